Context: an optimization exercise on an open-source flow, tuned for small area, a short achievable clock period and few clock cycles. The choices shown serve that exercise and are no tape-out recipe.
At most, simulation tests tie the RTL to the original design; equivalence was not proved.
Order is by start time. A run may have started before the one above it ended, and the first run may already hold edits.
Some runs may be left out. An edit can pass the tests and still lose a function that they never use.
The RTL of runs 2, 3, 7 to 11 and 20 was laid out without a check of its function.
Power figures rest on the tool's default switching activity, not on a simulated workload.

[design/flow/config.mk]
export PLATFORM = sky130hd
export DESIGN_NAME = fenc
export DESIGN_NICKNAME = fenc
export VERILOG_FILES = /design/flow/design.v
export SDC_FILE = /design/flow/constraint.sdc
export NUM_CORES = 4
export LEC_CHECK = 0
export CAP_MARGIN = 20
export CORE_MARGIN = 2
export CORE_UTILIZATION = 40
export SLEW_MARGIN = 20
[design/flow/constraint.sdc]
create_clock -name core_clock -period 20.0 [get_ports {clk}]
set_input_delay 4.0000 -clock core_clock [delete_from_list [all_inputs] [get_ports {clk}]]
set_output_delay 4.0000 -clock core_clock [all_outputs]
set_load 0.01 [all_outputs]
[design/flow/design.v]
module fenc_crc8 (
    input  wire [7:0] crc_in,
    input  wire [7:0] data,
    output wire [7:0] crc_out
);
    wire [7:0] s [0:8];
    assign s[0] = crc_in ^ data;
    genvar i;
    generate
        for (i = 0; i < 8; i = i + 1) begin : g_step
            assign s[i+1] = s[i][7] ? ({s[i][6:0], 1'b0} ^ 8'hD5) : {s[i][6:0], 1'b0};
        end
    endgenerate
    assign crc_out = s[8];
endmodule
module fenc_clamp #(
    parameter integer W  = 16,
    parameter integer LO = 0,
    parameter integer HI = 2047
) (
    input  wire signed [W-1:0] v,
    output wire        [10:0]  c
);
    localparam signed [W-1:0] LO_W = LO[W-1:0];
    localparam signed [W-1:0] HI_W = HI[W-1:0];
    assign c = (v < LO_W) ? LO_W[10:0] :
               (v > HI_W) ? HI_W[10:0] : v[10:0];
endmodule
module fenc_map (
    input  wire [63:0]  ax,
    input  wire         armed,
    input  wire         proto,         
    input  wire         ord_msp,       
    input  wire         ord_crsf,      
    input  wire [10:0]  aux1off_msp,
    input  wire [10:0]  thrmax_msp,
    input  wire [10:0]  aux1off_crsf,
    input  wire [10:0]  thrmax_crsf,
    output wire [255:0] ch
);
    wire signed [15:0] k_roll  = ax[15:0];
    wire signed [15:0] k_pitch = ax[31:16];
    wire signed [15:0] k_yaw   = ax[47:32];
    wire signed [15:0] k_thr   = ax[63:48];
    wire signed [31:0] ms_roll  = 32'sd1500 + ((k_roll  * 32'sd500)  >>> 12);
    wire signed [31:0] ms_pitch = 32'sd1500 + ((k_pitch * 32'sd500)  >>> 12);
    wire signed [31:0] ms_yaw   = 32'sd1500 + ((k_yaw   * 32'sd500)  >>> 12);
    wire signed [31:0] ms_thr   = 32'sd1000 + ((k_thr   * 32'sd1000) >>> 12);
    wire [10:0] mc_roll, mc_pitch, mc_yaw, mc_thr;
    fenc_clamp #(.W(32), .LO(1000), .HI(2000)) u_mroll  (.v(ms_roll),  .c(mc_roll));
    fenc_clamp #(.W(32), .LO(1000), .HI(2000)) u_mpitch (.v(ms_pitch), .c(mc_pitch));
    fenc_clamp #(.W(32), .LO(1000), .HI(2000)) u_myaw   (.v(ms_yaw),   .c(mc_yaw));
    fenc_clamp #(.W(32), .LO(1000), .HI(2000)) u_mthr   (.v(ms_thr),   .c(mc_thr));
    wire [10:0] mc_thr_cap = (mc_thr < thrmax_msp) ? mc_thr : thrmax_msp;
    wire signed [31:0] cs_roll  = 32'sd992 + ((k_roll  * 32'sd800)  >>> 12);
    wire signed [31:0] cs_pitch = 32'sd992 + ((k_pitch * 32'sd800)  >>> 12);
    wire signed [31:0] cs_yaw   = 32'sd992 + ((k_yaw   * 32'sd800)  >>> 12);
    wire signed [31:0] cs_thr   = 32'sd191 + ((k_thr   * 32'sd1600) >>> 12);
    wire [10:0] cc_roll, cc_pitch, cc_yaw, cc_thr;
    fenc_clamp #(.W(32), .LO(191), .HI(1792)) u_croll  (.v(cs_roll),  .c(cc_roll));
    fenc_clamp #(.W(32), .LO(191), .HI(1792)) u_cpitch (.v(cs_pitch), .c(cc_pitch));
    fenc_clamp #(.W(32), .LO(191), .HI(1792)) u_cyaw   (.v(cs_yaw),   .c(cc_yaw));
    fenc_clamp #(.W(32), .LO(191), .HI(1792)) u_cthr   (.v(cs_thr),   .c(cc_thr));
    wire [10:0] cc_thr_cap = (cc_thr < thrmax_crsf) ? cc_thr : thrmax_crsf;
    wire [10:0] r, p, y, t, a1, aux_off;
    wire        ord;
    assign r   = !armed ? (proto ? 11'd992  : 11'd1500) : (proto ? cc_roll    : mc_roll);
    assign p   = !armed ? (proto ? 11'd992  : 11'd1500) : (proto ? cc_pitch   : mc_pitch);
    assign y   = !armed ? (proto ? 11'd992  : 11'd1500) : (proto ? cc_yaw     : mc_yaw);
    assign t   = !armed ? (proto ? 11'd191  : 11'd1000) : (proto ? cc_thr_cap : mc_thr_cap);
    assign a1  = !armed ? (proto ? aux1off_crsf : aux1off_msp) : (proto ? 11'd1792 : 11'd2000);
    assign aux_off = proto ? 11'd191 : 11'd1000;
    assign ord = proto ? ord_crsf : ord_msp;
    assign ch[15:0]  = {5'd0, r};
    assign ch[31:16] = {5'd0, p};
    assign ch[47:32] = {5'd0, ord ? t : y};
    assign ch[63:48] = {5'd0, ord ? y : t};
    assign ch[79:64] = {5'd0, a1};
    genvar i;
    generate
        for (i = 5; i < 16; i = i + 1) begin : g_aux
            assign ch[16*i +: 16] = {5'd0, aux_off};
        end
    endgenerate
endmodule
module fenc_fmt (
    input  wire [255:0] ch,
    input  wire         proto,
    input  wire         n16,           
    output wire [303:0] fb,
    output wire [5:0]   flen,
    output wire [7:0]   chk            
);
    genvar i;
    wire [10:0]  mc   [0:15];
    wire [255:0] mpay;                 
    generate
        for (i = 0; i < 16; i = i + 1) begin : g_msp
            fenc_clamp #(.W(16), .LO(1000), .HI(2000)) u_clamp (.v(ch[16*i +: 16]), .c(mc[i]));
            assign mpay[16*i +: 16] = {5'd0, mc[i]};
        end
    endgenerate
    wire [7:0] mlen = n16 ? 8'h20 : 8'h10;
    reg  [7:0] msum;
    integer b;
    always @* begin
        msum = mlen ^ 8'hC8;
        for (b = 0; b < 32; b = b + 1)
            if (b < 16 || n16)
                msum = msum ^ mpay[8*b +: 8];
    end
    wire [303:0] mfb8  = {128'd0, msum, mpay[127:0], 8'hC8, mlen, 8'h3C, 8'h4D, 8'h24};
    wire [303:0] mfb16 = {msum, mpay, 8'hC8, mlen, 8'h3C, 8'h4D, 8'h24};
    wire [303:0] mfb   = n16 ? mfb16 : mfb8;
    wire [10:0]  cc [0:15];
    wire [175:0] cpay;                 
    generate
        for (i = 0; i < 16; i = i + 1) begin : g_crsf
            fenc_clamp #(.W(16), .LO(191), .HI(1792)) u_clamp (.v(ch[16*i +: 16]), .c(cc[i]));
            assign cpay[11*i +: 11] = cc[i];
        end
    endgenerate
    wire [7:0] crc [0:22];
    fenc_crc8 u_crc_type (.crc_in(8'h00), .data(8'h16), .crc_out(crc[0]));
    generate
        for (i = 0; i < 22; i = i + 1) begin : g_crc
            fenc_crc8 u_crc (.crc_in(crc[i]), .data(cpay[8*i +: 8]), .crc_out(crc[i+1]));
        end
    endgenerate
    wire [7:0] csum = crc[22];
    wire [303:0] cfb = {96'd0, csum, cpay, 8'h16, 8'h18, 8'hC8};
    assign fb   = proto ? cfb : mfb;
    assign chk  = proto ? csum : msum;
    assign flen = proto ? 6'd26 : (n16 ? 6'd38 : 6'd22);
endmodule
module fenc (
    input  wire        clk,
    input  wire        rst,           
    input  wire        cmd_valid,
    output wire        cmd_ready,
    input  wire [31:0] cmd,
    output wire        rsp_valid,
    output wire        rsp_ok,
    output wire [15:0] rsp_data
);
    localparam [7:0] OP_NOP    = 8'h00, OP_LDAX   = 8'h01, OP_LDCH   = 8'h02,
                     OP_SETARM = 8'h03, OP_CSRW   = 8'h04, OP_CSRR   = 8'h05,
                     OP_RDAX   = 8'h06, OP_RDCH   = 8'h07, OP_RDFB   = 8'h08,
                     OP_POP    = 8'h09, OP_REWIND = 8'h0A, OP_RST    = 8'h0F,
                     OP_XORI   = 8'h10, OP_XORB   = 8'h11, OP_CRCI   = 8'h12,
                     OP_CRCB   = 8'h13, OP_MAPM   = 8'h20, OP_MAPC   = 8'h21,
                     OP_FMTM   = 8'h30, OP_FMTC   = 8'h31, OP_ENC    = 8'h40;
    localparam [3:0] E_ILLEGAL = 4'd1, E_CSR = 4'd2, E_RANGE = 4'd3, E_NOFRAME = 4'd4;
    localparam [1:0] S_IDLE = 2'd0, S_EXEC = 2'd1, S_FMT = 2'd2, S_RESP = 2'd3;
    reg [1:0]   state;
    reg [31:0]  cmd_q;
    reg         fmt_proto;            
    reg         rsp_ok_q;
    reg [15:0]  rsp_data_q;
    reg [63:0]  ax_q;                 
    reg         armed_q;
    reg [255:0] ch_q;                 
    reg [7:0]   xsum_q;
    reg [7:0]   crc_q;
    reg [303:0] fb_q;                 
    reg [5:0]   flen_q;
    reg         fvalid_q;
    reg         fproto_q;
    reg [5:0]   optr_q;
    reg         err_q;
    reg [3:0]   ecode_q;
    reg [3:0]   cfg_q;                
    reg [10:0]  aux1off_msp_q, thrmax_msp_q, aux1off_crsf_q, thrmax_crsf_q;
    assign cmd_ready = (state == S_IDLE) && !rst;
    assign rsp_valid = (state == S_RESP) && !rst;
    assign rsp_ok    = rsp_ok_q;
    assign rsp_data  = rsp_data_q;
    wire [7:0]  op  = cmd_q[31:24];
    wire [7:0]  idx = cmd_q[23:16];
    wire [15:0] imm = cmd_q[15:0];
    wire idx0 = (idx == 8'd0);
    wire imm0 = (imm == 16'd0);
    reg legal;
    always @* begin
        case (op)
            OP_NOP, OP_POP, OP_REWIND, OP_RST, OP_XORI, OP_CRCI,
            OP_MAPM, OP_MAPC, OP_FMTM, OP_FMTC, OP_ENC:
                           legal = idx0 && imm0;
            OP_LDAX:       legal = (idx[7:2] == 6'd0);
            OP_LDCH:       legal = (idx[7:4] == 4'd0);
            OP_SETARM:     legal = idx0 && (imm[15:1] == 15'd0);
            OP_CSRW:       legal = 1'b1;
            OP_CSRR:       legal = imm0;
            OP_RDAX:       legal = (idx[7:2] == 6'd0) && imm0;
            OP_RDCH:       legal = (idx[7:4] == 4'd0) && imm0;
            OP_RDFB:       legal = imm0;
            OP_XORB, OP_CRCB:
                           legal = idx0 && (imm[15:8] == 8'd0);
            default:       legal = 1'b0;
        endcase
    end
    wire csr_rd_ok = (idx <= 8'h05) || (idx >= 8'h08 && idx <= 8'h0B);
    wire csr_wr_ok = (idx == 8'h00) || (idx >= 8'h08 && idx <= 8'h0B);
    reg [15:0] csr_rdata;
    always @* begin
        case (idx)
            8'h00:   csr_rdata = {12'd0, cfg_q};
            8'h01:   csr_rdata = {8'd0, ecode_q, 1'b0, err_q, fproto_q, fvalid_q};
            8'h02:   csr_rdata = {10'd0, flen_q};
            8'h03:   csr_rdata = {10'd0, optr_q};
            8'h04:   csr_rdata = {8'd0, xsum_q};
            8'h05:   csr_rdata = {8'd0, crc_q};
            8'h08:   csr_rdata = {5'd0, aux1off_msp_q};
            8'h09:   csr_rdata = {5'd0, thrmax_msp_q};
            8'h0A:   csr_rdata = {5'd0, aux1off_crsf_q};
            8'h0B:   csr_rdata = {5'd0, thrmax_crsf_q};
            default: csr_rdata = 16'd0;
        endcase
    end
    wire [10:0] imm_msp, imm_crsf;
    fenc_clamp #(.W(16), .LO(1000), .HI(2000)) u_imm_msp  (.v(imm), .c(imm_msp));
    fenc_clamp #(.W(16), .LO(191),  .HI(1792)) u_imm_crsf (.v(imm), .c(imm_crsf));
    wire map_proto = (op == OP_MAPC) || (op == OP_ENC && cfg_q[0]);
    wire [255:0] map_ch;
    fenc_map u_map (
        .ax(ax_q), .armed(armed_q), .proto(map_proto),
        .ord_msp(cfg_q[2]), .ord_crsf(cfg_q[3]),
        .aux1off_msp(aux1off_msp_q), .thrmax_msp(thrmax_msp_q),
        .aux1off_crsf(aux1off_crsf_q), .thrmax_crsf(thrmax_crsf_q),
        .ch(map_ch)
    );
    wire [303:0] fmt_fb;
    wire [5:0]   fmt_flen;
    wire [7:0]   fmt_chk;
    fenc_fmt u_fmt (
        .ch(ch_q), .proto(fmt_proto), .n16(cfg_q[1]),
        .fb(fmt_fb), .flen(fmt_flen), .chk(fmt_chk)
    );
    wire [7:0] crcb_out;
    fenc_crc8 u_crcb (.crc_in(crc_q), .data(imm[7:0]), .crc_out(crcb_out));
    wire [7:0] fb_at_idx  = fb_q[8*idx[5:0]   +: 8];
    wire [7:0] fb_at_optr = fb_q[8*optr_q     +: 8];
    task automatic do_reset;
        begin
            ax_q           <= 64'd0;
            armed_q        <= 1'b0;
            ch_q           <= 256'd0;
            xsum_q         <= 8'd0;
            crc_q          <= 8'd0;
            fb_q           <= 304'd0;
            flen_q         <= 6'd0;
            fvalid_q       <= 1'b0;
            fproto_q       <= 1'b0;
            optr_q         <= 6'd0;
            err_q          <= 1'b0;
            ecode_q        <= 4'd0;
            cfg_q          <= 4'b1000;
            aux1off_msp_q  <= 11'd1000;
            thrmax_msp_q   <= 11'd2000;
            aux1off_crsf_q <= 11'd191;
            thrmax_crsf_q  <= 11'd1792;
        end
    endtask
    task automatic fail(input [3:0] code);
        begin
            if (!err_q) ecode_q <= code;
            err_q      <= 1'b1;
            rsp_ok_q   <= 1'b0;
            rsp_data_q <= 16'd0;
        end
    endtask
    always @(posedge clk) begin
        if (rst) begin
            state      <= S_IDLE;
            cmd_q      <= 32'd0;
            fmt_proto  <= 1'b0;
            rsp_ok_q   <= 1'b0;
            rsp_data_q <= 16'd0;
            do_reset;
        end else begin
            case (state)
                S_IDLE: begin
                    if (cmd_valid) begin
                        cmd_q <= cmd;
                        state <= S_EXEC;
                    end
                end
                S_EXEC: begin
                    rsp_ok_q   <= 1'b1;
                    rsp_data_q <= 16'd0;
                    state      <= S_RESP;
                    if (!legal) begin
                        fail(E_ILLEGAL);
                    end else begin
                        case (op)
                            OP_LDAX:   ax_q[16*idx[1:0] +: 16] <= imm;
                            OP_LDCH:   ch_q[16*idx[3:0] +: 16] <= imm;
                            OP_SETARM: armed_q <= imm[0];
                            OP_CSRW: begin
                                if (!csr_wr_ok) fail(E_CSR);
                                else case (idx)
                                    8'h00: cfg_q          <= imm[3:0];
                                    8'h08: aux1off_msp_q  <= imm_msp;
                                    8'h09: thrmax_msp_q   <= imm_msp;
                                    8'h0A: aux1off_crsf_q <= imm_crsf;
                                    default: thrmax_crsf_q <= imm_crsf;
                                endcase
                            end
                            OP_CSRR: begin
                                if (!csr_rd_ok) fail(E_CSR);
                                else rsp_data_q <= csr_rdata;
                            end
                            OP_RDAX:   rsp_data_q <= ax_q[16*idx[1:0] +: 16];
                            OP_RDCH:   rsp_data_q <= ch_q[16*idx[3:0] +: 16];
                            OP_RDFB: begin
                                if (!fvalid_q)                 fail(E_NOFRAME);
                                else if ({2'b00, flen_q} <= idx) fail(E_RANGE);
                                else rsp_data_q <= {8'd0, fb_at_idx};
                            end
                            OP_POP: begin
                                if (!fvalid_q)              fail(E_NOFRAME);
                                else if (optr_q == flen_q)  fail(E_RANGE);
                                else begin
                                    rsp_data_q <= {8'd0, fb_at_optr};
                                    optr_q     <= optr_q + 6'd1;
                                end
                            end
                            OP_REWIND: optr_q <= 6'd0;
                            OP_RST:    do_reset;
                            OP_XORI:   xsum_q <= 8'd0;
                            OP_XORB:   xsum_q <= xsum_q ^ imm[7:0];
                            OP_CRCI:   crc_q  <= 8'd0;
                            OP_CRCB:   crc_q  <= crcb_out;
                            OP_MAPM, OP_MAPC: ch_q <= map_ch;
                            OP_FMTM, OP_FMTC: begin
                                fmt_proto <= op[0];
                                state     <= S_FMT;
                            end
                            OP_ENC: begin
                                ch_q      <= map_ch;
                                fmt_proto <= cfg_q[0];
                                state     <= S_FMT;
                            end
                            default: ;   
                        endcase
                    end
                end
                S_FMT: begin
                    fb_q     <= fmt_fb;
                    flen_q   <= fmt_flen;
                    optr_q   <= 6'd0;
                    fvalid_q <= 1'b1;
                    fproto_q <= fmt_proto;
                    if (fmt_proto) crc_q  <= fmt_chk;
                    else           xsum_q <= fmt_chk;
                    state    <= S_RESP;
                end
                default: begin   
                    state <= S_IDLE;
                end
            endcase
        end
    end
endmodule
[design/flow/run.sh]
#!/bin/bash
# synth_recipe.tcl (not shown) runs the flow's synth.tcl, then flattens the netlist and writes it again
# the make line also repeats each setting of config.mk as NAME=value (left out here)
make -C /OpenROAD-flow-scripts/flow DESIGN_CONFIG=/design/flow/config.mk WORK_HOME=/design/flow/orfs CLKGATE_MAP_FILE= SYNTH_SCRIPT=/design/flow/synth_recipe.tcl finish
==> results of run 1 <==
routing by layer:
| layer | vias to the layer above | global-route usage, % |
|---|---|---|
| li1 | 28900 | - |
| met1 | 32500 | 44.5 |
| met2 | 4268 | 52.8 |
| met3 | 1109 | 9.71 |
| met4 | 18 | 24.7 |
| met5 | - | 0 |
synthesized netlist by cell type (all sizes together), types with 54 or more instances:
cell and count:
a211oi 59, a21oi 787, a22oi 247, and3 60, buf 65, clkbuf 567, dfxtp 702, fa 283
ha 401, inv 506, mux2i 91, mux4 214, nand2 652, nand2b 61, nand3 202, nand4 54
nor2 981, nor2b 81, nor3 239, o211ai 128, o21ai 385, xnor2 507, xnor3 160, xor2 258
cells in the final DEF (no fill, tap or decap), types with 148 or more instances in the layout:
master / count
a21oi_1: 784
xnor2_1: 494
nand2_1: 646
xnor3_1: 148
o21ai_0: 367
a22oi_1: 247
inv_1: 505
nor2_1: 972
xor2_1: 249
ha_1: 400
buf_4: 148
fa_1: 283
nand3_1: 201
mux4_2: 214
nor3_1: 237
dfxtp_1: 693
state kept, by name, summed over array words and instances, names as in the netlist, 2 cells and up:
name,flops
rsp_data_q,16
xsum_q,8
ecode_q,3
thrmax_crsf_q,11
cfg_q,4
aux1off_crsf_q,11
ax_q,64
ch_q,256
cmd_q,32
state,2
thrmax_msp_q,11
aux1off_msp_q,11
fb_q,253
crc_q,8
optr_q,6
flen_q,2
cell families after synthesis:
logic type / after synthesis / synth area share (%)
and+or+nand+nor: 2552 / 16.4
AOI/OAI and AO/OA: 2062 / 18.2
buffers and inverters: 1142 / 6.11
xor gates and xnor gates: 951 / 15.8
DFF: 702 / 20.0
adders and majority gates: 684 / 15.2
muxes: 320 / 8.38
worst max path at each step:
stage                     startpoint         to  slack (ns)  cells past startpoint
after floorplan             ch_q[11]  fb_q[206]        7.46                     36
after global placement      ch_q[11]   crc_q[6]        5.71                     34
after detailed placement     ch_q[7]   crc_q[6]        5.54                     33
after CTS                    ch_q[7]   crc_q[6]        5.46                     33
after global routing         ch_q[6]   crc_q[6]        4.64                     34
final                        ch_q[7]   crc_q[6]        5.29                     33
worst min-delay path: cells and delay by family (launching register included):
family / cells / cell delay (ns)
flops: 1 / 0.31
compound gates: 1 / 0.05
simple gates: 1 / 0.05
layout make-up:
type | count | area share, %
multi-input combinational | 6569 | 68.9
sequential | 702 | 18.6
tap | 2340 | 3.86
clock buffer | 121 | 3.25
inverter | 510 | 2.52
timing repair buffer | 206 | 2.29
clock inverter | 29 | 0.612
antenna | 12 | 0.0396
metrics by stage:
step	cell area, um2	hold WS, ns	setup slack [ns]	instances	utilization (%)
final	75900	0.463	5.29	10500	43.2
after global routing	75800	0.482	4.64	10500	43.2
after CTS	75800	0.461	5.46	10500	43.2
after detailed placement	72900	0.454	5.54	10300	41.5
after global placement	72800	0.445	5.71	10300	41.5
after floorplan	70400	0.436	7.46	8413	-
==> metrics.md, run 1 <==
| Metric | Value |
|---|---|
| Outcome | `no timing/DRC/antenna violations` |
| # hold bufs at CTS | `0` |
| Wire length on met3 | `38400 um` |
| Port bufs | `53` |
| Async SR Flop Fraction | `0%` |
| Number of global-route vias before repair | `63200` |
| Multi-input gate area | `52300 um2` |
| Synth top area cells | `dfxtp_1 (20%), fa_1 (8.0%), ha_1 (7.1%), mux4_2 (6.8%), xnor2_1 (6.2%)` |
| Worst path max stage delay | `0.80 ns` |
| Fin crit period | `14.71 ns` |
| Hold path depth | `2` |
| Core region area | `176000 um2` |
| Max Fanout on Critical Path | `13` |
| DRC | `0` |
| Reg2reg path depth | `33` |
| Synth area leader | `dfxtp_1` |
| Synth cell types | `95` |
| WS Path Type | `reg -> reg` |
| Initial core utilization | `40.1%` |
| # IOs | `54` |
| Worst reg-to-reg setup slack | `5.29 ns` |
| Routed vias | `66800` |
| Routability cong. | `1.06` |
| RSZ-0062 raised after global routing | `no` |
| Post-synth top area share | `20.0%` |
| CP Buf/Inv Count | `0` |
| RR Endpoint | `crc_q[6]` |
| Nets@finish | `8794` |
| Reg2reg start | `ch_q[7]` |
| CTS tree | `built` |
| Worst slew pin tran | `1.37 ns` |
| Fin crit share | `73.5%` |
| Drt initial violations | `9643` |
| Clk pin slew, worst setup/hold paths | `0.06 ns` |
| Hold worst-path end | `fb_q[61]` |
| CP Data Required Time | `20.59 ns` |
| Crit start category | `register` |
| CTS Root Cell | `clkbuf_16` |
| CP delay by family, top | `XOR/XNOR gates` |
| Max Cap Viol | `0` |
| Yosys warning count | `3` |
| Avg Synthesized Cell Area | `8.37 um2` |
| P&R area growth vs syn | `7.72%` |
| Post-synth EDFFs | `0` |
| Post-CTS resize count | `0` |
| Synth Cell Area | `70400 um2` |
| Hold Crit Start | `fb_q[61]` |
| Top routing layer in use | `met5` |
| First-pass GRT wire length | `464000 um` |
| Critical path capture point type | `register` |
| Sum of negative setup slack | `0 ns` |
| Vias per cell | `6.37` |
| Die height | `424 um` |
| DR pass1 iterations | `7` |
| Worst Path Arrival | `15.30 ns` |
| WL met1 | `123000 um` |
| Largest net degree at the start of global routing | `207` |
| Skew final | `0.0715 ns` |
| Crit path top cell by count | `xnor3_1` |
| Clock Latency Late Sink | `0.76 ns` |
| Worst path slowest cell | `dfxtp_1` |
| Postcts setup bufs | `0` |
| DRT Wirelength | `327000 um` |
| Met2 WL | `138000 um` |
| Number of endpoints failing setup at the final stage | `0` |
| Register bit total from synthesis | `702` |
| # rows | `154` |
| Routed Antenna Nets | `0` |
| Hold WC Path Type | `reg -> reg` |
| Synth Flop Type | `dfxtp_1` |
| Seq. cell area | `14100 um2` |
| Post-Syn Instances | `8413` |
| Maximum buffer depth of the clock tree | `3` |
| Die X | `424 um` |
| Slew Limit Fails | `0` |
| GRT Residual Overflow | `0` |
| WL per Instance | `31.2 um` |
| Post-detail-place hpwl | `247000 um` |
| Fillers | `17500` |
| Clk sink count | `702` |
| Initial antenna violation count | `25` |
| Final hold violations | `0` |
| Die area | `179000 um2` |
| Inserted Clock Buffers | `86` |
| Syn Nets | `9132` |
| Htree depth | `3` |
| Slew HR | `8.92%` |
| Maximum clock frequency | `68.0 MHz` |
| Sequential share of the synthesized area | `20.0%` |
| Share of layout cells above drive strength 1 | `8.05%` |
| Total track usage | `35.5%` |
Testbench counts, summed over its fixed seeds: cycles 866,841.
Power of run 1 is left out: the tool's default activity adds up to more than one toggle a clock period on the data nets, which glitch-free logic cannot reach.
==> run 2, diff against run 1 <==
==> design/flow/design.v (replaced) <==
module fenc_crc8 (
    input  wire [7:0] crc_in,
    input  wire [7:0] data,
    output wire [7:0] crc_out
);
    wire [15:0] v = {data, crc_in};
    assign crc_out[0] = ^(v & 16'hcbcb);
    assign crc_out[1] = ^(v & 16'h9696);
    assign crc_out[2] = ^(v & 16'he7e7);
    assign crc_out[3] = ^(v & 16'hcece);
    assign crc_out[4] = ^(v & 16'h5757);
    assign crc_out[5] = ^(v & 16'haeae);
    assign crc_out[6] = ^(v & 16'h9797);
    assign crc_out[7] = ^(v & 16'he5e5);
endmodule
module fenc_crc40 (
    input  wire [7:0] crc_in,
    input  wire [39:0] data,
    output wire [7:0] crc_out
);
    wire [47:0] v = {data, crc_in};
    assign crc_out[0] = ^(v & 48'hcbe117ed3e3e);
    assign crc_out[1] = ^(v & 48'h96c32fda7d7d);
    assign crc_out[2] = ^(v & 48'he7664859c5c5);
    assign crc_out[3] = ^(v & 48'hcecd90b28a8a);
    assign crc_out[4] = ^(v & 48'h577a36882b2b);
    assign crc_out[5] = ^(v & 48'haef46c105757);
    assign crc_out[6] = ^(v & 48'h9708cecd9090);
    assign crc_out[7] = ^(v & 48'he5f08b761f1f);
endmodule
module fenc_crc48 (
    input  wire [7:0] crc_in,
    input  wire [47:0] data,
    output wire [7:0] crc_out
);
    wire [55:0] v = {data, crc_in};
    assign crc_out[0] = ^(v & 56'hcbe117ed3e4646);
    assign crc_out[1] = ^(v & 56'h96c32fda7d8c8c);
    assign crc_out[2] = ^(v & 56'he7664859c55e5e);
    assign crc_out[3] = ^(v & 56'hcecd90b28abdbd);
    assign crc_out[4] = ^(v & 56'h577a36882b3d3d);
    assign crc_out[5] = ^(v & 56'haef46c10577a7a);
    assign crc_out[6] = ^(v & 56'h9708cecd90b2b2);
    assign crc_out[7] = ^(v & 56'he5f08b761f2323);
endmodule
module fenc_clamp (
    input  wire [15:0] v,
    input  wire        p,
    output wire [10:0] c
);
    wire big = v[14] | v[13] | v[12] | v[11];
    wire lo  = v[15] | (!big && (p ? fenc_lt(v[10:0], 11'd191) : fenc_lt(v[10:0], 11'd1000)));
    wire hi  = !v[15] && (big || (p ? fenc_gt(v[10:0], 11'd1792) : fenc_gt(v[10:0], 11'd2000)));
    assign c = lo ? (p ? 11'd191 : 11'd1000) : hi ? (p ? 11'd1792 : 11'd2000) : v[10:0];
    function fenc_lt(input [10:0] x, input [10:0] k);
        integer i;
        begin
            fenc_lt = 1'b0;
            for (i = 0; i < 11; i = i + 1)
                fenc_lt = k[i] ? (!x[i] || fenc_lt) : (!x[i] && fenc_lt);
        end
    endfunction
    function fenc_gt(input [10:0] x, input [10:0] k);
        integer i;
        begin
            fenc_gt = 1'b0;
            for (i = 0; i < 11; i = i + 1)
                fenc_gt = k[i] ? (x[i] && fenc_gt) : (x[i] || fenc_gt);
        end
    endfunction
endmodule
module fenc_add #(parameter integer W = 25) (
    input  wire [W-1:0] a,
    input  wire [W-1:0] b,
    output wire [W-1:0] s
);
    localparam integer L = $clog2(W);
    wire [W-1:0] g [0:L];
    wire [W-1:0] p [0:L];
    assign g[0] = a & b;
    assign p[0] = a ^ b;
    genvar l, i;
    generate
        for (l = 0; l < L; l = l + 1) begin : g_lvl
            for (i = 0; i < W; i = i + 1) begin : g_bit
                if (((i >> l) & 1) == 1) begin : g_comb
                    localparam integer J = ((i >> l) << l) - 1;
                    assign g[l+1][i] = g[l][i] | (p[l][i] & g[l][J]);
                    assign p[l+1][i] = p[l][i] & p[l][J];
                end else begin : g_pass
                    assign g[l+1][i] = g[l][i];
                    assign p[l+1][i] = p[l][i];
                end
            end
        end
    endgenerate
    assign s = p[0] ^ {g[L][W-2:0], 1'b0};
endmodule
module fenc_map (
    input  wire [15:0] a,
    input  wire        proto,         
    input  wire        thr,           
    input  wire        armed,
    input  wire [10:0] thrmax,
    output wire [10:0] v
);
    wire [24:0] a25 = {{9{a[15]}}, a};
    wire [24:0] o1 = a25 << 7;
    wire [24:0] o2 = proto ? (a25 << 6) : ~(a25 << 2);
    wire [24:0] o3 = proto ? (a25 << 3) : a25;
    wire [24:0] o4 = proto ? (thr ? (25'd191 << 9) : (25'd992 << 10))
                           : (thr ? (25'd1000 << 9) + 25'd1 : (25'd1500 << 10) + 25'd1);
    wire [24:0] s1 = o1 ^ o2 ^ o3;
    wire [24:0] c1 = ((o1 & o2) | (o1 & o3) | (o2 & o3)) << 1;
    wire [24:0] s2 = s1 ^ c1 ^ o4;
    wire [24:0] c2 = ((s1 & c1) | (s1 & o4) | (c1 & o4)) << 1;
    wire [24:0] z;
    fenc_add #(.W(25)) u_add (.a(s2), .b(c2), .s(z));
    wire [15:0] y = thr ? z[24:9] : {z[24], z[24:10]};
    wire big = y[14] | y[13] | y[12] | y[11];
    wire lo  = y[15] | (!big && (proto ? lt_c(y[10:0], 11'd191) : lt_c(y[10:0], 11'd1000)));
    wire hi  = !y[15] && (big || (thr ? gt_v(y[10:0], thrmax) :
                                  proto ? gt_v(y[10:0], 11'd1792) : gt_v(y[10:0], 11'd2000)));
    wire [10:0] hv  = thr ? thrmax : proto ? 11'd1792 : 11'd2000;
    wire [10:0] c   = lo ? (proto ? 11'd191 : 11'd1000) : hi ? hv : y[10:0];
    wire [10:0] dis = proto ? (thr ? 11'd191 : 11'd992) : (thr ? 11'd1000 : 11'd1500);
    assign v = armed ? c : dis;
    function lt_c(input [10:0] x, input [10:0] k);
        integer i;
        begin
            lt_c = 1'b0;
            for (i = 0; i < 11; i = i + 1)
                lt_c = k[i] ? (!x[i] || lt_c) : (!x[i] && lt_c);
        end
    endfunction
    function gt_v(input [10:0] x, input [10:0] k);
        integer i;
        begin
            gt_v = 1'b0;
            for (i = 0; i < 11; i = i + 1)
                gt_v = (x[i] && !k[i]) || (!(x[i] ^ k[i]) && gt_v);
        end
    endfunction
endmodule
module fenc_fbrd (
    input  wire [175:0] v,
    input  wire [7:0]   chk,
    input  wire         proto,        
    input  wire         n16,
    input  wire [5:0]   addr,
    output wire [7:0]   byte_o
);
    reg [7:0] cb, mb;
    always @* begin
        case (addr)
            6'd0: cb = 8'hC8;
            6'd1: cb = 8'h18;
            6'd2: cb = 8'h16;
            6'd3: cb = v[7:0];
            6'd4: cb = v[15:8];
            6'd5: cb = v[23:16];
            6'd6: cb = v[31:24];
            6'd7: cb = v[39:32];
            6'd8: cb = v[47:40];
            6'd9: cb = v[55:48];
            6'd10: cb = v[63:56];
            6'd11: cb = v[71:64];
            6'd12: cb = v[79:72];
            6'd13: cb = v[87:80];
            6'd14: cb = v[95:88];
            6'd15: cb = v[103:96];
            6'd16: cb = v[111:104];
            6'd17: cb = v[119:112];
            6'd18: cb = v[127:120];
            6'd19: cb = v[135:128];
            6'd20: cb = v[143:136];
            6'd21: cb = v[151:144];
            6'd22: cb = v[159:152];
            6'd23: cb = v[167:160];
            6'd24: cb = v[175:168];
            default: cb = chk;
        endcase
        case (addr)
            6'd0: mb = 8'h24;
            6'd1: mb = 8'h4D;
            6'd2: mb = 8'h3C;
            6'd3: mb = n16 ? 8'h20 : 8'h10;
            6'd4: mb = 8'hC8;
            6'd5: mb = v[7:0];
            6'd6: mb = {5'd0, v[10:8]};
            6'd7: mb = v[18:11];
            6'd8: mb = {5'd0, v[21:19]};
            6'd9: mb = v[29:22];
            6'd10: mb = {5'd0, v[32:30]};
            6'd11: mb = v[40:33];
            6'd12: mb = {5'd0, v[43:41]};
            6'd13: mb = v[51:44];
            6'd14: mb = {5'd0, v[54:52]};
            6'd15: mb = v[62:55];
            6'd16: mb = {5'd0, v[65:63]};
            6'd17: mb = v[73:66];
            6'd18: mb = {5'd0, v[76:74]};
            6'd19: mb = v[84:77];
            6'd20: mb = {5'd0, v[87:85]};
            6'd21: mb = n16 ? v[95:88] : chk;
            6'd22: mb = {5'd0, v[98:96]};
            6'd23: mb = v[106:99];
            6'd24: mb = {5'd0, v[109:107]};
            6'd25: mb = v[117:110];
            6'd26: mb = {5'd0, v[120:118]};
            6'd27: mb = v[128:121];
            6'd28: mb = {5'd0, v[131:129]};
            6'd29: mb = v[139:132];
            6'd30: mb = {5'd0, v[142:140]};
            6'd31: mb = v[150:143];
            6'd32: mb = {5'd0, v[153:151]};
            6'd33: mb = v[161:154];
            6'd34: mb = {5'd0, v[164:162]};
            6'd35: mb = v[172:165];
            6'd36: mb = {5'd0, v[175:173]};
            default: mb = chk;
        endcase
    end
    assign byte_o = proto ? cb : mb;
endmodule
module fenc (
    input  wire        clk,
    input  wire        rst,           
    input  wire        cmd_valid,
    output wire        cmd_ready,
    input  wire [31:0] cmd,
    output wire        rsp_valid,
    output wire        rsp_ok,
    output wire [15:0] rsp_data
);
    localparam [7:0] OP_NOP    = 8'h00, OP_LDAX   = 8'h01, OP_LDCH   = 8'h02,
                     OP_SETARM = 8'h03, OP_CSRW   = 8'h04, OP_CSRR   = 8'h05,
                     OP_RDAX   = 8'h06, OP_RDCH   = 8'h07, OP_RDFB   = 8'h08,
                     OP_POP    = 8'h09, OP_REWIND = 8'h0A, OP_RST    = 8'h0F,
                     OP_XORI   = 8'h10, OP_XORB   = 8'h11, OP_CRCI   = 8'h12,
                     OP_CRCB   = 8'h13, OP_MAPM   = 8'h20, OP_MAPC   = 8'h21,
                     OP_FMTM   = 8'h30, OP_FMTC   = 8'h31, OP_ENC    = 8'h40;
    reg         busy;                 
    reg         sq_map, sq_fmt;       
    reg [1:0]   sq_k;
    reg         sq_enc;               
    reg         sq_proto;             
    reg         rsp_ok_q;
    reg         rs_csr, rs_ax, rs_ch, rs_fb;    
    reg [5:0]   raddr;                
    reg [15:0]  ax [0:3];
    reg         armed_q;
    reg [15:0]  ch [0:15];
    reg [7:0]   xsum_q, crc_q;
    reg [175:0] fbp;                  
    reg [7:0]   fbchk;                
    reg         fvalid_q, fproto_q, fn16_q;
    reg [5:0]   optr_q;
    reg         err_q;
    reg [2:0]   ecode_q;
    reg [3:0]   cfg_q;                
    reg [10:0]  aom_q, tmm_q, aoc_q, tmc_q;    
    wire seq  = sq_map || sq_fmt;
    wire take = cmd_valid && !busy && !seq && !rst;
    assign cmd_ready = !busy && !seq && !rst;
    assign rsp_valid = busy && !rst;
    assign rsp_ok    = rsp_ok_q;
    wire [7:0]  op  = cmd[31:24];
    wire [7:0]  idx = cmd[23:16];
    wire [15:0] imm = cmd[15:0];
    wire idx0 = (idx == 8'd0);
    wire imm0 = (imm == 16'd0);
    reg legal;
    always @* begin
        case (op)
            OP_NOP, OP_POP, OP_REWIND, OP_RST, OP_XORI, OP_CRCI,
            OP_MAPM, OP_MAPC, OP_FMTM, OP_FMTC, OP_ENC:
                           legal = idx0 && imm0;
            OP_LDAX:       legal = (idx[7:2] == 6'd0);
            OP_LDCH:       legal = (idx[7:4] == 4'd0);
            OP_SETARM:     legal = idx0 && (imm[15:1] == 15'd0);
            OP_CSRW:       legal = 1'b1;
            OP_CSRR:       legal = imm0;
            OP_RDAX:       legal = (idx[7:2] == 6'd0) && imm0;
            OP_RDCH:       legal = (idx[7:4] == 4'd0) && imm0;
            OP_RDFB:       legal = imm0;
            OP_XORB, OP_CRCB:
                           legal = idx0 && (imm[15:8] == 8'd0);
            default:       legal = 1'b0;
        endcase
    end
    wire [5:0] flen = !fvalid_q ? 6'd0 : fproto_q ? 6'd26 : fn16_q ? 6'd38 : 6'd22;
    wire csr_rd_ok = (idx[7:3] == 5'd0 && idx[2:0] <= 3'd5) || (idx[7:2] == 6'd2);
    wire csr_wr_ok = idx0 || (idx[7:2] == 6'd2);
    reg [2:0] ecode_new;
    always @* begin
        ecode_new = 3'd0;
        if (!legal) ecode_new = 3'd1;
        else case (op)
            OP_CSRW: if (!csr_wr_ok) ecode_new = 3'd2;
            OP_CSRR: if (!csr_rd_ok) ecode_new = 3'd2;
            OP_RDFB: if (!fvalid_q) ecode_new = 3'd4;
                     else if ({2'b00, flen} <= idx) ecode_new = 3'd3;
            OP_POP:  if (!fvalid_q) ecode_new = 3'd4;
                     else if (optr_q == flen) ecode_new = 3'd3;
            default: ;
        endcase
    end
    wire ok = (ecode_new == 3'd0);
    wire go = take && ok;             
    wire do_rst = rst || (go && op == OP_RST);
    wire [1:0]  ax_sel = sq_map ? sq_k : raddr[1:0];
    wire [15:0] ax_rd  = ax[ax_sel];
    wire [1:0]  ch_q = sq_fmt ? sq_k : raddr[3:2];
    wire [15:0] ch_a [0:3];
    genvar gi;
    generate
        for (gi = 0; gi < 4; gi = gi + 1) begin : g_cha
            assign ch_a[gi] = ch[{ch_q, 2'b00} + gi];
        end
    endgenerate
    wire [15:0] ch_rd = ch_a[raddr[1:0]];
    wire [7:0] fb_byte;
    fenc_fbrd u_fbrd (.v(fbp), .chk(fbchk), .proto(fproto_q), .n16(fn16_q),
                      .addr(raddr), .byte_o(fb_byte));
    reg [15:0] csr_rdata;
    always @* begin
        case (raddr[3:0])
            4'h0:    csr_rdata = {12'd0, cfg_q};
            4'h1:    csr_rdata = {8'd0, 1'b0, ecode_q, 1'b0, err_q, fproto_q, fvalid_q};
            4'h2:    csr_rdata = {10'd0, flen};
            4'h3:    csr_rdata = {10'd0, optr_q};
            4'h4:    csr_rdata = {8'd0, xsum_q};
            4'h5:    csr_rdata = {8'd0, crc_q};
            4'h8:    csr_rdata = {5'd0, aom_q};
            4'h9:    csr_rdata = {5'd0, tmm_q};
            4'hA:    csr_rdata = {5'd0, aoc_q};
            default: csr_rdata = {5'd0, tmc_q};
        endcase
    end
    assign rsp_data = ({16{rs_csr}} & csr_rdata) | ({16{rs_ax}} & ax_rd) |
                      ({16{rs_ch}} & ch_rd) | {8'd0, {8{rs_fb}} & fb_byte};
    wire [43:0] f_vals;
    generate
        for (gi = 0; gi < 4; gi = gi + 1) begin : g_fcl
            fenc_clamp u_c (.v(ch_a[gi]), .p(sq_proto), .c(f_vals[11 * gi +: 11]));
        end
    endgenerate
    wire [10:0] imm_c;
    fenc_clamp u_cimm (.v(imm), .p(idx[1]), .c(imm_c));
    wire        m_thr = (sq_k == 2'd3);
    wire [10:0] m_out;
    fenc_map u_map (.a(ax_rd), .proto(sq_proto), .thr(m_thr), .armed(armed_q),
                    .thrmax(sq_proto ? tmc_q : tmm_q), .v(m_out));
    wire        m_ord  = sq_proto ? cfg_q[3] : cfg_q[2];
    wire [1:0]  m_slot = sq_k[1] ? {1'b1, sq_k[0] ^ m_ord} : sq_k;
    wire [10:0] m_aux  = (sq_k == 2'd0) ? (sq_proto ? 11'd191 : 11'd1000) :
                         armed_q ? (sq_proto ? 11'd1792 : 11'd2000) : (sq_proto ? aoc_q : aom_q);
    wire        ldch   = go && op == OP_LDCH;
    wire [15:0] bus_a  = do_rst ? 16'd0 : ldch ? imm : {5'd0, m_out};
    wire [15:0] bus_b  = do_rst ? 16'd0 : ldch ? imm : {5'd0, m_aux};
    wire [3:0] f_nib    = sq_k[1] ? fbp[131:128] : fbp[43:40];
    wire [7:0] f_crc_in = (sq_k == 2'd0) ? 8'hD3 : fbchk;      
    wire [7:0] f_crc_e, f_crc_o;
    fenc_crc40 u_crc_e (.crc_in(f_crc_in), .data(f_vals[39:0]), .crc_out(f_crc_e));
    fenc_crc48 u_crc_o (.crc_in(fbchk), .data({f_vals[43:0], f_nib}), .crc_out(f_crc_o));
    reg  [7:0] f_x;
    integer fi;
    always @* begin
        f_x = (sq_k == 2'd0) ? ((cfg_q[1] ? 8'h20 : 8'h10) ^ 8'hC8) : fbchk;
        if (!sq_k[1] || cfg_q[1])
            for (fi = 0; fi < 4; fi = fi + 1)
                f_x = f_x ^ f_vals[11 * fi +: 8] ^ {5'd0, f_vals[11 * fi + 8 +: 3]};
    end
    wire [7:0] f_chk = sq_proto ? (sq_k[0] ? f_crc_o : f_crc_e) : f_x;
    wire       f_end = sq_fmt && (sq_k == 2'd3);
    wire [7:0] crcb_out;
    fenc_crc8 u_crcb (.crc_in(crc_q), .data(imm[7:0]), .crc_out(crcb_out));
    integer k;
    always @(posedge clk) begin
        rsp_ok_q <= ok;
        rs_csr   <= ok && op == OP_CSRR;
        rs_ax    <= ok && op == OP_RDAX;
        rs_ch    <= ok && op == OP_RDCH;
        rs_fb    <= ok && (op == OP_RDFB || op == OP_POP);
        raddr    <= (op == OP_POP) ? optr_q : idx[5:0];
        if (rst) begin
            busy   <= 1'b0;
            sq_map <= 1'b0;
            sq_fmt <= 1'b0;
        end else begin
            busy <= take;
            if (go && (op == OP_MAPM || op == OP_MAPC || op == OP_ENC)) begin
                sq_map   <= 1'b1;
                sq_k     <= 2'd0;
                sq_enc   <= (op == OP_ENC);
                sq_proto <= (op == OP_ENC) ? cfg_q[0] : op[0];
            end else if (go && (op == OP_FMTM || op == OP_FMTC)) begin
                sq_fmt   <= 1'b1;
                sq_k     <= 2'd0;
                sq_proto <= op[0];
            end else if (seq) begin
                sq_k <= sq_k + 2'd1;
                if (sq_k == 2'd3) begin
                    sq_map <= 1'b0;
                    sq_fmt <= sq_map && sq_enc;
                end
            end
        end
        for (k = 0; k < 4; k = k + 1)
            if (do_rst || (ldch && idx[3:0] == k) || (sq_map && m_slot == k))
                ch[k] <= bus_a;
        if (do_rst || (ldch && idx[3:0] == 4) || (sq_map && sq_k == 2'd1))
            ch[4] <= bus_b;
        for (k = 5; k < 16; k = k + 1)
            if (do_rst || (ldch && idx[3:0] == k) || (sq_map && sq_k == 2'd0))
                ch[k] <= bus_b;
        if (sq_fmt) begin
            case (sq_k)
                2'd0: fbp[43:0]    <= f_vals;
                2'd1: fbp[87:44]   <= f_vals;
                2'd2: fbp[131:88]  <= f_vals;
                2'd3: fbp[175:132] <= f_vals;
            endcase
            fbchk <= f_chk;
        end
        if (do_rst) begin
            for (k = 0; k < 4; k = k + 1) ax[k] <= 16'd0;
            armed_q  <= 1'b0;
            xsum_q   <= 8'd0;
            crc_q    <= 8'd0;
            fvalid_q <= 1'b0;
            fproto_q <= 1'b0;
            fn16_q   <= 1'b0;
            optr_q   <= 6'd0;
            err_q    <= 1'b0;
            ecode_q  <= 3'd0;
            cfg_q    <= 4'b1000;
            aom_q    <= 11'd1000;
            tmm_q    <= 11'd2000;
            aoc_q    <= 11'd191;
            tmc_q    <= 11'd1792;
        end else begin
            if (take && !ok) begin
                err_q <= 1'b1;
                if (!err_q) ecode_q <= ecode_new;
            end
            if (go) case (op)
                OP_LDAX:   ax[idx[1:0]] <= imm;
                OP_SETARM: armed_q <= imm[0];
                OP_CSRW: case (idx[3:0])
                    4'h0:    cfg_q <= imm[3:0];
                    4'h8:    aom_q <= imm_c;
                    4'h9:    tmm_q <= imm_c;
                    4'hA:    aoc_q <= imm_c;
                    default: tmc_q <= imm_c;
                endcase
                OP_POP:    optr_q <= optr_q + 6'd1;
                OP_REWIND: optr_q <= 6'd0;
                OP_XORI:   xsum_q <= 8'd0;
                OP_XORB:   xsum_q <= xsum_q ^ imm[7:0];
                OP_CRCI:   crc_q  <= 8'd0;
                OP_CRCB:   crc_q  <= crcb_out;
                default: ;
            endcase
            if (f_end) begin
                if (sq_proto) crc_q  <= f_chk;
                else          xsum_q <= f_chk;
                fvalid_q <= 1'b1;
                fproto_q <= sq_proto;
                fn16_q   <= cfg_q[1];
                optr_q   <= 6'd0;
            end
        end
    end
endmodule
==> metrics.md, run 2 <==
| Metric | Value |
|---|---|
| Commonest non-fill, non-tap cell in the layout | `edfxtp_1 (was nor2_1)` |
| Sequential share of power | `40.0%` |
| CTS tree | `built (unchanged)` |
| Inserted Clock Buffers | `61 (was 86)` |
| Initial core utilization | `40.5% (was 40.1%)` |
| Clk sink count | `600 (was 702)` |
| Post-detail-place hpwl | `107000 um (was 247000 um)` |
| Crit start category | `register (unchanged)` |
| Die area | `93700 um2 (was 179000 um2)` |
| Clock power frac | `32.2%` |
| # rows | `110 (was 154)` |
| Vias per cell | `6.50 (was 6.37)` |
| Power Internal | `2390 uW` |
| Die height | `306 um (was 424 um)` |
| Maximum buffer depth of the clock tree | `3 (unchanged)` |
| Worst path slowest cell | `mux2i_4 (was dfxtp_1)` |
| Area post-placement | `38500 um2 (was 72900 um2)` |
| Slew HR | `14.9% (was 8.92%)` |
| Synth Cell Area | `36500 um2 (was 70400 um2)` |
| Total track usage | `30.3% (was 35.5%)` |
| Post-route cell area | `40500 um2 (was 75900 um2)` |
| First-pass GRT wire length | `205000 um (was 464000 um)` |
| Number of endpoints failing setup at the final stage | `0 (unchanged)` |
| Yosys warning count | `7 (was 3)` |
| Nets@finish | `3437 (was 8794)` |
| Slew Limit Fails | `0 (unchanged)` |
| Skew final | `0.0379 ns (was 0.0715 ns)` |
| Number of global-route vias before repair | `27600 (was 63200)` |
| # IOs | `54 (unchanged)` |
| Drt initial violations | `4428 (was 9643)` |
| Post-synth top cells | `edfxtp_1 (508), nor2_1 (290), nand2_1 (269) (was nor2_1 (979), a21oi_1 (787), dfxtp_1 (702))` |
| Worst slew pin tran | `1.26 ns (was 1.37 ns)` |
| Postcts setup bufs | `0 (unchanged)` |
| Post-synth EDFFs | `508 (was 0)` |
| Async SR Flop Fraction | `0% (unchanged)` |
| Syn Nets | `3423 (was 9132)` |
| Max Fanout on Critical Path | `17 (was 13)` |
| Largest regs | `ch (256), fbp (176), ax (64) (was ch_q (256), fb_q (253), ax_q (64))` |
| Worst path max stage delay | `0.94 ns (was 0.80 ns)` |
| Htree depth | `2 (was 3)` |
| Ant. Diodes | `0 (was 12)` |
| Critical path capture point type | `register (unchanged)` |
| Outcome | `no timing/DRC/antenna violations (unchanged)` |
| WL per Instance | `32.0 um (was 31.2 um)` |
| P&R area growth vs syn | `10.9% (was 7.72%)` |
| DRT Wirelength | `145000 um (was 327000 um)` |
| Largest Register | `ch (was ch_q)` |
| Core region area | `90100 um2 (was 176000 um2)` |
| Worst reg-to-reg setup slack | `10.01 ns (was 5.29 ns)` |
| CP Data Required Time | `20.32 ns (was 20.59 ns)` |
| DRC | `0 (unchanged)` |
| Share of layout cells above drive strength 1 | `12.9% (was 8.05%)` |
| Worst slack, placed | `10.10 ns (was 5.54 ns)` |
| Worst setup margin | `10.01 ns (was 5.29 ns)` |
| Fin crit period | `9.99 ns (was 14.71 ns)` |
| Post-Syn Instances | `3300 (was 8413)` |
| CTS Root Cell | `clkbuf_16 (unchanged)` |
| Max Cap Viol | `0 (unchanged)` |
| Post-synth top area share | `41.8% (was 20.0%)` |
| Pwr Total | `3550 uW` |
| Routed Antenna Nets | `0 (unchanged)` |
| Largest net degree at the start of global routing | `65 (was 207)` |
| Die X | `306 um (was 424 um)` |
| Psw | `1150 uW` |
| Hold WC Path Type | `reg -> reg (unchanged)` |
| Pwr dens | `87.6 nW/um2` |
| Routability cong. | `1.04 (was 1.06)` |
| P_leak | `0.0142 uW` |
| Maximum clock frequency | `100 MHz (was 68.0 MHz)` |
| Synth top area cells | `edfxtp_1 (42%), mux4_2 (5.8%), xnor2_1 (5.7%), dfxtp_1 (5.0%), mux2i_1 (3.0%) (was dfxtp_1 (20%), fa_1 (8.0%), ha_1 (7.1%), mux4_2 (6.8%), xnor2_1 (6.2%))` |
| WS Path Type | `reg -> reg (unchanged)` |
| Logic pwr share | `27.7%` |
| Sequential share of the synthesized area | `46.8% (was 20.0%)` |
| Register bit total from synthesis | `600 (was 702)` |
| DR pass1 iterations | `10 (was 7)` |
| Crit path top cell by count | `a21o_1 (was xnor3_1)` |
| Port bufs | `53 (unchanged)` |
| Sum of negative setup slack | `0 ns (unchanged)` |
| Worst Path Arrival | `10.31 ns (was 15.30 ns)` |
| # hold bufs at CTS | `0 (unchanged)` |
| GRT Residual Overflow | `0 (unchanged)` |
| Avg Synthesized Cell Area | `11.1 um2 (was 8.37 um2)` |
| Max reg flops | `256 (unchanged)` |
| Most frequent cells in the layout | `edfxtp_1 (508), nor2_1 (288), nand2_1 (269) (was nor2_1 (972), a21oi_1 (784), dfxtp_1 (693))` |
| Post-Route Utilization | `44.9% (was 43.2%)` |
| Final hold violations | `0 (unchanged)` |
| Fin crit share | `49.9% (was 73.5%)` |
| Switching share of power | `32.5%` |
| Synth area leader | `edfxtp_1 (was dfxtp_1)` |
| Routed vias | `29500 (was 66800)` |
| Max IR drop VDD | `0.0785 mV` |
| Clock Latency Late Sink | `0.67 ns (was 0.76 ns)` |
| Clk pin slew, worst setup/hold paths | `0.07 ns (was 0.06 ns)` |
| Post-CTS resize count | `0 (unchanged)` |
| Most numerous cell in the Yosys netlist | `edfxtp_1 (was nor2_1)` |
| Synth cell types | `110 (was 95)` |
| Initial antenna violation count | `3 (was 25)` |
| RSZ-0062 raised after global routing | `no (unchanged)` |
| Synth Flop Type | `edfxtp_1 (was dfxtp_1)` |
run 2: cell count changes after synthesis, sizes merged, moves of 262 or more:
cell    before  now
nor2       981  293
a21oi      787  138
dfxtp      702   92
edfxtp       0  508
clkbuf     567  141
nand2      652  273
inv        506  133
ha         401   67
xnor2      507  244
fa         283   21
run 2: cell families after synthesis:
group                    Yosys count  share of synthesized area [%]
AND/OR/NAND/NOR                  953                           12.4
AO/OA/AOI/OAI                    758                           15.0
flip-flops                       600                           46.8
XOR/XNOR                         325                           8.25
buffers and inverters            323                           3.64
multiplexers                     245                           10.2
adder cells (fa/ha/maj)           96                           3.67
run 2: metal layers:
metal / routed length, um / vias to the layer above / global-route usage [%]
met5: 27 / - / 0
met4: 7880 / 4 / 13.8
met3: 16000 / 424 / 5.92
met2: 63700 / 2023 / 46.6
met1: 57700 / 14500 / 41.5
li1: - / 12500 / -
run 2: power by group through the flow:
| stage | clock network (uW) | registers (uW) | logic, uW |
|---|---|---|---|
| floorplan | 0 | 1430 | 677 |
| global placement | 0 | 1450 | 966 |
| detailed placement | 0 | 1450 | 964 |
| CTS | 1150 | 1420 | 968 |
| global route | 1190 | 1420 | 1050 |
| finish | 1140 | 1420 | 983 |
run 2: layout make-up:
class                      instances  area [um2]
fill                            8325       49700
multi-input combinational       2377       18200
sequential                       600       17100
clock buffer                      74        1650
tap                             1176        1470
timing repair buffer             140        1180
inverter                         134         503
clock inverter                    42         328
run 2: path summary, 6_finish.rpt:
check,depth (start not counted),endpoint,startpoint
setup / recovery,30,ch[1][10],sq_map
hold / removal,2,aom_q[10],aom_q[10]
setup reg to reg,30,ch[1][10],sq_map
hold reg to reg,2,aom_q[10],aom_q[10]
run 2: metrics by stage:
step / hold slack (ns) / cells
global placement: 0.462 / 4426
CTS: 0.483 / 4543
global route: 0.501 / 4543
floorplan: 0.446 / 3300
finish: 0.488 / 4543
detailed placement: 0.474 / 4427
run 2: critical path: cells and delay by family, from the launching register on:
kind	cells	cell delay [ns]
xor gates and xnor gates	3	0.49
muxes	4	2.21
and+or+nand+nor	3	0.67
buffers and inverters	4	0.55
adders and majority gates	4	1.62
AOI/OAI and AO/OA	12	3.28
DFF	1	0.79
==> run 3, diff against run 2 <==
--- a/design/flow/design.v
+++ b/design/flow/design.v
@@ -69,12 +69,11 @@
         end
     endfunction
 endmodule
-module fenc_add #(parameter integer W = 25) (
+module fenc_add #(parameter integer W = 25, parameter integer L = 5) (
     input  wire [W-1:0] a,
     input  wire [W-1:0] b,
     output wire [W-1:0] s
 );
-    localparam integer L = $clog2(W);
     wire [W-1:0] g [0:L];
     wire [W-1:0] p [0:L];
     assign g[0] = a & b;
@@ -100,9 +99,7 @@
     input  wire [15:0] a,
     input  wire        proto,         
     input  wire        thr,           
-    input  wire        armed,
-    input  wire [10:0] thrmax,
-    output wire [10:0] v
+    output wire [15:0] y
 );
     wire [24:0] a25 = {{9{a[15]}}, a};
     wire [24:0] o1 = a25 << 7;
@@ -116,7 +113,16 @@
     wire [24:0] c2 = ((s1 & c1) | (s1 & o4) | (c1 & o4)) << 1;
     wire [24:0] z;
     fenc_add #(.W(25)) u_add (.a(s2), .b(c2), .s(z));
-    wire [15:0] y = thr ? z[24:9] : {z[24], z[24:10]};
+    assign y = thr ? z[24:9] : {z[24], z[24:10]};
+endmodule
+module fenc_mapc (
+    input  wire [15:0] y,
+    input  wire        proto,         
+    input  wire        thr,           
+    input  wire        armed,
+    input  wire [10:0] thrmax,
+    output wire [10:0] v
+);
     wire big = y[14] | y[13] | y[12] | y[11];
     wire lo  = y[15] | (!big && (proto ? lt_c(y[10:0], 11'd191) : lt_c(y[10:0], 11'd1000)));
     wire hi  = !y[15] && (big || (thr ? gt_v(y[10:0], thrmax) :
@@ -242,12 +248,12 @@
                      OP_FMTM   = 8'h30, OP_FMTC   = 8'h31, OP_ENC    = 8'h40;
     reg         busy;                 
     reg         sq_map, sq_fmt;       
-    reg [1:0]   sq_k;
     reg         sq_enc;               
     reg         sq_proto;             
     reg         rsp_ok_q;
     reg         rs_csr, rs_ax, rs_ch, rs_fb;    
     reg [5:0]   raddr;                
+    reg [15:0]  m_y_q;                
     reg [15:0]  ax [0:3];
     reg         armed_q;
     reg [15:0]  ch [0:15];
@@ -307,16 +313,35 @@
         endcase
     end
     wire ok = (ecode_new == 3'd0);
-    wire go = take && ok;             
-    wire do_rst = rst || (go && op == OP_RST);
-    wire [1:0]  ax_sel = sq_map ? sq_k : raddr[1:0];
+    wire idx_lo2 = (idx[7:2] == 6'd0), idx_lo4 = (idx[7:4] == 4'd0);
+    wire imm_lo8 = (imm[15:8] == 8'd0), imm_lo1 = (imm[15:1] == 15'd0);
+    wire z0   = idx0 && imm0;
+    wire w_ldax  = take && op == OP_LDAX && idx_lo2;
+    wire ldch    = take && op == OP_LDCH && idx_lo4;
+    wire w_arm   = take && op == OP_SETARM && idx0 && imm_lo1;
+    wire w_csrw  = take && op == OP_CSRW;
+    wire w_pop   = take && op == OP_POP && z0 && fvalid_q && (optr_q != flen);
+    wire w_rew   = take && op == OP_REWIND && z0;
+    wire w_rst   = take && op == OP_RST && z0;
+    wire w_xori  = take && op == OP_XORI && z0;
+    wire w_xorb  = take && op == OP_XORB && idx0 && imm_lo8;
+    wire w_crci  = take && op == OP_CRCI && z0;
+    wire w_crcb  = take && op == OP_CRCB && idx0 && imm_lo8;
+    wire w_map   = take && (op == OP_MAPM || op == OP_MAPC || op == OP_ENC) && z0;
+    wire w_fmt   = take && (op == OP_FMTM || op == OP_FMTC) && z0;
+    reg  rst_cmd_q;
+    wire do_rst = rst || rst_cmd_q;
+    wire [2:0]  mk     = raddr[2:0];     
+    wire [1:0]  fq     = raddr[3:2];     
+    wire [1:0]  ax_sel = raddr[1:0];
     wire [15:0] ax_rd  = ax[ax_sel];
-    wire [1:0]  ch_q = sq_fmt ? sq_k : raddr[3:2];
+    wire [1:0]  ch_q = raddr[3:2];
     wire [15:0] ch_a [0:3];
     genvar gi;
     generate
         for (gi = 0; gi < 4; gi = gi + 1) begin : g_cha
-            assign ch_a[gi] = ch[{ch_q, 2'b00} + gi];
+            assign ch_a[gi] = ch_q[1] ? (ch_q[0] ? ch[12 + gi] : ch[8 + gi])
+                                      : (ch_q[0] ? ch[4 + gi]  : ch[gi]);
         end
     endgenerate
     wire [15:0] ch_rd = ch_a[raddr[1:0]];
@@ -348,32 +373,35 @@
     endgenerate
     wire [10:0] imm_c;
     fenc_clamp u_cimm (.v(imm), .p(idx[1]), .c(imm_c));
-    wire        m_thr = (sq_k == 2'd3);
+    wire [15:0] m_y;
+    fenc_map u_map (.a(ax_rd), .proto(sq_proto), .thr(mk == 3'd3), .y(m_y));
+    wire [1:0]  m_j   = mk[1:0] - 2'd1;
+    wire        m_thr = mk[2];
     wire [10:0] m_out;
-    fenc_map u_map (.a(ax_rd), .proto(sq_proto), .thr(m_thr), .armed(armed_q),
-                    .thrmax(sq_proto ? tmc_q : tmm_q), .v(m_out));
+    fenc_mapc u_mapc (.y(m_y_q), .proto(sq_proto), .thr(m_thr), .armed(armed_q),
+                      .thrmax(sq_proto ? tmc_q : tmm_q), .v(m_out));
     wire        m_ord  = sq_proto ? cfg_q[3] : cfg_q[2];
-    wire [1:0]  m_slot = sq_k[1] ? {1'b1, sq_k[0] ^ m_ord} : sq_k;
-    wire [10:0] m_aux  = (sq_k == 2'd0) ? (sq_proto ? 11'd191 : 11'd1000) :
+    wire [1:0]  m_slot = m_j[1] ? {1'b1, m_j[0] ^ m_ord} : m_j;
+    wire        m_wr   = sq_map && (mk != 3'd0);
+    wire [10:0] m_aux  = (mk == 3'd0) ? (sq_proto ? 11'd191 : 11'd1000) :
                          armed_q ? (sq_proto ? 11'd1792 : 11'd2000) : (sq_proto ? aoc_q : aom_q);
-    wire        ldch   = go && op == OP_LDCH;
     wire [15:0] bus_a  = do_rst ? 16'd0 : ldch ? imm : {5'd0, m_out};
     wire [15:0] bus_b  = do_rst ? 16'd0 : ldch ? imm : {5'd0, m_aux};
-    wire [3:0] f_nib    = sq_k[1] ? fbp[131:128] : fbp[43:40];
-    wire [7:0] f_crc_in = (sq_k == 2'd0) ? 8'hD3 : fbchk;      
+    wire [3:0] f_nib    = fq[1] ? fbp[131:128] : fbp[43:40];
+    wire [7:0] f_crc_in = (fq == 2'd0) ? 8'hD3 : fbchk;      
     wire [7:0] f_crc_e, f_crc_o;
     fenc_crc40 u_crc_e (.crc_in(f_crc_in), .data(f_vals[39:0]), .crc_out(f_crc_e));
     fenc_crc48 u_crc_o (.crc_in(fbchk), .data({f_vals[43:0], f_nib}), .crc_out(f_crc_o));
     reg  [7:0] f_x;
     integer fi;
     always @* begin
-        f_x = (sq_k == 2'd0) ? ((cfg_q[1] ? 8'h20 : 8'h10) ^ 8'hC8) : fbchk;
-        if (!sq_k[1] || cfg_q[1])
+        f_x = (fq == 2'd0) ? ((cfg_q[1] ? 8'h20 : 8'h10) ^ 8'hC8) : fbchk;
+        if (!fq[1] || cfg_q[1])
             for (fi = 0; fi < 4; fi = fi + 1)
                 f_x = f_x ^ f_vals[11 * fi +: 8] ^ {5'd0, f_vals[11 * fi + 8 +: 3]};
     end
-    wire [7:0] f_chk = sq_proto ? (sq_k[0] ? f_crc_o : f_crc_e) : f_x;
-    wire       f_end = sq_fmt && (sq_k == 2'd3);
+    wire [7:0] f_chk = sq_proto ? (fq[0] ? f_crc_o : f_crc_e) : f_x;
+    wire       f_end = sq_fmt && (fq == 2'd3);
     wire [7:0] crcb_out;
     fenc_crc8 u_crcb (.crc_in(crc_q), .data(imm[7:0]), .crc_out(crcb_out));
     integer k;
@@ -383,40 +411,44 @@
         rs_ax    <= ok && op == OP_RDAX;
         rs_ch    <= ok && op == OP_RDCH;
         rs_fb    <= ok && (op == OP_RDFB || op == OP_POP);
-        raddr    <= (op == OP_POP) ? optr_q : idx[5:0];
+        m_y_q    <= m_y;
+        if (!seq)
+            raddr <= (op == OP_POP) ? optr_q : idx[5:0];
+        else if (sq_map)
+            raddr <= (mk == 3'd4) ? 6'd0 : raddr + 6'd1;
+        else
+            raddr <= raddr + 6'd4;
+        rst_cmd_q <= !rst && w_rst;
         if (rst) begin
             busy   <= 1'b0;
             sq_map <= 1'b0;
             sq_fmt <= 1'b0;
         end else begin
             busy <= take;
-            if (go && (op == OP_MAPM || op == OP_MAPC || op == OP_ENC)) begin
+            if (w_map) begin
                 sq_map   <= 1'b1;
-                sq_k     <= 2'd0;
                 sq_enc   <= (op == OP_ENC);
                 sq_proto <= (op == OP_ENC) ? cfg_q[0] : op[0];
-            end else if (go && (op == OP_FMTM || op == OP_FMTC)) begin
+            end else if (w_fmt) begin
                 sq_fmt   <= 1'b1;
-                sq_k     <= 2'd0;
                 sq_proto <= op[0];
-            end else if (seq) begin
-                sq_k <= sq_k + 2'd1;
-                if (sq_k == 2'd3) begin
-                    sq_map <= 1'b0;
-                    sq_fmt <= sq_map && sq_enc;
-                end
+            end else if (sq_map && mk == 3'd4) begin
+                sq_map <= 1'b0;
+                sq_fmt <= sq_enc;
+            end else if (sq_fmt && fq == 2'd3) begin
+                sq_fmt <= 1'b0;
             end
         end
         for (k = 0; k < 4; k = k + 1)
-            if (do_rst || (ldch && idx[3:0] == k) || (sq_map && m_slot == k))
+            if (do_rst || (ldch && idx[3:0] == k) || (m_wr && m_slot == k))
                 ch[k] <= bus_a;
-        if (do_rst || (ldch && idx[3:0] == 4) || (sq_map && sq_k == 2'd1))
+        if (do_rst || (ldch && idx[3:0] == 4) || (sq_map && mk == 3'd1))
             ch[4] <= bus_b;
         for (k = 5; k < 16; k = k + 1)
-            if (do_rst || (ldch && idx[3:0] == k) || (sq_map && sq_k == 2'd0))
+            if (do_rst || (ldch && idx[3:0] == k) || (sq_map && mk == 3'd0))
                 ch[k] <= bus_b;
         if (sq_fmt) begin
-            case (sq_k)
+            case (fq)
                 2'd0: fbp[43:0]    <= f_vals;
                 2'd1: fbp[87:44]   <= f_vals;
                 2'd2: fbp[131:88]  <= f_vals;
@@ -445,24 +477,22 @@
                 err_q <= 1'b1;
                 if (!err_q) ecode_q <= ecode_new;
             end
-            if (go) case (op)
-                OP_LDAX:   ax[idx[1:0]] <= imm;
-                OP_SETARM: armed_q <= imm[0];
-                OP_CSRW: case (idx[3:0])
-                    4'h0:    cfg_q <= imm[3:0];
-                    4'h8:    aom_q <= imm_c;
-                    4'h9:    tmm_q <= imm_c;
-                    4'hA:    aoc_q <= imm_c;
-                    default: tmc_q <= imm_c;
-                endcase
-                OP_POP:    optr_q <= optr_q + 6'd1;
-                OP_REWIND: optr_q <= 6'd0;
-                OP_XORI:   xsum_q <= 8'd0;
-                OP_XORB:   xsum_q <= xsum_q ^ imm[7:0];
-                OP_CRCI:   crc_q  <= 8'd0;
-                OP_CRCB:   crc_q  <= crcb_out;
+            if (w_ldax) ax[idx[1:0]] <= imm;
+            if (w_arm)  armed_q <= imm[0];
+            if (w_csrw) case (idx)
+                8'h00: cfg_q <= imm[3:0];
+                8'h08: aom_q <= imm_c;
+                8'h09: tmm_q <= imm_c;
+                8'h0A: aoc_q <= imm_c;
+                8'h0B: tmc_q <= imm_c;
                 default: ;
             endcase
+            if (w_pop)  optr_q <= optr_q + 6'd1;
+            if (w_rew)  optr_q <= 6'd0;
+            if (w_xori) xsum_q <= 8'd0;
+            if (w_xorb) xsum_q <= xsum_q ^ imm[7:0];
+            if (w_crci) crc_q  <= 8'd0;
+            if (w_crcb) crc_q  <= crcb_out;
             if (f_end) begin
                 if (sq_proto) crc_q  <= f_chk;
                 else          xsum_q <= f_chk;
==> design/flow/flow/run.sh (new file) <==
#!/bin/bash
# The standard layout (standard.sh: its synthesis, placement, CTS and
# routing), with two settings changed for the steps after synthesis:
# - the ports get buf_4 buffers instead of the smallest buffer cell,
# - repair_timing is asked to leave 11.5 ns of setup slack at the design's
#   clock period, so that cells are sized for a shorter achieved period.
set -euo pipefail
bash standard.sh synth > orfs_synth.log 2>&1
bash standard.sh SETUP_SLACK_MARGIN=11.5 "BUFFER_PORTS_ARGS=-buffer_cell sky130_fd_sc_hd__buf_4" finish > orfs_layout.log 2>&1
==> design/flow/standard.sh (new file) <==
#!/bin/bash
# synth_recipe.tcl (not shown) runs the flow's synth.tcl, then flattens the netlist and writes it again
# the make line also repeats each setting of config.mk as NAME=value (left out here)
make -C /OpenROAD-flow-scripts/flow DESIGN_CONFIG=/design/flow/config.mk WORK_HOME=/design/flow/orfs CLKGATE_MAP_FILE= SYNTH_SCRIPT=/design/flow/synth_recipe.tcl "${@:-finish}"
removed: design/flow/run.sh
==> metrics.md, run 3 <==
| Metric | Value |
|---|---|
| Crit start category | `register (unchanged)` |
| Met1 Use GR | `40.9% (was 41.5%)` |
| Maximum clock frequency | `118 MHz (was 100 MHz)` |
| Clk sink count | `615 (was 600)` |
| Post-route cell area | `39400 um2 (was 40500 um2)` |
| Critical path capture point type | `primary output (was register)` |
| Fillers | `8021 (was 8325)` |
| Core region area | `87200 um2 (was 90100 um2)` |
| GRT Residual Overflow | `0 (unchanged)` |
| Register bit total from synthesis | `615 (was 600)` |
| Max reg flops | `256 (unchanged)` |
| Mux cell area share after synthesis | `7.01% (was 10.2%)` |
| Async SR Flop Fraction | `0% (unchanged)` |
| Die X | `301 um (was 306 um)` |
| Pwr dens | `91.5 nW/um2 (was 87.6 nW/um2)` |
| Avg Synthesized Cell Area | `11.2 um2 (was 11.1 um2)` |
| Largest family of logic cells by synthesized area | `compound AO/OA/AOI/OAI gates (unchanged)` |
| Total track usage | `30.5% (was 30.3%)` |
| Synth top area cells | `edfxtp_1 (43%), dfxtp_1 (6.1%), xnor2_1 (6.0%), mux4_2 (5.1%), nand2_1 (3.1%) (was edfxtp_1 (42%), mux4_2 (5.8%), xnor2_1 (5.7%), dfxtp_1 (5.0%), mux2i_1 (3.0%))` |
| Fin crit period | `8.51 ns (was 9.99 ns)` |
| Non-Filler Instances | `4360 (was 4543)` |
| Met2 Usage GRT | `47.1% (was 46.6%)` |
| Worst path max stage delay | `0.99 ns (was 0.94 ns)` |
| Nets@finish | `3291 (was 3437)` |
| P_leak | `0.0140 uW (was 0.0142 uW)` |
| WL per Instance | `32.0 um (about the same)` |
| First-pass GRT wire length | `197000 um (was 205000 um)` |
| Inserted Clock Buffers | `67 (was 61)` |
| Maximum buffer depth of the clock tree | `3 (unchanged)` |
| Synth area leader | `edfxtp_1 (unchanged)` |
| # IOs | `54 (unchanged)` |
| Htree depth | `3 (was 2)` |
| DRC | `0 (unchanged)` |
| Largest net degree at the start of global routing | `57 (was 65)` |
| GRT busiest layer | `met2 (unchanged)` |
| Clock Latency Late Sink | `0.64 ns (was 0.67 ns)` |
| CP delay by family, top | `buffers and inverters (was compound AO/OA/AOI/OAI gates)` |
| CP Buf/Inv Count | `6 (was 4)` |
| Commonest non-fill, non-tap cell in the layout | `edfxtp_1 (unchanged)` |
| Number of endpoints failing setup at the final stage | `0 (unchanged)` |
| Area post-placement | `36900 um2 (was 38500 um2)` |
| Cell Chain, Critical Path | `buf_12 > inv_1 > ha_1 > buf_6 > and2_4 > buf_4 > nor4_2 > buf_4 > nand2_1 > nand4_1 > a222oi_1 > o21ai_1 > buf_4` |
| Worst slew pin tran | `1.15 ns (was 1.26 ns)` |
| CTS tree | `built (unchanged)` |
| DR pass1 iterations | `10 (unchanged)` |
| Die height | `301 um (was 306 um)` |
| Fin crit share | `42.5% (was 49.9%)` |
| Post-synthesis adder-cell area fraction | `4.20% (was 3.67%)` |
| Most numerous cell in the Yosys netlist | `edfxtp_1 (unchanged)` |
| Post-synth top cells | `edfxtp_1 (508), nand2_1 (287), nor2_1 (267) (was edfxtp_1 (508), nor2_1 (290), nand2_1 (269))` |
| Skew final | `0.0351 ns (was 0.0379 ns)` |
| CP Data Required Time | `16.00 ns (was 20.32 ns)` |
| Routed vias | `27800 (was 29500)` |
| Drt initial violations | `4185 (was 4428)` |
| Post-Route Utilization | `45.2% (was 44.9%)` |
| Syn Nets | `3292 (was 3423)` |
| Crit path top cell by count | `buf_4 (was a21o_1)` |
| Worst Path Arrival | `4.51 ns (was 10.31 ns)` |
| Port bufs | `53 (unchanged)` |
| Largest Register | `ch (unchanged)` |
| Clk pin slew, worst setup/hold paths | `0.06 ns (was 0.07 ns)` |
| RSZ-0062 raised after global routing | `yes (was no)` |
| Initial core utilization | `40.5% (about the same)` |
| Sum of negative setup slack | `0 ns (unchanged)` |
| Largest regs | `ch (256), fbp (176), ax (64) (unchanged)` |
| Routability cong. | `0.999 (was 1.04)` |
| Complex-gate fraction of the synthesized area | `15.5% (was 15.0%)` |
| Yosys warning count | `7 (unchanged)` |
| Max Cap Viol | `0 (unchanged)` |
| CTS Root Cell | `clkbuf_16 (unchanged)` |
| Post-synth top area share | `43.2% (was 41.8%)` |
| # hold bufs at CTS | `0 (unchanged)` |
| P&R area growth vs syn | `11.6% (was 10.9%)` |
| Hold WC Path Type | `reg -> reg (unchanged)` |
| Vias per cell | `6.38 (was 6.50)` |
| Post-Syn Instances | `3154 (was 3300)` |
| WS Path Type | `reg -> out (was reg -> reg)` |
| Routed Antenna Nets | `0 (unchanged)` |
| Slew Limit Fails | `0 (unchanged)` |
| DRT Wirelength | `140000 um (was 145000 um)` |
| Max Fanout on Critical Path | `28 (was 17)` |
| Die area | `90700 um2 (was 93700 um2)` |
| Worst path slowest cell | `a222oi_1 (was mux2i_4)` |
| Pwr Total | `3600 uW (was 3550 uW)` |
| Synth cell types | `101 (was 110)` |
| Post-detail-place hpwl | `101000 um (was 107000 um)` |
| Post-synth EDFFs | `508 (unchanged)` |
| GR Layer Usage met3 | `4.47% (was 5.92%)` |
| Sequential share of the synthesized area | `49.3% (was 46.8%)` |
| Slew HR | `23.4% (was 14.9%)` |
| Outcome | `no timing/DRC/antenna violations (unchanged)` |
| Synth Flop Type | `edfxtp_1 (unchanged)` |
| Xor-xnor portion of the synthesized cell area | `8.68% (was 8.25%)` |
| Initial antenna violation count | `4 (was 3)` |
| Number of global-route vias before repair | `26300 (was 27600)` |
| # rows | `108 (was 110)` |
| Max IR drop VDD | `0.0729 mV (was 0.0785 mV)` |
| Placed insts | `4227 (was 4427)` |
| Most frequent cells in the layout | `edfxtp_1 (508), nand2_1 (287), nor2_1 (258) (was edfxtp_1 (508), nor2_1 (288), nand2_1 (269))` |
| Post-synthesis simple-gate area fraction | `11.5% (was 12.4%)` |
| Final hold violations | `0 (unchanged)` |
| Share of layout cells above drive strength 1 | `13.7% (was 12.9%)` |
| Synth Cell Area | `35300 um2 (was 36500 um2)` |
[run 3: cell count changes in the layout (fill, tap and decap cells not counted), sizes merged, moves of 17 or more]
| cell | delta |
|---|---|
| o211ai | +20 |
| mux2i | -57 |
| nor2 | -23 |
| buf | +59 |
| o21ai | +25 |
| clkdlybuf4s50 | -53 |
| a222oi | +25 |
| inv | -29 |
| nor4 | -17 |
| mux2 | -29 |
| nor3 | -29 |
| a221oi | -20 |
[run 3: report_power, final]
group	internal [uW]	switching, uW	total (uW)
clock	717	539	1260
sequential	1440	32.9	1480
combinational	330	540	870
[run 3: final timing paths]
check	from	endpoint	slack (ns)	depth (start not counted)
setup reg to reg	raddr[3]	fbchk[1]	13.73	14
setup / recovery	ax_sel[0]	rsp_data[7]	11.49	13
hold reg to reg	tmc_q[6]	tmc_q[6]	0.49	2
hold / removal	tmc_q[6]	tmc_q[6]	0.49	2
[run 3: final cells by class]
class                           count  area (um2)  share of cell area (%)
Timing Repair Buffer              148        1190                    3.03
Clock inverter                     35         412                    1.04
Tap cell                         1155        1450                    3.67
Antenna cell                        1        2.50                 0.00635
Multi-Input combinational cell   2215       16800                    42.6
Inverter                          106         398                    1.01
Sequential cell                   615       17400                    44.2
Clock buffer                       85        1780                    4.51
[run 3: kinds of logic after synthesis]
kind of cell    Yosys count
simple gates            874
mux                     145
flops                   615
xor+xnor                327
buf+inv                 324
fa+ha+maj               103
compound gates          766
[run 3: timing repair]
item / in CTS / in global routing
pin swaps: 2 / 4
setup endpoints to repair: 12 / 9
resized for setup: 20 / 14
setup buffers: 7 / 3
[run 3: worst register-to-register path, cell delays in order (launching register included)]
cell	delay, ns
dfxtp_4	0.54
buf_4	0.55
mux4_2	0.43
or4_1	0.71
nor2_1	0.38
a21oi_1	0.18
nor2_1	0.53
o21ai_0	0.19
o21ai_1	0.59
xnor2_1	0.28
xnor2_1	0.35
xnor2_1	0.18
xnor2_1	0.13
mux2i_1	0.74
mux2i_1	0.21
[run 3: per-layer routing]
metal	share of wire (%)	wire length, um
met2	45	62300
met3	8.9	12500
met4	7.3	10200
met1	39	54800
met5	0	0
[run 3: through the flow]
step | hold WS, ns | setup slack, ns
after global routing | 0.528 | 11.49
final | 0.491 | 11.49
after floorplan | 0.445 | 11.62
after global placement | 0.473 | 10.90
after CTS | 0.486 | 11.51
after detailed placement | 0.477 | 10.95
==> run 4, diff against run 3 <==
--- a/design/flow/design.v
+++ b/design/flow/design.v
@@ -253,7 +253,6 @@
     reg         rsp_ok_q;
     reg         rs_csr, rs_ax, rs_ch, rs_fb;    
     reg [5:0]   raddr;                
-    reg [15:0]  m_y_q;                
     reg [15:0]  ax [0:3];
     reg         armed_q;
     reg [15:0]  ch [0:15];
@@ -331,7 +330,7 @@
     wire w_fmt   = take && (op == OP_FMTM || op == OP_FMTC) && z0;
     reg  rst_cmd_q;
     wire do_rst = rst || rst_cmd_q;
-    wire [2:0]  mk     = raddr[2:0];     
+    wire [1:0]  mk     = raddr[1:0];     
     wire [1:0]  fq     = raddr[3:2];     
     wire [1:0]  ax_sel = raddr[1:0];
     wire [15:0] ax_rd  = ax[ax_sel];
@@ -374,16 +373,15 @@
     wire [10:0] imm_c;
     fenc_clamp u_cimm (.v(imm), .p(idx[1]), .c(imm_c));
     wire [15:0] m_y;
-    fenc_map u_map (.a(ax_rd), .proto(sq_proto), .thr(mk == 3'd3), .y(m_y));
-    wire [1:0]  m_j   = mk[1:0] - 2'd1;
-    wire        m_thr = mk[2];
+    wire        m_thr = (mk == 2'd3);
+    fenc_map u_map (.a(ax_rd), .proto(sq_proto), .thr(m_thr), .y(m_y));
     wire [10:0] m_out;
-    fenc_mapc u_mapc (.y(m_y_q), .proto(sq_proto), .thr(m_thr), .armed(armed_q),
+    fenc_mapc u_mapc (.y(m_y), .proto(sq_proto), .thr(m_thr), .armed(armed_q),
                       .thrmax(sq_proto ? tmc_q : tmm_q), .v(m_out));
     wire        m_ord  = sq_proto ? cfg_q[3] : cfg_q[2];
-    wire [1:0]  m_slot = m_j[1] ? {1'b1, m_j[0] ^ m_ord} : m_j;
-    wire        m_wr   = sq_map && (mk != 3'd0);
-    wire [10:0] m_aux  = (mk == 3'd0) ? (sq_proto ? 11'd191 : 11'd1000) :
+    wire [1:0]  m_slot = mk[1] ? {1'b1, mk[0] ^ m_ord} : mk;
+    wire        m_wr   = sq_map;
+    wire [10:0] m_aux  = (mk == 2'd0) ? (sq_proto ? 11'd191 : 11'd1000) :
                          armed_q ? (sq_proto ? 11'd1792 : 11'd2000) : (sq_proto ? aoc_q : aom_q);
     wire [15:0] bus_a  = do_rst ? 16'd0 : ldch ? imm : {5'd0, m_out};
     wire [15:0] bus_b  = do_rst ? 16'd0 : ldch ? imm : {5'd0, m_aux};
@@ -411,11 +409,10 @@
         rs_ax    <= ok && op == OP_RDAX;
         rs_ch    <= ok && op == OP_RDCH;
         rs_fb    <= ok && (op == OP_RDFB || op == OP_POP);
-        m_y_q    <= m_y;
         if (!seq)
             raddr <= (op == OP_POP) ? optr_q : idx[5:0];
         else if (sq_map)
-            raddr <= (mk == 3'd4) ? 6'd0 : raddr + 6'd1;
+            raddr <= (mk == 2'd3) ? 6'd0 : raddr + 6'd1;
         else
             raddr <= raddr + 6'd4;
         rst_cmd_q <= !rst && w_rst;
@@ -432,7 +429,7 @@
             end else if (w_fmt) begin
                 sq_fmt   <= 1'b1;
                 sq_proto <= op[0];
-            end else if (sq_map && mk == 3'd4) begin
+            end else if (sq_map && mk == 2'd3) begin
                 sq_map <= 1'b0;
                 sq_fmt <= sq_enc;
             end else if (sq_fmt && fq == 2'd3) begin
@@ -442,10 +439,10 @@
         for (k = 0; k < 4; k = k + 1)
             if (do_rst || (ldch && idx[3:0] == k) || (m_wr && m_slot == k))
                 ch[k] <= bus_a;
-        if (do_rst || (ldch && idx[3:0] == 4) || (sq_map && mk == 3'd1))
+        if (do_rst || (ldch && idx[3:0] == 4) || (sq_map && mk == 2'd1))
             ch[4] <= bus_b;
         for (k = 5; k < 16; k = k + 1)
-            if (do_rst || (ldch && idx[3:0] == k) || (sq_map && mk == 3'd0))
+            if (do_rst || (ldch && idx[3:0] == k) || (sq_map && mk == 2'd0))
                 ch[k] <= bus_b;
         if (sq_fmt) begin
             case (fq)
==> design/flow/flow/run.sh (replaced) <==
#!/bin/bash
# The standard layout (standard.sh: its synthesis, placement, CTS and
# routing), with settings changed for the steps after synthesis:
# - the ports get buf_4 buffers instead of the smallest buffer cell,
# - repair_timing is asked to leave 11.5 ns of setup slack at the design's
#   clock period, so that cells are sized for a shorter achieved period,
# - core utilisation 60%.
set -euo pipefail
bash standard.sh synth > orfs_synth.log 2>&1
bash standard.sh SETUP_SLACK_MARGIN=11.5 CORE_UTILIZATION=60 "BUFFER_PORTS_ARGS=-buffer_cell sky130_fd_sc_hd__buf_4" finish > orfs_layout.log 2>&1
==> metrics.md, run 4 <==
| Metric | Value |
|---|---|
| Fin crit period | `8.53 ns (was 8.51 ns)` |
| Most numerous cell in the Yosys netlist | `edfxtp_1 (unchanged)` |
| Slew Limit Fails | `0 (unchanged)` |
| Clk pin slew, worst setup/hold paths | `0.06 ns (about the same)` |
| Die X | `246 um (was 301 um)` |
| First-pass GRT wire length | `206000 um (was 197000 um)` |
| DRT Wirelength | `146000 um (was 140000 um)` |
| Routed vias | `30100 (was 27800)` |
| Synth cell types | `111 (was 101)` |
| Pwr dens | `96.5 nW/um2 (was 91.5 nW/um2)` |
| Synth Flop Type | `edfxtp_1 (unchanged)` |
| Critical path capture point type | `primary output (unchanged)` |
| Drt initial violations | `5821 (was 4185)` |
| Max reg flops | `256 (unchanged)` |
| Post-detail-place hpwl | `100000 um (was 101000 um)` |
| Share of layout cells above drive strength 1 | `12.9% (was 13.7%)` |
| Total track usage | `48.0% (was 30.5%)` |
| Post-synth top cells | `edfxtp_1 (508), nor2_1 (264), nand2_1 (243) (was edfxtp_1 (508), nand2_1 (287), nor2_1 (267))` |
| Routability cong. | `1.07 (was 0.999)` |
| # IOs | `54 (unchanged)` |
| Routed Antenna Nets | `0 (unchanged)` |
| Async SR Flop Fraction | `0% (unchanged)` |
| Sum of negative setup slack | `0 ns (unchanged)` |
| Worst slew pin tran | `1.28 ns (was 1.15 ns)` |
| GRT Residual Overflow | `0 (unchanged)` |
| Htree depth | `2 (was 3)` |
| Skew final | `0.0482 ns (was 0.0351 ns)` |
| Core region area | `57800 um2 (was 87200 um2)` |
| Largest net degree at the start of global routing | `114 (was 57)` |
| Synth area leader | `edfxtp_1 (unchanged)` |
| DR pass1 iterations | `11 (was 10)` |
| WL per Instance | `37.5 um (was 32.0 um)` |
| Post-Syn Instances | `3106 (was 3154)` |
| Commonest non-fill, non-tap cell in the layout | `edfxtp_1 (unchanged)` |
| Number of endpoints failing setup at the final stage | `0 (unchanged)` |
| Synth Cell Area | `35200 um2 (was 35300 um2)` |
| Largest Register | `ch (unchanged)` |
| Clock Latency Late Sink | `0.67 ns (was 0.64 ns)` |
| Post-synth top area share | `43.4% (was 43.2%)` |
| Post-synth EDFFs | `508 (unchanged)` |
| Worst Path Arrival | `4.53 ns (was 4.51 ns)` |
| Hold WC Path Type | `reg -> reg (unchanged)` |
| Fillers | `4072 (was 8021)` |
| WS Path Type | `reg -> out (unchanged)` |
| Synth top area cells | `edfxtp_1 (43%), dfxtp_1 (5.2%), xnor2_1 (5.1%), mux4_2 (4.2%), nor2_1 (2.8%) (was edfxtp_1 (43%), dfxtp_1 (6.1%), xnor2_1 (6.0%), mux4_2 (5.1%), nand2_1 (3.1%))` |
| Max Fanout on Critical Path | `68 (was 28)` |
| DRC | `0 (unchanged)` |
| Most frequent cells in the layout | `edfxtp_1 (508), nor2_1 (246), nand2_1 (242) (was edfxtp_1 (508), nand2_1 (287), nor2_1 (258))` |
| Die height | `246 um (was 301 um)` |
| P_leak | `0.0139 uW (was 0.0140 uW)` |
| CP Data Required Time | `16.00 ns (about the same)` |
| Non-Filler Instances | `3895 (was 4360)` |
| Vias per cell | `7.73 (was 6.38)` |
| Crit start category | `register (unchanged)` |
| Avg Synthesized Cell Area | `11.3 um2 (was 11.2 um2)` |
| Yosys warning count | `7 (unchanged)` |
| Initial core utilization | `60.9% (was 40.5%)` |
| # rows | `88 (was 108)` |
| Clk sink count | `599 (was 615)` |
| P&R area growth vs syn | `9.36% (was 11.6%)` |
| RSZ-0062 raised after global routing | `no (was yes)` |
| Largest regs | `ch (256), fbp (176), ax (64) (unchanged)` |
| # hold bufs at CTS | `0 (unchanged)` |
| Placed insts | `3773 (was 4227)` |
| CTS tree | `built (unchanged)` |
| Final hold violations | `0 (unchanged)` |
| CTS Root Cell | `clkbuf_16 (unchanged)` |
| Register bit total from synthesis | `599 (was 615)` |
| Max Cap Viol | `0 (unchanged)` |
| Sequential share of the synthesized area | `48.5% (was 49.3%)` |
| Fin crit share | `42.7% (was 42.5%)` |
| Inserted Clock Buffers | `61 (was 67)` |
| Number of global-route vias before repair | `28600 (was 26300)` |
| Initial antenna violation count | `2 (was 4)` |
| Nets@finish | `3209 (was 3291)` |
| Port bufs | `53 (unchanged)` |
| Maximum clock frequency | `117 MHz (was 118 MHz)` |
| Syn Nets | `3237 (was 3292)` |
| Maximum buffer depth of the clock tree | `3 (unchanged)` |
| Seq. cell area | `17100 um2 (was 17400 um2)` |
| Multi-input gate area | `17000 um2 (was 16800 um2)` |
| Max IR drop VDD | `0.0914 mV (was 0.0729 mV)` |
| Slew HR | `13.9% (was 23.4%)` |
| Outcome | `no timing/DRC/antenna violations (unchanged)` |
| Die area | `60600 um2 (was 90700 um2)` |
## run 4: metrics by stage
step           setup slack (ns)  area [um2]  utilization, %  total power, uW  hold slack [ns]
2_1_floorplan             11.53       35200               -             2130            0.449
6_report                  11.47       38500            66.6             3710            0.487
5_1_grt                   11.51       38500            66.6             3770            0.514
4_1_cts                   11.51       38300            66.3             3630            0.483
3_5_place_dp              11.17       36200            62.6             2470            0.469
3_3_place_gp              11.29       36100            62.5             2450            0.469
## run 4: kinds of logic after synthesis
family | share of synthesized area, %
multiplexers | 7.30
flip-flops | 48.5
AO/OA/AOI/OAI | 16.0
buffers and inverters | 4.02
XOR/XNOR | 8.61
adder cells (fa/ha/maj) | 4.00
AND/OR/NAND/NOR | 11.5
## run 4: power breakdown
group          total (uW)  internal, uW  leakage [uW]  switching (uW)
clock network        1180           664      0.000977             514
logic                1120           396       0.00722             725
registers            1410          1400       0.00566            16.6
total                3710          2460        0.0139            1260
## run 4: critical path, stage by stage, from the launching register on
cell      delay (ns)
dfxtp_4         0.48
buf_4           0.80
mux4_2          0.60
a222oi_1        0.42
o21ai_0         0.36
a222oi_1        0.74
nand2_1         0.20
buf_4           0.19
## run 4: what timing repair did
action,CTS,global route
endpoints found under the hold margin,0,0
resized for setup,19,27
endpoints found under the setup margin,48,52
pin swaps,2,2
setup buffers,6,1
## run 4: worst paths after layout
check | from | end | slack [ns] | cells past startpoint
min | aom_q[10] | aom_q[10] | 0.49 | 2
max | raddr[3] | rsp_data[5] | 11.47 | 7
min reg2reg | aom_q[10] | aom_q[10] | 0.49 | 2
max reg2reg | raddr[0] | ch[3][1] | 11.85 | 26
## run 4: cell type report
cell class,count,area share (%)
flip-flops and latches,599,44.4
multi-input cells,2174,44.3
repair buffers,111,2.35
diodes,2,0.0130
clock buffers,77,4.20
inverters,131,1.28
clock inverters,36,1.01
well taps,765,2.49
## run 4: per-layer routing
layer	track usage [%]	part of all wire [%]
met5	0	0
met4	32.7	9.3
met3	16.2	15
met2	70.9	42
met1	59.9	33
Testbench counts for the RTL of run 4, summed over its fixed seeds: cycles 604,871.
==> run 5, diff against run 4 <==
==> design/flow/flow/run.sh (replaced) <==
#!/bin/bash
# The standard layout (standard.sh: its synthesis, placement, CTS and
# routing), with settings changed for the steps after synthesis:
# - the ports get buf_4 buffers instead of the smallest buffer cell,
# - repair_timing is asked to leave 11.5 ns of setup slack at the design's
#   clock period, so that cells are sized for a shorter achieved period,
# - core utilisation 40%; the clock tree settings are in config.mk.
set -euo pipefail
bash standard.sh synth > orfs_synth.log 2>&1
bash standard.sh SETUP_SLACK_MARGIN=11.5 CORE_UTILIZATION=40 "BUFFER_PORTS_ARGS=-buffer_cell sky130_fd_sc_hd__buf_4" finish > orfs_layout.log 2>&1
--- a/design/flow/config.mk
+++ b/design/flow/config.mk
@@ -8,4 +8,5 @@
 export CAP_MARGIN = 20
 export CORE_MARGIN = 2
 export CORE_UTILIZATION = 40
+export CTS_BUF_LIST = sky130_fd_sc_hd__clkbuf_4 sky130_fd_sc_hd__clkbuf_8
 export SLEW_MARGIN = 20
==> metrics.md, run 5 <==
| Metric | Value |
|---|---|
| Largest Register | `ch (unchanged)` |
| Most numerous cell in the Yosys netlist | `edfxtp_1 (unchanged)` |
| Largest family of logic cells by synthesized area | `compound AO/OA/AOI/OAI gates (unchanged)` |
| Sequential share of the synthesized area | `48.5% (unchanged)` |
| Seq. cell area | `17100 um2 (about the same)` |
| Mux cell area share after synthesis | `7.30% (unchanged)` |
| Synth Flop Type | `edfxtp_1 (unchanged)` |
| Multi-input gate area | `17000 um2 (about the same)` |
| Yosys warning count | `7 (unchanged)` |
| Worst slew pin tran | `1.13 ns (was 1.28 ns)` |
| Initial core utilization | `40.4% (was 60.9%)` |
| Async SR Flop Fraction | `0% (unchanged)` |
| Syn Nets | `3237 (unchanged)` |
| Reg2reg start | `raddr[0] (unchanged)` |
| Htree depth | `3 (was 2)` |
| P&R area growth vs syn | `11.3% (was 9.36%)` |
| CTS tree | `built (unchanged)` |
| Maximum clock frequency | `118 MHz (was 117 MHz)` |
| Worst setup margin | `11.52 ns (was 11.47 ns)` |
| Initial antenna violation count | `4 (was 2)` |
| Number of global-route vias before repair | `26500 (was 28600)` |
| Max reg flops | `256 (unchanged)` |
| WL per Instance | `31.7 um (was 37.5 um)` |
| Post-synth top area share | `43.4% (unchanged)` |
| Vias per cell | `6.40 (was 7.73)` |
| Hold worst-path end | `tmm_q[10] (was aom_q[10])` |
| Skew final | `0.0597 ns (was 0.0482 ns)` |
| Max IR drop VDD | `0.0597 mV (was 0.0914 mV)` |
| Total track usage | `30.1% (was 48.0%)` |
| Worst Path Arrival | `4.48 ns (was 4.53 ns)` |
| DRT Wirelength | `139000 um (was 146000 um)` |
| Post-synth EDFFs | `508 (unchanged)` |
| Drt initial violations | `3684 (was 5821)` |
| WS Path Type | `in -> out (was reg -> out)` |
| Port bufs | `53 (unchanged)` |
| Commonest non-fill, non-tap cell in the layout | `edfxtp_1 (unchanged)` |
| Avg Synthesized Cell Area | `11.3 um2 (unchanged)` |
| Synth Cell Area | `35200 um2 (unchanged)` |
| Crit start category | `input pin (was register)` |
| Max Cap Viol | `0 (unchanged)` |
| Routability cong. | `1.02 (was 1.07)` |
| Post-synthesis adder-cell area fraction | `4.00% (unchanged)` |
| DRC | `0 (unchanged)` |
| Fin crit period | `8.48 ns (was 8.53 ns)` |
| Fillers | `8113 (was 4072)` |
| Register bit total from synthesis | `599 (unchanged)` |
| Maximum buffer depth of the clock tree | `3 (unchanged)` |
| Tightest hold margin | `0.504 ns (was 0.487 ns)` |
| Most frequent cells in the layout | `edfxtp_1 (508), nor2_1 (245), nand2_1 (241) (was edfxtp_1 (508), nor2_1 (246), nand2_1 (242))` |
| Share of layout cells above drive strength 1 | `15.6% (was 12.9%)` |
| Nets@finish | `3276 (was 3209)` |
| Post-synthesis simple-gate area fraction | `11.5% (unchanged)` |
| Complex-gate fraction of the synthesized area | `16.0% (unchanged)` |
| First-pass GRT wire length | `195000 um (was 206000 um)` |
| Clk sink count | `599 (unchanged)` |
| Slew HR | `24.5% (was 13.9%)` |
| RR Endpoint | `ch[2][0] (was ch[3][1])` |
| Post-synth top cells | `edfxtp_1 (508), nor2_1 (264), nand2_1 (243) (unchanged)` |
| Reg2reg path depth | `28 (was 26)` |
| Die X | `301 um (was 246 um)` |
| Post-detail-place hpwl | `101000 um (was 100000 um)` |
| Die area | `90400 um2 (was 60600 um2)` |
| Hold path depth | `2 (unchanged)` |
| Worst reg-to-reg setup slack | `11.83 ns (was 11.85 ns)` |
| Post-Syn Instances | `3106 (unchanged)` |
| Fin crit share | `42.4% (was 42.7%)` |
| Hold WC Path Type | `reg -> reg (unchanged)` |
| Hold Crit Start | `tmm_q[10] (was aom_q[10])` |
| Clk pin slew, worst setup/hold paths | `0.06 ns (about the same)` |
| Slew Limit Fails | `0 (unchanged)` |
| Outcome | `no timing/DRC/antenna violations (unchanged)` |
| P_leak | `0.0140 uW (was 0.0139 uW)` |
| Xor-xnor portion of the synthesized cell area | `8.61% (unchanged)` |
| Synth area leader | `edfxtp_1 (unchanged)` |
| Sum of negative setup slack | `0 ns (unchanged)` |
| Number of endpoints failing setup at the final stage | `0 (unchanged)` |
| Pwr dens | `90.7 nW/um2 (was 96.5 nW/um2)` |
| Synth top area cells | `edfxtp_1 (43%), dfxtp_1 (5.2%), xnor2_1 (5.1%), mux4_2 (4.2%), nor2_1 (2.8%) (unchanged)` |
| Final hold violations | `0 (unchanged)` |
| Die height | `301 um (was 246 um)` |
| GRT Residual Overflow | `0 (unchanged)` |
| Routed vias | `28000 (was 30100)` |
| Largest regs | `ch (256), fbp (176), ax (64) (unchanged)` |
| Inserted Clock Buffers | `98 (was 61)` |
| CP Data Required Time | `16.00 ns (about the same)` |
| Critical path capture point type | `primary output (unchanged)` |
| Clock Latency Late Sink | `0.77 ns (was 0.67 ns)` |
| # rows | `108 (was 88)` |
| Max Fanout on Critical Path | `6 (was 68)` |
| RSZ-0062 raised after global routing | `yes (was no)` |
| Routed Antenna Nets | `0 (unchanged)` |
| # IOs | `54 (unchanged)` |
| Core region area | `87000 um2 (was 57800 um2)` |
| Synth cell types | `111 (unchanged)` |
| DR pass1 iterations | `10 (was 11)` |
| Worst slack, placed | `11.33 ns (was 11.17 ns)` |
| Largest net degree at the start of global routing | `70 (was 114)` |
| CTS Root Cell | `clkbuf_8 (was clkbuf_16)` |
-- run 5: cell counts after synthesis --
Identical to the previous run, type by type.
-- run 5: final cells by class --
type	count	share of cell area, %
diodes	2	0.0128
clock inverters	37	0.633
multi-input cells	2174	43.4
clock buffers	137	4.27
well taps	1155	3.69
inverters	131	1.27
flip-flops and latches	599	43.6
repair buffers	140	3.04
repair inverters	1	0.0128
-- run 5: metrics by stage --
stage | instances | total power (uW) | util, % | cell area [um2]
2_1_floorplan | 3106 | 2130 | - | 35200
3_3_place_gp | 4179 | 2460 | 42.2 | 36700
3_5_place_dp | 4180 | 2460 | 42.2 | 36700
4_1_cts | 4355 | 3530 | 44.6 | 38800
5_1_grt | 4375 | 3670 | 45.0 | 39100
6_report | 4376 | 3550 | 45.0 | 39100
-- run 5: power breakdown --
part / leakage, uW / internal, uW / switching, uW
Combinational: 0.00738 / 405 / 667
Sequential: 0.00566 / 1400 / 11.1
Clock: 0.00101 / 566 / 506
Total: 0.0140 / 2370 / 1180
-- run 5: logic make-up after synthesis --
| logic type | after synthesis |
|---|---|
| simple gates | 852 |
| flops | 599 |
| fa+ha+maj | 98 |
| buf+inv | 333 |
| mux | 150 |
| compound gates | 771 |
| xor+xnor | 303 |
-- run 5: worst max-delay path, cell delays in order --
cell and delay (ns):
buf_4 0.15, nor4_4 0.16, buf_4 0.17
-- run 5: timing repair --
item / 4_1_cts / 5_1_grt
hold buffers: 0 / 0
setup buffers: 1 / 14
resized for setup: 35 / 39
setup endpoints to repair: 13 / 52
gates cloned: 0 / 3
pin swaps: 4 / 6
-- run 5: worst max-delay path by stage --
stage              from           to  slack (ns)  cells after the start
6_report            rst    cmd_ready       11.52                      3
5_1_grt             rst    cmd_ready       11.49                      3
4_1_cts        raddr[1]  rsp_data[6]       11.49                     14
3_5_place_dp        rst    cmd_ready       11.33                      3
3_3_place_gp        rst    cmd_ready       11.34                      3
2_1_floorplan       rst    cmd_ready       11.53                      1
-- run 5: routing by layer --
| metal | GRT usage [%] | wire, um | up-vias |
|---|---|---|---|
| met5 | 0 | 0 | - |
| met4 | 14.8 | 8010 | 0 |
| met3 | 5.51 | 12900 | 429 |
| met2 | 45.9 | 61600 | 1720 |
| met1 | 41.2 | 56100 | 13900 |
| li1 | - | - | 12000 |
==> run 6, diff against run 5 <==
==> design/flow/flow/run.sh (replaced) <==
#!/bin/bash
# The standard layout (standard.sh: its synthesis, placement, CTS and
# routing), with settings changed for the steps after synthesis:
# - the ports get buf_4 buffers instead of the smallest buffer cell,
# - repair_timing is asked to leave 11.5 ns of setup slack at the design's
#   clock period, so that cells are sized for a shorter achieved period,
# - core utilisation 40%.
set -euo pipefail
bash standard.sh synth > orfs_synth.log 2>&1
bash standard.sh SETUP_SLACK_MARGIN=11.5 CORE_UTILIZATION=40 "BUFFER_PORTS_ARGS=-buffer_cell sky130_fd_sc_hd__buf_4" finish > orfs_layout.log 2>&1
--- a/design/flow/config.mk
+++ b/design/flow/config.mk
@@ -8,5 +8,4 @@
 export CAP_MARGIN = 20
 export CORE_MARGIN = 2
 export CORE_UTILIZATION = 40
-export CTS_BUF_LIST = sky130_fd_sc_hd__clkbuf_4 sky130_fd_sc_hd__clkbuf_8
 export SLEW_MARGIN = 20
==> metrics.md, run 6 <==
| Metric | Value |
|---|---|
| Htree depth | `3 (unchanged)` |
| Commonest non-fill, non-tap cell in the layout | `edfxtp_1 (unchanged)` |
| Core region area | `87000 um2 (unchanged)` |
| Initial antenna violation count | `2 (was 4)` |
| Maximum buffer depth of the clock tree | `3 (unchanged)` |
| Routed Antenna Nets | `0 (unchanged)` |
| Pwr dens | `93.8 nW/um2 (was 90.7 nW/um2)` |
| Synth area leader | `edfxtp_1 (unchanged)` |
| Fin crit share | `42.5% (was 42.4%)` |
| Largest regs | `ch (256), fbp (176), ax (64) (unchanged)` |
| CTS tree | `built (unchanged)` |
| Max IR drop VDD | `0.0919 mV (was 0.0597 mV)` |
| Synth Cell Area | `35200 um2 (unchanged)` |
| Avg Synthesized Cell Area | `11.3 um2 (unchanged)` |
| First-pass GRT wire length | `195000 um (about the same)` |
| Cell Chain, Critical Path | `buf_12 > ha_1 > buf_6 > and2_2 > a22o_1 > a221oi_1 > o211ai_1 > mux2_2 > a222oi_1 > nand2_1 > buf_4 (was buf_4 > nor4_4 > buf_4)` |
| Clock Latency Late Sink | `0.64 ns (was 0.77 ns)` |
| Area post-placement | `36700 um2 (unchanged)` |
| Hold path depth | `2 (unchanged)` |
| # rows | `108 (unchanged)` |
| Worst Path Arrival | `4.49 ns (was 4.48 ns)` |
| Port bufs | `53 (unchanged)` |
| Post-Syn Instances | `3106 (unchanged)` |
| CP Data Required Time | `16.00 ns (about the same)` |
| Register bit total from synthesis | `599 (unchanged)` |
| Post-synth EDFFs | `508 (unchanged)` |
| Critical path depth | `11 (was 3)` |
| Initial core utilization | `40.4% (unchanged)` |
| Post-route cell area | `39100 um2 (about the same)` |
| Post-Route Utilization | `44.9% (was 45.0%)` |
| CTS Root Cell | `clkbuf_16 (was clkbuf_8)` |
| P_leak | `0.0139 uW (was 0.0140 uW)` |
| Outcome | `no timing/DRC/antenna violations (unchanged)` |
| Largest Register | `ch (unchanged)` |
| Yosys warning count | `7 (unchanged)` |
| Final hold violations | `0 (unchanged)` |
| Maximum clock frequency | `118 MHz (about the same)` |
| Inserted Clock Buffers | `67 (was 98)` |
| Fillers | `8093 (was 8113)` |
| WL per Instance | `32.0 um (was 31.7 um)` |
| Crit start category | `register (was input pin)` |
| Clk pin slew, worst setup/hold paths | `0.06 ns (about the same)` |
| # IOs | `54 (unchanged)` |
| CP Buf/Inv Count | `3 (was 2)` |
| Number of endpoints failing setup at the final stage | `0 (unchanged)` |
| Worst slack, placed | `11.33 ns (unchanged)` |
| CP delay by family, top | `compound AO/OA/AOI/OAI gates (was buffers and inverters)` |
| Slew HR | `22.1% (was 24.5%)` |
| Nets@finish | `3231 (was 3276)` |
| Worst slew pin tran | `1.16 ns (was 1.13 ns)` |
| Vias per cell | `6.45 (was 6.40)` |
| Sequential share of the synthesized area | `48.5% (unchanged)` |
| Most numerous cell in the Yosys netlist | `edfxtp_1 (unchanged)` |
| Drt initial violations | `3733 (was 3684)` |
| DR pass1 iterations | `8 (was 10)` |
| Share of layout cells above drive strength 1 | `13.6% (was 15.6%)` |
| Worst path slowest cell | `a222oi_1 (was buf_4)` |
| Worst setup margin | `11.51 ns (was 11.52 ns)` |
| Hold WC Path Type | `reg -> reg (unchanged)` |
| Syn Nets | `3237 (unchanged)` |
| Worst path max stage delay | `0.85 ns (was 0.17 ns)` |
| Critical path capture point type | `primary output (unchanged)` |
| DRT Wirelength | `138000 um (was 139000 um)` |
| Reg2reg path depth | `27 (was 28)` |
| Die area | `90400 um2 (unchanged)` |
| Most frequent cells in the layout | `edfxtp_1 (508), nor2_1 (245), nand2_1 (243) (was edfxtp_1 (508), nor2_1 (245), nand2_1 (241))` |
| WS Path Type | `reg -> out (was in -> out)` |
| Die height | `301 um (unchanged)` |
| Routability cong. | `1.02 (unchanged)` |
| Skew final | `0.0192 ns (was 0.0597 ns)` |
| Max Fanout on Critical Path | `27 (was 6)` |
| Total track usage | `30.1% (about the same)` |
| Max Cap Viol | `0 (unchanged)` |
| Synth cell types | `111 (unchanged)` |
| Post-synth top cells | `edfxtp_1 (508), nor2_1 (264), nand2_1 (243) (unchanged)` |
| Fin crit period | `8.49 ns (was 8.48 ns)` |
| Post-detail-place hpwl | `101000 um (unchanged)` |
| P&R area growth vs syn | `11.1% (was 11.3%)` |
| Synth Flop Type | `edfxtp_1 (unchanged)` |
| RSZ-0062 raised after global routing | `yes (unchanged)` |
| Slew Limit Fails | `0 (unchanged)` |
| Die X | `301 um (unchanged)` |
| Max reg flops | `256 (unchanged)` |
| Sum of negative setup slack | `0 ns (unchanged)` |
| DRC | `0 (unchanged)` |
| Largest net degree at the start of global routing | `70 (unchanged)` |
| Number of global-route vias before repair | `26200 (was 26500)` |
| Synth top area cells | `edfxtp_1 (43%), dfxtp_1 (5.2%), xnor2_1 (5.1%), mux4_2 (4.2%), nor2_1 (2.8%) (unchanged)` |
| Async SR Flop Fraction | `0% (unchanged)` |
| Routed vias | `27800 (was 28000)` |
| Post-synth top area share | `43.4% (unchanged)` |
| Clk sink count | `599 (unchanged)` |
| GRT Residual Overflow | `0 (unchanged)` |
==> run 6: stage by stage <==
step	hold slack, ns	total power, uW	instances
detailed placement	0.487	2460	4180
floorplan	0.449	2130	3106
global route	0.524	3780	4304
CTS	0.496	3650	4298
finish	0.506	3670	4306
global placement	0.487	2460	4179
==> run 6: path summary, 6_finish.rpt <==
| kind | from | end | slack (ns) |
|---|---|---|---|
| worst min register to register | tmm_q[10] | tmm_q[10] | 0.51 |
| worst max register to register | raddr[0] | ch[3][0] | 12.03 |
| worst max-delay path | raddr[0] | rsp_data[4] | 11.51 |
| worst min-delay path | tmm_q[10] | tmm_q[10] | 0.51 |
==> run 6: kinds of logic (layout without fill, tap and decap cells) <==
| kind of cell | Yosys count | in the layout | share of synthesized area (%) |
|---|---|---|---|
| buffers and inverters | 333 | 376 | 4.02 |
| XOR/XNOR | 303 | 303 | 8.61 |
| flip-flops | 599 | 599 | 48.5 |
| adder cells (fa/ha/maj) | 98 | 98 | 4.00 |
| AND/OR/NAND/NOR | 852 | 852 | 11.5 |
| multiplexers | 150 | 150 | 7.30 |
| other | 0 | 2 | 0 |
| AO/OA/AOI/OAI | 771 | 771 | 16.0 |
==> run 6: repair_timing <==
item,CTS,global route
gates resized for setup,23,34
cloned,0,1
pin swaps,2,5
hold buffers,0,0
setup buffers,0,4
endpoints found under the setup margin,13,53
==> run 6: per-layer routing <==
layer | vias to the layer above | wire, um | GRT usage (%)
met3 | 385 | 13000 | 5.06
met5 | - | 0 | 0
met1 | 13800 | 56200 | 41.7
li1 | 11900 | - | -
met4 | 0 | 7400 | 13.7
met2 | 1711 | 61200 | 46.2
==> run 6: power by group <==
| group | switching (uW) | internal (uW) | leakage (uW) |
|---|---|---|---|
| registers | 11.0 | 1400 | 0.00566 |
| clock network | 517 | 675 | 0.00102 |
| logic | 665 | 401 | 0.00727 |
==> run 6: layout make-up <==
type / count / area [um2] / share of cell area (%)
diodes: 2 / 5.00 / 0.0128
clock buffers: 80 / 1770 / 4.52
clock inverters: 38 / 312 / 0.797
inverters: 131 / 497 / 1.27
multi-input cells: 2174 / 17000 / 43.4
flip-flops and latches: 599 / 17100 / 43.7
well taps: 1155 / 1450 / 3.70
repair buffers: 126 / 1010 / 2.59
repair inverters: 1 / 5.00 / 0.0128
==> run 6: worst min-delay path, cell delays in order (launching register included) <==
cell     delay (ns)
dfxtp_1        0.33
nand2_1        0.06
nand3_1        0.06
==> run 7, diff against run 6 <==
--- a/design/flow/design.v
+++ b/design/flow/design.v
@@ -266,8 +266,9 @@
     reg [3:0]   cfg_q;                
     reg [10:0]  aom_q, tmm_q, aoc_q, tmc_q;    
     wire seq  = sq_map || sq_fmt;
-    wire take = cmd_valid && !busy && !seq && !rst;
-    assign cmd_ready = !busy && !seq && !rst;
+    wire idle = !busy && !seq;
+    wire take = cmd_valid && idle;
+    assign cmd_ready = idle && !rst;
     assign rsp_valid = busy && !rst;
     assign rsp_ok    = rsp_ok_q;
     wire [7:0]  op  = cmd[31:24];
==> design/flow/flow/run.sh (replaced) <==
#!/bin/bash
# The standard layout (standard.sh: its synthesis, placement, CTS and
# routing), with settings changed for the steps after synthesis:
# - the ports get buf_4 buffers instead of the smallest buffer cell,
# - repair_timing is asked to leave 11.7 ns of setup slack at the design's
#   clock period, so that cells are sized for a shorter achieved period,
# - core utilisation 40%.
set -euo pipefail
bash standard.sh synth > orfs_synth.log 2>&1
bash standard.sh SETUP_SLACK_MARGIN=11.7 CORE_UTILIZATION=40 "BUFFER_PORTS_ARGS=-buffer_cell sky130_fd_sc_hd__buf_4" finish > orfs_layout.log 2>&1
==> metrics.md, run 7 <==
| Metric | Value |
|---|---|
| Outcome | `no timing/DRC/antenna violations (unchanged)` |
| RSZ-0062 raised after global routing | `yes (unchanged)` |
| Clk sink count | `599 (unchanged)` |
| Register bit total from synthesis | `599 (unchanged)` |
| Max IR drop VDD | `0.0666 mV (was 0.0919 mV)` |
| Pwr dens | `96.0 nW/um2 (was 93.8 nW/um2)` |
| Die X | `302 um (was 301 um)` |
| Syn Nets | `3322 (was 3237)` |
| RR Endpoint | `ch[1][2] (was ch[3][0])` |
| CTS Root Cell | `clkbuf_16 (unchanged)` |
| # hold bufs at CTS | `0 (unchanged)` |
| Hold Crit Start | `aom_q[10] (was tmm_q[10])` |
| Nets@finish | `3345 (was 3231)` |
| Fin crit share | `41.9% (was 42.5%)` |
| Worst setup margin | `11.62 ns (was 11.51 ns)` |
| Sequential share of power | `36.8% (was 38.4%)` |
| CP Data Required Time | `16.00 ns (about the same)` |
| Post-synthesis simple-gate area fraction | `11.9% (was 11.5%)` |
| Worst reg-to-reg setup slack | `12.16 ns (was 12.03 ns)` |
| Post-synthesis adder-cell area fraction | `3.98% (was 4.00%)` |
| Psw | `1260 uW (was 1190 uW)` |
| Total track usage | `30.9% (was 30.1%)` |
| Port bufs | `53 (unchanged)` |
| WL per Instance | `32.1 um (was 32.0 um)` |
| Largest regs | `ch (256), fbp (176), ax (64) (unchanged)` |
| Maximum buffer depth of the clock tree | `3 (unchanged)` |
| Crit start category | `input pin (was register)` |
| Synth top area cells | `edfxtp_1 (43%), xnor2_1 (5.4%), dfxtp_1 (5.1%), mux4_2 (5.1%), nor2_1 (3.1%) (was edfxtp_1 (43%), dfxtp_1 (5.2%), xnor2_1 (5.1%), mux4_2 (4.2%), nor2_1 (2.8%))` |
| Non-Filler Instances | `4435 (was 4306)` |
| WS Path Type | `in -> out (was reg -> out)` |
| Worst slack, placed | `11.11 ns (was 11.33 ns)` |
| Async SR Flop Fraction | `0% (unchanged)` |
| First-pass GRT wire length | `201000 um (was 195000 um)` |
| Routed vias | `28600 (was 27800)` |
| Hold path depth | `2 (unchanged)` |
| Placed insts | `4270 (was 4180)` |
| Slew HR | `21.7% (was 22.1%)` |
| Core region area | `88100 um2 (was 87000 um2)` |
| Htree depth | `3 (unchanged)` |
| Synth Flop Type | `edfxtp_1 (unchanged)` |
| DRC | `0 (unchanged)` |
| Reg2reg path depth | `28 (was 27)` |
| Synth cell types | `118 (was 111)` |
| Clock power frac | `33.2% (was 32.5%)` |
| Number of endpoints failing setup at the final stage | `0 (unchanged)` |
| Number of global-route vias before repair | `26700 (was 26200)` |
| Hold WC Path Type | `reg -> reg (unchanged)` |
| Skew final | `0.0478 ns (was 0.0192 ns)` |
| Vias per cell | `6.45 (about the same)` |
| DR pass1 iterations | `9 (was 8)` |
| Complex-gate fraction of the synthesized area | `15.9% (was 16.0%)` |
| Largest Register | `ch (unchanged)` |
| Xor-xnor portion of the synthesized cell area | `8.65% (was 8.61%)` |
| Routed Antenna Nets | `0 (unchanged)` |
| Reg2reg start | `raddr[0] (unchanged)` |
| Routability cong. | `1.04 (was 1.02)` |
| Drt initial violations | `4378 (was 3733)` |
| Yosys warning count | `7 (unchanged)` |
| Setup crit start | `rst (was raddr[0])` |
| Post-Syn Instances | `3191 (was 3106)` |
| Post-synth EDFFs | `508 (unchanged)` |
| Max reg flops | `256 (unchanged)` |
| Logic pwr share | `30.0% (was 29.1%)` |
| Most numerous cell in the Yosys netlist | `edfxtp_1 (unchanged)` |
| Fin crit period | `8.38 ns (was 8.49 ns)` |
| Max Cap Viol | `0 (unchanged)` |
| Mux cell area share after synthesis | `7.31% (was 7.30%)` |
| Post-synth top cells | `edfxtp_1 (508), nor2_1 (289), nand2_1 (265) (was edfxtp_1 (508), nor2_1 (264), nand2_1 (243))` |
| Worst Path Arrival | `4.38 ns (was 4.49 ns)` |
| Switching share of power | `32.9% (was 32.6%)` |
| Largest family of logic cells by synthesized area | `compound AO/OA/AOI/OAI gates (unchanged)` |
| Maximum clock frequency | `119 MHz (was 118 MHz)` |
| Commonest non-fill, non-tap cell in the layout | `edfxtp_1 (unchanged)` |
| Post-synth top area share | `43.1% (was 43.4%)` |
| Share of layout cells above drive strength 1 | `15.2% (was 13.6%)` |
| Initial core utilization | `40.2% (was 40.4%)` |
| Pwr Total | `3830 uW (was 3670 uW)` |
| Sum of negative setup slack | `0 ns (unchanged)` |
| P&R area growth vs syn | `12.7% (was 11.1%)` |
| Avg Synthesized Cell Area | `11.1 um2 (was 11.3 um2)` |
| Die area | `90900 um2 (was 90400 um2)` |
| Clk pin slew, worst setup/hold paths | `0.06 ns (about the same)` |
| GRT Residual Overflow | `0 (unchanged)` |
| Worst slew pin tran | `1.17 ns (was 1.16 ns)` |
| Initial antenna violation count | `0 (was 2)` |
| # IOs | `54 (unchanged)` |
| Largest net degree at the start of global routing | `113 (was 70)` |
| Synth Cell Area | `35400 um2 (was 35200 um2)` |
| Most frequent cells in the layout | `edfxtp_1 (508), nor2_1 (281), nand2_1 (263) (was edfxtp_1 (508), nor2_1 (245), nand2_1 (243))` |
| Max Fanout on Critical Path | `3 (was 27)` |
| CTS tree | `built (unchanged)` |
| Hold worst-path end | `aom_q[10] (was tmm_q[10])` |
| P_leak | `0.0143 uW (was 0.0139 uW)` |
| Critical path capture point type | `primary output (unchanged)` |
| DRT Wirelength | `142000 um (was 138000 um)` |
| Post-detail-place hpwl | `104000 um (was 101000 um)` |
| Synth area leader | `edfxtp_1 (unchanged)` |
| Sequential share of the synthesized area | `48.2% (was 48.5%)` |
| Slew Limit Fails | `0 (unchanged)` |
| Power Internal | `2570 uW (was 2470 uW)` |
| Die height | `302 um (was 301 um)` |
| Inserted Clock Buffers | `68 (was 67)` |
| # rows | `109 (was 108)` |
| Clock Latency Late Sink | `0.66 ns (was 0.64 ns)` |
| Final hold violations | `0 (unchanged)` |
[run 7: timing repair]
item	in CTS	in global routing
setup endpoints to repair	33	54
pin swaps	5	8
gates cloned	0	2
resized for setup	23	46
setup buffers	11	26
[run 7: layout make-up]
cell class	count	area [um2]
diodes	1	2.50
fillers	8215	48200
multi-input cells	2250	17200
clock inverters	40	457
well taps	1165	1460
flip-flops and latches	599	17100
clock buffers	85	1800
inverters	132	503
repair buffers	163	1370
[run 7: logic make-up after synthesis]
family | count (synthesis)
AND/OR/NAND/NOR | 904
AO/OA/AOI/OAI | 776
flip-flops | 599
buffers and inverters | 343
XOR/XNOR | 316
multiplexers | 155
adder cells (fa/ha/maj) | 98
[run 7: per-stage QoR]
step / util (%) / area (um2) / hold slack, ns
2_1_floorplan: - / 35500 / 0.432
4_1_cts: 44.8 / 39500 / 0.474
3_3_place_gp: 42.0 / 37000 / 0.459
3_5_place_dp: 42.0 / 37000 / 0.466
5_1_grt: 45.3 / 39900 / 0.486
6_report: 45.3 / 39900 / 0.474
[run 7: worst max-delay path by stage]
stage / endpoint / depth (start not counted)
2_1_floorplan: cmd_ready / 2
3_3_place_gp: rsp_data[0] / 14
3_5_place_dp: rsp_data[0] / 13
4_1_cts: cmd_ready / 3
5_1_grt: cmd_ready / 3
6_report: cmd_ready / 3
[run 7: metal layers]
layer	up-vias	GRT usage [%]	routed length (um)	part of all wire, %
met2	1818	46.6	61600	43
met5	-	0	0	0
met1	14200	43.2	57700	41
met4	0	14.5	8460	5.9
met3	388	5.76	14500	10
li1	12200	-	-	-
[run 7: power by group through the flow]
stage          registers, uW  clock network, uW  logic [uW]
6_report                1410               1270        1150
5_1_grt                 1410               1330        1210
4_1_cts                 1410               1280        1100
3_5_place_dp            1440                  0        1090
3_3_place_gp            1440                  0        1090
2_1_floorplan           1430                  0         745
[run 7: worst max-delay path, cell delays in order]
cell    delay (ns)
buf_12        0.11
nor4_4        0.11
buf_4         0.15
==> run 8, diff against run 7 <==
==> design/flow/flow/run.sh (replaced) <==
#!/bin/bash
# The standard layout (standard.sh: its synthesis, placement, CTS and
# routing), with settings changed for the steps after synthesis:
# - the ports get buf_4 buffers instead of the smallest buffer cell,
# - repair_timing is asked to leave 11.5 ns of setup slack at the design's
#   clock period, so that cells are sized for a shorter achieved period,
# - core utilisation 40%; the clock tree settings are in config.mk.
set -euo pipefail
bash standard.sh synth > orfs_synth.log 2>&1
bash standard.sh SETUP_SLACK_MARGIN=11.5 CORE_UTILIZATION=40 "BUFFER_PORTS_ARGS=-buffer_cell sky130_fd_sc_hd__buf_4" finish > orfs_layout.log 2>&1
--- a/design/flow/config.mk
+++ b/design/flow/config.mk
@@ -8,4 +8,6 @@
 export CAP_MARGIN = 20
 export CORE_MARGIN = 2
 export CORE_UTILIZATION = 40
+export CTS_CLUSTER_DIAMETER = 80
+export CTS_CLUSTER_SIZE = 30
 export SLEW_MARGIN = 20
==> metrics.md, run 8 <==
| Metric | Value |
|---|---|
| Outcome | `no timing/DRC/antenna violations (unchanged)` |
| Clock power frac | `24.7% (was 33.2%)` |
| RSZ-0062 raised after global routing | `yes (unchanged)` |
| RR Endpoint | `ch[0][6] (was ch[1][2])` |
| Fillers | `8270 (was 8215)` |
| Inserted Clock Buffers | `34 (was 68)` |
| Synth cell types | `118 (unchanged)` |
| Psw | `1200 uW (was 1260 uW)` |
| Max Cap Viol | `0 (unchanged)` |
| Multi-input gate area | `17200 um2 (about the same)` |
| # IOs | `54 (unchanged)` |
| Routed vias | `28400 (was 28600)` |
| Clk pin slew, worst setup/hold paths | `0.12 ns (was 0.06 ns)` |
| # hold bufs at CTS | `0 (unchanged)` |
| Core region area | `88100 um2 (unchanged)` |
| # rows | `109 (unchanged)` |
| Sum of negative setup slack | `0 ns (unchanged)` |
| Die X | `302 um (unchanged)` |
| Synth top area cells | `edfxtp_1 (43%), xnor2_1 (5.4%), dfxtp_1 (5.1%), mux4_2 (5.1%), nor2_1 (3.1%) (unchanged)` |
| Post-synth EDFFs | `508 (unchanged)` |
| Post-detail-place hpwl | `103000 um (was 104000 um)` |
| Initial core utilization | `40.2% (unchanged)` |
| Power Internal | `2190 uW (was 2570 uW)` |
| Reg2reg start | `raddr[0] (unchanged)` |
| Routed Antenna Nets | `0 (unchanged)` |
| Slew HR | `20.5% (was 21.7%)` |
| Nets@finish | `3302 (was 3345)` |
| Max Fanout on Critical Path | `15 (was 3)` |
| Post-Syn Instances | `3191 (unchanged)` |
| Vias per cell | `6.52 (was 6.45)` |
| Clock Latency Late Sink | `0.61 ns (was 0.66 ns)` |
| Pwr dens | `87.4 nW/um2 (was 96.0 nW/um2)` |
| Most numerous cell in the Yosys netlist | `edfxtp_1 (unchanged)` |
| Setup crit start | `raddr[3] (was rst)` |
| Switching share of power | `35.4% (was 32.9%)` |
| WS Path Type | `reg -> out (was in -> out)` |
| Die height | `302 um (unchanged)` |
| Die area | `90900 um2 (unchanged)` |
| Drt initial violations | `4774 (was 4378)` |
| Avg Synthesized Cell Area | `11.1 um2 (unchanged)` |
| Clk sink count | `599 (unchanged)` |
| Final hold violations | `0 (unchanged)` |
| Number of endpoints failing setup at the final stage | `0 (unchanged)` |
| Synth area leader | `edfxtp_1 (unchanged)` |
| Routability cong. | `1.05 (was 1.04)` |
| Syn Nets | `3322 (unchanged)` |
| First-pass GRT wire length | `199000 um (was 201000 um)` |
| P&R area growth vs syn | `9.28% (was 12.7%)` |
| Max IR drop VDD | `0.0919 mV (was 0.0666 mV)` |
| Hold worst-path end | `aom_q[4] (was aom_q[10])` |
| Async SR Flop Fraction | `0% (unchanged)` |
| Logic pwr share | `33.7% (was 30.0%)` |
| Most frequent cells in the layout | `edfxtp_1 (508), nor2_1 (283), nand2_1 (263) (was edfxtp_1 (508), nor2_1 (281), nand2_1 (263))` |
| Yosys warning count | `7 (unchanged)` |
| Met2 Usage GRT | `46.5% (was 46.6%)` |
| Worst reg-to-reg setup slack | `11.86 ns (was 12.16 ns)` |
| DR pass1 iterations | `8 (was 9)` |
| Commonest non-fill, non-tap cell in the layout | `edfxtp_1 (unchanged)` |
| Total track usage | `30.4% (was 30.9%)` |
| WL per Instance | `32.1 um (about the same)` |
| DRC | `0 (unchanged)` |
| DRT Wirelength | `140000 um (was 142000 um)` |
| GR Layer Usage met3 | `5.35% (was 5.76%)` |
| Non-Filler Instances | `4359 (was 4435)` |
| Max reg flops | `256 (unchanged)` |
| Sequential share of the synthesized area | `48.2% (unchanged)` |
| Critical path capture point type | `primary output (unchanged)` |
| Sequential share of power | `41.6% (was 36.8%)` |
| Largest regs | `ch (256), fbp (176), ax (64) (unchanged)` |
| Worst Path Arrival | `4.50 ns (was 4.38 ns)` |
| Htree depth | `2 (was 3)` |
| Fin crit share | `42.5% (was 41.9%)` |
| Synth Cell Area | `35400 um2 (unchanged)` |
| Post-synth top area share | `43.1% (unchanged)` |
| P_leak | `0.0137 uW (was 0.0143 uW)` |
| Reg2reg path depth | `26 (was 28)` |
| Hold path depth | `2 (unchanged)` |
| Hold WC Path Type | `reg -> reg (unchanged)` |
| Maximum clock frequency | `118 MHz (was 119 MHz)` |
| CTS Root Cell | `clkbuf_16 (unchanged)` |
| Crit start category | `register (was input pin)` |
| Largest Register | `ch (unchanged)` |
| CTS tree | `built (unchanged)` |
| Post-synth top cells | `edfxtp_1 (508), nor2_1 (289), nand2_1 (265) (unchanged)` |
| Placed insts | `4273 (was 4270)` |
| Met1 Use GR | `42.5% (was 43.2%)` |
| Port bufs | `53 (unchanged)` |
| Seq. cell area | `17100 um2 (about the same)` |
| GRT Residual Overflow | `0 (unchanged)` |
| Skew final | `0.0567 ns (was 0.0478 ns)` |
| CP Data Required Time | `16.00 ns (about the same)` |
| Fin crit period | `8.50 ns (was 8.38 ns)` |
| Synth Flop Type | `edfxtp_1 (unchanged)` |
| Hold Crit Start | `aom_q[4] (was aom_q[10])` |
| Share of layout cells above drive strength 1 | `13.2% (was 15.2%)` |
| Initial antenna violation count | `1 (was 0)` |
| GRT busiest layer | `met2 (unchanged)` |
| Worst slew pin tran | `1.19 ns (was 1.17 ns)` |
| Number of global-route vias before repair | `26500 (was 26700)` |
| Slew Limit Fails | `0 (unchanged)` |
| Register bit total from synthesis | `599 (unchanged)` |
| Largest net degree at the start of global routing | `65 (was 113)` |
| Maximum buffer depth of the clock tree | `3 (unchanged)` |
## run 8: changes by cell type in the layout (fill, tap and decap cells not counted), sizes merged
cell,delta
buf,-9
bufinv,-7
clkbuf,-50
clkinv,-12
clkinvlp,-5
inv,+7
nand3,-1
o211ai,+1
## run 8: timing repair
| action | CTS | global route |
|---|---|---|
| setup buffers | 5 | 17 |
| endpoints found under the setup margin | 41 | 54 |
| pin swaps | 3 | 4 |
| gates cloned | 0 | 1 |
| resized for setup | 14 | 29 |
## run 8: critical path, stage by stage, from the launching register on
cell and delay [ns]:
dfxtp_4 0.59, clkinvlp_4 0.28, ha_1 0.33, nor2b_1 0.22
and3_1 0.56, a221oi_1 0.77, nand3_1 0.34, nor3_1 0.31
o22ai_1 0.12, nand3_1 0.10, nand2_1 0.06, buf_4 0.20
## run 8: per-stage QoR
stage          setup WS [ns]  hold WS [ns]  utilization, %  area [um2]  power (uW)
5_1_grt                11.41         0.517            43.9       38700        3490
3_5_place_dp           10.88         0.472            42.1       37100        2520
4_1_cts                11.49         0.488            43.6       38400        3340
2_1_floorplan          11.53         0.432               -       35400        2170
6_report               11.50         0.490            43.9       38700        3380
3_3_place_gp           11.10         0.460            42.0       37000        2510
## run 8: cell families (layout without fill, tap and decap cells)
group | after synthesis | count (layout) | share of synthesized area (%)
other | 0 | 1 | 0
AOI/OAI and AO/OA | 776 | 777 | 15.9
muxes | 155 | 155 | 7.31
and+or+nand+nor | 904 | 904 | 11.9
xor gates and xnor gates | 316 | 316 | 8.65
DFF | 599 | 599 | 48.2
adders and majority gates | 98 | 98 | 3.98
buffers and inverters | 343 | 344 | 4.00
## run 8: worst max path at each step
stage	to	slack (ns)	cells past startpoint
after floorplan	ch[0][10]	11.53	32
after global routing	ch[0][6]	11.41	25
final	rsp_data[6]	11.50	11
after detailed placement	rsp_data[0]	10.88	13
after global placement	rsp_data[0]	11.10	13
after CTS	rsp_data[0]	11.49	15
## run 8: power groups by stage
stage	clock network, uW	registers, uW	logic [uW]
5_1_grt	884	1410	1200
3_3_place_gp	0	1440	1080
2_1_floorplan	0	1430	744
6_report	834	1410	1140
3_5_place_dp	0	1440	1080
4_1_cts	844	1410	1090
## run 8: per-layer routing
metal / routed length [um] / share of wire (%)
met5: 13 / 0.0093
met4: 7050 / 5.0
met3: 14300 / 10
met2: 62100 / 44
met1: 56500 / 40
## run 8: cell type report
| type | instances | share of cell area, % |
|---|---|---|
| clock inverter | 23 | 0.870 |
| antenna | 1 | 0.00647 |
| tap | 1165 | 3.77 |
| sequential | 599 | 44.1 |
| timing repair buffer | 154 | 3.25 |
| clock buffer | 35 | 2.26 |
| inverter | 132 | 1.29 |
| multi-input combinational | 2250 | 44.4 |
==> run 9, diff against run 8 <==
--- a/design/flow/design.v
+++ b/design/flow/design.v
@@ -13,21 +13,6 @@
     assign crc_out[6] = ^(v & 16'h9797);
     assign crc_out[7] = ^(v & 16'he5e5);
 endmodule
-module fenc_crc40 (
-    input  wire [7:0] crc_in,
-    input  wire [39:0] data,
-    output wire [7:0] crc_out
-);
-    wire [47:0] v = {data, crc_in};
-    assign crc_out[0] = ^(v & 48'hcbe117ed3e3e);
-    assign crc_out[1] = ^(v & 48'h96c32fda7d7d);
-    assign crc_out[2] = ^(v & 48'he7664859c5c5);
-    assign crc_out[3] = ^(v & 48'hcecd90b28a8a);
-    assign crc_out[4] = ^(v & 48'h577a36882b2b);
-    assign crc_out[5] = ^(v & 48'haef46c105757);
-    assign crc_out[6] = ^(v & 48'h9708cecd9090);
-    assign crc_out[7] = ^(v & 48'he5f08b761f1f);
-endmodule
 module fenc_crc48 (
     input  wire [7:0] crc_in,
     input  wire [47:0] data,
@@ -43,6 +28,19 @@
     assign crc_out[6] = ^(v & 56'h9708cecd90b2b2);
     assign crc_out[7] = ^(v & 56'he5f08b761f2323);
 endmodule
+module fenc_crc_keep (
+    input  wire [7:0] crc_in,
+    output wire [7:0] byte_o
+);
+    assign byte_o[0] = ^(crc_in & 8'h43);
+    assign byte_o[1] = ^(crc_in & 8'h86);
+    assign byte_o[2] = ^(crc_in & 8'h4f);
+    assign byte_o[3] = ^(crc_in & 8'h9f);
+    assign byte_o[4] = ^(crc_in & 8'h7c);
+    assign byte_o[5] = ^(crc_in & 8'hf9);
+    assign byte_o[6] = ^(crc_in & 8'hb1);
+    assign byte_o[7] = ^(crc_in & 8'h21);
+endmodule
 module fenc_clamp (
     input  wire [15:0] v,
     input  wire        p,
@@ -386,11 +384,14 @@
                          armed_q ? (sq_proto ? 11'd1792 : 11'd2000) : (sq_proto ? aoc_q : aom_q);
     wire [15:0] bus_a  = do_rst ? 16'd0 : ldch ? imm : {5'd0, m_out};
     wire [15:0] bus_b  = do_rst ? 16'd0 : ldch ? imm : {5'd0, m_aux};
-    wire [3:0] f_nib    = fq[1] ? fbp[131:128] : fbp[43:40];
-    wire [7:0] f_crc_in = (fq == 2'd0) ? 8'hD3 : fbchk;      
-    wire [7:0] f_crc_e, f_crc_o;
-    fenc_crc40 u_crc_e (.crc_in(f_crc_in), .data(f_vals[39:0]), .crc_out(f_crc_e));
-    fenc_crc48 u_crc_o (.crc_in(fbchk), .data({f_vals[43:0], f_nib}), .crc_out(f_crc_o));
+    wire [3:0]  f_nib = fq[1] ? fbp[131:128] : fbp[43:40];
+    wire [7:0]  f_acc = (fq == 2'd0) ? 8'hD3 : fbchk;      
+    wire [7:0]  f_keep;
+    fenc_crc_keep u_keep (.crc_in(f_acc), .byte_o(f_keep));
+    wire [7:0]  f_b0  = fq[0] ? {f_vals[3:0], f_nib} : f_keep;
+    wire [39:0] f_b15 = fq[0] ? f_vals[43:4] : f_vals[39:0];
+    wire [7:0]  f_crc;
+    fenc_crc48 u_crc (.crc_in(f_acc), .data({f_b15, f_b0}), .crc_out(f_crc));
     reg  [7:0] f_x;
     integer fi;
     always @* begin
@@ -399,7 +400,7 @@
             for (fi = 0; fi < 4; fi = fi + 1)
                 f_x = f_x ^ f_vals[11 * fi +: 8] ^ {5'd0, f_vals[11 * fi + 8 +: 3]};
     end
-    wire [7:0] f_chk = sq_proto ? (fq[0] ? f_crc_o : f_crc_e) : f_x;
+    wire [7:0] f_chk = sq_proto ? f_crc : f_x;
     wire       f_end = sq_fmt && (fq == 2'd3);
     wire [7:0] crcb_out;
     fenc_crc8 u_crcb (.crc_in(crc_q), .data(imm[7:0]), .crc_out(crcb_out));
==> design/flow/flow/run.sh (replaced) <==
#!/bin/bash
# The standard layout (standard.sh: its synthesis, placement, CTS and
# routing), with settings changed for the steps after synthesis:
# - the ports get buf_4 buffers instead of the smallest buffer cell,
# - repair_timing is asked to leave 11.5 ns of setup slack at the design's
#   clock period, so that cells are sized for a shorter achieved period,
# - core utilisation 40%.
set -euo pipefail
bash standard.sh synth > orfs_synth.log 2>&1
bash standard.sh SETUP_SLACK_MARGIN=11.5 CORE_UTILIZATION=40 "BUFFER_PORTS_ARGS=-buffer_cell sky130_fd_sc_hd__buf_4" finish > orfs_layout.log 2>&1
--- a/design/flow/config.mk
+++ b/design/flow/config.mk
@@ -8,6 +8,4 @@
 export CAP_MARGIN = 20
 export CORE_MARGIN = 2
 export CORE_UTILIZATION = 40
-export CTS_CLUSTER_DIAMETER = 80
-export CTS_CLUSTER_SIZE = 30
 export SLEW_MARGIN = 20
==> metrics.md, run 9 <==
| Metric | Value |
|---|---|
| Post-detail-place hpwl | `104000 um (was 103000 um)` |
| Nets@finish | `3198 (was 3302)` |
| Tightest hold margin | `0.487 ns (was 0.490 ns)` |
| Fin crit share | `42.3% (was 42.5%)` |
| Post-synth top cells | `edfxtp_1 (508), nor2_1 (301), nand2_1 (235) (was edfxtp_1 (508), nor2_1 (289), nand2_1 (265))` |
| Skew final | `0.0531 ns (was 0.0567 ns)` |
| Pwr dens | `95.9 nW/um2 (was 87.4 nW/um2)` |
| Worst path slowest cell | `nor4_4 (was a221oi_1)` |
| Syn Nets | `3175 (was 3322)` |
| Max IR drop VDD | `0.0924 mV (was 0.0919 mV)` |
| Post-synth top area share | `44.4% (was 43.1%)` |
| CP Buf/Inv Count | `2 (unchanged)` |
| Max Fanout on Critical Path | `8 (was 15)` |
| Synth cell types | `100 (was 118)` |
| Outcome | `no timing/DRC/antenna violations (unchanged)` |
| Die area | `88300 um2 (was 90900 um2)` |
| Synth Cell Area | `34400 um2 (was 35400 um2)` |
| First-pass GRT wire length | `203000 um (was 199000 um)` |
| CTS Root Cell | `clkbuf_16 (unchanged)` |
| CTS tree | `built (unchanged)` |
| Hold Crit Start | `aom_q[10] (was aom_q[4])` |
| Port bufs | `53 (unchanged)` |
| Number of endpoints failing setup at the final stage | `0 (unchanged)` |
| Clk pin slew, worst setup/hold paths | `0.06 ns (was 0.12 ns)` |
| Core region area | `85100 um2 (was 88100 um2)` |
| Die X | `297 um (was 302 um)` |
| Worst Path Arrival | `4.47 ns (was 4.50 ns)` |
| Post-Route Utilization | `45.6% (was 43.9%)` |
| Ant. Diodes | `0 (was 1)` |
| DR pass1 iterations | `9 (was 8)` |
| Avg Synthesized Cell Area | `11.3 um2 (was 11.1 um2)` |
| RR Endpoint | `ch[1][6] (was ch[0][6])` |
| Total track usage | `31.8% (was 30.4%)` |
| Maximum buffer depth of the clock tree | `3 (unchanged)` |
| Htree depth | `3 (was 2)` |
| WL per Instance | `33.7 um (was 32.1 um)` |
| Synth top area cells | `edfxtp_1 (44%), dfxtp_1 (5.3%), mux4_2 (5.2%), xnor2_1 (4.0%), nor2_1 (3.3%) (was edfxtp_1 (43%), xnor2_1 (5.4%), dfxtp_1 (5.1%), mux4_2 (5.1%), nor2_1 (3.1%))` |
| Commonest non-fill, non-tap cell in the layout | `edfxtp_1 (unchanged)` |
| Post-synth EDFFs | `508 (unchanged)` |
| WS Path Type | `in -> out (was reg -> out)` |
| Final hold violations | `0 (unchanged)` |
| # rows | `107 (was 109)` |
| Number of global-route vias before repair | `27100 (was 26500)` |
| Reg2reg path depth | `27 (was 26)` |
| Maximum clock frequency | `118 MHz (about the same)` |
| Yosys warning count | `7 (unchanged)` |
| Inserted Clock Buffers | `68 (was 34)` |
| Routed vias | `27900 (was 28400)` |
| Largest net degree at the start of global routing | `63 (was 65)` |
| Synth area leader | `edfxtp_1 (unchanged)` |
| Sequential share of the synthesized area | `49.7% (was 48.2%)` |
| Post-Syn Instances | `3044 (was 3191)` |
| Slew Limit Fails | `0 (unchanged)` |
| GRT Residual Overflow | `0 (unchanged)` |
| Hold worst-path end | `aom_q[10] (was aom_q[4])` |
| Routed Antenna Nets | `0 (unchanged)` |
| Clk sink count | `599 (unchanged)` |
| Worst path max stage delay | `0.17 ns (was 0.77 ns)` |
| Area post-placement | `36100 um2 (was 37100 um2)` |
| Register bit total from synthesis | `599 (unchanged)` |
| Share of layout cells above drive strength 1 | `14.8% (was 13.2%)` |
| CP delay by family, top | `buffers and inverters (was simple AND/OR/NAND/NOR gates)` |
| P&R area growth vs syn | `12.9% (was 9.28%)` |
| Clock Latency Late Sink | `0.67 ns (was 0.61 ns)` |
| Hold path depth | `2 (unchanged)` |
| Slew HR | `22.1% (was 20.5%)` |
| Critical path capture point type | `primary output (unchanged)` |
| Vias per cell | `6.55 (was 6.52)` |
| Largest regs | `ch (256), fbp (176), ax (64) (unchanged)` |
| Max reg flops | `256 (unchanged)` |
| Most frequent cells in the layout | `edfxtp_1 (508), nor2_1 (286), nand2_1 (232) (was edfxtp_1 (508), nor2_1 (283), nand2_1 (263))` |
| Initial antenna violation count | `2 (was 1)` |
| CP Data Required Time | `16.00 ns (about the same)` |
| P_leak | `0.0139 uW (was 0.0137 uW)` |
| Most numerous cell in the Yosys netlist | `edfxtp_1 (unchanged)` |
| Die height | `297 um (was 302 um)` |
| RSZ-0062 raised after global routing | `no (was yes)` |
| Initial core utilization | `40.4% (was 40.2%)` |
| Hold WC Path Type | `reg -> reg (unchanged)` |
| Setup crit start | `rst (was raddr[3])` |
| Sum of negative setup slack | `0 ns (unchanged)` |
| Max Cap Viol | `0 (unchanged)` |
| Largest Register | `ch (unchanged)` |
| Worst slew pin tran | `1.17 ns (was 1.19 ns)` |
| Post-route cell area | `38800 um2 (was 38700 um2)` |
| Crit start category | `input pin (was register)` |
| Routability cong. | `1.03 (was 1.05)` |
| Synth Flop Type | `edfxtp_1 (unchanged)` |
| Reg2reg start | `raddr[0] (unchanged)` |
| Cell Chain, Critical Path | `buf_8 > nor4_4 > buf_4 (was clkinvlp_4 > ha_1 > nor2b_1 > and3_1 > a221oi_1 > nand3_1 > nor3_1 > o22ai_1 > nand3_1 > nand2_1 > buf_4)` |
| DRC | `0 (unchanged)` |
| # IOs | `54 (unchanged)` |
| Async SR Flop Fraction | `0% (unchanged)` |
| Worst reg-to-reg setup slack | `11.79 ns (was 11.86 ns)` |
| DRT Wirelength | `144000 um (was 140000 um)` |
| Placed insts | `4124 (was 4273)` |
| Drt initial violations | `4088 (was 4774)` |
| Non-Filler Instances | `4266 (was 4359)` |
| Fin crit period | `8.47 ns (was 8.50 ns)` |
-- run 9: cells by family (layout without fill, tap and decap cells) --
group	after synthesis	after routing	share of synthesized area (%)
buffers and inverters	326	404	3.89
DFF	599	599	49.7
AOI/OAI and AO/OA	763	763	16.0
and+or+nand+nor	844	844	11.4
muxes	167	167	7.88
xor gates and xnor gates	247	247	7.16
adders and majority gates	98	98	4.10
-- run 9: final cells by class --
type	instances	area (um2)
timing repair buffer	153	1240
clock buffer	82	1780
sequential	599	17100
clock inverter	43	566
inverter	126	473
multi-input combinational	2119	16300
fill	7880	46300
tap	1144	1430
-- run 9: per-stage QoR --
| step | worst slack [ns] | power [uW] |
|---|---|---|
| after floorplan | 11.54 | 2070 |
| after detailed placement | 10.58 | 2420 |
| after global routing | 11.49 | 3830 |
| after global placement | 10.59 | 2410 |
| after CTS | 11.48 | 3710 |
| final | 11.53 | 3720 |
-- run 9: repair_timing --
item,in CTS,in global routing
resized for setup,30,29
hold buffers,0,0
pin swaps,3,6
setup endpoints to repair,56,47
setup buffers,11,2
-- run 9: per-layer routing --
metal	share of wire, %	vias to the layer above	wire length [um]	track usage (%)
met3	8.2	441	11800	5.36
met1	38	14000	54200	39.7
met5	0	-	0	0.0541
li1	-	11700	-	-
met2	47	1791	67300	51.9
met4	7.2	0	10400	19.1
-- run 9: worst max path at each step --
stage | to | slack, ns | depth (start not counted)
floorplan | ch[0][3] | 11.54 | 33
global placement | rsp_data[3] | 10.59 | 13
detailed placement | rsp_data[3] | 10.58 | 13
CTS | rsp_data[3] | 11.48 | 16
global route | ch[1][6] | 11.49 | 25
finish | cmd_ready | 11.53 | 3
-- run 9: worst register-to-register path, stage by stage (launching register included) --
cell	delay (ns)
edfxtp_1	0.36
buf_8	0.25
mux4_2	0.70
nand2_1	0.15
o21ai_0	0.12
fa_1	0.42
inv_1	0.08
fa_1	0.40
inv_1	0.07
ha_1	0.28
a21o_1	0.21
a2111o_1	0.40
a211o_1	0.29
a41oi_1	0.38
o21bai_1	0.15
fa_1	0.55
a21boi_0	0.32
inv_1	0.13
ha_1	0.31
a2111oi_0	0.40
o21a_1	0.18
o31ai_1	0.07
a221oi_1	0.36
o21ai_0	0.27
a31oi_4	0.35
a2111oi_0	0.12
a2111oi_1	0.49
nor4_2	0.15
-- run 9: where the power goes --
part,internal [uW],switching [uW],leakage [uW]
logic,376,642,0.00711
clock network,732,561,0.00111
registers,1400,11.1,0.00570
==> run 10, diff against run 9 <==
--- a/design/flow/design.v
+++ b/design/flow/design.v
@@ -249,8 +249,9 @@
     reg         sq_enc;               
     reg         sq_proto;             
     reg         rsp_ok_q;
-    reg         rs_csr, rs_ax, rs_ch, rs_fb;    
-    reg [5:0]   raddr;                
+    reg [15:0]  rsp_data_q;           
+    reg         rs_ax, rs_ch;         
+    reg [3:0]   raddr;                
     reg [15:0]  ax [0:3];
     reg         armed_q;
     reg [15:0]  ch [0:15];
@@ -345,10 +346,10 @@
     wire [15:0] ch_rd = ch_a[raddr[1:0]];
     wire [7:0] fb_byte;
     fenc_fbrd u_fbrd (.v(fbp), .chk(fbchk), .proto(fproto_q), .n16(fn16_q),
-                      .addr(raddr), .byte_o(fb_byte));
+                      .addr((op == OP_POP) ? optr_q : idx[5:0]), .byte_o(fb_byte));
     reg [15:0] csr_rdata;
     always @* begin
-        case (raddr[3:0])
+        case (idx[3:0])
             4'h0:    csr_rdata = {12'd0, cfg_q};
             4'h1:    csr_rdata = {8'd0, 1'b0, ecode_q, 1'b0, err_q, fproto_q, fvalid_q};
             4'h2:    csr_rdata = {10'd0, flen};
@@ -361,8 +362,7 @@
             default: csr_rdata = {5'd0, tmc_q};
         endcase
     end
-    assign rsp_data = ({16{rs_csr}} & csr_rdata) | ({16{rs_ax}} & ax_rd) |
-                      ({16{rs_ch}} & ch_rd) | {8'd0, {8{rs_fb}} & fb_byte};
+    assign rsp_data = rsp_data_q | ({16{rs_ax}} & ax_rd) | ({16{rs_ch}} & ch_rd);
     wire [43:0] f_vals;
     generate
         for (gi = 0; gi < 4; gi = gi + 1) begin : g_fcl
@@ -407,16 +407,16 @@
     integer k;
     always @(posedge clk) begin
         rsp_ok_q <= ok;
-        rs_csr   <= ok && op == OP_CSRR;
+        rsp_data_q <= ({16{ok && op == OP_CSRR}} & csr_rdata) |
+                      {8'd0, {8{ok && (op == OP_RDFB || op == OP_POP)}} & fb_byte};
         rs_ax    <= ok && op == OP_RDAX;
         rs_ch    <= ok && op == OP_RDCH;
-        rs_fb    <= ok && (op == OP_RDFB || op == OP_POP);
         if (!seq)
-            raddr <= (op == OP_POP) ? optr_q : idx[5:0];
+            raddr <= idx[3:0];
         else if (sq_map)
-            raddr <= (mk == 2'd3) ? 6'd0 : raddr + 6'd1;
+            raddr <= (mk == 2'd3) ? 4'd0 : raddr + 4'd1;
         else
-            raddr <= raddr + 6'd4;
+            raddr <= raddr + 4'd4;
         rst_cmd_q <= !rst && w_rst;
         if (rst) begin
             busy   <= 1'b0;
==> design/flow/flow/run.sh (replaced) <==
#!/bin/bash
# The standard layout (standard.sh: its synthesis, placement, CTS and
# routing), with settings changed for the steps after synthesis:
# - the ports get buf_4 buffers instead of the smallest buffer cell,
# - repair_timing is asked to leave 11.7 ns of setup slack at the design's
#   clock period, so that cells are sized for a shorter achieved period,
# - core utilisation 40%.
set -euo pipefail
bash standard.sh synth > orfs_synth.log 2>&1
bash standard.sh SETUP_SLACK_MARGIN=11.7 CORE_UTILIZATION=40 "BUFFER_PORTS_ARGS=-buffer_cell sky130_fd_sc_hd__buf_4" finish > orfs_layout.log 2>&1
==> metrics.md, run 10 <==
| Metric | Value |
|---|---|
| Core region area | `86600 um2 (was 85100 um2)` |
| Hold Crit Start | `aoc_q[9] (was aom_q[10])` |
| Critical path capture point type | `primary output (unchanged)` |
| Largest regs | `ch (256), fbp (176), ax (64) (unchanged)` |
| Outcome | `no timing/DRC/antenna violations (unchanged)` |
| Most numerous cell in the Yosys netlist | `edfxtp_1 (unchanged)` |
| Pwr Total | `3690 uW (was 3720 uW)` |
| DRC | `0 (unchanged)` |
| Syn Nets | `3271 (was 3175)` |
| Drt initial violations | `3702 (was 4088)` |
| Initial core utilization | `40.3% (was 40.4%)` |
| Avg Synthesized Cell Area | `11.1 um2 (was 11.3 um2)` |
| Share of layout cells above drive strength 1 | `14.4% (was 14.8%)` |
| Synth Flop Type | `edfxtp_1 (unchanged)` |
| Worst Path Arrival | `4.44 ns (was 4.47 ns)` |
| Htree depth | `3 (unchanged)` |
| Slew Limit Fails | `0 (unchanged)` |
| Port bufs | `53 (unchanged)` |
| Most frequent cells in the layout | `edfxtp_1 (508), nor2_1 (296), nand2_1 (247) (was edfxtp_1 (508), nor2_1 (286), nand2_1 (232))` |
| Vias per cell | `6.39 (was 6.55)` |
| Largest Register | `ch (unchanged)` |
| # rows | `108 (was 107)` |
| Sequential share of the synthesized area | `49.3% (was 49.7%)` |
| Synth cell types | `108 (was 100)` |
| Ant. Diodes | `0 (unchanged)` |
| Clk sink count | `606 (was 599)` |
| Routed Antenna Nets | `0 (unchanged)` |
| Nets@finish | `3292 (was 3198)` |
| # IOs | `54 (unchanged)` |
| Largest net degree at the start of global routing | `54 (was 63)` |
| Clock Latency Late Sink | `0.65 ns (was 0.67 ns)` |
| Total track usage | `30.2% (was 31.8%)` |
| Post-Syn Instances | `3140 (was 3044)` |
| Maximum clock frequency | `119 MHz (was 118 MHz)` |
| DRT Wirelength | `138000 um (was 144000 um)` |
| CTS Root Cell | `clkbuf_16 (unchanged)` |
| DR pass1 iterations | `9 (unchanged)` |
| Final hold violations | `0 (unchanged)` |
| Worst reg-to-reg setup slack | `12.17 ns (was 11.79 ns)` |
| RR Endpoint | `ch[1][6] (unchanged)` |
| Max IR drop VDD | `0.0738 mV (was 0.0924 mV)` |
| P_leak | `0.0139 uW (about the same)` |
| CTS tree | `built (unchanged)` |
| GRT Residual Overflow | `0 (unchanged)` |
| Skew final | `0.0358 ns (was 0.0531 ns)` |
| Crit start category | `input pin (unchanged)` |
| Register bit total from synthesis | `606 (was 599)` |
| Hold path depth | `2 (unchanged)` |
| WS Path Type | `in -> out (unchanged)` |
| First-pass GRT wire length | `195000 um (was 203000 um)` |
| Post-synth EDFFs | `508 (unchanged)` |
| Max Cap Viol | `0 (unchanged)` |
| Post-detail-place hpwl | `101000 um (was 104000 um)` |
| Fillers | `7992 (was 7880)` |
| RSZ-0062 raised after global routing | `yes (was no)` |
| Post-synth top cells | `edfxtp_1 (508), nor2_1 (306), nand2_1 (248) (was edfxtp_1 (508), nor2_1 (301), nand2_1 (235))` |
| Clk pin slew, worst setup/hold paths | `0.06 ns (about the same)` |
| Reg2reg start | `raddr[0] (unchanged)` |
| Tightest hold margin | `0.500 ns (was 0.487 ns)` |
| Max Fanout on Critical Path | `4 (was 8)` |
| Synth area leader | `edfxtp_1 (unchanged)` |
| Number of endpoints failing setup at the final stage | `0 (unchanged)` |
| Inserted Clock Buffers | `67 (was 68)` |
| Number of global-route vias before repair | `26200 (was 27100)` |
| Hold WC Path Type | `reg -> reg (unchanged)` |
| CP Data Required Time | `16.00 ns (about the same)` |
| Routed vias | `27900 (about the same)` |
| Commonest non-fill, non-tap cell in the layout | `edfxtp_1 (unchanged)` |
| Maximum buffer depth of the clock tree | `3 (unchanged)` |
| Post-synth top area share | `43.7% (was 44.4%)` |
| Slew HR | `17.9% (was 22.1%)` |
| Die height | `300 um (was 297 um)` |
| Synth top area cells | `edfxtp_1 (44%), dfxtp_1 (5.6%), mux4_2 (5.2%), xnor2_1 (4.3%), nor2_1 (3.3%) (was edfxtp_1 (44%), dfxtp_1 (5.3%), mux4_2 (5.2%), xnor2_1 (4.0%), nor2_1 (3.3%))` |
| Reg2reg path depth | `27 (unchanged)` |
| Sum of negative setup slack | `0 ns (unchanged)` |
| Hold worst-path end | `aoc_q[9] (was aom_q[10])` |
| Post-Route Utilization | `45.2% (was 45.6%)` |
| Die area | `89700 um2 (was 88300 um2)` |
| Placed insts | `4240 (was 4124)` |
| Non-Filler Instances | `4366 (was 4266)` |
| Max reg flops | `256 (unchanged)` |
| Fin crit period | `8.44 ns (was 8.47 ns)` |
| Yosys warning count | `7 (unchanged)` |
| Synth Cell Area | `34900 um2 (was 34400 um2)` |
| Async SR Flop Fraction | `0% (unchanged)` |
| # hold bufs at CTS | `0 (unchanged)` |
| Worst slew pin tran | `1.23 ns (was 1.17 ns)` |
| Pwr dens | `94.2 nW/um2 (was 95.9 nW/um2)` |
| Fin crit share | `42.2% (was 42.3%)` |
| WL per Instance | `31.5 um (was 33.7 um)` |
| P&R area growth vs syn | `12.0% (was 12.9%)` |
| Die X | `300 um (was 297 um)` |
| Initial antenna violation count | `3 (was 2)` |
| Routability cong. | `1.00 (was 1.03)` |
[run 10: worst max-delay path, stage by stage]
cell and delay (ns):
buf_12 0.11, nor4_4 0.16, buf_4 0.17
[run 10: worst max-delay path by stage]
stage	start	to	slack, ns	cells after the start
2_1_floorplan	rst	cmd_ready	11.65	2
3_3_place_gp	cmd[29]	rsp_data_q[1]	10.90	14
3_5_place_dp	cmd[27]	rsp_data_q[1]	11.41	14
4_1_cts	rst	cmd_ready	11.59	3
5_1_grt	rst	cmd_ready	11.52	3
6_report	rst	cmd_ready	11.56	3
[run 10: logic make-up after synthesis]
| kind of cell | after synthesis | synth area share, % |
|---|---|---|
| adders and majority gates | 98 | 4.03 |
| muxes | 181 | 8.23 |
| and+or+nand+nor | 865 | 11.3 |
| buffers and inverters | 325 | 3.77 |
| AOI/OAI and AO/OA | 806 | 16.5 |
| DFF | 606 | 49.3 |
| xor gates and xnor gates | 259 | 6.91 |
[run 10: power by group]
group	switching [uW]	leakage [uW]	internal, uW
registers	12.5	0.00575	1410
logic	634	0.00710	364
clock network	534	0.00106	731
[run 10: metal layers]
layer	GRT usage [%]	routed length [um]
met1	41.2	55800
met4	14.2	7740
met5	0	27
met2	46.4	61100
met3	6.03	12900
[run 10: area by class of cell]
| type | instances | area [um2] | share of cell area [%] |
|---|---|---|---|
| Clock buffer | 78 | 1740 | 4.44 |
| Clock inverter | 41 | 457 | 1.17 |
| Inverter | 132 | 495 | 1.27 |
| Multi-Input combinational cell | 2209 | 16700 | 42.6 |
| Sequential cell | 606 | 17200 | 44.0 |
| Tap cell | 1155 | 1450 | 3.69 |
| Timing Repair Buffer | 145 | 1130 | 2.88 |
[run 10: what timing repair did]
item,CTS,global route
resized for setup,7,13
gates cloned,0,0
setup endpoints to repair,8,48
setup buffers,2,2
pin swaps,0,2
[run 10: stage by stage]
stage / instance area (um2) / setup WS [ns]
2_1_floorplan: 35000 / 11.65
3_3_place_gp: 36700 / 10.90
5_1_grt: 39100 / 11.52
4_1_cts: 39000 / 11.59
6_report: 39100 / 11.56
3_5_place_dp: 36800 / 11.41
==> run 11, diff against run 10 <==
--- a/design/flow/design.v
+++ b/design/flow/design.v
@@ -249,9 +249,8 @@
     reg         sq_enc;               
     reg         sq_proto;             
     reg         rsp_ok_q;
-    reg [15:0]  rsp_data_q;           
-    reg         rs_ax, rs_ch;         
-    reg [3:0]   raddr;                
+    reg         rs_csr, rs_ax, rs_ch, rs_fb;    
+    reg [5:0]   raddr;                
     reg [15:0]  ax [0:3];
     reg         armed_q;
     reg [15:0]  ch [0:15];
@@ -346,10 +345,10 @@
     wire [15:0] ch_rd = ch_a[raddr[1:0]];
     wire [7:0] fb_byte;
     fenc_fbrd u_fbrd (.v(fbp), .chk(fbchk), .proto(fproto_q), .n16(fn16_q),
-                      .addr((op == OP_POP) ? optr_q : idx[5:0]), .byte_o(fb_byte));
+                      .addr(raddr), .byte_o(fb_byte));
     reg [15:0] csr_rdata;
     always @* begin
-        case (idx[3:0])
+        case (raddr[3:0])
             4'h0:    csr_rdata = {12'd0, cfg_q};
             4'h1:    csr_rdata = {8'd0, 1'b0, ecode_q, 1'b0, err_q, fproto_q, fvalid_q};
             4'h2:    csr_rdata = {10'd0, flen};
@@ -362,7 +361,8 @@
             default: csr_rdata = {5'd0, tmc_q};
         endcase
     end
-    assign rsp_data = rsp_data_q | ({16{rs_ax}} & ax_rd) | ({16{rs_ch}} & ch_rd);
+    assign rsp_data = ({16{rs_csr}} & csr_rdata) | ({16{rs_ax}} & ax_rd) |
+                      ({16{rs_ch}} & ch_rd) | {8'd0, {8{rs_fb}} & fb_byte};
     wire [43:0] f_vals;
     generate
         for (gi = 0; gi < 4; gi = gi + 1) begin : g_fcl
@@ -407,16 +407,16 @@
     integer k;
     always @(posedge clk) begin
         rsp_ok_q <= ok;
-        rsp_data_q <= ({16{ok && op == OP_CSRR}} & csr_rdata) |
-                      {8'd0, {8{ok && (op == OP_RDFB || op == OP_POP)}} & fb_byte};
+        rs_csr   <= ok && op == OP_CSRR;
         rs_ax    <= ok && op == OP_RDAX;
         rs_ch    <= ok && op == OP_RDCH;
+        rs_fb    <= ok && (op == OP_RDFB || op == OP_POP);
         if (!seq)
-            raddr <= idx[3:0];
+            raddr <= (op == OP_POP) ? optr_q : idx[5:0];
         else if (sq_map)
-            raddr <= (mk == 2'd3) ? 4'd0 : raddr + 4'd1;
+            raddr <= (mk == 2'd3) ? 6'd0 : raddr + 6'd1;
         else
-            raddr <= raddr + 4'd4;
+            raddr <= raddr + 6'd4;
         rst_cmd_q <= !rst && w_rst;
         if (rst) begin
             busy   <= 1'b0;
==> design/flow/flow/run.sh (replaced) <==
#!/bin/bash
# The standard layout (standard.sh: its synthesis, placement, CTS and
# routing), with settings changed for the steps after synthesis:
# - the ports get buf_4 buffers instead of the smallest buffer cell,
# - repair_timing is asked to leave 11.5 ns of setup slack at the design's
#   clock period, so that cells are sized for a shorter achieved period,
# - core utilisation 40%; the clock tree settings are in config.mk.
set -euo pipefail
bash standard.sh synth > orfs_synth.log 2>&1
bash standard.sh SETUP_SLACK_MARGIN=11.5 CORE_UTILIZATION=40 "BUFFER_PORTS_ARGS=-buffer_cell sky130_fd_sc_hd__buf_4" finish > orfs_layout.log 2>&1
--- a/design/flow/config.mk
+++ b/design/flow/config.mk
@@ -8,4 +8,6 @@
 export CAP_MARGIN = 20
 export CORE_MARGIN = 2
 export CORE_UTILIZATION = 40
+export CTS_CLUSTER_DIAMETER = 60
+export CTS_CLUSTER_SIZE = 25
 export SLEW_MARGIN = 20
==> metrics.md, run 11 <==
| Metric | Value |
|---|---|
| Drt initial violations | `3912 (was 3702)` |
| Max Fanout on Critical Path | `14 (was 4)` |
| Ant. Diodes | `0 (unchanged)` |
| Hold WC Path Type | `reg -> reg (unchanged)` |
| Critical path capture point type | `primary output (unchanged)` |
| Htree depth | `2 (was 3)` |
| Largest Register | `ch (unchanged)` |
| Fin crit period | `8.60 ns (was 8.44 ns)` |
| Syn Nets | `3175 (was 3271)` |
| CTS Root Cell | `clkbuf_16 (unchanged)` |
| First-pass GRT wire length | `202000 um (was 195000 um)` |
| Worst setup margin | `11.40 ns (was 11.56 ns)` |
| Post-detail-place hpwl | `104000 um (was 101000 um)` |
| Die height | `297 um (was 300 um)` |
| Fin crit share | `43.0% (was 42.2%)` |
| RR Endpoint | `ch[0][6] (was ch[1][6])` |
| Slew Limit Fails | `0 (unchanged)` |
| Sum of negative setup slack | `0 ns (unchanged)` |
| Register bit total from synthesis | `599 (was 606)` |
| Clock Latency Late Sink | `0.68 ns (was 0.65 ns)` |
| WL per Instance | `33.8 um (was 31.5 um)` |
| Maximum buffer depth of the clock tree | `3 (unchanged)` |
| Hold Crit Start | `aom_q[10] (was aoc_q[9])` |
| Multi-input gate area | `16300 um2 (was 16700 um2)` |
| Synth area leader | `edfxtp_1 (unchanged)` |
| Fillers | `7926 (was 7992)` |
| Routed Antenna Nets | `0 (unchanged)` |
| Reg2reg path depth | `26 (was 27)` |
| GRT Residual Overflow | `0 (unchanged)` |
| Max reg flops | `256 (unchanged)` |
| Share of layout cells above drive strength 1 | `14.7% (was 14.4%)` |
| Die X | `297 um (was 300 um)` |
| Seq. cell area | `17100 um2 (was 17200 um2)` |
| Synth Cell Area | `34400 um2 (was 34900 um2)` |
| Reg2reg start | `raddr[0] (unchanged)` |
| DR pass1 iterations | `9 (unchanged)` |
| P&R area growth vs syn | `12.0% (about the same)` |
| Routability cong. | `1.03 (was 1.00)` |
| Largest regs | `ch (256), fbp (176), ax (64) (unchanged)` |
| # rows | `107 (was 108)` |
| Post-synth top cells | `edfxtp_1 (508), nor2_1 (301), nand2_1 (235) (was edfxtp_1 (508), nor2_1 (306), nand2_1 (248))` |
| CP Data Required Time | `16.00 ns (about the same)` |
| Number of endpoints failing setup at the final stage | `0 (unchanged)` |
| Most numerous cell in the Yosys netlist | `edfxtp_1 (unchanged)` |
| Hold worst-path end | `aom_q[10] (was aoc_q[9])` |
| Yosys warning count | `7 (unchanged)` |
| Clk sink count | `599 (was 606)` |
| DRC | `0 (unchanged)` |
| Initial core utilization | `40.4% (was 40.3%)` |
| Most frequent cells in the layout | `edfxtp_1 (508), nor2_1 (286), nand2_1 (234) (was edfxtp_1 (508), nor2_1 (296), nand2_1 (247))` |
| Skew final | `0.0591 ns (was 0.0358 ns)` |
| P_leak | `0.0138 uW (was 0.0139 uW)` |
| # IOs | `54 (unchanged)` |
| Slew HR | `20.0% (was 17.9%)` |
| Post-synth EDFFs | `508 (unchanged)` |
| Max IR drop VDD | `0.0922 mV (was 0.0738 mV)` |
| Port bufs | `53 (unchanged)` |
| Synth cell types | `100 (was 108)` |
| # hold bufs at CTS | `0 (unchanged)` |
| Initial antenna violation count | `1 (was 3)` |
| Avg Synthesized Cell Area | `11.3 um2 (was 11.1 um2)` |
| Sequential share of the synthesized area | `49.7% (was 49.3%)` |
| Synth Flop Type | `edfxtp_1 (unchanged)` |
| Max Cap Viol | `0 (unchanged)` |
| Worst slew pin tran | `1.20 ns (was 1.23 ns)` |
| Synth top area cells | `edfxtp_1 (44%), dfxtp_1 (5.3%), mux4_2 (5.2%), xnor2_1 (4.0%), nor2_1 (3.3%) (was edfxtp_1 (44%), dfxtp_1 (5.6%), mux4_2 (5.2%), xnor2_1 (4.3%), nor2_1 (3.3%))` |
| Inserted Clock Buffers | `53 (was 67)` |
| Post-Syn Instances | `3044 (was 3140)` |
| Worst Path Arrival | `4.60 ns (was 4.44 ns)` |
| RSZ-0062 raised after global routing | `yes (unchanged)` |
| Clk pin slew, worst setup/hold paths | `0.08 ns (was 0.06 ns)` |
| Die area | `88300 um2 (was 89700 um2)` |
| Core region area | `85100 um2 (was 86600 um2)` |
| Nets@finish | `3183 (was 3292)` |
| Worst slack, placed | `10.58 ns (was 11.41 ns)` |
| Largest net degree at the start of global routing | `63 (was 54)` |
| Commonest non-fill, non-tap cell in the layout | `edfxtp_1 (unchanged)` |
| Crit start category | `register (was input pin)` |
| WS Path Type | `reg -> out (was in -> out)` |
| Routed vias | `27600 (was 27900)` |
| Number of global-route vias before repair | `26900 (was 26200)` |
| CTS tree | `built (unchanged)` |
| Hold path depth | `2 (unchanged)` |
| Post-Route Utilization | `45.2% (about the same)` |
| Maximum clock frequency | `116 MHz (was 119 MHz)` |
| DRT Wirelength | `143000 um (was 138000 um)` |
| Outcome | `no timing/DRC/antenna violations (unchanged)` |
| Final hold violations | `0 (unchanged)` |
| Pwr dens | `92.7 nW/um2 (was 94.2 nW/um2)` |
| Total track usage | `31.6% (was 30.2%)` |
| Async SR Flop Fraction | `0% (unchanged)` |
| Post-synth top area share | `44.4% (was 43.7%)` |
| Worst reg-to-reg setup slack | `11.86 ns (was 12.17 ns)` |
| Vias per cell | `6.52 (was 6.39)` |
-- run 11: cell count changes in the layout (fill, tap and decap cells not counted), sizes merged, moves of 13 or more --
cell    change
a222oi     +24
clkbuf     -20
mux2       -17
nand2      -13
nor3       -16
o21ai      -13
xnor2      -15
-- run 11: worst max-delay path, stage by stage (launching register included) --
cell and delay [ns]:
dfxtp_4 0.39, buf_4 0.23, buf_4 0.23, ha_1 0.53
and2_1 0.57, nor2_1 0.16, o21ai_0 0.22, nor3_2 0.07
buf_4 0.16, buf_4 0.14, o21ai_2 0.20, o21ai_0 0.19
o21ai_2 0.39, nand2_1 0.24, buf_4 0.21
-- run 11: power breakdown --
part	switching (uW)	internal (uW)	total [uW]
Sequential	11.1	1400	1410
Combinational	643	377	1020
Clock	574	565	1140
-- run 11: timing repair --
action                                  in CTS  in global routing
endpoints found under the setup margin      56                 39
hold endpoints to repair                     0                  0
pin swaps                                    3                  5
setup buffers                               14                  0
gates resized for setup                     33                 21
gates cloned                                 0                  1
-- run 11: how the worst max path moves through the flow --
stage,to,from,slack (ns)
finish,rsp_data[3],raddr[2],11.40
floorplan,ch[0][3],sq_proto,11.54
detailed placement,rsp_data[3],raddr[1],10.58
global placement,rsp_data[3],raddr[1],10.59
CTS,rsp_data[3],raddr[2],11.47
global route,rsp_data[3],raddr[2],11.37
-- run 11: area by class of cell --
cell class,instances,area share (%)
Sequential cell,599,44.4
Multi-Input combinational cell,2119,42.3
Tap cell,1144,3.72
Clock buffer,55,3.49
Timing Repair Buffer,153,3.23
Clock inverter,44,1.71
Inverter,126,1.23
-- run 11: metal layers --
| metal | vias up | track usage (%) | share of wire (%) |
|---|---|---|---|
| li1 | 11700 | - | - |
| met1 | 13900 | 39.7 | 38 |
| met2 | 1668 | 51.8 | 47 |
| met3 | 427 | 4.92 | 8.3 |
| met4 | 2 | 18.4 | 7.1 |
| met5 | - | 0.0541 | 0.0077 |
-- run 11: metrics by stage --
stage | total power [uW] | std cells | hold slack, ns | instance area (um2)
floorplan | 2070 | 3044 | 0.447 | 34400
global placement | 2410 | 4123 | 0.469 | 36100
detailed placement | 2420 | 4124 | 0.476 | 36100
CTS | 3560 | 4237 | 0.490 | 38400
global route | 3670 | 4240 | 0.518 | 38500
finish | 3570 | 4240 | 0.488 | 38500
-- run 11: cells by family (layout without fill, tap and decap cells) --
group	after synthesis	in the layout	synth area share, %
XOR/XNOR	247	247	7.16
buffers and inverters	326	378	3.89
AO/OA/AOI/OAI	763	763	16.0
AND/OR/NAND/NOR	844	844	11.4
adder cells (fa/ha/maj)	98	98	4.10
multiplexers	167	167	7.88
flip-flops	599	599	49.7
==> run 12, diff against run 11 <==
--- a/design/flow/design.v
+++ b/design/flow/design.v
@@ -72,26 +72,36 @@
     input  wire [W-1:0] b,
     output wire [W-1:0] s
 );
-    wire [W-1:0] g [0:L];
-    wire [W-1:0] p [0:L];
+    wire [W-1:0] g [0:2*L];
+    wire [W-1:0] p [0:2*L];
     assign g[0] = a & b;
     assign p[0] = a ^ b;
     genvar l, i;
     generate
-        for (l = 0; l < L; l = l + 1) begin : g_lvl
+        for (l = 0; l < L; l = l + 1) begin : g_up
             for (i = 0; i < W; i = i + 1) begin : g_bit
-                if (((i >> l) & 1) == 1) begin : g_comb
-                    localparam integer J = ((i >> l) << l) - 1;
-                    assign g[l+1][i] = g[l][i] | (p[l][i] & g[l][J]);
-                    assign p[l+1][i] = p[l][i] & p[l][J];
+                if ((((i + 1) % (2 << l)) == 0)) begin : g_comb
+                    assign g[l+1][i] = g[l][i] | (p[l][i] & g[l][i - (1 << l)]);
+                    assign p[l+1][i] = p[l][i] & p[l][i - (1 << l)];
                 end else begin : g_pass
                     assign g[l+1][i] = g[l][i];
                     assign p[l+1][i] = p[l][i];
                 end
             end
         end
+        for (l = L - 1; l >= 0; l = l - 1) begin : g_dn
+            for (i = 0; i < W; i = i + 1) begin : g_bit
+                if ((((i + 1) % (1 << l)) == 0) && (((i + 1) % (2 << l)) != 0) && (i >= (2 << l))) begin : g_comb
+                    assign g[2*L-l][i] = g[2*L-l-1][i] | (p[2*L-l-1][i] & g[2*L-l-1][i - (1 << l)]);
+                    assign p[2*L-l][i] = p[2*L-l-1][i] & p[2*L-l-1][i - (1 << l)];
+                end else begin : g_pass
+                    assign g[2*L-l][i] = g[2*L-l-1][i];
+                    assign p[2*L-l][i] = p[2*L-l-1][i];
+                end
+            end
+        end
     endgenerate
-    assign s = p[0] ^ {g[L][W-2:0], 1'b0};
+    assign s = p[0] ^ {g[2*L][W-2:0], 1'b0};
 endmodule
 module fenc_map (
     input  wire [15:0] a,
@@ -245,12 +255,14 @@
                      OP_CRCB   = 8'h13, OP_MAPM   = 8'h20, OP_MAPC   = 8'h21,
                      OP_FMTM   = 8'h30, OP_FMTC   = 8'h31, OP_ENC    = 8'h40;
     reg         busy;                 
+    reg         hold_q;               
     reg         sq_map, sq_fmt;       
     reg         sq_enc;               
     reg         sq_proto;             
     reg         rsp_ok_q;
-    reg         rs_csr, rs_ax, rs_ch, rs_fb;    
-    reg [5:0]   raddr;                
+    reg [15:0]  rsp_data_q;           
+    reg         rs_ax, rs_ch;         
+    reg [3:0]   raddr;                
     reg [15:0]  ax [0:3];
     reg         armed_q;
     reg [15:0]  ch [0:15];
@@ -264,7 +276,7 @@
     reg [3:0]   cfg_q;                
     reg [10:0]  aom_q, tmm_q, aoc_q, tmc_q;    
     wire seq  = sq_map || sq_fmt;
-    wire idle = !busy && !seq;
+    wire idle = !hold_q;
     wire take = cmd_valid && idle;
     assign cmd_ready = idle && !rst;
     assign rsp_valid = busy && !rst;
@@ -345,10 +357,10 @@
     wire [15:0] ch_rd = ch_a[raddr[1:0]];
     wire [7:0] fb_byte;
     fenc_fbrd u_fbrd (.v(fbp), .chk(fbchk), .proto(fproto_q), .n16(fn16_q),
-                      .addr(raddr), .byte_o(fb_byte));
+                      .addr((op == OP_POP) ? optr_q : idx[5:0]), .byte_o(fb_byte));
     reg [15:0] csr_rdata;
     always @* begin
-        case (raddr[3:0])
+        case (idx[3:0])
             4'h0:    csr_rdata = {12'd0, cfg_q};
             4'h1:    csr_rdata = {8'd0, 1'b0, ecode_q, 1'b0, err_q, fproto_q, fvalid_q};
             4'h2:    csr_rdata = {10'd0, flen};
@@ -361,8 +373,7 @@
             default: csr_rdata = {5'd0, tmc_q};
         endcase
     end
-    assign rsp_data = ({16{rs_csr}} & csr_rdata) | ({16{rs_ax}} & ax_rd) |
-                      ({16{rs_ch}} & ch_rd) | {8'd0, {8{rs_fb}} & fb_byte};
+    assign rsp_data = rsp_data_q | ({16{rs_ax}} & ax_rd) | ({16{rs_ch}} & ch_rd);
     wire [43:0] f_vals;
     generate
         for (gi = 0; gi < 4; gi = gi + 1) begin : g_fcl
@@ -407,17 +418,19 @@
     integer k;
     always @(posedge clk) begin
         rsp_ok_q <= ok;
-        rs_csr   <= ok && op == OP_CSRR;
+        rsp_data_q <= ({16{ok && op == OP_CSRR}} & csr_rdata) |
+                      {8'd0, {8{ok && (op == OP_RDFB || op == OP_POP)}} & fb_byte};
         rs_ax    <= ok && op == OP_RDAX;
         rs_ch    <= ok && op == OP_RDCH;
-        rs_fb    <= ok && (op == OP_RDFB || op == OP_POP);
         if (!seq)
-            raddr <= (op == OP_POP) ? optr_q : idx[5:0];
+            raddr <= idx[3:0];
         else if (sq_map)
-            raddr <= (mk == 2'd3) ? 6'd0 : raddr + 6'd1;
+            raddr <= (mk == 2'd3) ? 4'd0 : raddr + 4'd1;
         else
-            raddr <= raddr + 6'd4;
+            raddr <= raddr + 4'd4;
         rst_cmd_q <= !rst && w_rst;
+        hold_q    <= !rst && (take || (sq_map && !(mk == 2'd3 && !sq_enc)) ||
+                              (sq_fmt && fq != 2'd3));
         if (rst) begin
             busy   <= 1'b0;
             sq_map <= 1'b0;
==> design/flow/flow/run.sh (replaced) <==
#!/bin/bash
# The standard layout (standard.sh: its synthesis, placement, CTS and
# routing), with settings changed for the steps after synthesis:
# - the ports get buf_4 buffers instead of the smallest buffer cell,
# - repair_timing is asked to leave 11.7 ns of setup slack at the design's
#   clock period, so that cells are sized for a shorter achieved period,
# - core utilisation 40%; the clock tree settings are in config.mk.
set -euo pipefail
bash standard.sh synth > orfs_synth.log 2>&1
bash standard.sh SETUP_SLACK_MARGIN=11.7 CORE_UTILIZATION=40 "BUFFER_PORTS_ARGS=-buffer_cell sky130_fd_sc_hd__buf_4" finish > orfs_layout.log 2>&1
--- a/design/flow/config.mk
+++ b/design/flow/config.mk
@@ -9,5 +9,5 @@
 export CORE_MARGIN = 2
 export CORE_UTILIZATION = 40
 export CTS_CLUSTER_DIAMETER = 60
-export CTS_CLUSTER_SIZE = 25
+export CTS_CLUSTER_SIZE = 30
 export SLEW_MARGIN = 20
==> metrics.md, run 12 <==
| Metric | Value |
|---|---|
| Yosys warning count | `7 (unchanged)` |
| Synth area leader | `edfxtp_1 (unchanged)` |
| Met1 Use GR | `40.1% (was 39.7%)` |
| CTS Root Cell | `clkbuf_16 (unchanged)` |
| Final hold violations | `0 (unchanged)` |
| GR Layer Usage met3 | `4.10% (was 4.92%)` |
| Register bit total from synthesis | `607 (was 599)` |
| Hold Crit Start | `aoc_q[9] (was aom_q[10])` |
| Avg Synthesized Cell Area | `11.4 um2 (was 11.3 um2)` |
| Seq. cell area | `17200 um2 (was 17100 um2)` |
| First-pass GRT wire length | `197000 um (was 202000 um)` |
| Slew HR | `23.2% (was 20.0%)` |
| Max IR drop VDD | `0.0882 mV (was 0.0922 mV)` |
| CP Data Required Time | `16.00 ns (about the same)` |
| Maximum buffer depth of the clock tree | `3 (unchanged)` |
| Commonest non-fill, non-tap cell in the layout | `edfxtp_1 (unchanged)` |
| WL per Instance | `32.9 um (was 33.8 um)` |
| Synth Flop Type | `edfxtp_1 (unchanged)` |
| Inserted Clock Buffers | `49 (was 53)` |
| DRT Wirelength | `139000 um (was 143000 um)` |
| Drt initial violations | `3858 (was 3912)` |
| Area post-placement | `36500 um2 (was 36100 um2)` |
| Vias per cell | `6.52 (about the same)` |
| Number of global-route vias before repair | `26400 (was 26900)` |
| Non-Filler Instances | `4235 (was 4240)` |
| Slew Limit Fails | `0 (unchanged)` |
| P_leak | `0.0137 uW (was 0.0138 uW)` |
| Post-Syn Instances | `3042 (was 3044)` |
| Largest net degree at the start of global routing | `110 (was 63)` |
| Worst slew pin tran | `1.14 ns (was 1.20 ns)` |
| Skew final | `0.0423 ns (was 0.0591 ns)` |
| Worst Path Arrival | `4.31 ns (was 4.60 ns)` |
| Hold path depth | `2 (unchanged)` |
| DR pass1 iterations | `9 (unchanged)` |
| Outcome | `no timing/DRC/antenna violations (unchanged)` |
| # IOs | `54 (unchanged)` |
| Crit start category | `input pin (was register)` |
| P&R area growth vs syn | `11.3% (was 12.0%)` |
| Post-synth top cells | `edfxtp_1 (508), nor2_1 (272), nand2_1 (260) (was edfxtp_1 (508), nor2_1 (301), nand2_1 (235))` |
| GRT Residual Overflow | `0 (unchanged)` |
| RR Endpoint | `ch[1][6] (was ch[0][6])` |
| Reg2reg path depth | `27 (was 26)` |
| Core region area | `85500 um2 (was 85100 um2)` |
| Number of endpoints failing setup at the final stage | `0 (unchanged)` |
| Share of layout cells above drive strength 1 | `13.5% (was 14.7%)` |
| Port bufs | `53 (unchanged)` |
| Async SR Flop Fraction | `0% (unchanged)` |
| Hold worst-path end | `aoc_q[9] (was aom_q[10])` |
| Synth top area cells | `edfxtp_1 (44%), dfxtp_1 (5.7%), mux4_2 (4.6%), xnor2_1 (3.9%), nor2_1 (2.9%) (was edfxtp_1 (44%), dfxtp_1 (5.3%), mux4_2 (5.2%), xnor2_1 (4.0%), nor2_1 (3.3%))` |
| Post-synth EDFFs | `508 (unchanged)` |
| Routed vias | `27600 (about the same)` |
| Hold WC Path Type | `reg -> reg (unchanged)` |
| Post-route cell area | `38600 um2 (was 38500 um2)` |
| Initial core utilization | `40.5% (was 40.4%)` |
| CTS tree | `built (unchanged)` |
| Met2 Usage GRT | `49.0% (was 51.8%)` |
| Pwr dens | `89.4 nW/um2 (was 92.7 nW/um2)` |
| Maximum clock frequency | `120 MHz (was 116 MHz)` |
| # rows | `107 (unchanged)` |
| DRC | `0 (unchanged)` |
| Clk sink count | `607 (was 599)` |
| Die area | `89000 um2 (was 88300 um2)` |
| Routability cong. | `1.02 (was 1.03)` |
| Largest regs | `ch (256), fbp (176), ax (64) (unchanged)` |
| Synth cell types | `102 (was 100)` |
| Multi-input gate area | `16500 um2 (was 16300 um2)` |
| Reg2reg start | `raddr[0] (unchanged)` |
| Synth Cell Area | `34700 um2 (was 34400 um2)` |
| Post-synth top area share | `44.0% (was 44.4%)` |
| GRT busiest layer | `met2 (unchanged)` |
| Critical path capture point type | `primary output (unchanged)` |
| RSZ-0062 raised after global routing | `yes (unchanged)` |
| Fin crit period | `8.31 ns (was 8.60 ns)` |
| Most numerous cell in the Yosys netlist | `edfxtp_1 (unchanged)` |
| Syn Nets | `3179 (was 3175)` |
| Max Cap Viol | `0 (unchanged)` |
| Max reg flops | `256 (unchanged)` |
| Post-Route Utilization | `45.1% (was 45.2%)` |
| Worst reg-to-reg setup slack | `12.07 ns (was 11.86 ns)` |
| Nets@finish | `3185 (was 3183)` |
| Fillers | `7861 (was 7926)` |
| Die X | `298 um (was 297 um)` |
| Htree depth | `2 (unchanged)` |
| Sequential share of the synthesized area | `49.7% (about the same)` |
| Clk pin slew, worst setup/hold paths | `0.08 ns (about the same)` |
| Post-detail-place hpwl | `102000 um (was 104000 um)` |
| Initial antenna violation count | `4 (was 1)` |
| Most frequent cells in the layout | `edfxtp_1 (508), nor2_1 (264), nand2_1 (260) (was edfxtp_1 (508), nor2_1 (286), nand2_1 (234))` |
| Total track usage | `30.6% (was 31.6%)` |
| Clock Latency Late Sink | `0.65 ns (was 0.68 ns)` |
| Fin crit share | `41.5% (was 43.0%)` |
| Tightest hold margin | `0.500 ns (was 0.488 ns)` |
| WS Path Type | `in -> out (was reg -> out)` |
| Die height | `298 um (was 297 um)` |
| Routed Antenna Nets | `0 (unchanged)` |
| Max Fanout on Critical Path | `4 (was 14)` |
| Sum of negative setup slack | `0 ns (unchanged)` |
| Placed insts | `4135 (was 4124)` |
| Largest Register | `ch (unchanged)` |
==> run 12: changes by cell type after synthesis, moves of 18 or more <==
cell      change
a21oi_1      +18
nor2_1       -29
a22oi_1      -19
a222oi_1     -22
nand2_1      +25
inv_1        -22
clkbuf_1     -25
==> run 12: layout make-up <==
class | instances | area share (%)
flip-flops and latches | 607 | 44.7
multi-input cells | 2144 | 42.8
well taps | 1144 | 3.71
clock buffers | 50 | 3.24
repair buffers | 137 | 2.87
clock inverters | 42 | 1.64
inverters | 109 | 1.06
diodes | 2 | 0.0130
==> run 12: worst max-delay path: stages <==
cell	delay, ns
buf_12	0.11
nor2b_4	0.10
buf_6	0.10
==> run 12: through the flow <==
step                setup WS (ns)  total power [uW]
floorplan                   11.69              2030
global placement            11.19              2330
detailed placement          11.53              2350
CTS                         11.70              3430
global route                11.67              3550
finish                      11.69              3450
==> run 12: metal layers <==
layer	up-vias	routed length [um]
met1	14000	54500
li1	11600	-
met5	-	0
met2	1628	64400
met3	386	11000
met4	0	9470
==> run 12: logic make-up (layout without fill, tap and decap cells) <==
group	count (synthesis)	after routing	share of synthesized area, %
simple gates	860	860	11.4
mux	188	188	8.52
fa+ha+maj	104	104	4.41
other cells	0	2	0
buf+inv	292	338	3.59
flops	607	607	49.7
xor+xnor	234	234	6.79
compound gates	757	758	15.5
==> run 12: power breakdown <==
| group | total (uW) | internal, uW | switching [uW] | leakage [uW] |
|---|---|---|---|---|
| clock network | 1100 | 523 | 573 | 0.000897 |
| logic | 931 | 338 | 592 | 0.00709 |
| registers | 1420 | 1410 | 10.9 | 0.00575 |
| total | 3450 | 2270 | 1180 | 0.0137 |
==> run 12: worst max path at each step <==
stage | from | to | depth (start not counted)
floorplan | rst | rsp_valid | 2
detailed placement | cmd[29] | rsp_data_q[3] | 14
CTS | rst | rsp_valid | 3
global placement | cmd[29] | rsp_data_q[3] | 12
finish | rst | rsp_valid | 3
global route | rst | rsp_valid | 3
==> run 12: timing repair <==
action                                 in CTS  in global routing
endpoints found under the hold margin       0                  0
setup endpoints to repair                  14                 46
setup buffers                               3                  1
pin swaps                                   0                  2
gates cloned                                0                  1
resized for setup                          10                 15
hold buffers                                0                  0
Testbench counts for the RTL of run 12, summed over its fixed seeds: cycles 604,871.
==> run 13, diff against run 12 <==
==> design/flow/flow/run.sh (replaced) <==
#!/bin/bash
# The standard layout (standard.sh: its synthesis, placement, CTS and
# routing), with settings changed for the steps after synthesis:
# - the ports get buf_4 buffers instead of the smallest buffer cell,
# - repair_timing is asked to leave 11.7 ns of setup slack at the design's
#   clock period, so that cells are sized for a shorter achieved period,
# - core utilisation 40%.
set -euo pipefail
bash standard.sh synth > orfs_synth.log 2>&1
bash standard.sh SETUP_SLACK_MARGIN=11.7 CORE_UTILIZATION=40 "BUFFER_PORTS_ARGS=-buffer_cell sky130_fd_sc_hd__buf_4" finish > orfs_layout.log 2>&1
--- a/design/flow/config.mk
+++ b/design/flow/config.mk
@@ -8,6 +8,4 @@
 export CAP_MARGIN = 20
 export CORE_MARGIN = 2
 export CORE_UTILIZATION = 40
-export CTS_CLUSTER_DIAMETER = 60
-export CTS_CLUSTER_SIZE = 30
 export SLEW_MARGIN = 20
==> metrics.md, run 13 <==
| Metric | Value |
|---|---|
| Outcome | `no timing/DRC/antenna violations (unchanged)` |
| Initial core utilization | `40.5% (unchanged)` |
| Worst slack, placed | `11.53 ns (unchanged)` |
| Core region area | `85500 um2 (unchanged)` |
| Post-synth top cells | `edfxtp_1 (508), nor2_1 (272), nand2_1 (260) (unchanged)` |
| Inserted Clock Buffers | `70 (was 49)` |
| Post-synthesis simple-gate area fraction | `11.4% (unchanged)` |
| Most frequent cells in the layout | `edfxtp_1 (508), nor2_1 (264), nand2_1 (260) (unchanged)` |
| Complex-gate fraction of the synthesized area | `15.5% (unchanged)` |
| GRT Residual Overflow | `0 (unchanged)` |
| WL per Instance | `32.8 um (was 32.9 um)` |
| Largest regs | `ch (256), fbp (176), ax (64) (unchanged)` |
| Number of global-route vias before repair | `26600 (was 26400)` |
| Seq. cell area | `17200 um2 (unchanged)` |
| Largest family of logic cells by synthesized area | `compound AO/OA/AOI/OAI gates (unchanged)` |
| Max Fanout on Critical Path | `4 (unchanged)` |
| Slew HR | `21.4% (was 23.2%)` |
| Hold WC Path Type | `reg -> reg (unchanged)` |
| Largest net degree at the start of global routing | `110 (unchanged)` |
| Vias per cell | `6.47 (was 6.52)` |
| Die area | `89000 um2 (unchanged)` |
| Largest Register | `ch (unchanged)` |
| Maximum clock frequency | `120 MHz (about the same)` |
| P&R area growth vs syn | `12.4% (was 11.3%)` |
| Pwr dens | `93.4 nW/um2 (was 89.4 nW/um2)` |
| Max Cap Viol | `0 (unchanged)` |
| Xor-xnor portion of the synthesized cell area | `6.79% (unchanged)` |
| Worst setup margin | `11.69 ns (about the same)` |
| Skew final | `0.0591 ns (was 0.0423 ns)` |
| Slew Limit Fails | `0 (unchanged)` |
| Sequential share of the synthesized area | `49.7% (unchanged)` |
| Post-Syn Instances | `3042 (unchanged)` |
| Commonest non-fill, non-tap cell in the layout | `edfxtp_1 (unchanged)` |
| Synth cell types | `102 (unchanged)` |
| Clk pin slew, worst setup/hold paths | `0.05 ns (was 0.08 ns)` |
| Ant. Diodes | `0 (was 2)` |
| Multi-input gate area | `16500 um2 (about the same)` |
| First-pass GRT wire length | `198000 um (was 197000 um)` |
| Synth Cell Area | `34700 um2 (unchanged)` |
| Nets@finish | `3205 (was 3185)` |
| Routed vias | `27600 (about the same)` |
| Die X | `298 um (unchanged)` |
| CTS Root Cell | `clkbuf_16 (unchanged)` |
| Fin crit share | `41.5% (about the same)` |
| WS Path Type | `in -> out (unchanged)` |
| Syn Nets | `3179 (unchanged)` |
| Fin crit period | `8.31 ns (about the same)` |
| Number of endpoints failing setup at the final stage | `0 (unchanged)` |
| DRT Wirelength | `140000 um (was 139000 um)` |
| Worst slew pin tran | `1.18 ns (was 1.14 ns)` |
| Fillers | `7881 (was 7861)` |
| Port bufs | `53 (unchanged)` |
| Reg2reg start | `raddr[0] (unchanged)` |
| # hold bufs at CTS | `0 (unchanged)` |
| Clk sink count | `607 (unchanged)` |
| Most numerous cell in the Yosys netlist | `edfxtp_1 (unchanged)` |
| Yosys warning count | `7 (unchanged)` |
| # IOs | `54 (unchanged)` |
| Sum of negative setup slack | `0 ns (unchanged)` |
| Async SR Flop Fraction | `0% (unchanged)` |
| Total track usage | `30.9% (was 30.6%)` |
| Synth Flop Type | `edfxtp_1 (unchanged)` |
| Mux cell area share after synthesis | `8.52% (unchanged)` |
| Final hold violations | `0 (unchanged)` |
| # rows | `107 (unchanged)` |
| Synth area leader | `edfxtp_1 (unchanged)` |
| Hold Crit Start | `aoc_q[9] (unchanged)` |
| Max IR drop VDD | `0.0784 mV (was 0.0882 mV)` |
| Die height | `298 um (unchanged)` |
| Maximum buffer depth of the clock tree | `3 (unchanged)` |
| Htree depth | `3 (was 2)` |
| Worst Path Arrival | `4.31 ns (about the same)` |
| Initial antenna violation count | `2 (was 4)` |
| DR pass1 iterations | `7 (was 9)` |
| P_leak | `0.0139 uW (was 0.0137 uW)` |
| Post-synthesis adder-cell area fraction | `4.41% (unchanged)` |
| Post-detail-place hpwl | `102000 um (unchanged)` |
| Critical path capture point type | `primary output (unchanged)` |
| Avg Synthesized Cell Area | `11.4 um2 (unchanged)` |
| RSZ-0062 raised after global routing | `yes (unchanged)` |
| Drt initial violations | `3845 (was 3858)` |
| Post-synth EDFFs | `508 (unchanged)` |
| Routed Antenna Nets | `0 (unchanged)` |
| Share of layout cells above drive strength 1 | `13.5% (about the same)` |
| Crit start category | `input pin (unchanged)` |
| DRC | `0 (unchanged)` |
| Synth top area cells | `edfxtp_1 (44%), dfxtp_1 (5.7%), mux4_2 (4.6%), xnor2_1 (3.9%), nor2_1 (2.9%) (unchanged)` |
| Post-synth top area share | `44.0% (unchanged)` |
| Setup crit start | `rst (unchanged)` |
| Routability cong. | `1.02 (unchanged)` |
| CP Data Required Time | `16.00 ns (about the same)` |
| CTS tree | `built (unchanged)` |
| Register bit total from synthesis | `607 (unchanged)` |
| Max reg flops | `256 (unchanged)` |
| Clock Latency Late Sink | `0.66 ns (was 0.65 ns)` |
==> run 13: final cells by class <==
class | instances | share of cell area (%)
clock inverters | 37 | 1.08
multi-input cells | 2144 | 42.3
inverters | 109 | 1.05
flip-flops and latches | 607 | 44.2
clock buffers | 90 | 4.80
well taps | 1144 | 3.67
repair buffers | 136 | 2.81
==> run 13: path summary, 6_finish.rpt <==
| path | to | slack (ns) | depth (start not counted) |
|---|---|---|---|
| worst max-delay path | rsp_valid | 11.69 | 3 |
| worst min-delay path | aoc_q[9] | 0.49 | 2 |
| worst max register to register | ch[1][6] | 12.07 | 27 |
| worst min register to register | aoc_q[9] | 0.49 | 2 |
==> run 13: cells by family after synthesis <==
logic type               after synthesis
buffers and inverters                292
adder cells (fa/ha/maj)              104
AND/OR/NAND/NOR                      860
XOR/XNOR                             234
flip-flops                           607
AO/OA/AOI/OAI                        757
multiplexers                         188
==> run 13: repair_timing <==
| item | in CTS | in global routing |
|---|---|---|
| resized for setup | 10 | 16 |
| cloned | 0 | 1 |
| setup endpoints to repair | 14 | 46 |
| setup buffers | 3 | 1 |
| pin swaps | 0 | 2 |
| endpoints found under the hold margin | 0 | 0 |
==> run 13: worst max-delay path: stages <==
cell	delay [ns]
buf_12	0.11
nor2b_4	0.10
buf_6	0.10
==> run 13: per-stage QoR <==
step / utilization, % / total power [uW] / hold slack (ns) / instances / cell area, um2
after floorplan: - / 2030 / 0.446 / 3042 / 34700
after global placement: 42.6 / 2330 / 0.476 / 4135 / 36400
after detailed placement: 42.7 / 2350 / 0.481 / 4135 / 36500
after CTS: 45.4 / 3610 / 0.495 / 4265 / 38900
after global routing: 45.6 / 3740 / 0.524 / 4267 / 39000
final: 45.6 / 3640 / 0.492 / 4267 / 39000
==> run 13: metal layers <==
layer | part of all wire [%] | up-vias | GRT usage, %
met3 | 8.2 | 391 | 4.55
met2 | 46 | 1658 | 49.3
li1 | - | 11700 | -
met5 | 0 | - | 0
met4 | 6.9 | 0 | 18.0
met1 | 39 | 13900 | 40.2
==> run 13: where the power goes <==
group / internal [uW] / switching [uW] / total (uW) / leakage [uW]
clock: 706 / 568 / 1270 / 0.00110
combinational: 338 / 603 / 941 / 0.00709
sequential: 1410 / 10.8 / 1420 / 0.00575
==> run 14, diff against run 13 <==
--- a/design/flow/flow/run.sh
+++ b/design/flow/flow/run.sh
@@ -4,7 +4,7 @@
 # - the ports get buf_4 buffers instead of the smallest buffer cell,
 # - repair_timing is asked to leave 11.7 ns of setup slack at the design's
 #   clock period, so that cells are sized for a shorter achieved period,
-# - core utilisation 40%.
+# - core utilisation 40%; the clock tree settings are in config.mk.
 set -euo pipefail
 bash standard.sh synth > orfs_synth.log 2>&1
 bash standard.sh SETUP_SLACK_MARGIN=11.7 CORE_UTILIZATION=40 "BUFFER_PORTS_ARGS=-buffer_cell sky130_fd_sc_hd__buf_4" finish > orfs_layout.log 2>&1
--- a/design/flow/config.mk
+++ b/design/flow/config.mk
@@ -8,4 +8,6 @@
 export CAP_MARGIN = 20
 export CORE_MARGIN = 2
 export CORE_UTILIZATION = 40
+export CTS_CLUSTER_DIAMETER = 60
+export CTS_CLUSTER_SIZE = 40
 export SLEW_MARGIN = 20
==> metrics.md, run 14 <==
| Metric | Value |
|---|---|
| Placed insts | `4135 (unchanged)` |
| Reg2reg path depth | `27 (unchanged)` |
| Syn Nets | `3179 (unchanged)` |
| Inserted Clock Buffers | `49 (was 70)` |
| Post-route cell area | `38600 um2 (was 39000 um2)` |
| Most frequent cells in the layout | `edfxtp_1 (508), nor2_1 (264), nand2_1 (260) (unchanged)` |
| Largest Register | `ch (unchanged)` |
| P&R area growth vs syn | `11.3% (was 12.4%)` |
| Synth top area cells | `edfxtp_1 (44%), dfxtp_1 (5.7%), mux4_2 (4.6%), xnor2_1 (3.9%), nor2_1 (2.9%) (unchanged)` |
| Slew Limit Fails | `0 (unchanged)` |
| Crit start category | `input pin (unchanged)` |
| Htree depth | `2 (was 3)` |
| Post-Syn Instances | `3042 (unchanged)` |
| Commonest non-fill, non-tap cell in the layout | `edfxtp_1 (unchanged)` |
| Die height | `298 um (unchanged)` |
| Clock Latency Late Sink | `0.65 ns (was 0.66 ns)` |
| Slew HR | `19.5% (was 21.4%)` |
| Fin crit period | `8.31 ns (about the same)` |
| Die X | `298 um (unchanged)` |
| Avg Synthesized Cell Area | `11.4 um2 (unchanged)` |
| CP Data Required Time | `16.00 ns (about the same)` |
| Yosys warning count | `7 (unchanged)` |
| WS Path Type | `in -> out (unchanged)` |
| Post-synth top cells | `edfxtp_1 (508), nor2_1 (272), nand2_1 (260) (unchanged)` |
| Skew final | `0.0489 ns (was 0.0591 ns)` |
| WL met1 | `53800 um (was 54200 um)` |
| DR pass1 iterations | `7 (unchanged)` |
| Synth area leader | `edfxtp_1 (unchanged)` |
| Async SR Flop Fraction | `0% (unchanged)` |
| Max IR drop VDD | `0.0885 mV (was 0.0784 mV)` |
| Number of global-route vias before repair | `26400 (was 26600)` |
| Max Cap Viol | `0 (unchanged)` |
| Final hold violations | `0 (unchanged)` |
| Worst reg-to-reg setup slack | `12.08 ns (was 12.07 ns)` |
| First-pass GRT wire length | `197000 um (was 198000 um)` |
| Cell Chain, Critical Path | `buf_12 > nor2b_4 > buf_6 (unchanged)` |
| Max Fanout on Critical Path | `4 (unchanged)` |
| Maximum clock frequency | `120 MHz (about the same)` |
| Nets@finish | `3185 (was 3205)` |
| Worst slew pin tran | `1.20 ns (was 1.18 ns)` |
| Maximum buffer depth of the clock tree | `3 (unchanged)` |
| Critical path capture point type | `primary output (unchanged)` |
| Routed Antenna Nets | `0 (unchanged)` |
| Drt initial violations | `3813 (was 3845)` |
| Synth Flop Type | `edfxtp_1 (unchanged)` |
| # IOs | `54 (unchanged)` |
| Synth cell types | `102 (unchanged)` |
| Worst Path Arrival | `4.31 ns (about the same)` |
| Largest net degree at the start of global routing | `110 (unchanged)` |
| Synth Cell Area | `34700 um2 (unchanged)` |
| Critical path depth | `3 (unchanged)` |
| RR Endpoint | `ch[1][6] (unchanged)` |
| Setup crit start | `rst (unchanged)` |
| RSZ-0062 raised after global routing | `yes (unchanged)` |
| Number of endpoints failing setup at the final stage | `0 (unchanged)` |
| Sum of negative setup slack | `0 ns (unchanged)` |
| Fillers | `7865 (was 7881)` |
| GRT Residual Overflow | `0 (unchanged)` |
| Largest regs | `ch (256), fbp (176), ax (64) (unchanged)` |
| Reg2reg start | `raddr[0] (unchanged)` |
| DRT Wirelength | `139000 um (was 140000 um)` |
| Core region area | `85500 um2 (unchanged)` |
| CP Buf/Inv Count | `2 (unchanged)` |
| Port bufs | `53 (unchanged)` |
| Register bit total from synthesis | `607 (unchanged)` |
| Share of layout cells above drive strength 1 | `13.5% (about the same)` |
| Clk pin slew, worst setup/hold paths | `0.08 ns (was 0.05 ns)` |
| Fin crit share | `41.5% (about the same)` |
| Met2 WL | `64400 um (was 64700 um)` |
| Post-synth top area share | `44.0% (unchanged)` |
| Pwr dens | `89.5 nW/um2 (was 93.4 nW/um2)` |
| Worst path slowest cell | `buf_12 (unchanged)` |
| Sequential share of the synthesized area | `49.7% (unchanged)` |
| # rows | `107 (unchanged)` |
| Hold WC Path Type | `reg -> reg (unchanged)` |
| Outcome | `no timing/DRC/antenna violations (unchanged)` |
| Post-detail-place hpwl | `102000 um (unchanged)` |
| Initial antenna violation count | `4 (was 2)` |
| DRC | `0 (unchanged)` |
| Worst path max stage delay | `0.11 ns (about the same)` |
| CTS Root Cell | `clkbuf_16 (unchanged)` |
| Clk sink count | `607 (unchanged)` |
| Area post-placement | `36500 um2 (unchanged)` |
| Total track usage | `30.6% (was 30.9%)` |
| Critical Path Sink | `rsp_valid (unchanged)` |
| Wire length on met3 | `11700 um (was 11500 um)` |
| Most numerous cell in the Yosys netlist | `edfxtp_1 (unchanged)` |
| P_leak | `0.0137 uW (was 0.0139 uW)` |
| Top routing layer in use | `met5 (was met4)` |
| CP delay by family, top | `buffers and inverters (unchanged)` |
| Routed vias | `27600 (about the same)` |
| Vias per cell | `6.52 (was 6.47)` |
| Non-Filler Instances | `4234 (was 4267)` |
| Max reg flops | `256 (unchanged)` |
| Initial core utilization | `40.5% (unchanged)` |
| # hold bufs at CTS | `0 (unchanged)` |
| Post-synth EDFFs | `508 (unchanged)` |
| WL per Instance | `32.9 um (was 32.8 um)` |
| Die area | `89000 um2 (unchanged)` |
| Routability cong. | `1.02 (unchanged)` |
| CTS tree | `built (unchanged)` |
-- run 14: cell counts after synthesis --
No cell type changed its count.
-- run 14: cell type report --
cell class	instances	area (um2)	share of cell area, %
Sequential cell	607	17200	44.7
Multi-Input combinational cell	2144	16500	42.7
Clock buffer	50	1250	3.24
Tap cell	1144	1430	3.71
Clock inverter	42	643	1.67
Timing Repair Buffer	137	1110	2.87
Inverter	109	409	1.06
Antenna cell	1	2.50	0.00649
-- run 14: how the worst min path moves through the flow --
stage,slack (ns),cells after the start,end,startpoint
floorplan,0.45,2,cfg_q[2],cfg_q[2]
global placement,0.48,2,ecode_q[1],ecode_q[1]
detailed placement,0.48,2,aoc_q[9],aoc_q[9]
CTS,0.50,2,aoc_q[9],aoc_q[9]
global route,0.53,2,cfg_q[0],cfg_q[0]
finish,0.50,2,aoc_q[9],aoc_q[9]
-- run 14: timing repair --
action | 4_1_cts | 5_1_grt
gates cloned | 0 | 1
setup buffers | 3 | 1
pin swaps | 0 | 2
gates resized for setup | 10 | 15
endpoints found under the setup margin | 14 | 46
-- run 14: metrics by stage --
stage	utilization (%)	setup WS, ns	total power, uW	hold slack (ns)
final	45.1	11.69	3450	0.499
after global routing	45.1	11.67	3560	0.527
after CTS	45.0	11.70	3430	0.501
after detailed placement	42.7	11.53	2350	0.481
after global placement	42.6	11.19	2330	0.476
after floorplan	-	11.69	2030	0.446
-- run 14: report_power, final --
part | leakage [uW] | switching [uW] | internal [uW] | total [uW]
registers | 0.00575 | 10.9 | 1410 | 1420
logic | 0.00709 | 592 | 339 | 930
clock network | 0.000901 | 575 | 524 | 1100
-- run 14: worst min-delay path, stage by stage, from the launching register on --
cell and delay (ns):
dfxtp_1 0.34, a21oi_1 0.06, nor2_1 0.07
-- run 14: kinds of logic after synthesis --
group / count (synthesis) / synth area share [%]
buffers and inverters: 292 / 3.59
multiplexers: 188 / 8.52
AO/OA/AOI/OAI: 757 / 15.5
adder cells (fa/ha/maj): 104 / 4.41
flip-flops: 607 / 49.7
XOR/XNOR: 234 / 6.79
AND/OR/NAND/NOR: 860 / 11.4
-- run 14: layer usage --
layer	GRT usage [%]	vias up
li1	-	11600
met1	40.1	14000
met2	49.0	1649
met3	4.16	364
met4	17.4	2
met5	0	-
==> run 15, diff against run 14 <==
--- a/design/flow/config.mk
+++ b/design/flow/config.mk
@@ -9,5 +9,6 @@
 export CORE_MARGIN = 2
 export CORE_UTILIZATION = 40
 export CTS_CLUSTER_DIAMETER = 60
-export CTS_CLUSTER_SIZE = 40
+export CTS_CLUSTER_SIZE = 30
+export PLACE_DENSITY = 0.75
 export SLEW_MARGIN = 20
==> metrics.md, run 15 <==
| Metric | Value |
|---|---|
| Hold path depth | `2 (unchanged)` |
| Synth Flop Type | `edfxtp_1 (unchanged)` |
| Inserted Clock Buffers | `38 (was 49)` |
| DRC | `0 (unchanged)` |
| RSZ-0062 raised after global routing | `yes (unchanged)` |
| Clock Latency Late Sink | `0.63 ns (was 0.65 ns)` |
| Worst slew pin tran | `1.28 ns (was 1.20 ns)` |
| Pwr Total | `3210 uW (was 3450 uW)` |
| Routed Antenna Nets | `0 (unchanged)` |
| Crit start category | `input pin (unchanged)` |
| Post-synth top area share | `44.0% (unchanged)` |
| Met2 WL | `57000 um (was 64400 um)` |
| Synth Cell Area | `34700 um2 (unchanged)` |
| P&R area growth vs syn | `9.33% (was 11.3%)` |
| Async SR Flop Fraction | `0% (unchanged)` |
| Fin crit share | `41.5% (about the same)` |
| Htree depth | `2 (unchanged)` |
| Post-route cell area | `37900 um2 (was 38600 um2)` |
| DRT Wirelength | `128000 um (was 139000 um)` |
| Drt initial violations | `4020 (was 3813)` |
| Most frequent cells in the layout | `edfxtp_1 (508), nand2_1 (260), nor2_1 (260) (was edfxtp_1 (508), nor2_1 (264), nand2_1 (260))` |
| Outcome | `no timing/DRC/antenna violations (unchanged)` |
| Slew Limit Fails | `0 (unchanged)` |
| Ant. Diodes | `0 (was 1)` |
| Setup crit start | `rst (unchanged)` |
| Post-synth top cells | `edfxtp_1 (508), nor2_1 (272), nand2_1 (260) (unchanged)` |
| Fin crit period | `8.30 ns (was 8.31 ns)` |
| Commonest non-fill, non-tap cell in the layout | `edfxtp_1 (unchanged)` |
| Pwr dens | `84.7 nW/um2 (was 89.5 nW/um2)` |
| DR pass1 iterations | `8 (was 7)` |
| Fillers | `7765 (was 7865)` |
| Reg2reg start | `raddr[0] (unchanged)` |
| Initial core utilization | `40.5% (unchanged)` |
| WS Path Type | `in -> out (unchanged)` |
| Hold WC Path Type | `reg -> reg (unchanged)` |
| Largest net degree at the start of global routing | `112 (was 110)` |
| Final hold violations | `0 (unchanged)` |
| Largest regs | `ch (256), fbp (176), ax (64) (unchanged)` |
| Reg2reg path depth | `27 (unchanged)` |
| Clk pin slew, worst setup/hold paths | `0.08 ns (about the same)` |
| Syn Nets | `3179 (unchanged)` |
| CP Data Required Time | `16.00 ns (about the same)` |
| Yosys warning count | `7 (unchanged)` |
| Post-synth EDFFs | `508 (unchanged)` |
| Number of endpoints failing setup at the final stage | `0 (unchanged)` |
| Synth top area cells | `edfxtp_1 (44%), dfxtp_1 (5.7%), mux4_2 (4.6%), xnor2_1 (3.9%), nor2_1 (2.9%) (unchanged)` |
| First-pass GRT wire length | `184000 um (was 197000 um)` |
| GRT Residual Overflow | `0 (unchanged)` |
| Skew final | `0.0393 ns (was 0.0489 ns)` |
| Synth cell types | `102 (unchanged)` |
| # rows | `107 (unchanged)` |
| Top routing layer in use | `met5 (unchanged)` |
| Maximum clock frequency | `121 MHz (was 120 MHz)` |
| Synth area leader | `edfxtp_1 (unchanged)` |
| Sum of negative setup slack | `0 ns (unchanged)` |
| Area post-placement | `36300 um2 (was 36500 um2)` |
| Initial antenna violation count | `7 (was 4)` |
| Largest Register | `ch (unchanged)` |
| Die height | `298 um (unchanged)` |
| Vias per cell | `6.53 (was 6.52)` |
| Total track usage | `28.1% (was 30.6%)` |
| Avg Synthesized Cell Area | `11.4 um2 (unchanged)` |
| Die area | `89000 um2 (unchanged)` |
| Post-Syn Instances | `3042 (unchanged)` |
| Max reg flops | `256 (unchanged)` |
| Register bit total from synthesis | `607 (unchanged)` |
| Most numerous cell in the Yosys netlist | `edfxtp_1 (unchanged)` |
| WL per Instance | `30.6 um (was 32.9 um)` |
| Slew HR | `14.8% (was 19.5%)` |
| Sequential share of the synthesized area | `49.7% (unchanged)` |
| Share of layout cells above drive strength 1 | `12.3% (was 13.5%)` |
| Critical Path Sink | `rsp_valid (unchanged)` |
| Critical path capture point type | `primary output (unchanged)` |
| Worst Path Arrival | `4.30 ns (was 4.31 ns)` |
| Routability cong. | `1.03 (was 1.02)` |
| Worst reg-to-reg setup slack | `12.15 ns (was 12.08 ns)` |
| Max Fanout on Critical Path | `3 (was 4)` |
| Max Cap Viol | `0 (unchanged)` |
| Routed vias | `27400 (was 27600)` |
| Hold Crit Start | `cfg_q[2] (was aoc_q[9])` |
| Max IR drop VDD | `0.118 mV (was 0.0885 mV)` |
| Maximum buffer depth of the clock tree | `3 (unchanged)` |
| Nets@finish | `3158 (was 3185)` |
| Wire length on met3 | `13900 um (was 11700 um)` |
| Port bufs | `53 (unchanged)` |
| Core region area | `85500 um2 (unchanged)` |
| CTS tree | `built (unchanged)` |
| Die X | `298 um (unchanged)` |
| Number of global-route vias before repair | `25700 (was 26400)` |
| Clk sink count | `607 (unchanged)` |
| # IOs | `54 (unchanged)` |
| CTS Root Cell | `clkbuf_16 (unchanged)` |
| RR Endpoint | `ch[1][4] (was ch[1][6])` |
| WL met1 | `49500 um (was 53800 um)` |
| P_leak | `0.0134 uW (was 0.0137 uW)` |
| Post-detail-place hpwl | `92200 um (was 102000 um)` |
## run 15: cell count changes in the layout (fill, tap and decap cells not counted), sizes merged
cell    previous run  this run
clkinv            31        15
buf              136       122
clkbuf            51        41
bufinv             1         3
a311o              5         4
diode              1         0
inv              118       117
## run 15: worst min-delay path by stage
stage	end	slack [ns]
after detailed placement	cfg_q[2]	0.48
after global routing	cfg_q[2]	0.52
after floorplan	cfg_q[2]	0.45
after CTS	cfg_q[2]	0.49
after global placement	aoc_q[9]	0.47
final	cfg_q[2]	0.50
## run 15: layout make-up
cell class                 instances  area, um2  area share [%]
timing repair buffer             122        956            2.52
tap                             1144       1430            3.78
sequential                       607      17200            45.5
multi-input combinational       2143      16400            43.3
inverter                         109        409            1.08
clock inverter                    27        428            1.13
clock buffer                      41       1000            2.65
## run 15: per-layer routing
layer	vias up	track usage, %
met5	-	0
met4	8	14.3
met3	432	5.38
met2	1937	43.4
met1	13400	37.8
li1	11600	-
## run 15: worst max-delay path, cell delays in order
cell and delay [ns]:
buf_12 0.10, nor2b_4 0.09, buf_6 0.10
## run 15: power breakdown
part           internal, uW  switching [uW]  total [uW]
Clock                   432             497         928
Combinational           334             528         862
Sequential             1410            9.84        1420
## run 15: kinds of logic (layout without fill, tap and decap cells)
group,count (synthesis),in the layout,share of synthesized area [%]
buffers and inverters,292,299,3.59
adders and majority gates,104,104,4.41
xor gates and xnor gates,234,234,6.79
muxes,188,188,8.52
DFF,607,607,49.7
and+or+nand+nor,860,860,11.4
AOI/OAI and AO/OA,757,757,15.5
## run 15: metrics by stage
step | worst slack, ns | hold WS, ns | util, % | std cells
5_1_grt | 11.69 | 0.516 | 44.3 | 4193
2_1_floorplan | 11.69 | 0.446 | - | 3042
6_report | 11.70 | 0.503 | 44.3 | 4193
4_1_cts | 11.70 | 0.494 | 44.1 | 4188
3_5_place_dp | 11.61 | 0.479 | 42.4 | 4119
3_3_place_gp | 11.61 | 0.468 | 42.4 | 4119
## run 15: repair_timing
item	4_1_cts	5_1_grt
pin swaps	0	3
hold buffers	0	0
setup buffers	1	3
resized for setup	7	13
setup endpoints to repair	14	45
==> run 16, diff against run 15 <==
--- a/design/flow/design.v
+++ b/design/flow/design.v
@@ -164,77 +164,68 @@
     input  wire [5:0]   addr,
     output wire [7:0]   byte_o
 );
-    reg [7:0] cb, mb;
-    always @* begin
-        case (addr)
-            6'd0: cb = 8'hC8;
-            6'd1: cb = 8'h18;
-            6'd2: cb = 8'h16;
-            6'd3: cb = v[7:0];
-            6'd4: cb = v[15:8];
-            6'd5: cb = v[23:16];
-            6'd6: cb = v[31:24];
-            6'd7: cb = v[39:32];
-            6'd8: cb = v[47:40];
-            6'd9: cb = v[55:48];
-            6'd10: cb = v[63:56];
-            6'd11: cb = v[71:64];
-            6'd12: cb = v[79:72];
-            6'd13: cb = v[87:80];
-            6'd14: cb = v[95:88];
-            6'd15: cb = v[103:96];
-            6'd16: cb = v[111:104];
-            6'd17: cb = v[119:112];
-            6'd18: cb = v[127:120];
-            6'd19: cb = v[135:128];
-            6'd20: cb = v[143:136];
-            6'd21: cb = v[151:144];
-            6'd22: cb = v[159:152];
-            6'd23: cb = v[167:160];
-            6'd24: cb = v[175:168];
-            default: cb = chk;
-        endcase
-        case (addr)
-            6'd0: mb = 8'h24;
-            6'd1: mb = 8'h4D;
-            6'd2: mb = 8'h3C;
-            6'd3: mb = n16 ? 8'h20 : 8'h10;
-            6'd4: mb = 8'hC8;
-            6'd5: mb = v[7:0];
-            6'd6: mb = {5'd0, v[10:8]};
-            6'd7: mb = v[18:11];
-            6'd8: mb = {5'd0, v[21:19]};
-            6'd9: mb = v[29:22];
-            6'd10: mb = {5'd0, v[32:30]};
-            6'd11: mb = v[40:33];
-            6'd12: mb = {5'd0, v[43:41]};
-            6'd13: mb = v[51:44];
-            6'd14: mb = {5'd0, v[54:52]};
-            6'd15: mb = v[62:55];
-            6'd16: mb = {5'd0, v[65:63]};
-            6'd17: mb = v[73:66];
-            6'd18: mb = {5'd0, v[76:74]};
-            6'd19: mb = v[84:77];
-            6'd20: mb = {5'd0, v[87:85]};
-            6'd21: mb = n16 ? v[95:88] : chk;
-            6'd22: mb = {5'd0, v[98:96]};
-            6'd23: mb = v[106:99];
-            6'd24: mb = {5'd0, v[109:107]};
-            6'd25: mb = v[117:110];
-            6'd26: mb = {5'd0, v[120:118]};
-            6'd27: mb = v[128:121];
-            6'd28: mb = {5'd0, v[131:129]};
-            6'd29: mb = v[139:132];
-            6'd30: mb = {5'd0, v[142:140]};
-            6'd31: mb = v[150:143];
-            6'd32: mb = {5'd0, v[153:151]};
-            6'd33: mb = v[161:154];
-            6'd34: mb = {5'd0, v[164:162]};
-            6'd35: mb = v[172:165];
-            6'd36: mb = {5'd0, v[175:173]};
-            default: mb = chk;
-        endcase
-    end
+    wire [63:0] dec = 64'd1 << addr;
+    wire [7:0] cb = ({8{dec[0]}} & 8'hC8) | ({8{dec[1]}} & 8'h18) | ({8{dec[2]}} & 8'h16)
+        | ({8{dec[25]}} & chk)
+        | ({8{dec[3]}} & v[7:0])
+        | ({8{dec[4]}} & v[15:8])
+        | ({8{dec[5]}} & v[23:16])
+        | ({8{dec[6]}} & v[31:24])
+        | ({8{dec[7]}} & v[39:32])
+        | ({8{dec[8]}} & v[47:40])
+        | ({8{dec[9]}} & v[55:48])
+        | ({8{dec[10]}} & v[63:56])
+        | ({8{dec[11]}} & v[71:64])
+        | ({8{dec[12]}} & v[79:72])
+        | ({8{dec[13]}} & v[87:80])
+        | ({8{dec[14]}} & v[95:88])
+        | ({8{dec[15]}} & v[103:96])
+        | ({8{dec[16]}} & v[111:104])
+        | ({8{dec[17]}} & v[119:112])
+        | ({8{dec[18]}} & v[127:120])
+        | ({8{dec[19]}} & v[135:128])
+        | ({8{dec[20]}} & v[143:136])
+        | ({8{dec[21]}} & v[151:144])
+        | ({8{dec[22]}} & v[159:152])
+        | ({8{dec[23]}} & v[167:160])
+        | ({8{dec[24]}} & v[175:168])
+        ;
+    wire [7:0] mb = ({8{dec[0]}} & 8'h24) | ({8{dec[1]}} & 8'h4D) | ({8{dec[2]}} & 8'h3C)
+        | ({8{dec[3]}} & (n16 ? 8'h20 : 8'h10)) | ({8{dec[4]}} & 8'hC8)
+        | ({8{dec[37]}} & chk) | ({8{dec[21] & !n16}} & chk)
+        | ({8{dec[5]}} & v[7:0])
+        | ({8{dec[6]}} & {5'd0, v[10:8]})
+        | ({8{dec[7]}} & v[18:11])
+        | ({8{dec[8]}} & {5'd0, v[21:19]})
+        | ({8{dec[9]}} & v[29:22])
+        | ({8{dec[10]}} & {5'd0, v[32:30]})
+        | ({8{dec[11]}} & v[40:33])
+        | ({8{dec[12]}} & {5'd0, v[43:41]})
+        | ({8{dec[13]}} & v[51:44])
+        | ({8{dec[14]}} & {5'd0, v[54:52]})
+        | ({8{dec[15]}} & v[62:55])
+        | ({8{dec[16]}} & {5'd0, v[65:63]})
+        | ({8{dec[17]}} & v[73:66])
+        | ({8{dec[18]}} & {5'd0, v[76:74]})
+        | ({8{dec[19]}} & v[84:77])
+        | ({8{dec[20]}} & {5'd0, v[87:85]})
+        | ({8{dec[21] & n16}} & v[95:88])
+        | ({8{dec[22]}} & {5'd0, v[98:96]})
+        | ({8{dec[23]}} & v[106:99])
+        | ({8{dec[24]}} & {5'd0, v[109:107]})
+        | ({8{dec[25]}} & v[117:110])
+        | ({8{dec[26]}} & {5'd0, v[120:118]})
+        | ({8{dec[27]}} & v[128:121])
+        | ({8{dec[28]}} & {5'd0, v[131:129]})
+        | ({8{dec[29]}} & v[139:132])
+        | ({8{dec[30]}} & {5'd0, v[142:140]})
+        | ({8{dec[31]}} & v[150:143])
+        | ({8{dec[32]}} & {5'd0, v[153:151]})
+        | ({8{dec[33]}} & v[161:154])
+        | ({8{dec[34]}} & {5'd0, v[164:162]})
+        | ({8{dec[35]}} & v[172:165])
+        | ({8{dec[36]}} & {5'd0, v[175:173]})
+        ;
     assign byte_o = proto ? cb : mb;
 endmodule
 module fenc (
==> metrics.md, run 16 <==
| Metric | Value |
|---|---|
| # IOs | `54 (unchanged)` |
| Outcome | `no timing/DRC/antenna violations (unchanged)` |
| Area post-placement | `36200 um2 (was 36300 um2)` |
| Port bufs | `53 (unchanged)` |
| Max Fanout on Critical Path | `3 (unchanged)` |
| Worst Path Arrival | `4.30 ns (about the same)` |
| Share of layout cells above drive strength 1 | `12.7% (was 12.3%)` |
| Max reg flops | `256 (unchanged)` |
| Clk pin slew, worst setup/hold paths | `0.09 ns (was 0.08 ns)` |
| Worst slew pin tran | `1.32 ns (was 1.28 ns)` |
| Yosys warning count | `6 (was 7)` |
| Maximum clock frequency | `120 MHz (was 121 MHz)` |
| Worst path slowest cell | `buf_12 (unchanged)` |
| RR Endpoint | `ch[2][0] (was ch[1][4])` |
| CP Buf/Inv Count | `2 (unchanged)` |
| Synth top area cells | `edfxtp_1 (44%), dfxtp_1 (5.7%), mux4_2 (5.2%), xnor2_1 (3.9%), nor2_1 (3.1%) (was edfxtp_1 (44%), dfxtp_1 (5.7%), mux4_2 (4.6%), xnor2_1 (3.9%), nor2_1 (2.9%))` |
| Commonest non-fill, non-tap cell in the layout | `edfxtp_1 (unchanged)` |
| WL per Instance | `30.1 um (was 30.6 um)` |
| Largest net degree at the start of global routing | `120 (was 112)` |
| Nets@finish | `3183 (was 3158)` |
| Slew Limit Fails | `0 (unchanged)` |
| Hold WC Path Type | `reg -> reg (unchanged)` |
| Fin crit share | `41.5% (about the same)` |
| DRC | `0 (unchanged)` |
| Maximum buffer depth of the clock tree | `3 (unchanged)` |
| Synth area leader | `edfxtp_1 (unchanged)` |
| Largest Register | `ch (unchanged)` |
| Final hold violations | `0 (unchanged)` |
| Routed Antenna Nets | `0 (unchanged)` |
| Sequential share of the synthesized area | `50.0% (was 49.7%)` |
| Inserted Clock Buffers | `41 (was 38)` |
| Hold path depth | `2 (unchanged)` |
| Hold worst-path end | `aoc_q[10] (was cfg_q[2])` |
| DR pass1 iterations | `9 (was 8)` |
| Worst setup margin | `11.70 ns (about the same)` |
| CTS tree | `built (unchanged)` |
| Post-Route Utilization | `44.6% (was 44.3%)` |
| Largest regs | `ch (256), fbp (176), ax (64) (unchanged)` |
| # rows | `107 (unchanged)` |
| Pwr dens | `88.6 nW/um2 (was 84.7 nW/um2)` |
| Max Cap Viol | `0 (unchanged)` |
| Hold Crit Start | `aoc_q[10] (was cfg_q[2])` |
| CP delay by family, top | `buffers and inverters (unchanged)` |
| CP Data Required Time | `16.00 ns (about the same)` |
| Die X | `298 um (about the same)` |
| Skew final | `0.0539 ns (was 0.0393 ns)` |
| Fin crit period | `8.30 ns (about the same)` |
| Htree depth | `2 (unchanged)` |
| Synth cell types | `92 (was 102)` |
| P&R area growth vs syn | `10.4% (was 9.33%)` |
| Worst path max stage delay | `0.10 ns (about the same)` |
| DRT Wirelength | `127000 um (was 128000 um)` |
| Clk sink count | `607 (unchanged)` |
| WS Path Type | `in -> out (unchanged)` |
| Post-synth top area share | `44.3% (was 44.0%)` |
| Pwr Total | `3370 uW (was 3210 uW)` |
| GRT Residual Overflow | `0 (unchanged)` |
| Total track usage | `27.9% (was 28.1%)` |
| Most numerous cell in the Yosys netlist | `edfxtp_1 (unchanged)` |
| Synth Cell Area | `34500 um2 (was 34700 um2)` |
| Post-Syn Instances | `3058 (was 3042)` |
| Reg2reg path depth | `28 (was 27)` |
| Core region area | `85300 um2 (was 85500 um2)` |
| Die height | `298 um (about the same)` |
| Critical path capture point type | `primary output (unchanged)` |
| Worst reg-to-reg setup slack | `12.20 ns (was 12.15 ns)` |
| Routed vias | `28000 (was 27400)` |
| Post-detail-place hpwl | `90400 um (was 92200 um)` |
| Reg2reg start | `sq_proto (was raddr[0])` |
| Sum of negative setup slack | `0 ns (unchanged)` |
| Number of global-route vias before repair | `25900 (was 25700)` |
| Clock Latency Late Sink | `0.66 ns (was 0.63 ns)` |
| Post-route cell area | `38000 um2 (was 37900 um2)` |
| RSZ-0062 raised after global routing | `yes (unchanged)` |
| Die area | `88500 um2 (was 89000 um2)` |
| Avg Synthesized Cell Area | `11.3 um2 (was 11.4 um2)` |
| Routability cong. | `1.09 (was 1.03)` |
| Vias per cell | `6.62 (was 6.53)` |
| Number of endpoints failing setup at the final stage | `0 (unchanged)` |
| Initial core utilization | `40.4% (was 40.5%)` |
| Worst slack, placed | `11.52 ns (was 11.61 ns)` |
| Post-synth EDFFs | `508 (unchanged)` |
| Slew HR | `11.8% (was 14.8%)` |
| Initial antenna violation count | `4 (was 7)` |
| P_leak | `0.0134 uW (about the same)` |
| Async SR Flop Fraction | `0% (unchanged)` |
| Cell Chain, Critical Path | `buf_12 > nor2b_4 > buf_6 (unchanged)` |
| Synth Flop Type | `edfxtp_1 (unchanged)` |
| Max IR drop VDD | `0.0865 mV (was 0.118 mV)` |
| Syn Nets | `3196 (was 3179)` |
| Crit start category | `input pin (unchanged)` |
| Post-synth top cells | `edfxtp_1 (508), nor2_1 (284), nand2_1 (242) (was edfxtp_1 (508), nor2_1 (272), nand2_1 (260))` |
| Register bit total from synthesis | `607 (unchanged)` |
| CTS Root Cell | `clkbuf_16 (unchanged)` |
| Most frequent cells in the layout | `edfxtp_1 (508), nor2_1 (271), nand2_1 (241) (was edfxtp_1 (508), nand2_1 (260), nor2_1 (260))` |
| First-pass GRT wire length | `183000 um (was 184000 um)` |
| # hold bufs at CTS | `0 (unchanged)` |
| Drt initial violations | `5102 (was 4020)` |
-- run 16: cell count changes after synthesis, moves of 9 or more --
| cell | previous run | this run |
|---|---|---|
| nand2_1 | 260 | 242 |
| a211oi_1 | 43 | 32 |
| a22o_1 | 33 | 56 |
| mux4_1 | 10 | 0 |
| mux2i_1 | 89 | 66 |
| mux4_2 | 71 | 80 |
| xor2_1 | 58 | 72 |
| nor2_1 | 272 | 284 |
| buf_2 | 7 | 16 |
| nor2b_1 | 24 | 10 |
| a221oi_1 | 38 | 62 |
| a222oi_1 | 32 | 18 |
-- run 16: report_power, final --
| group | switching [uW] | leakage (uW) | internal, uW | total [uW] |
|---|---|---|---|---|
| Clock | 550 | 0.000774 | 474 | 1020 |
| Combinational | 573 | 0.00692 | 348 | 920 |
| Sequential | 13.3 | 0.00575 | 1410 | 1430 |
-- run 16: worst max path at each step --
stage | startpoint | slack (ns) | cells after the start | endpoint
6_report | rst | 11.70 | 3 | rsp_valid
5_1_grt | rst | 11.68 | 3 | rsp_valid
4_1_cts | rst | 11.69 | 3 | rsp_valid
3_5_place_dp | raddr[1] | 11.52 | 30 | ch[2][8]
3_3_place_gp | raddr[1] | 11.55 | 31 | ch[0][3]
2_1_floorplan | rst | 11.71 | 2 | cmd_ready
-- run 16: kinds of logic after synthesis --
family | synth area share, %
flip-flops | 50.0
AND/OR/NAND/NOR | 11.3
XOR/XNOR | 6.86
multiplexers | 7.60
buffers and inverters | 3.48
AO/OA/AOI/OAI | 16.3
adder cells (fa/ha/maj) | 4.44
-- run 16: area by class of cell --
| type | count | area, um2 |
|---|---|---|
| clock inverter | 31 | 567 |
| inverter | 113 | 424 |
| clock buffer | 42 | 1050 |
| timing repair buffer | 130 | 1040 |
| tap | 1144 | 1430 |
| antenna | 3 | 7.51 |
| sequential | 607 | 17200 |
| multi-input combinational | 2152 | 16300 |
| fill | 7819 | 47200 |
-- run 16: per-layer routing --
| layer | GRT usage [%] | vias up | wire (um) |
|---|---|---|---|
| li1 | - | 11600 | - |
| met1 | 37.5 | 13600 | 47600 |
| met2 | 41.3 | 2249 | 54200 |
| met3 | 7.41 | 478 | 16900 |
| met4 | 15.0 | 6 | 8550 |
| met5 | 0 | - | 41 |
-- run 16: what timing repair did --
item                       4_1_cts  5_1_grt
pin swaps                        0        3
gates resized for setup          8       21
setup buffers                    2        0
setup endpoints to repair       59       53
-- run 16: worst min-delay path: stages, from the launching register on --
cell and delay [ns]:
dfxtp_1 0.33, nand2_1 0.06, a21oi_1 0.05
-- run 16: per-stage QoR --
stage	hold WS, ns	cells
6_report	0.482	4222
5_1_grt	0.499	4219
4_1_cts	0.481	4215
3_5_place_dp	0.463	4140
3_3_place_gp	0.455	4140
2_1_floorplan	0.431	3058
Testbench counts for the RTL of run 16, summed over its fixed seeds: cycles 604,871.
==> run 17, diff against run 16 <==
--- a/design/flow/config.mk
+++ b/design/flow/config.mk
@@ -8,7 +8,7 @@
 export CAP_MARGIN = 20
 export CORE_MARGIN = 2
 export CORE_UTILIZATION = 40
-export CTS_CLUSTER_DIAMETER = 60
-export CTS_CLUSTER_SIZE = 30
+export CTS_CLUSTER_DIAMETER = 50
+export CTS_CLUSTER_SIZE = 25
 export PLACE_DENSITY = 0.75
 export SLEW_MARGIN = 20
==> metrics.md, run 17 <==
| Metric | Value |
|---|---|
| Clock Latency Late Sink | `0.68 ns (was 0.66 ns)` |
| Psw | `1170 uW (was 1140 uW)` |
| Synth top area cells | `edfxtp_1 (44%), dfxtp_1 (5.7%), mux4_2 (5.2%), xnor2_1 (3.9%), nor2_1 (3.1%) (unchanged)` |
| Post-synth top cells | `edfxtp_1 (508), nor2_1 (284), nand2_1 (242) (unchanged)` |
| Worst Path Arrival | `4.30 ns (about the same)` |
| CP Data Required Time | `16.00 ns (about the same)` |
| Setup crit start | `rst (unchanged)` |
| Routability cong. | `1.09 (unchanged)` |
| Critical path depth | `3 (unchanged)` |
| Non-Filler Instances | `4252 (was 4222)` |
| Synth Flop Type | `edfxtp_1 (unchanged)` |
| Clk sink count | `607 (unchanged)` |
| Post-synth top area share | `44.3% (unchanged)` |
| Sequential share of the synthesized area | `50.0% (unchanged)` |
| Largest Register | `ch (unchanged)` |
| Max IR drop VDD | `0.0723 mV (was 0.0865 mV)` |
| Area post-placement | `36200 um2 (unchanged)` |
| Worst setup margin | `11.70 ns (about the same)` |
| Sequential share of power | `40.6% (was 42.3%)` |
| Final hold violations | `0 (unchanged)` |
| Reg2reg path depth | `30 (was 28)` |
| CP delay by family, top | `buffers and inverters (unchanged)` |
| Maximum buffer depth of the clock tree | `3 (unchanged)` |
| Largest net degree at the start of global routing | `120 (unchanged)` |
| Worst reg-to-reg setup slack | `12.27 ns (was 12.20 ns)` |
| RR Endpoint | `ch[0][2] (was ch[2][0])` |
| Fin crit period | `8.30 ns (about the same)` |
| Reg2reg start | `raddr[1] (was sq_proto)` |
| RSZ-0062 raised after global routing | `yes (unchanged)` |
| Routed Antenna Nets | `0 (unchanged)` |
| Nets@finish | `3199 (was 3183)` |
| Placed insts | `4140 (unchanged)` |
| Die height | `298 um (unchanged)` |
| DR pass1 iterations | `10 (was 9)` |
| Sum of negative setup slack | `0 ns (unchanged)` |
| Drt initial violations | `5149 (was 5102)` |
| Share of layout cells above drive strength 1 | `13.6% (was 12.7%)` |
| Commonest non-fill, non-tap cell in the layout | `edfxtp_1 (unchanged)` |
| Inserted Clock Buffers | `54 (was 41)` |
| Worst path slowest cell | `buf_12 (unchanged)` |
| P_leak | `0.0137 uW (was 0.0134 uW)` |
| Synth Cell Area | `34500 um2 (unchanged)` |
| Yosys warning count | `6 (unchanged)` |
| Worst slew pin tran | `1.17 ns (was 1.32 ns)` |
| Max Cap Viol | `0 (unchanged)` |
| Critical Path Sink | `rsp_valid (unchanged)` |
| P&R area growth vs syn | `11.6% (was 10.4%)` |
| Post-Syn Instances | `3058 (unchanged)` |
| Initial antenna violation count | `7 (was 4)` |
| Clock power frac | `33.3% (was 30.4%)` |
| Most numerous cell in the Yosys netlist | `edfxtp_1 (unchanged)` |
| Maximum clock frequency | `120 MHz (about the same)` |
| WS Path Type | `in -> out (unchanged)` |
| Outcome | `no timing/DRC/antenna violations (unchanged)` |
| WL per Instance | `30.0 um (was 30.1 um)` |
| Post-route cell area | `38500 um2 (was 38000 um2)` |
| # IOs | `54 (unchanged)` |
| DRT Wirelength | `128000 um (was 127000 um)` |
| Synth area leader | `edfxtp_1 (unchanged)` |
| Worst path max stage delay | `0.10 ns (about the same)` |
| Largest regs | `ch (256), fbp (176), ax (64) (unchanged)` |
| CP Buf/Inv Count | `2 (unchanged)` |
| # rows | `107 (unchanged)` |
| Critical path capture point type | `primary output (unchanged)` |
| Htree depth | `2 (unchanged)` |
| Power Internal | `2340 uW (was 2240 uW)` |
| Most frequent cells in the layout | `edfxtp_1 (508), nor2_1 (271), nand2_1 (241) (unchanged)` |
| Slew Limit Fails | `0 (unchanged)` |
| Slew HR | `22.3% (was 11.8%)` |
| Avg Synthesized Cell Area | `11.3 um2 (unchanged)` |
| Syn Nets | `3196 (unchanged)` |
| # hold bufs at CTS | `0 (unchanged)` |
| Fillers | `7786 (was 7819)` |
| Register bit total from synthesis | `607 (unchanged)` |
| Async SR Flop Fraction | `0% (unchanged)` |
| Post-detail-place hpwl | `90400 um (unchanged)` |
| Port bufs | `53 (unchanged)` |
| Die area | `88500 um2 (unchanged)` |
| Clk pin slew, worst setup/hold paths | `0.08 ns (was 0.09 ns)` |
| Number of global-route vias before repair | `26100 (was 25900)` |
| Tightest hold margin | `0.480 ns (was 0.482 ns)` |
| Die X | `298 um (unchanged)` |
| Cell Chain, Critical Path | `buf_12 > nor2b_4 > buf_6 (unchanged)` |
| Max Fanout on Critical Path | `3 (unchanged)` |
| Total track usage | `28.0% (was 27.9%)` |
| Worst slack, placed | `11.52 ns (unchanged)` |
| Fin crit share | `41.5% (about the same)` |
| GRT Residual Overflow | `0 (unchanged)` |
| Hold WC Path Type | `reg -> reg (unchanged)` |
| Number of endpoints failing setup at the final stage | `0 (unchanged)` |
| CTS Root Cell | `clkbuf_16 (unchanged)` |
| Post-synth EDFFs | `508 (unchanged)` |
| Max reg flops | `256 (unchanged)` |
| First-pass GRT wire length | `183000 um (about the same)` |
| Skew final | `0.0399 ns (was 0.0539 ns)` |
| Synth cell types | `92 (unchanged)` |
| CTS tree | `built (unchanged)` |
| Routed vias | `28000 (about the same)` |
| DRC | `0 (unchanged)` |
| Vias per cell | `6.58 (was 6.62)` |
| Logic pwr share | `26.2% (was 27.3%)` |
| Crit start category | `input pin (unchanged)` |
| Core region area | `85300 um2 (unchanged)` |
| Pwr dens | `91.4 nW/um2 (was 88.6 nW/um2)` |
| Switching share of power | `33.4% (was 33.7%)` |
| Initial core utilization | `40.4% (unchanged)` |
==> run 17: tightest hold or removal path: stages, from the launching register on <==
cell	delay, ns
dfxtp_1	0.33
nand2_1	0.06
a21oi_1	0.05
==> run 17: final cells by class <==
cell class | instances | area, um2 | share of cell area [%]
tap | 1144 | 1430 | 3.72
sequential | 607 | 17200 | 44.8
inverter | 113 | 424 | 1.10
clock buffer | 58 | 1440 | 3.74
clock inverter | 44 | 571 | 1.48
antenna | 1 | 2.50 | 0.00651
multi-input combinational | 2152 | 16300 | 42.3
timing repair buffer | 133 | 1080 | 2.80
==> run 17: per-stage QoR <==
stage	utilization, %	total power (uW)
6_report	45.1	3520
5_1_grt	45.1	3620
4_1_cts	44.9	3470
3_5_place_dp	42.5	2330
3_3_place_gp	42.4	2320
2_1_floorplan	-	2050
==> run 17: cell families (layout without fill, tap and decap cells) <==
family                   after synthesis  count (layout)  share of synthesized area (%)
AND/OR/NAND/NOR                      839             839                           11.3
flip-flops                           607             607                           50.0
multiplexers                         160             160                           7.60
buffers and inverters                299             348                           3.48
XOR/XNOR                             243             243                           6.86
AO/OA/AOI/OAI                        807             807                           16.3
adder cells (fa/ha/maj)              103             103                           4.44
other                                  0               1                              0
==> run 17: what timing repair did <==
action / in CTS / in global routing
setup buffers: 2 / 0
endpoints found under the setup margin: 59 / 53
gates resized for setup: 8 / 19
cloned: 0 / 0
pin swaps: 0 / 2
==> run 17: how the worst min path moves through the flow <==
stage          cells past startpoint         end       start  slack [ns]
6_report                           2   aoc_q[10]   aoc_q[10]        0.48
5_1_grt                            2  ecode_q[2]  ecode_q[2]        0.50
4_1_cts                            2  ecode_q[2]  ecode_q[2]        0.48
3_5_place_dp                       2   aoc_q[10]   aoc_q[10]        0.46
3_3_place_gp                       2   aoc_q[10]   aoc_q[10]        0.45
2_1_floorplan                      2  ecode_q[1]  ecode_q[1]        0.43
==> run 17: routing by layer <==
metal	routed length (um)	up-vias	track usage [%]
met5	54	-	0
met3	17400	464	7.74
met2	54600	2315	41.3
li1	-	11700	-
met4	8240	8	15.2
met1	47400	13500	37.4
==> run 17: power by group through the flow <==
stage                     clock (uW)  sequential [uW]  combinational (uW)
after floorplan                    0             1450                 600
after global placement             0             1450                 866
after detailed placement           0             1460                 871
after CTS                       1170             1430                 876
after global routing            1220             1430                 969
final                           1170             1430                 920
==> run 18, diff against run 17 <==
--- a/design/flow/config.mk
+++ b/design/flow/config.mk
@@ -8,7 +8,6 @@
 export CAP_MARGIN = 20
 export CORE_MARGIN = 2
 export CORE_UTILIZATION = 40
-export CTS_CLUSTER_DIAMETER = 50
-export CTS_CLUSTER_SIZE = 25
-export PLACE_DENSITY = 0.75
+export CTS_CLUSTER_DIAMETER = 60
+export CTS_CLUSTER_SIZE = 30
 export SLEW_MARGIN = 20
==> metrics.md, run 18 <==
| Metric | Value |
|---|---|
| # IOs | `54 (unchanged)` |
| CP Data Required Time | `16.00 ns (about the same)` |
| Htree depth | `2 (unchanged)` |
| Tightest hold margin | `0.479 ns (was 0.480 ns)` |
| First-pass GRT wire length | `186000 um (was 183000 um)` |
| Fin crit period | `8.30 ns (about the same)` |
| Post-synth EDFFs | `508 (unchanged)` |
| Skew final | `0.0269 ns (was 0.0399 ns)` |
| Async SR Flop Fraction | `0% (unchanged)` |
| Synth cell types | `92 (unchanged)` |
| Nets@finish | `3189 (was 3199)` |
| DRT Wirelength | `131000 um (was 128000 um)` |
| Critical path capture point type | `primary output (unchanged)` |
| GR Layer Usage met3 | `4.99% (was 7.74%)` |
| Vias per cell | `6.46 (was 6.58)` |
| Post-detail-place hpwl | `94300 um (was 90400 um)` |
| Max IR drop VDD | `0.0885 mV (was 0.0723 mV)` |
| Largest net degree at the start of global routing | `74 (was 120)` |
| DR pass1 iterations | `6 (was 10)` |
| Largest regs | `ch (256), fbp (176), ax (64) (unchanged)` |
| Number of endpoints failing setup at the final stage | `0 (unchanged)` |
| Post-synth top cells | `edfxtp_1 (508), nor2_1 (284), nand2_1 (242) (unchanged)` |
| Initial core utilization | `40.4% (unchanged)` |
| Slew HR | `13.1% (was 22.3%)` |
| Register bit total from synthesis | `607 (unchanged)` |
| Port bufs | `53 (unchanged)` |
| Fin crit share | `41.5% (about the same)` |
| Total track usage | `28.8% (was 28.0%)` |
| DRC | `0 (unchanged)` |
| Largest Register | `ch (unchanged)` |
| Die X | `298 um (unchanged)` |
| WL per Instance | `30.9 um (was 30.0 um)` |
| Worst slew pin tran | `1.30 ns (was 1.17 ns)` |
| Synth area leader | `edfxtp_1 (unchanged)` |
| Slew Limit Fails | `0 (unchanged)` |
| Synth top area cells | `edfxtp_1 (44%), dfxtp_1 (5.7%), mux4_2 (5.2%), xnor2_1 (3.9%), nor2_1 (3.1%) (unchanged)` |
| Max reg flops | `256 (unchanged)` |
| WS Path Type | `in -> out (unchanged)` |
| Sum of negative setup slack | `0 ns (unchanged)` |
| Final hold violations | `0 (unchanged)` |
| Synth Cell Area | `34500 um2 (unchanged)` |
| Outcome | `no timing/DRC/antenna violations (unchanged)` |
| CTS tree | `built (unchanged)` |
| Yosys warning count | `6 (unchanged)` |
| Max Cap Viol | `0 (unchanged)` |
| Clock Latency Late Sink | `0.63 ns (was 0.68 ns)` |
| Maximum clock frequency | `120 MHz (about the same)` |
| Met2 Usage GRT | `44.2% (was 41.3%)` |
| Maximum buffer depth of the clock tree | `3 (unchanged)` |
| RSZ-0062 raised after global routing | `yes (unchanged)` |
| Cell Chain, Critical Path | `buf_12 > nor2b_4 > buf_6 (unchanged)` |
| Inserted Clock Buffers | `41 (was 54)` |
| Post-Route Utilization | `44.5% (was 45.1%)` |
| Routed vias | `27300 (was 28000)` |
| Synth Flop Type | `edfxtp_1 (unchanged)` |
| # hold bufs at CTS | `0 (unchanged)` |
| Commonest non-fill, non-tap cell in the layout | `edfxtp_1 (unchanged)` |
| Avg Synthesized Cell Area | `11.3 um2 (unchanged)` |
| Worst Path Arrival | `4.30 ns (about the same)` |
| P&R area growth vs syn | `10.1% (was 11.6%)` |
| Syn Nets | `3196 (unchanged)` |
| Crit start category | `input pin (unchanged)` |
| Share of layout cells above drive strength 1 | `12.7% (was 13.6%)` |
| Core region area | `85300 um2 (unchanged)` |
| GRT Residual Overflow | `0 (unchanged)` |
| Routed Antenna Nets | `0 (unchanged)` |
| Met1 Use GR | `39.2% (was 37.4%)` |
| Die height | `298 um (unchanged)` |
| Most frequent cells in the layout | `edfxtp_1 (508), nor2_1 (269), nand2_1 (240) (was edfxtp_1 (508), nor2_1 (271), nand2_1 (241))` |
| Max Fanout on Critical Path | `3 (unchanged)` |
| Worst path slowest cell | `buf_12 (unchanged)` |
| Number of global-route vias before repair | `25400 (was 26100)` |
| Routability cong. | `1.07 (was 1.09)` |
| Die area | `88500 um2 (unchanged)` |
| Worst path max stage delay | `0.10 ns (about the same)` |
| Drt initial violations | `4001 (was 5149)` |
| Post-Syn Instances | `3058 (unchanged)` |
| P_leak | `0.0134 uW (was 0.0137 uW)` |
| Clk pin slew, worst setup/hold paths | `0.08 ns (about the same)` |
| # rows | `107 (unchanged)` |
| Post-synth top area share | `44.3% (unchanged)` |
| Pwr dens | `87.0 nW/um2 (was 91.4 nW/um2)` |
| Initial antenna violation count | `1 (was 7)` |
| GRT busiest layer | `met2 (unchanged)` |
| Clk sink count | `607 (unchanged)` |
| Hold WC Path Type | `reg -> reg (unchanged)` |
| Most numerous cell in the Yosys netlist | `edfxtp_1 (unchanged)` |
| CTS Root Cell | `clkbuf_16 (unchanged)` |
| Sequential share of the synthesized area | `50.0% (unchanged)` |
==> run 18: metrics by stage <==
stage	area, um2	setup WS (ns)	cells	power (uW)
final	38000	11.70	4229	3300
after global routing	38000	11.68	4228	3410
after CTS	37900	11.70	4228	3300
after detailed placement	36300	11.59	4150	2330
after global placement	36300	11.56	4149	2330
after floorplan	34500	11.71	3058	2050
==> run 18: worst max-delay path: cells and delay by family <==
family        cells  cell delay (ns)
buf+inv           2             0.20
simple gates      1             0.10
==> run 18: cell families (layout without fill, tap and decap cells) <==
group | count (synthesis) | after routing | share of synthesized area [%]
simple gates | 839 | 839 | 11.3
buf+inv | 299 | 325 | 3.48
xor+xnor | 243 | 243 | 6.86
fa+ha+maj | 103 | 103 | 4.44
mux | 160 | 160 | 7.60
flops | 607 | 607 | 50.0
other cells | 0 | 1 | 0
compound gates | 807 | 807 | 16.3
==> run 18: worst paths after layout <==
path / end / cells past startpoint / from / slack, ns
min reg2reg: aoc_q[10] / 2 / aoc_q[10] / 0.48
max: rsp_valid / 3 / rst / 11.70
max reg2reg: ch[1][3] / 32 / raddr[0] / 12.10
min: aoc_q[10] / 2 / aoc_q[10] / 0.48
==> run 18: final cells by class <==
class	instances	area, um2
Clock buffer	42	1050
Inverter	113	424
Sequential cell	607	17200
Timing Repair Buffer	136	1070
Tap cell	1144	1430
Clock inverter	34	527
Fill cell	7930	47300
Antenna cell	1	2.50
Multi-Input combinational cell	2152	16200
==> run 18: metal layers <==
layer,up-vias,wire [um]
met5,-,0
met4,0,7860
met3,364,12600
met2,1683,58100
met1,13600,52300
li1,11700,-
==> run 18: where the power goes <==
part	internal [uW]	switching (uW)	leakage [uW]	total, uW
Combinational	343	549	0.00693	892
Sequential	1410	11.1	0.00575	1420
Clock	454	531	0.000752	985
==> run 18: repair_timing <==
| item | 4_1_cts | 5_1_grt |
|---|---|---|
| gates resized for setup | 4 | 10 |
| gates cloned | 0 | 0 |
| setup endpoints to repair | 7 | 46 |
| setup buffers | 2 | 0 |
==> run 19, diff against run 18 <==
==> design/flow/flow/run.sh (replaced) <==
#!/bin/bash
# The standard layout (standard.sh: its synthesis, placement, CTS and
# routing), with settings changed for the steps after synthesis:
# - the ports get buf_4 buffers instead of the smallest buffer cell,
# - repair_timing is asked to leave 11.7 ns of setup slack at the design's
#   clock period, so that cells are sized for a shorter achieved period,
# - core utilisation 55%; the clock tree settings are in config.mk.
set -euo pipefail
bash standard.sh synth > orfs_synth.log 2>&1
bash standard.sh SETUP_SLACK_MARGIN=11.7 CORE_UTILIZATION=55 "BUFFER_PORTS_ARGS=-buffer_cell sky130_fd_sc_hd__buf_4" finish > orfs_layout.log 2>&1
--- a/design/flow/config.mk
+++ b/design/flow/config.mk
@@ -7,7 +7,7 @@
 export LEC_CHECK = 0
 export CAP_MARGIN = 20
 export CORE_MARGIN = 2
-export CORE_UTILIZATION = 40
+export CORE_UTILIZATION = 55
 export CTS_CLUSTER_DIAMETER = 60
 export CTS_CLUSTER_SIZE = 30
 export SLEW_MARGIN = 20
==> metrics.md, run 19 <==
| Metric | Value |
|---|---|
| Outcome | `no timing/DRC/antenna violations (unchanged)` |
| WS Path Type | `in -> out (unchanged)` |
| Maximum buffer depth of the clock tree | `3 (unchanged)` |
| Register bit total from synthesis | `607 (unchanged)` |
| Hold WC Path Type | `reg -> reg (unchanged)` |
| Avg Synthesized Cell Area | `11.3 um2 (unchanged)` |
| RSZ-0062 raised after global routing | `yes (unchanged)` |
| Crit start category | `input pin (unchanged)` |
| Vias per cell | `7.17 (was 6.46)` |
| Inserted Clock Buffers | `44 (was 41)` |
| DRC | `0 (unchanged)` |
| Synth area leader | `edfxtp_1 (unchanged)` |
| Pwr dens | `89.8 nW/um2 (was 87.0 nW/um2)` |
| Commonest non-fill, non-tap cell in the layout | `edfxtp_1 (unchanged)` |
| Async SR Flop Fraction | `0% (unchanged)` |
| Seq. cell area | `17200 um2 (unchanged)` |
| Largest regs | `ch (256), fbp (176), ax (64) (unchanged)` |
| Sum of negative setup slack | `0 ns (unchanged)` |
| Worst Path Arrival | `4.31 ns (was 4.30 ns)` |
| Initial core utilization | `55.8% (was 40.4%)` |
| Drt initial violations | `4652 (was 4001)` |
| Fin crit share | `41.5% (about the same)` |
| Die X | `254 um (was 298 um)` |
| Post-detail-place hpwl | `94700 um (was 94300 um)` |
| Syn Nets | `3196 (unchanged)` |
| # IOs | `54 (unchanged)` |
| Maximum clock frequency | `120 MHz (about the same)` |
| Area post-placement | `35900 um2 (was 36300 um2)` |
| Fillers | `4925 (was 7930)` |
| Post-route cell area | `37700 um2 (was 38000 um2)` |
| Slew HR | `21.8% (was 13.1%)` |
| Routability cong. | `1.08 (was 1.07)` |
| Post-synth top area share | `44.3% (unchanged)` |
| Routed Antenna Nets | `0 (unchanged)` |
| Final hold violations | `0 (unchanged)` |
| Core region area | `61800 um2 (was 85300 um2)` |
| # rows | `91 (was 107)` |
| Number of endpoints failing setup at the final stage | `0 (unchanged)` |
| CTS tree | `built (unchanged)` |
| Synth Cell Area | `34500 um2 (unchanged)` |
| Clk sink count | `607 (unchanged)` |
| First-pass GRT wire length | `189000 um (was 186000 um)` |
| Die height | `254 um (was 298 um)` |
| Synth Flop Type | `edfxtp_1 (unchanged)` |
| Post-Syn Instances | `3058 (unchanged)` |
| CTS Root Cell | `clkbuf_16 (unchanged)` |
| DR pass1 iterations | `9 (was 6)` |
| Clk pin slew, worst setup/hold paths | `0.10 ns (was 0.08 ns)` |
| Number of global-route vias before repair | `26500 (was 25400)` |
| Share of layout cells above drive strength 1 | `13.2% (was 12.7%)` |
| P&R area growth vs syn | `9.51% (was 10.1%)` |
| Worst slew pin tran | `1.16 ns (was 1.30 ns)` |
| Max reg flops | `256 (unchanged)` |
| Multi-input gate area | `16300 um2 (was 16200 um2)` |
| Largest net degree at the start of global routing | `70 (was 74)` |
| Htree depth | `2 (unchanged)` |
| Port bufs | `53 (unchanged)` |
| Slew Limit Fails | `0 (unchanged)` |
| Routed vias | `28200 (was 27300)` |
| DRT Wirelength | `133000 um (was 131000 um)` |
| Yosys warning count | `6 (unchanged)` |
| # hold bufs at CTS | `0 (unchanged)` |
| Synth top area cells | `edfxtp_1 (44%), dfxtp_1 (5.7%), mux4_2 (5.2%), xnor2_1 (3.9%), nor2_1 (3.1%) (unchanged)` |
| Synth cell types | `92 (unchanged)` |
| Nets@finish | `3201 (was 3189)` |
| Most numerous cell in the Yosys netlist | `edfxtp_1 (unchanged)` |
| Max Cap Viol | `0 (unchanged)` |
| Total track usage | `41.0% (was 28.8%)` |
| Die area | `64700 um2 (was 88500 um2)` |
| Skew final | `0.0372 ns (was 0.0269 ns)` |
| Max Fanout on Critical Path | `3 (unchanged)` |
| CP Data Required Time | `16.00 ns (about the same)` |
| Post-synth top cells | `edfxtp_1 (508), nor2_1 (284), nand2_1 (242) (unchanged)` |
| Largest Register | `ch (unchanged)` |
| WL per Instance | `33.7 um (was 30.9 um)` |
| Most frequent cells in the layout | `edfxtp_1 (508), nor2_1 (270), nand2_1 (241) (was edfxtp_1 (508), nor2_1 (269), nand2_1 (240))` |
| Sequential share of the synthesized area | `50.0% (unchanged)` |
| Fin crit period | `8.31 ns (was 8.30 ns)` |
| P_leak | `0.0135 uW (was 0.0134 uW)` |
| Clock Latency Late Sink | `0.65 ns (was 0.63 ns)` |
| Max IR drop VDD | `0.0914 mV (was 0.0885 mV)` |
| Initial antenna violation count | `5 (was 1)` |
| Post-synth EDFFs | `508 (unchanged)` |
| GRT Residual Overflow | `0 (unchanged)` |
| Critical path capture point type | `primary output (unchanged)` |
-- run 19: cell counts after synthesis --
Identical to the previous run, type by type.
-- run 19: metrics by stage --
stage / total power [uW] / std cells / utilization, % / hold slack (ns) / worst slack (ns)
3_5_place_dp: 2370 / 3845 / 58.1 / 0.474 / 11.56
3_3_place_gp: 2360 / 3844 / 58.0 / 0.460 / 11.61
4_1_cts: 3370 / 3927 / 60.8 / 0.490 / 11.69
5_1_grt: 3480 / 3934 / 61.1 / 0.498 / 11.58
2_1_floorplan: 2050 / 3058 / - / 0.431 / 11.71
6_report: 3390 / 3935 / 61.1 / 0.502 / 11.69
-- run 19: power by group --
group / total, uW / internal (uW) / switching, uW
combinational: 955 / 347 / 608
sequential: 1420 / 1410 / 11.3
clock: 1010 / 470 / 539
-- run 19: per-layer routing --
| layer | up-vias | wire length [um] | GRT usage (%) |
|---|---|---|---|
| met4 | 2 | 9340 | 23.4 |
| li1 | 11700 | - | - |
| met5 | - | 14 | 0 |
| met2 | 2229 | 58700 | 62.6 |
| met3 | 480 | 16800 | 9.52 |
| met1 | 13800 | 47600 | 53.9 |
-- run 19: kinds of logic after synthesis --
kind of cell               synth area share [%]
adders and majority gates                  4.44
DFF                                        50.0
and+or+nand+nor                            11.3
buffers and inverters                      3.48
AOI/OAI and AO/OA                          16.3
muxes                                      7.60
xor gates and xnor gates                   6.86
-- run 19: final cells by class --
type                            count  area share [%]
Sequential cell                   607            45.7
Inverter                          113            1.14
Antenna cell                        1         0.00663
Clock buffer                       46            2.99
Timing Repair inverter              1          0.0133
Tap cell                          837            2.77
Timing Repair Buffer              144            2.98
Clock inverter                     34            1.33
Multi-Input combinational cell   2152            43.1
-- run 19: final timing paths --
check | start | slack (ns) | cells past startpoint | to
setup reg to reg | sq_proto | 11.97 | 29 | ch[1][3]
hold / removal | aoc_q[10] | 0.50 | 2 | aoc_q[10]
setup / recovery | rst | 11.69 | 3 | rsp_valid
hold reg to reg | aoc_q[10] | 0.50 | 2 | aoc_q[10]
-- run 19: repair_timing --
action                                  CTS  global route
hold endpoints to repair                  0             0
endpoints found under the setup margin   44            48
setup buffers                             1             5
gates resized for setup                  11            16
cloned                                    1             0
-- run 19: worst max-delay path, stage by stage --
cell and delay [ns]:
buf_12 0.11, nor2b_4 0.10, buf_6 0.10
==> run 20, diff against run 19 <==
--- a/design/flow/design.v
+++ b/design/flow/design.v
@@ -349,21 +349,17 @@
     wire [7:0] fb_byte;
     fenc_fbrd u_fbrd (.v(fbp), .chk(fbchk), .proto(fproto_q), .n16(fn16_q),
                       .addr((op == OP_POP) ? optr_q : idx[5:0]), .byte_o(fb_byte));
-    reg [15:0] csr_rdata;
-    always @* begin
-        case (idx[3:0])
-            4'h0:    csr_rdata = {12'd0, cfg_q};
-            4'h1:    csr_rdata = {8'd0, 1'b0, ecode_q, 1'b0, err_q, fproto_q, fvalid_q};
-            4'h2:    csr_rdata = {10'd0, flen};
-            4'h3:    csr_rdata = {10'd0, optr_q};
-            4'h4:    csr_rdata = {8'd0, xsum_q};
-            4'h5:    csr_rdata = {8'd0, crc_q};
-            4'h8:    csr_rdata = {5'd0, aom_q};
-            4'h9:    csr_rdata = {5'd0, tmm_q};
-            4'hA:    csr_rdata = {5'd0, aoc_q};
-            default: csr_rdata = {5'd0, tmc_q};
-        endcase
-    end
+    wire [15:0] csr_dec = 16'd1 << idx[3:0];
+    wire [15:0] csr_rdata = ({16{csr_dec[0]}}  & {12'd0, cfg_q}) |
+                            ({16{csr_dec[1]}}  & {8'd0, 1'b0, ecode_q, 1'b0, err_q, fproto_q, fvalid_q}) |
+                            ({16{csr_dec[2]}}  & {10'd0, flen}) |
+                            ({16{csr_dec[3]}}  & {10'd0, optr_q}) |
+                            ({16{csr_dec[4]}}  & {8'd0, xsum_q}) |
+                            ({16{csr_dec[5]}}  & {8'd0, crc_q}) |
+                            ({16{csr_dec[8]}}  & {5'd0, aom_q}) |
+                            ({16{csr_dec[9]}}  & {5'd0, tmm_q}) |
+                            ({16{csr_dec[10]}} & {5'd0, aoc_q}) |
+                            ({16{csr_dec[11]}} & {5'd0, tmc_q});
     assign rsp_data = rsp_data_q | ({16{rs_ax}} & ax_rd) | ({16{rs_ch}} & ch_rd);
     wire [43:0] f_vals;
     generate
==> design/flow/flow/run.sh (replaced) <==
#!/bin/bash
# The standard layout (standard.sh: its synthesis, placement, CTS and
# routing), with settings changed for the steps after synthesis:
# - the ports get buf_2 buffers instead of the smallest buffer cell,
# - repair_timing is asked to leave 11.7 ns of setup slack at the design's
#   clock period, so that cells are sized for a shorter achieved period,
# - core utilisation 40%; the clock tree settings are in config.mk.
set -euo pipefail
bash standard.sh synth > orfs_synth.log 2>&1
bash standard.sh SETUP_SLACK_MARGIN=11.7 CORE_UTILIZATION=40 "BUFFER_PORTS_ARGS=-buffer_cell sky130_fd_sc_hd__buf_2" finish > orfs_layout.log 2>&1
--- a/design/flow/config.mk
+++ b/design/flow/config.mk
@@ -7,7 +7,7 @@
 export LEC_CHECK = 0
 export CAP_MARGIN = 20
 export CORE_MARGIN = 2
-export CORE_UTILIZATION = 55
+export CORE_UTILIZATION = 40
 export CTS_CLUSTER_DIAMETER = 60
 export CTS_CLUSTER_SIZE = 30
 export SLEW_MARGIN = 20
==> metrics.md, run 20 <==
| Metric | Value |
|---|---|
| Hold worst-path end | `cfg_q[0] (was aoc_q[10])` |
| Tightest hold margin | `0.480 ns (was 0.502 ns)` |
| DR pass1 iterations | `10 (was 9)` |
| Total track usage | `30.9% (was 41.0%)` |
| Yosys warning count | `6 (unchanged)` |
| Most numerous cell in the Yosys netlist | `edfxtp_1 (unchanged)` |
| WS Path Type | `in -> out (unchanged)` |
| CTS tree | `built (unchanged)` |
| Die X | `296 um (was 254 um)` |
| Sequential share of power | `40.9% (was 42.0%)` |
| RR Endpoint | `ch[1][6] (was ch[1][3])` |
| Hold Crit Start | `cfg_q[0] (was aoc_q[10])` |
| Hold path depth | `2 (unchanged)` |
| Clk sink count | `607 (unchanged)` |
| Fin crit period | `8.30 ns (was 8.31 ns)` |
| Post-synth EDFFs | `508 (unchanged)` |
| Synth top area cells | `edfxtp_1 (45%), dfxtp_1 (5.8%), mux4_2 (5.3%), xnor2_1 (4.3%), nor2_1 (3.1%) (was edfxtp_1 (44%), dfxtp_1 (5.7%), mux4_2 (5.2%), xnor2_1 (3.9%), nor2_1 (3.1%))` |
| Synth Cell Area | `34200 um2 (was 34500 um2)` |
| GRT Residual Overflow | `0 (unchanged)` |
| Post-synth top area share | `44.6% (was 44.3%)` |
| Fin crit share | `41.5% (about the same)` |
| Die area | `87800 um2 (was 64700 um2)` |
| Hold WC Path Type | `reg -> reg (unchanged)` |
| Reg2reg path depth | `29 (unchanged)` |
| Psw | `1170 uW (was 1160 uW)` |
| Routed vias | `27300 (was 28200)` |
| Routability cong. | `0.976 (was 1.08)` |
| Synth cell types | `103 (was 92)` |
| Die height | `296 um (was 254 um)` |
| CP Data Required Time | `16.00 ns (about the same)` |
| Slew HR | `19.4% (was 21.8%)` |
| First-pass GRT wire length | `193000 um (was 189000 um)` |
| Register bit total from synthesis | `607 (unchanged)` |
| CTS Root Cell | `clkbuf_16 (unchanged)` |
| Outcome | `no timing/DRC/antenna violations (unchanged)` |
| Reg2reg start | `raddr[0] (was sq_proto)` |
| Avg Synthesized Cell Area | `11.3 um2 (about the same)` |
| Initial core utilization | `40.3% (was 55.8%)` |
| Switching share of power | `33.7% (was 34.2%)` |
| Vias per cell | `6.47 (was 7.17)` |
| Syn Nets | `3153 (was 3196)` |
| Routed Antenna Nets | `0 (unchanged)` |
| Clock Latency Late Sink | `0.68 ns (was 0.65 ns)` |
| Port bufs | `53 (unchanged)` |
| Most frequent cells in the layout | `edfxtp_1 (508), nor2_1 (267), nand2_1 (253) (was edfxtp_1 (508), nor2_1 (270), nand2_1 (241))` |
| # rows | `107 (was 91)` |
| Worst reg-to-reg setup slack | `12.12 ns (was 11.97 ns)` |
| Post-Syn Instances | `3015 (was 3058)` |
| Worst slew pin tran | `1.20 ns (was 1.16 ns)` |
| Max Fanout on Critical Path | `3 (unchanged)` |
| Clock power frac | `33.4% (was 29.8%)` |
| Initial antenna violation count | `2 (was 5)` |
| Maximum buffer depth of the clock tree | `3 (unchanged)` |
| P&R area growth vs syn | `11.3% (was 9.51%)` |
| Largest net degree at the start of global routing | `60 (was 70)` |
| Max IR drop VDD | `0.105 mV (was 0.0914 mV)` |
| Post-detail-place hpwl | `100000 um (was 94700 um)` |
| P_leak | `0.0135 uW (about the same)` |
| Sequential share of the synthesized area | `50.4% (was 50.0%)` |
| Worst setup margin | `11.70 ns (was 11.69 ns)` |
| WL per Instance | `32.6 um (was 33.7 um)` |
| Largest Register | `ch (unchanged)` |
| Synth Flop Type | `edfxtp_1 (unchanged)` |
| Max Cap Viol | `0 (unchanged)` |
| Post-Route Utilization | `44.8% (was 61.1%)` |
| Max reg flops | `256 (unchanged)` |
| Worst slack, placed | `11.23 ns (was 11.56 ns)` |
| Number of endpoints failing setup at the final stage | `0 (unchanged)` |
| Crit start category | `input pin (unchanged)` |
| DRC | `0 (unchanged)` |
| # IOs | `54 (unchanged)` |
| Inserted Clock Buffers | `53 (was 44)` |
| Logic pwr share | `25.8% (was 28.2%)` |
| Htree depth | `2 (unchanged)` |
| RSZ-0062 raised after global routing | `yes (unchanged)` |
| Number of global-route vias before repair | `26000 (was 26500)` |
| Clk pin slew, worst setup/hold paths | `0.08 ns (was 0.10 ns)` |
| Post-synth top cells | `edfxtp_1 (508), nor2_1 (280), nand2_1 (253) (was edfxtp_1 (508), nor2_1 (284), nand2_1 (242))` |
| Share of layout cells above drive strength 1 | `13.8% (was 13.2%)` |
| Async SR Flop Fraction | `0% (unchanged)` |
| Final hold violations | `0 (unchanged)` |
| Nets@finish | `3162 (was 3201)` |
| Slew Limit Fails | `0 (unchanged)` |
| Post-route cell area | `38100 um2 (was 37700 um2)` |
| Pwr dens | `91.5 nW/um2 (was 89.8 nW/um2)` |
| Commonest non-fill, non-tap cell in the layout | `edfxtp_1 (unchanged)` |
| Worst Path Arrival | `4.30 ns (was 4.31 ns)` |
| Area post-placement | `35900 um2 (about the same)` |
| Sum of negative setup slack | `0 ns (unchanged)` |
| Synth area leader | `edfxtp_1 (unchanged)` |
| DRT Wirelength | `137000 um (was 133000 um)` |
| Drt initial violations | `3706 (was 4652)` |
| Largest regs | `ch (256), fbp (176), ax (64) (unchanged)` |
| Power Internal | `2310 uW (was 2230 uW)` |
| Core region area | `84900 um2 (was 61800 um2)` |
| Critical path capture point type | `primary output (unchanged)` |
| Maximum clock frequency | `120 MHz (about the same)` |
| Skew final | `0.0398 ns (was 0.0372 ns)` |
==> run 20: cell count changes after synthesis, sizes merged, moves of 13 or more <==
cell and delta:
nand3 +20, a221oi -20, a222oi +20, nor2b +16, a21oi -25, a22oi +13
==> run 20: power groups by stage <==
stage / registers, uW / logic [uW] / clock network (uW)
global route: 1430 / 935 / 1220
CTS: 1420 / 874 / 1180
finish: 1420 / 897 / 1160
detailed placement: 1450 / 869 / 0
global placement: 1450 / 860 / 0
floorplan: 1440 / 574 / 0
==> run 20: logic make-up (layout without fill, tap and decap cells) <==
group | count (synthesis) | count (layout) | synth area share, %
AND/OR/NAND/NOR | 858 | 858 | 11.6
AO/OA/AOI/OAI | 756 | 756 | 15.5
flip-flops | 607 | 607 | 50.4
buffers and inverters | 290 | 344 | 3.44
XOR/XNOR | 251 | 251 | 7.20
multiplexers | 150 | 150 | 7.40
adder cells (fa/ha/maj) | 103 | 103 | 4.47
other | 0 | 1 | 0
==> run 20: layout make-up <==
cell class / count / area [um2]
Fill cell: 7901 / 46800
Sequential cell: 607 / 17200
Multi-Input combinational cell: 2118 / 16000
Tap cell: 1144 / 1430
Clock buffer: 55 / 1340
Timing Repair Buffer: 141 / 968
Clock inverter: 45 / 699
Inverter: 103 / 387
Antenna cell: 1 / 2.50
==> run 20: worst max path at each step <==
stage / start / end / slack (ns) / cells after the start
after global routing: rst / rsp_valid / 11.69 / 3
after CTS: rst / cmd_ready / 11.69 / 3
final: rst / rsp_valid / 11.70 / 3
after floorplan: rst / cmd_ready / 11.71 / 2
after detailed placement: cmd[30] / rsp_data_q[2] / 11.23 / 13
after global placement: cmd[30] / rsp_data_q[2] / 11.20 / 13
==> run 20: what timing repair did <==
| item | in CTS | in global routing |
|---|---|---|
| gates resized for setup | 10 | 5 |
| endpoints found under the setup margin | 8 | 41 |
| pin swaps | 1 | 1 |
| setup buffers | 1 | 1 |
| cloned | 0 | 0 |
| hold buffers | 0 | 0 |
==> run 20: critical path, cell delays in order <==
cell and delay, ns:
buf_12 0.11, nor2b_4 0.10, buf_6 0.10
==> run 20: stage by stage <==
step | std cells | total power, uW
floorplan | 3015 | 2020
global placement | 4110 | 2310
detailed placement | 4111 | 2320
CTS | 4212 | 3470
global route | 4213 | 3590
finish | 4214 | 3480
==> run 20: metal layers <==
layer	GRT usage [%]	vias to the layer above	share of wire (%)
met1	40.1	13700	38
met3	4.48	388	8.3
li1	-	11500	-
met4	17.2	2	6.6
met5	0	-	0.0095
met2	49.8	1650	47

afterwards: timing with drivers on the ports:
The flow's constraints put no driver on any port. The routed layouts listed below were extracted and timed again, unchanged, in two steps. Step 1: set_driving_cell puts a clkbuf_16 on clk and a buf_2 on each other input, an assumption about the parent block. Step 2 adds t to the input delays and takes it off the output delays; t is the mean of the earliest and latest rising clock arrival at the registers after step 1. Input paths then give back, and output paths get back, about the clock's delay inside the block. a / b / c = ideal / step 1 / step 2; a / b = the first two.
| run | t, ns | setup WS [ns] | clock arrival spread, ns |
|---|---|---|---|
| run 1 | 0.801 | 5.293 / 5.293 / 5.293 | 0.072 / 0.073 |
| run 2 | 0.726 | 10.011 / 10.011 / 10.011 | 0.039 / 0.039 |
| run 3 | 0.686 | 11.491 / 11.425 / 11.498 | 0.035 / 0.036 |
| run 4 | 0.712 | 11.469 / 11.406 / 11.511 | 0.050 / 0.050 |
| run 5 | 0.800 | 11.522 / 11.479 / 11.479 | 0.059 / 0.060 |
| run 6 | 0.690 | 11.507 / 11.443 / 11.463 | 0.022 / 0.022 |
| run 7 | 0.704 | 11.616 / 11.556 / 11.556 | 0.048 / 0.047 |
| run 8 | 0.655 | 11.500 / 11.430 / 11.486 | 0.056 / 0.057 |
| run 9 | 0.712 | 11.530 / 11.465 / 11.492 | 0.053 / 0.053 |
| run 10 | 0.701 | 11.562 / 11.515 / 11.080 | 0.036 / 0.035 |
| run 11 | 0.722 | 11.398 / 11.325 / 11.468 | 0.059 / 0.059 |
| run 12 | 0.692 | 11.694 / 11.646 / 11.354 | 0.044 / 0.044 |
| run 13 | 0.694 | 11.692 / 11.644 / 11.408 | 0.059 / 0.059 |
| run 14 | 0.692 | 11.694 / 11.646 / 11.321 | 0.050 / 0.049 |
| run 15 | 0.668 | 11.702 / 11.654 / 11.651 | 0.041 / 0.041 |
| run 16 | 0.691 | 11.698 / 11.649 / 11.635 | 0.054 / 0.054 |
| run 17 | 0.716 | 11.698 / 11.649 / 11.577 | 0.045 / 0.045 |
| run 18 | 0.690 | 11.697 / 11.650 / 11.396 | 0.035 / 0.035 |
| run 19 | 0.700 | 11.694 / 11.644 / 11.311 | 0.037 / 0.037 |
| run 20 | 0.726 | 11.698 / 11.650 / 11.326 | 0.042 / 0.042 |
After both steps setup and hold are still met in every run listed. The setup slack of run 10, which loses most, moves by -0.047 ns with the drivers and by -0.482 ns with both steps.
